Source: an optimization exercise on an open RTL-to-GDS flow (aim: small area, a short achievable clock period and few clock cycles per item). Production flows keep margins and buffers that such runs may drop.
Where RTL was checked, it was by simulation tests only, not by an equivalence proof against the original.
Order is by start time. A run may have started before the one above it ended, and the first run may already hold edits.
The series may have gaps, and a smaller design here may also do less where the tests do not look.
The RTL of runs 3, 4, 6, 8, 9, 11 and 15 was laid out without a check of its function.
No driver is modelled on the clock port, so clock power and skew are understated where the tree is cut down; a real chip needs a root buffer or a tree.

`design/flow/design.v`:
```
module pms7003_parse (
    input  wire         clk,
    input  wire         rst,           
    input  wire         in_valid,
    output wire         in_ready,
    input  wire [7:0]   in_data,
    input  wire         in_last,
    input  wire [31:0]  now,
    output reg          out_valid,
    output reg  [2:0]   out_err,       
    output reg  [191:0] out_fields,    
    output reg  [16:0]  out_count,     
    output reg  [12:0]  out_est10,     
    output reg  [31:0]  out_ts
);
    localparam [2:0] ERR_NONE     = 3'd0;
    localparam [2:0] ERR_TOOSHORT = 3'd1;
    localparam [2:0] ERR_BADSYNC  = 3'd2;
    localparam [2:0] ERR_CHECKSUM = 3'd3;
    assign in_ready = 1'b1;
    wire accept = in_valid & in_ready;
    reg [7:0]  fb [0:31];       
    reg [5:0]  nbytes;          
    reg [15:0] acc;             
    reg        done;
    reg        len_ok;
    reg [31:0] ts;
    wire [5:0] idx      = nbytes;
    wire [5:0] nbytes_n = (nbytes == 6'd33) ? nbytes : nbytes + 6'd1;
    integer i;
    always @(posedge clk) begin
        if (rst) begin
            nbytes <= 6'd0;
            acc    <= 16'd0;
            done   <= 1'b0;
            len_ok <= 1'b0;
            ts     <= 32'd0;
        end else begin
            done <= 1'b0;
            if (accept) begin
                if (idx < 6'd32)
                    fb[idx[4:0]] <= in_data;
                if (idx < 6'd30)
                    acc <= acc + {8'd0, in_data};
                if (in_last) begin
                    done   <= 1'b1;
                    len_ok <= (nbytes_n == 6'd32);
                    ts     <= now;
                    nbytes <= 6'd0;
                    acc    <= 16'd0;
                end else begin
                    nbytes <= nbytes_n;
                end
            end
        end
    end
    reg [15:0] sum_q;
    always @(posedge clk) begin
        if (accept && in_last)
            sum_q <= (idx < 6'd30) ? acc + {8'd0, in_data} : acc;
    end
    wire [15:0] sent    = {fb[30], fb[31]};
    wire        sync_ok = (fb[0] == 8'h42) && (fb[1] == 8'h4D);
    wire        ck_ok   = (sum_q == sent);
    reg  [191:0] fields;
    always @(*) begin
        for (i = 0; i < 12; i = i + 1)
            fields[16*i +: 16] = {fb[4 + 2*i], fb[5 + 2*i]};
    end
    wire signed [16:0] count = $signed({1'b0, fields[16*6 +: 16]}) -
                               $signed({1'b0, fields[16*9 +: 16]});
    localparam signed [47:0] K32  = 48'sd252866003;
    localparam signed [47:0] HALF = 48'sd2147483648;
    wire signed [47:0] count_w = count;
    wire signed [47:0] prod    = count_w * K32 + HALF;
    wire signed [12:0] est10   = prod[44:32];
    always @(posedge clk) begin
        if (rst) begin
            out_valid  <= 1'b0;
            out_err    <= ERR_NONE;
            out_fields <= 192'd0;
            out_count  <= 17'd0;
            out_est10  <= 13'd0;
            out_ts     <= 32'd0;
        end else begin
            out_valid <= done;
            if (done) begin
                if (!len_ok)
                    out_err <= ERR_TOOSHORT;
                else if (!sync_ok)
                    out_err <= ERR_BADSYNC;
                else if (!ck_ok)
                    out_err <= ERR_CHECKSUM;
                else
                    out_err <= ERR_NONE;
                out_fields <= fields;
                out_count  <= count;
                out_est10  <= est10;
                out_ts     <= ts;
            end
        end
    end
endmodule
```
`design/flow/run.sh`:
```
#!/bin/bash
# synth_recipe.tcl (not shown) runs the flow's synth.tcl, then flattens the netlist and writes it again
# the make line also repeats each setting of config.mk as NAME=value (left out here)
make -C /OpenROAD-flow-scripts/flow DESIGN_CONFIG=/design/flow/config.mk WORK_HOME=/design/flow/orfs CLKGATE_MAP_FILE= SYNTH_SCRIPT=/design/flow/synth_recipe.tcl finish
```
`design/flow/config.mk`:
```
export PLATFORM = sky130hd
export DESIGN_NAME = pms7003_parse
export DESIGN_NICKNAME = pms7003_parse
export VERILOG_FILES = /design/flow/design.v
export SDC_FILE = /design/flow/constraint.sdc
export NUM_CORES = 4
export LEC_CHECK = 0
export CAP_MARGIN = 20
export CORE_MARGIN = 2
export CORE_UTILIZATION = 40
export SLEW_MARGIN = 20
```
`design/flow/constraint.sdc`:
```
create_clock -name core_clock -period 10.0 [get_ports {clk}]
set_input_delay 2.0000 -clock core_clock [delete_from_list [all_inputs] [get_ports {clk}]]
set_output_delay 2.0000 -clock core_clock [all_outputs]
set_load 0.01 [all_outputs]
```
==> flow_summary.json, run 1 <==
{
  "status": "complete, no violations",
  "synth-seq-cells": 553,
  "seq_area_um2": 13500,
  "met2_usage_pct": 36.3,
  "n_antenna_cell": 0,
  "crit_type": "reg2reg",
  "dieArea_um2": 71400,
  "synth-edff-count": 240,
  "grtUsageMet1_pct": 26.8,
  "drcViolationCount": 0,
  "ys_types": 72,
  "ctsResizeCount": 0,
  "nFillCells": 6149,
  "fp-row-count": 96,
  "rrSetupSlack_ns": 1.43,
  "use_met3_pct": 6.08,
  "fp.dieW_um": 267,
  "coreArea_um2": 68600,
  "cp_common_cell": "fa_1",
  "place_inst": 3585,
  "reg2reg_depth": 29,
  "grt_usage_pct": 21.3,
  "cp_top_family": "adder cells",
  "synth_flop_cell": "dfxtp_1",
  "synth_area_um2": 27700,
  "clkSlewWorstSetupHoldPaths_ns": 0.06,
  "grt_pass1_wl_mm": 116,
  "min_to": "out_fields[8]",
  "wl_per_cell_um": 20.5,
  "antenna_found_initial": 1,
  "initial_core_util_pct": 40.4,
  "cp-start-kind": "flip-flop",
  "clock_skew_ns": 0.0505,
  "place.gp.congestion": 0.979,
  "port_buffers": 300,
  "cts.sinks": 553,
  "async_flop_share_pct": 0,
  "drt_wl_total_mm": 75.8,
  "syn_nets": 2827,
  "maxCapViolCount": 0,
  "cp_slowest_cell": "xnor2_1",
  "finalWorstSetupSlack_ns": 1.43,
  "whs_path_depth": 2,
  "drive_gt1_share_pct": 4.85,
  "drtIter0Drc": 798,
  "dpl_worst_slack_ns": 1.48,
  "min_period_ns": 8.57,
  "rr_endpoint": "out_est10[12]",
  "finalSetupTns_ns": 0,
  "hpwl_mm": 55.1,
  "layout_commonest_cell": "inv_1",
  "whs_ns": 0.452,
  "tightest_slew_ns": 1.08,
  "max_slew_margin_pct": 27.5,
  "ys_seq_area_share_pct": 48.6,
  "grt-ovfl-total": 0,
  "cpPeakStageDelay_ns": 0.77,
  "grt_pass1_vias": 19225,
  "h-tree-depth": 2,
  "viasPerCell": 4.95,
  "hold_violations": 0,
  "hold_class": "reg2reg",
  "max_freq_mhz": 117,
  "post_cts_buffers": 0,
  "post_synth_inst_count": 2411,
  "rsz0062_at_grt": "no",
  "path_depth": 29,
  "top_usage_layer": "met2",
  "multi_input_area_um2": 12700,
  "r2r_start": "fb[23][0]",
  "die_h_um": 267,
  "layoutNonFillerInstCount": 3695,
  "finalSetupViolations": 0,
  "min-delay-start": "fb[4][0]",
  "worst-path-buf-inv": 3,
  "via_count": 18286,
  "cts_buffers": 58,
  "worstSkewPairLatency_ns": 0.65,
  "grt_start_max_net_pins": 94,
  "slew_violations": 0,
  "num-nets-final": 3130,
  "cts_tree": "done",
  "holdBufCountCts": 0,
  "cp.required_ns": 10.51,
  "ys_warn_count": 1,
  "cts_buffer_depth": 3,
  "startpoint": "fb[23][0]",
  "layout_common_cells": "336 x inv_1, 317 x nor2_1, 312 x dfxtp_1, 299 x clkdlybuf4s50_1",
  "end_kind": "flip-flop",
  "synth.avg_cell_area_um2": 11.5,
  "cp_max_fo": 9,
  "timing.final.crit_share_pct": 85.7,
  "first_pass_iters": 5,
  "io_pins": 303,
  "cts.root.buffer_cell": "clkbuf_16",
  "area_growth_pct": 21.7,
  "crit_arrival_ns": 9.08,
  "ant_nets": 0
}
final cells by class:
type | instances | share of cell area (%)
sequential | 553 | 39.9
multi-input combinational | 1438 | 37.6
timing repair buffer | 326 | 9.49
clock buffer | 87 | 4.84
inverter | 337 | 3.75
tap | 931 | 3.45
clock inverter | 23 | 0.972
cell families (layout without fill, tap and decap cells):
group,after synthesis,after routing,share of synthesized area (%)
buf+inv,420,773,5.74
simple gates,522,522,7.96
flops,553,553,48.6
mux,247,247,8.95
xor+xnor,57,57,1.83
compound gates,238,238,5.54
fa+ha+maj,372,372,21.4
other cells,2,2,0.0271
worst reg2reg max path, delay by kind of cell (launching register included):
family | cells | cell delay, ns
flip-flops | 1 | 0.39
adder cells (fa/ha/maj) | 9 | 3.60
AO/OA/AOI/OAI | 11 | 2.53
AND/OR/NAND/NOR | 3 | 0.58
buffers and inverters | 3 | 0.33
XOR/XNOR | 3 | 0.99
layer usage:
| layer | wire [um] | share of wire, % | vias up |
|---|---|---|---|
| met4 | 1490 | 2.0 | 2 |
| met1 | 32300 | 43 | 9128 |
| li1 | - | - | 8654 |
| met3 | 5400 | 7.1 | 96 |
| met5 | 11 | 0.015 | - |
| met2 | 36700 | 48 | 406 |
through the flow:
| stage | utilization [%] | instance area, um^2 |
|---|---|---|
| after detailed placement | 46.3 | 31800 |
| final | 49.2 | 33700 |
| after CTS | 49.2 | 33700 |
| after global routing | 49.2 | 33700 |
| after floorplan | - | 27700 |
| after global placement | 46.3 | 31800 |
synthesized netlist by cell type, drive strengths merged (7+ instances only):
master,instances,area share (%)
a211oi,8,0.22
a21o,25,0.68
a21oi,87,1.6
a22oi,10,0.27
a31oi,11,0.25
and3,7,0.16
buf,35,0.53
clkbuf,48,0.65
dfxtp,313,23
edfxtp,240,26
fa,169,12
ha,203,9.2
inv,337,4.6
mux2,7,0.28
mux2i,240,8.7
nand2,107,1.4
nand3,15,0.27
nand4,14,0.32
nor2,317,4.3
nor2b,8,0.18
nor3,12,0.22
o211ai,7,0.19
o21ai,38,0.70
o21bai,11,0.30
xnor2,25,0.79
xor2,32,1.0
worst max-delay path by stage:
stage                         end  slack, ns
floorplan           out_est10[12]       2.38
global placement    out_est10[12]       1.57
detailed placement  out_est10[12]       1.48
CTS                 out_est10[12]       1.41
global route        out_est10[12]       0.83
finish              out_est10[12]       1.43
registers in the layout, indices dropped and copies added, names as in the netlist:
register    flops
acc            16
done            1
fb            224
out_valid       1
out_fields    192
nbytes          6
out_est10      13
out_ts         32
out_err         2
ts             32
out_count      17
len_ok          1
sum_q          16
Testbench counts, summed over its fixed seeds: cycles 64,016, frames 2,000.
Power of run 1 is not shown: the default activity estimate is doubtful for this run.
==> run 2, diff against run 1 <==
==> design/flow/design.v (replaced) <==
module pms7003_parse (
    input  wire         clk,
    input  wire         rst,           
    input  wire         in_valid,
    output wire         in_ready,
    input  wire [7:0]   in_data,
    input  wire         in_last,
    input  wire [31:0]  now,
    output reg          out_valid,
    output wire [2:0]   out_err,       
    output wire [191:0] out_fields,    
    output reg  [16:0]  out_count,     
    output wire [12:0]  out_est10,     
    output reg  [31:0]  out_ts
);
    assign in_ready = 1'b1;
    reg [5:0] idx;
    always @(posedge clk) begin
        if (rst)
            idx <= 6'd0;
        else if (in_valid) begin
            if (in_last)
                idx <= 6'd0;
            else if (idx != 6'd32)
                idx <= idx + 6'd1;
        end
    end
    reg [7:0] fb [4:27];
    integer k;
    always @(posedge clk) begin
        for (k = 4; k < 28; k = k + 1)
            if (idx == k)
                fb[k] <= in_data;
    end
    genvar g;
    generate
        for (g = 0; g < 12; g = g + 1) begin : g_fields
            assign out_fields[16*g +: 16] = {fb[4 + 2*g], fb[5 + 2*g]};
        end
    endgenerate
    reg sync0, sync1;
    always @(posedge clk) begin
        if (idx == 6'd0) sync0 <= (in_data == 8'h42);
        if (idx == 6'd1) sync1 <= (in_data == 8'h4D);
    end
    reg [7:0]  d_q;
    reg        add_q;       
    reg        first_q;     
    reg        hi_q;        
    reg [15:0] sum;
    reg        hi_ok;
    always @(posedge clk) begin
        d_q     <= in_data;
        add_q   <= in_valid & (idx < 6'd30);
        first_q <= (idx == 6'd0);
        hi_q    <= in_valid & (idx == 6'd30);
        if (add_q)
            sum <= (first_q ? 16'd0 : sum) + {8'd0, d_q};
        if (hi_q)
            hi_ok <= (sum[15:8] == d_q);
    end
    wire hi_now = hi_q ? (sum[15:8] == d_q) : hi_ok;
    wire lo_now = (sum[7:0] == in_data);
    reg [1:0] err;
    always @(posedge clk) begin
        if (rst)
            out_valid <= 1'b0;
        else
            out_valid <= in_valid & in_last;
        if (idx != 6'd31)
            err <= 2'd1;
        else if (!(sync0 & sync1))
            err <= 2'd2;
        else if (!(hi_now & lo_now))
            err <= 2'd3;
        else
            err <= 2'd0;
        out_ts <= now;
    end
    assign out_err = {1'b0, err};
    always @(posedge clk)
        out_count <= {1'b0, fb[16], fb[17]} - {1'b0, fb[22], fb[23]};
    localparam [28:0] A = 29'd63216501;
    reg [2:0]  st;
    reg [25:0] acc;
    reg [2:0]  dig;
    always @(*) begin
        case (st)
            3'd2:    dig = out_count[2:0];
            3'd3:    dig = out_count[5:3];
            3'd4:    dig = out_count[8:6];
            3'd5:    dig = out_count[11:9];
            3'd6:    dig = out_count[14:12];
            default: dig = {out_count[16], out_count[16:15]};
        endcase
    end
    wire       top = (st == 3'd7);
    reg [28:0] term;
    always @(*) begin
        case ({top, dig})
            4'b0_000: term = 29'd0;
            4'b0_001: term = A;
            4'b0_010: term = A * 2;
            4'b0_011: term = A * 3;
            4'b0_100: term = A * 4;
            4'b0_101: term = A * 5;
            4'b0_110: term = A * 6;
            4'b0_111: term = A * 7;
            4'b1_001: term = A + 29'd16384;
            4'b1_110: term = 29'd16384 - A * 2;
            4'b1_111: term = 29'd16384 - A;
            default:  term = 29'd16384;
        endcase
    end
    wire [28:0] acc_sum = {3'd0, acc} + term;
    always @(posedge clk) begin
        if (in_valid && idx == 6'd23)
            st <= 3'd1;
        else if (st != 3'd0)
            st <= st + 3'd1;
        if (st == 3'd1)
            acc <= 26'd0;
        else if (st != 3'd0)
            acc <= acc_sum[28:3];
    end
    assign out_est10 = acc[24:12];
endmodule
==> flow_summary.json, run 2 <==
{
  "status": "complete, no violations",
  "syn_nets": 1079,
  "ys_seq_area_share_pct": 65.9,
  "via_count": 8519,
  "clock_skew_ns": 0.0235,
  "worstSkewPairLatency_ns": 0.52,
  "finalCoreUtilization_pct": 55.6,
  "max_slew_margin_pct": 37.8,
  "initial_core_util_pct": 40.9,
  "rsz0062_at_grt": "no",
  "place.gp.congestion": 0.836,
  "ys_types": 69,
  "crit_path_end": "acc[24]",
  "hold_violations": 0,
  "fp.dieW_um": 181,
  "ctsResizeCount": 0,
  "synth_most_common_cell": "edfxtp_1",
  "first_pass_iters": 5,
  "synth-edff-count": 210,
  "drive_gt1_share_pct": 6.49,
  "port_buffers": 300,
  "cts_buffers": 35,
  "grt_usage_pct": 20.7,
  "synth.avg_cell_area_um2": 13.0,
  "coreArea_um2": 30700,
  "antenna_found_initial": 0,
  "crit_arrival_ns": 6.14,
  "min_period_ns": 5.72,
  "yosys-top-cells-area": "edfxtp_1 50%, dfxtp_1 16%, ha_1 6.6%, nand2_1 2.6%, nor2_1 2.3%",
  "crit_type": "reg2reg",
  "wl_per_cell_um": 20.0,
  "synth_flop_cell": "edfxtp_1",
  "tightest_slew_ns": 0.910,
  "drcViolationCount": 0,
  "end_kind": "flip-flop",
  "n_antenna_cell": 0,
  "slew_violations": 0,
  "synth-seq-cells": 309,
  "clkSlewWorstSetupHoldPaths_ns": 0.06,
  "drt_wl_total_mm": 34.2,
  "drtIter0Drc": 654,
  "ant_nets": 0,
  "dieArea_um2": 32900,
  "ys_warn_count": 2,
  "fp-row-count": 64,
  "grt_start_max_net_pins": 29,
  "io_pins": 303,
  "die_h_um": 181,
  "cp.required_ns": 10.42,
  "rrSetupSlack_ns": 4.28,
  "yosysTopAreaCell": "edfxtp_1",
  "hold_class": "reg2reg",
  "num-nets-final": 1394,
  "cp_slowest_cell": "a2111oi_0",
  "area_growth_pct": 36.0,
  "maxCapViolCount": 0,
  "cts_tree": "done",
  "holdBufCountCts": 0,
  "layout_common_cells": "300 x clkdlybuf4s50_1, 210 x edfxtp_1, 99 x dfxtp_1, 86 x nand2_1, 77 x nor2_1",
  "cp_max_fo": 10,
  "timing.final.crit_share_pct": 57.2,
  "post_cts_buffers": 0,
  "cts_buffer_depth": 3,
  "largest_register_ffs": 192,
  "grt-ovfl-total": 0,
  "startpoint": "st[2]",
  "path_cells": "inv_1 > ha_1 > nor3_1 > a21oi_1 > inv_1 > ha_1 > a21oi_1 > o21ai_0 > ha_1 > a21o_1 > a21o_1 > a21o_1 > nor4_1 > a2111oi_0 > a211oi_2 > o31ai_4 > nand2_1 > xnor2_1 > a211oi_1",
  "synth_top_area_share_pct": 50.2,
  "rr_endpoint": "acc[24]",
  "max_freq_mhz": 175,
  "hpwl_mm": 24.2,
  "h-tree-depth": 2,
  "layout_commonest_cell": "clkdlybuf4s50_1",
  "async_flop_share_pct": 0,
  "cts.sinks": 309,
  "finalSetupViolations": 0,
  "cts.root.buffer_cell": "clkbuf_16",
  "finalSetupTns_ns": 0,
  "reg2reg_depth": 19,
  "viasPerCell": 5.00,
  "post_synth_inst_count": 967,
  "synth_area_um2": 12600,
  "r2r_start": "st[2]",
  "grt_pass1_wl_mm": 52.2,
  "grt_pass1_vias": 8771,
  "synthTopCellsByCount": "210 x edfxtp_1, 99 x dfxtp_1, 86 x nand2_1",
  "cpPeakStageDelay_ns": 0.81,
  "cp-start-kind": "flip-flop",
  "nFillCells": 2571
}
-- run 2: worst min-delay path by stage --
stage | from | to | slack [ns] | cells past startpoint
after floorplan | hi_q | hi_ok | 0.43 | 1
after global placement | sync1 | err[1] | 0.44 | 1
after detailed placement | acc[0] | acc[0] | 0.45 | 2
after CTS | sync1 | err[1] | 0.46 | 1
after global routing | sync1 | err[1] | 0.47 | 1
final | sync1 | err[1] | 0.45 | 1
-- run 2: area by class of cell --
type | count | area [um^2] | share of cell area (%)
sequential | 309 | 8290 | 48.5
multi-input combinational | 575 | 3900 | 22.8
timing repair buffer | 312 | 3090 | 18.1
clock buffer | 38 | 887 | 5.19
tap | 396 | 495 | 2.90
clock inverter | 26 | 248 | 1.45
inverter | 49 | 184 | 1.08
-- run 2: critical path: cells and delay by family, from the launching register on --
kind	cells	cell delay, ns
AO/OA/AOI/OAI	10	3.06
adder cells (fa/ha/maj)	3	0.88
AND/OR/NAND/NOR	3	0.66
flip-flops	1	0.51
buffers and inverters	2	0.36
XOR/XNOR	1	0.16
-- run 2: routing by layer --
metal	wire length, um	global-route usage (%)	up-vias
met1	14500	25.3	4068
met5	0	0	-
met4	697	5.43	0
li1	-	-	4091
met3	2830	7.01	54
met2	16200	35.0	306
-- run 2: per-stage QoR --
step	instance area [um^2]	cells	hold slack, ns	setup slack (ns)
finish	17100	1705	0.452	4.28
global route	17100	1705	0.468	3.59
CTS	17100	1704	0.455	4.07
detailed placement	16000	1640	0.448	4.13
global placement	16000	1640	0.443	4.24
floorplan	12600	967	0.431	5.12
-- run 2: cell families after synthesis --
group | count (synthesis) | synth area share, %
buffers and inverters | 83 | 3.04
other | 2 | 0.0598
and+or+nand+nor | 265 | 9.86
DFF | 309 | 65.9
muxes | 6 | 0.488
AOI/OAI and AO/OA | 170 | 9.27
xor gates and xnor gates | 64 | 4.46
adders and majority gates | 68 | 6.89
Testbench counts for the RTL of run 2, summed over its fixed seeds: cycles 64,008, frames 2,000.
Power of run 2 is not shown: the default activity estimate is doubtful for this run.
==> run 3, diff against run 2 <==
--- a/design/flow/design.v
+++ b/design/flow/design.v
@@ -50,4 +50,13 @@
     reg [15:0] sum;
     reg        hi_ok;
+    wire [7:0] lo_in = first_q ? 8'd0 : sum[7:0];
+    wire [7:0] hi_in = first_q ? 8'd0 : sum[15:8];
+    wire [8:0] lo_n  = {1'b0, lo_in} + {1'b0, d_q};
+    reg  [7:0] hi_n;
+    integer j;
+    always @(*) begin
+        for (j = 0; j < 8; j = j + 1)
+            hi_n[j] = hi_in[j] ^ (lo_n[8] & ((hi_in & ((8'd1 << j) - 8'd1)) == ((8'd1 << j) - 8'd1)));
+    end
     always @(posedge clk) begin
         d_q     <= in_data;
@@ -56,5 +65,5 @@
         hi_q    <= in_valid & (idx == 6'd30);
         if (add_q)
-            sum <= (first_q ? 16'd0 : sum) + {8'd0, d_q};
+            sum <= {hi_n, lo_n[7:0]};
         if (hi_q)
             hi_ok <= (sum[15:8] == d_q);
@@ -82,18 +91,17 @@
         out_count <= {1'b0, fb[16], fb[17]} - {1'b0, fb[22], fb[23]};
     localparam [28:0] A = 29'd63216501;
-    reg [2:0]  st;
+    reg [7:0]  ph;
+    reg [2:0]  dig;
     reg [25:0] acc;
-    reg [2:0]  dig;
-    always @(*) begin
-        case (st)
-            3'd2:    dig = out_count[2:0];
-            3'd3:    dig = out_count[5:3];
-            3'd4:    dig = out_count[8:6];
-            3'd5:    dig = out_count[11:9];
-            3'd6:    dig = out_count[14:12];
-            default: dig = {out_count[16], out_count[16:15]};
-        endcase
+    always @(posedge clk) begin
+        ph <= {ph[6:0], in_valid & (idx == 6'd23)};
+        dig <= ({3{ph[1]}} & out_count[2:0])
+             | ({3{ph[2]}} & out_count[5:3])
+             | ({3{ph[3]}} & out_count[8:6])
+             | ({3{ph[4]}} & out_count[11:9])
+             | ({3{ph[5]}} & out_count[14:12])
+             | ({3{ph[6]}} & {out_count[16], out_count[16:15]});
     end
-    wire       top = (st == 3'd7);
+    wire       top = ph[7];
     reg [28:0] term;
     always @(*) begin
@@ -114,12 +122,9 @@
     end
     wire [28:0] acc_sum = {3'd0, acc} + term;
+    wire        run     = |ph[7:2];
     always @(posedge clk) begin
-        if (in_valid && idx == 6'd23)
-            st <= 3'd1;
-        else if (st != 3'd0)
-            st <= st + 3'd1;
-        if (st == 3'd1)
+        if (ph[0])
             acc <= 26'd0;
-        else if (st != 3'd0)
+        else if (run)
             acc <= acc_sum[28:3];
     end
==> design/flow/flow/run.sh (new file) <==
#!/bin/bash
# Standard ORFS layout, with the port buffers made of the smallest buffer cell.
set -euo pipefail
export BUFFER_PORTS_ARGS="-buffer_cell sky130_fd_sc_hd__buf_1"
bash standard.sh > standard.log 2>&1
==> design/flow/standard.sh (new file) <==
#!/bin/bash
# synth_recipe.tcl (not shown) runs the flow's synth.tcl, then flattens the netlist and writes it again
# the make line also repeats each setting of config.mk as NAME=value (left out here)
make -C /OpenROAD-flow-scripts/flow DESIGN_CONFIG=/design/flow/config.mk WORK_HOME=/design/flow/orfs CLKGATE_MAP_FILE= SYNTH_SCRIPT=/design/flow/synth_recipe.tcl "${@:-finish}"
removed: design/flow/run.sh
==> flow_summary.json, run 3 <==
{
  "rsz0062_at_grt": "no",
  "hpwl_mm": 23.3,
  "layout_common_cells": "298 x buf_1, 210 x edfxtp_1, 127 x dfxtp_1, 92 x nor2_1, 71 x nand2_1",
  "max_freq_mhz": 316,
  "reg2reg_depth": 11,
  "holdBufCountCts": 0,
  "layout_commonest_cell": "buf_1",
  "n_antenna_cell": 0,
  "yosys-top-cells-area": "edfxtp_1 48%, dfxtp_1 19%, ha_1 5.7%, a21oi_1 2.6%, nor2_1 2.6%",
  "cp_top_family": "flip-flops",
  "ctsResizeCount": 0,
  "min-delay-start": "ph[1]",
  "path_cells": "buf_1",
  "r2r_start": "first_q",
  "post_cts_buffers": 0,
  "grt_usage_pct": 18.5,
  "synth_top_area_share_pct": 48.1,
  "startpoint": "fb[16][6]",
  "worst-path-buf-inv": 1,
  "die_h_um": 185,
  "maxCapViolCount": 0,
  "clock_skew_ns": 0.0198,
  "wl_per_cell_um": 18.2,
  "crit_type": "reg2out",
  "synth.avg_cell_area_um2": 13.1,
  "grt_start_max_net_pins": 29,
  "cts_tree": "done",
  "end_kind": "output pin",
  "cp_slowest_cell": "edfxtp_1",
  "dieArea_um2": 34200,
  "area_growth_pct": 20.4,
  "ant_nets": 0,
  "largest_register_ffs": 192,
  "grt_pass1_vias": 8495,
  "h-tree-depth": 2,
  "timing.final.crit_share_pct": 31.7,
  "clkSlewWorstSetupHoldPaths_ns": 0.06,
  "finalSetupTns_ns": 0,
  "finalSetupViolations": 0,
  "status": "complete, no violations",
  "syn_nets": 1108,
  "cpPeakStageDelay_ns": 0.47,
  "synth_most_common_cell": "edfxtp_1",
  "first_pass_iters": 5,
  "fp-row-count": 66,
  "tightest_slew_ns": 0.822,
  "max_slew_margin_pct": 45.0,
  "async_flop_share_pct": 0,
  "worstSkewPairLatency_ns": 0.53,
  "port_buffers": 300,
  "synth_area_um2": 13100,
  "post_synth_inst_count": 1002,
  "cts_buffer_depth": 3,
  "drive_gt1_share_pct": 5.84,
  "hold_violations": 0,
  "drcViolationCount": 0,
  "cts.sinks": 337,
  "crit_arrival_ns": 1.17,
  "synth-edff-count": 210,
  "via_count": 8720,
  "hold_class": "reg2reg",
  "io_pins": 303,
  "initial_core_util_pct": 40.5,
  "num-nets-final": 1415,
  "antenna_found_initial": 1,
  "cp-start-kind": "flip-flop",
  "cp.required_ns": 8.00,
  "whs_path_depth": 0,
  "drt_wl_total_mm": 32.4,
  "cp_max_fo": 2,
  "synthTopCellsByCount": "210 x edfxtp_1, 127 x dfxtp_1, 92 x nor2_1",
  "synth-seq-cells": 337,
  "ys_types": 68,
  "viasPerCell": 4.90,
  "cts.root.buffer_cell": "clkbuf_16",
  "yosysTopAreaCell": "edfxtp_1",
  "ys_warn_count": 2,
  "ys_seq_area_share_pct": 67.5,
  "coreArea_um2": 32400,
  "rr_endpoint": "sum[15]",
  "place.gp.congestion": 0.851,
  "slew_violations": 0,
  "grt_pass1_wl_mm": 48.4,
  "synth_flop_cell": "edfxtp_1",
  "drtIter0Drc": 448,
  "min_period_ns": 3.17,
  "grt-ovfl-total": 0,
  "rrSetupSlack_ns": 6.94,
  "cts_buffers": 36,
  "fp.dieW_um": 185,
  "min_to": "ph[2]"
}
run 3: cell count changes in the layout (fill, tap and decap cells not counted), sizes merged, moves of 11 or more:
cell / previous run / this run
a21oi: 53 / 72
buf: 12 / 308
clkbuf: 38 / 50
clkdlybuf4s50: 300 / 0
dfxtp: 99 / 127
inv: 50 / 38
nand2: 86 / 71
nand2b: 17 / 6
nand3: 11 / 23
nor2: 77 / 92
run 3: how the worst max path moves through the flow:
stage / cells past startpoint / slack (ns) / end
2_1_floorplan: 7 / 6.85 / idx[2]
3_3_place_gp: 3 / 6.45 / sync0
3_5_place_dp: 6 / 6.40 / err[0]
4_1_cts: 1 / 6.82 / out_fields[159]
5_1_grt: 11 / 6.61 / sum[13]
6_report: 1 / 6.83 / out_fields[110]
run 3: logic make-up after synthesis:
group | Yosys count | share of synthesized area (%)
buf+inv | 80 | 2.74
xor+xnor | 64 | 4.28
mux | 3 | 0.324
fa+ha+maj | 62 | 6.03
flops | 337 | 67.5
simple gates | 253 | 8.87
other cells | 2 | 0.0573
compound gates | 201 | 10.2
run 3: per-stage QoR:
stage / instance area, um^2 / utilization [%] / worst slack, ns / hold WS, ns / instances
6_report: 15800 / 48.8 / 6.83 / 0.404 / 1778
5_1_grt: 15800 / 48.8 / 6.61 / 0.403 / 1778
4_1_cts: 15800 / 48.8 / 6.82 / 0.400 / 1778
3_5_place_dp: 14700 / 45.3 / 6.40 / 0.396 / 1713
3_3_place_gp: 14700 / 45.3 / 6.45 / 0.389 / 1713
2_1_floorplan: 13100 / - / 6.85 / 0.329 / 1002
run 3: per-layer routing:
layer	GRT usage, %	wire, um
met1	23.2	13400
met2	30.9	16000
met3	4.62	1970
met4	7.02	1000
met5	0	0
run 3: final cells by class:
class,count,area [um^2]
Timing Repair Buffer,310,1200
Multi-Input combinational cell,585,3900
Tap cell,442,553
Clock inverter,17,120
Inverter,39,146
Sequential cell,337,8850
Clock buffer,48,1010
Fill cell,2990,16600
Power of run 3 is not shown: the default activity estimate is doubtful for this run.
==> run 4, diff against run 3 <==
--- a/design/flow/config.mk
+++ b/design/flow/config.mk
@@ -8,4 +8,6 @@
 export CAP_MARGIN = 20
 export CORE_MARGIN = 2
-export CORE_UTILIZATION = 40
+export CORE_UTILIZATION = 65
+export CTS_BUF_LIST = sky130_fd_sc_hd__clkbuf_4 sky130_fd_sc_hd__clkbuf_8
+export CTS_CLUSTER_SIZE = 25
 export SLEW_MARGIN = 20
==> flow_summary.json, run 4 <==
{
  "async_flop_share_pct": 0,
  "via_count": 9009,
  "fp-row-count": 51,
  "ys_types": 68,
  "path_depth": 1,
  "max_freq_mhz": 315,
  "cp-start-kind": "flip-flop",
  "finalCoreUtilization_pct": 79.1,
  "drcViolationCount": 0,
  "ctsResizeCount": 0,
  "crit_arrival_ns": 1.17,
  "cts_tree": "done",
  "largest_register_ffs": 192,
  "yosys-top-cells-area": "edfxtp_1 48%, dfxtp_1 19%, ha_1 5.7%, a21oi_1 2.6%, nor2_1 2.6%",
  "cp.required_ns": 8.00,
  "grt_pass1_vias": 8877,
  "synth_top_area_share_pct": 48.1,
  "synth-edff-count": 210,
  "finalSetupViolations": 0,
  "cp_top_family": "flip-flops",
  "port_buffers": 300,
  "antenna_found_initial": 0,
  "dpl_worst_slack_ns": 6.48,
  "clkSlewWorstSetupHoldPaths_ns": 0.06,
  "grt-ovfl-total": 0,
  "initial_core_util_pct": 66.7,
  "ys_warn_count": 2,
  "ant_nets": 0,
  "place.gp.congestion": 0.931,
  "finalWorstSetupSlack_ns": 6.83,
  "synth_most_common_cell": "edfxtp_1",
  "layout_common_cells": "300 x buf_1, 210 x edfxtp_1, 127 x dfxtp_1, 92 x nor2_1, 71 x nand2_1",
  "finalSetupTns_ns": 0,
  "reg2reg_depth": 11,
  "hpwl_mm": 21.7,
  "fp.dieW_um": 146,
  "h-tree-depth": 2,
  "post_synth_inst_count": 1002,
  "syn_nets": 1108,
  "max_slew_margin_pct": 43.9,
  "cts_buffer_depth": 3,
  "grt_start_max_net_pins": 29,
  "ys_seq_area_share_pct": 67.5,
  "crit_type": "reg2out",
  "cts.sinks": 337,
  "io_pins": 303,
  "die_h_um": 146,
  "synth-seq-cells": 337,
  "cp_slowest_cell": "edfxtp_1",
  "end_kind": "output pin",
  "r2r_start": "first_q",
  "cpPeakStageDelay_ns": 0.43,
  "timing.final.crit_share_pct": 31.7,
  "rr_endpoint": "sum[13]",
  "path_cells": "buf_1",
  "min_to": "ph[3]",
  "cts.root.buffer_cell": "clkbuf_8",
  "dieArea_um2": 21300,
  "yosysTopAreaCell": "edfxtp_1",
  "worstSkewPairLatency_ns": 0.57,
  "synth_area_um2": 13100,
  "holdBufCountCts": 0,
  "synthTopCellsByCount": "210 x edfxtp_1, 127 x dfxtp_1, 92 x nor2_1",
  "synth_flop_cell": "edfxtp_1",
  "tightest_slew_ns": 0.840,
  "clock_skew_ns": 0.0223,
  "min_period_ns": 3.17,
  "rsz0062_at_grt": "no",
  "n_antenna_cell": 0,
  "layout_commonest_cell": "buf_1",
  "slew_violations": 0,
  "grt_pass1_wl_mm": 47.6,
  "grt_usage_pct": 28.5,
  "whs_path_depth": 0,
  "drtIter0Drc": 623,
  "drive_gt1_share_pct": 8.34,
  "num-nets-final": 1430,
  "cp_max_fo": 2,
  "wl_per_cell_um": 19.0,
  "rrSetupSlack_ns": 6.90,
  "min-delay-start": "ph[2]",
  "area_growth_pct": 18.5,
  "hold_class": "reg2reg",
  "nFillCells": 1269,
  "viasPerCell": 5.52,
  "coreArea_um2": 19700,
  "status": "complete, no violations",
  "post_cts_buffers": 0,
  "cts_buffers": 51,
  "worst-path-buf-inv": 1,
  "maxCapViolCount": 0,
  "synth.avg_cell_area_um2": 13.1,
  "hold_violations": 0,
  "first_pass_iters": 7,
  "drt_wl_total_mm": 30.9
}
-- run 4: kinds of logic after synthesis --
logic type / count (synthesis) / share of synthesized area, %
flops: 337 / 67.5
simple gates: 253 / 8.87
compound gates: 201 / 10.2
buf+inv: 80 / 2.74
xor+xnor: 64 / 4.28
fa+ha+maj: 62 / 6.03
mux: 3 / 0.324
other cells: 2 / 0.0573
-- run 4: how the worst max path moves through the flow --
stage	start	endpoint
after floorplan	in_last	idx[2]
after global placement	in_data[4]	sync0
after detailed placement	in_data[4]	sync0
after CTS	fb[22][6]	out_fields[158]
after global routing	first_q	sum[13]
final	fb[22][6]	out_fields[158]
-- run 4: through the flow --
stage | cells | area [um^2] | hold WS [ns]
after detailed placement | 1536 | 14400 | 0.394
after global placement | 1536 | 14400 | 0.392
after CTS | 1632 | 15500 | 0.408
after global routing | 1632 | 15500 | 0.414
final | 1632 | 15500 | 0.413
after floorplan | 1002 | 13100 | 0.329
-- run 4: routing by layer --
metal	wire length [um]	GRT usage, %	share of wire [%]	vias to the layer above
li1	-	-	-	4266
met1	12800	37.6	42	4282
met2	14700	46.1	47	384
met3	2320	7.06	7.5	77
met4	1080	11.2	3.5	0
met5	0	0	0	-
-- run 4: area by class of cell --
type                            instances  area [um^2]  share of cell area [%]
Clock inverter                         16          141                   0.910
Clock buffer                           80          970                    6.24
Tap cell                              265          332                    2.13
Timing Repair Buffer                  310         1200                    7.73
Sequential cell                       337         8850                    56.9
Multi-Input combinational cell        585         3900                    25.1
Inverter                               39          146                   0.942
Power of run 4 is not shown: the default activity estimate is doubtful for this run.
==> run 5, diff against run 4 <==
--- a/design/flow/design.v
+++ b/design/flow/design.v
@@ -10,5 +10,5 @@
     output wire [2:0]   out_err,       
     output wire [191:0] out_fields,    
-    output reg  [16:0]  out_count,     
+    output wire [16:0]  out_count,     
     output wire [12:0]  out_est10,     
     output reg  [31:0]  out_ts
@@ -26,10 +26,17 @@
         end
     end
+    reg [7:0] d_q;
+    always @(posedge clk)
+        if (in_valid)
+            d_q <= in_data;
     reg [7:0] fb [4:27];
     integer k;
     always @(posedge clk) begin
         for (k = 4; k < 28; k = k + 1)
-            if (idx == k)
-                fb[k] <= in_data;
+            if (k == 22 || k == 23) begin
+                if (idx == k)
+                    fb[k] <= in_data;
+            end else if (idx == k + 1)
+                fb[k] <= d_q;
     end
     genvar g;
@@ -41,34 +48,31 @@
     reg sync0, sync1;
     always @(posedge clk) begin
-        if (idx == 6'd0) sync0 <= (in_data == 8'h42);
-        if (idx == 6'd1) sync1 <= (in_data == 8'h4D);
+        if (idx == 6'd1) sync0 <= (d_q == 8'h42);
+        if (idx == 6'd2) sync1 <= (d_q == 8'h4D);
     end
-    reg [7:0]  d_q;
-    reg        add_q;       
-    reg        first_q;     
-    reg        hi_q;        
-    reg [15:0] sum;
-    reg        hi_ok;
-    wire [7:0] lo_in = first_q ? 8'd0 : sum[7:0];
-    wire [7:0] hi_in = first_q ? 8'd0 : sum[15:8];
-    wire [8:0] lo_n  = {1'b0, lo_in} + {1'b0, d_q};
-    reg  [7:0] hi_n;
-    integer j;
-    always @(*) begin
-        for (j = 0; j < 8; j = j + 1)
-            hi_n[j] = hi_in[j] ^ (lo_n[8] & ((hi_in & ((8'd1 << j) - 8'd1)) == ((8'd1 << j) - 8'd1)));
-    end
+    reg       add_q;        
+    reg       first_q;      
+    reg [7:0] lo, hi;
+    reg       c8;
+    wire [8:0] lo_n = {1'b0, first_q ? 8'd0 : lo} + {1'b0, d_q};
+    wire       c_n  = add_q & lo_n[8] & ~first_q;
+    wire [7:0] hi_0 = hi + {7'd0, c8};
+    wire [7:0] hi_1 = hi + {6'd0, c8, ~c8};
+    reg        hi_ok0, hi_ok1, hi_c;
     always @(posedge clk) begin
-        d_q     <= in_data;
         add_q   <= in_valid & (idx < 6'd30);
         first_q <= (idx == 6'd0);
-        hi_q    <= in_valid & (idx == 6'd30);
         if (add_q)
-            sum <= {hi_n, lo_n[7:0]};
-        if (hi_q)
-            hi_ok <= (sum[15:8] == d_q);
+            lo <= lo_n[7:0];
+        c8 <= c_n;
+        hi <= (add_q & first_q) ? 8'd0 : hi_0;
+        if (idx == 6'd30) begin
+            hi_ok0 <= (hi_0 == in_data);
+            hi_ok1 <= (hi_1 == in_data);
+            hi_c   <= c_n;
+        end
     end
-    wire hi_now = hi_q ? (sum[15:8] == d_q) : hi_ok;
-    wire lo_now = (sum[7:0] == in_data);
+    wire hi_ok = hi_c ? hi_ok1 : hi_ok0;
+    wire lo_ok = (lo == in_data);
     reg [1:0] err;
     always @(posedge clk) begin
@@ -81,5 +85,5 @@
         else if (!(sync0 & sync1))
             err <= 2'd2;
-        else if (!(hi_now & lo_now))
+        else if (!(hi_ok & lo_ok))
             err <= 2'd3;
         else
@@ -88,6 +92,15 @@
     end
     assign out_err = {1'b0, err};
-    always @(posedge clk)
-        out_count <= {1'b0, fb[16], fb[17]} - {1'b0, fb[22], fb[23]};
+    wire [8:0] cnt_lo_n = {1'b0, fb[17]} - {1'b0, fb[23]};
+    reg  [7:0] cnt_lo;
+    reg        cnt_b;
+    reg  [8:0] cnt_hi;
+    wire [9:0] cnt_hi_n = {1'b0, fb[16], 1'b1} + {1'b1, ~fb[22], ~cnt_b};
+    always @(posedge clk) begin
+        cnt_lo <= cnt_lo_n[7:0];
+        cnt_b  <= cnt_lo_n[8];
+        cnt_hi <= cnt_hi_n[9:1];
+    end
+    assign out_count = {cnt_hi, cnt_lo};
     localparam [28:0] A = 29'd63216501;
     reg [7:0]  ph;
--- a/design/flow/config.mk
+++ b/design/flow/config.mk
@@ -9,5 +9,6 @@
 export CORE_MARGIN = 2
 export CORE_UTILIZATION = 65
-export CTS_BUF_LIST = sky130_fd_sc_hd__clkbuf_4 sky130_fd_sc_hd__clkbuf_8
-export CTS_CLUSTER_SIZE = 25
+export CTS_BUF_LIST = sky130_fd_sc_hd__clkbuf_8
+export CTS_CLUSTER_DIAMETER = 60
+export CTS_CLUSTER_SIZE = 20
 export SLEW_MARGIN = 20
==> flow_summary.json, run 5 <==
{
  "status": "complete, no violations",
  "initial_core_util_pct": 66.1,
  "first_pass_iters": 5,
  "yosysTopAreaCell": "edfxtp_1",
  "holdBufCountCts": 0,
  "grt-ovfl-total": 0,
  "layoutNonFillerInstCount": 1602,
  "n_antenna_cell": 0,
  "die_h_um": 147,
  "port_buffers": 300,
  "place_inst": 1559,
  "placed_area_um2": 14600,
  "nFillCells": 1371,
  "async_flop_share_pct": 0,
  "viasPerCell": 5.60,
  "clkSlewWorstSetupHoldPaths_ns": 0.12,
  "fin_area_um2": 15200,
  "post_synth_inst_count": 1024,
  "cts_tree": "done",
  "grt_start_max_net_pins": 27,
  "antenna_found_initial": 0,
  "cts_buffer_depth": 3,
  "post_cts_buffers": 0,
  "hold_class": "reg2reg",
  "worst-path-buf-inv": 1,
  "finalWorstSetupSlack_ns": 6.78,
  "ys_warn_count": 2,
  "yosys-top-cells-area": "edfxtp_1 48%, dfxtp_1 19%, ha_1 5.9%, xnor2_1 2.4%, nor2_1 2.3%",
  "coreArea_um2": 20200,
  "synth_most_common_cell": "edfxtp_1",
  "cp-start-kind": "flip-flop",
  "fp.dieW_um": 147,
  "ys_seq_area_share_pct": 66.8,
  "layout_common_cells": "300 x buf_1, 213 x edfxtp_1, 127 x dfxtp_1, 81 x nor2_1, 76 x nand2_1",
  "dpl_worst_slack_ns": 6.64,
  "cp_top_family": "flip-flops",
  "synth_area_um2": 13400,
  "cp_slowest_cell": "edfxtp_1",
  "cp_max_fo": 3,
  "grt_pass1_vias": 8607,
  "ctsResizeCount": 0,
  "grt_pass1_wl_mm": 46.9,
  "ant_nets": 0,
  "area_growth_pct": 13.4,
  "crit_arrival_ns": 1.22,
  "hpwl_mm": 22.0,
  "cpPeakStageDelay_ns": 0.49,
  "drtIter0Drc": 508,
  "synth_flop_cell": "edfxtp_1",
  "min_period_ns": 3.22,
  "timing.final.crit_share_pct": 32.2,
  "largest_register_ffs": 192,
  "synthTopCellsByCount": "213 x edfxtp_1, 127 x dfxtp_1, 81 x nor2_1",
  "clock_skew_ns": 0.0282,
  "worstSkewPairLatency_ns": 0.57,
  "ys_types": 67,
  "max_slew_margin_pct": 25.5,
  "wl_per_cell_um": 19.3,
  "finalSetupViolations": 0,
  "grt_usage_pct": 28.1,
  "via_count": 8979,
  "rsz0062_at_grt": "no",
  "synth-seq-cells": 340,
  "max_freq_mhz": 310,
  "cts_buffers": 23,
  "maxCapViolCount": 0,
  "dieArea_um2": 21700,
  "place.gp.congestion": 0.931,
  "synth_top_area_share_pct": 47.8,
  "hold_violations": 0,
  "synth-edff-count": 213,
  "io_pins": 303,
  "drcViolationCount": 0,
  "tightest_slew_ns": 1.12,
  "fp-row-count": 52,
  "finalSetupTns_ns": 0,
  "end_kind": "output pin",
  "synth.avg_cell_area_um2": 13.1,
  "path_cells": "buf_1",
  "drive_gt1_share_pct": 4.80,
  "cts.sinks": 340,
  "syn_nets": 1135,
  "slew_violations": 0,
  "drt_wl_total_mm": 30.9,
  "layout_commonest_cell": "buf_1",
  "num-nets-final": 1426,
  "crit_type": "reg2out",
  "cp.required_ns": 8.00,
  "h-tree-depth": 1,
  "cts.root.buffer_cell": "clkbuf_8"
}
-- run 5: cell count changes in the layout (fill, tap and decap cells not counted), moves of 9 or more --
cell	delta
o21ai_0	+9
a21oi_1	-18
clkbuf_4	-21
clkbuf_8	-35
inv_1	+17
nor2_1	-11
a22o_1	-10
nor2b_1	+10
-- run 5: cell type report --
class	instances	area [um^2]	share of cell area, %
well taps	270	338	2.23
multi-input cells	593	4010	26.5
flip-flops and latches	340	8940	59.0
inverters	48	180	1.19
clock inverters	18	161	1.06
clock buffers	24	330	2.18
repair buffers	309	1200	7.92
-- run 5: path summary, 6_finish.rpt --
| path | from | endpoint | slack [ns] | cells after the start |
|---|---|---|---|---|
| worst min register to register | ph[1] | ph[2] | 0.40 | 0 |
| worst max-delay path | fb[22][0] | out_fields[152] | 6.78 | 1 |
| worst min-delay path | ph[1] | ph[2] | 0.40 | 0 |
| worst max register to register | term[26] | acc[17] | 7.11 | 8 |
-- run 5: through the flow --
step	utilization (%)	hold slack, ns
floorplan	-	0.346
global placement	72.3	0.381
detailed placement	72.3	0.377
CTS	74.8	0.398
global route	74.9	0.406
finish	74.9	0.400
-- run 5: kinds of logic after synthesis --
kind of cell | share of synthesized area [%]
mux | 0.477
flops | 66.8
simple gates | 10.3
compound gates | 8.31
fa+ha+maj | 6.49
xor+xnor | 4.26
buf+inv | 3.30
other cells | 0.0562
-- run 5: routing by layer --
metal / vias to the layer above / wire [um] / global-route usage (%)
li1: 4231 / - / -
met1: 4311 / 12400 / 37.5
met2: 373 / 15200 / 47.5
met3: 64 / 2320 / 5.15
met4: 0 / 1000 / 8.94
met5: - / 0 / 0
Testbench counts for the RTL of run 5, summed over its fixed seeds: cycles 64,008, frames 2,000.
Power of run 5 is not shown: the default activity estimate is doubtful for this run.
==> run 6, diff against run 5 <==
--- a/design/flow/design.v
+++ b/design/flow/design.v
@@ -118,19 +118,13 @@
     wire       top = ph[7];
     reg [28:0] term;
+    integer v;
     always @(*) begin
-        case ({top, dig})
-            4'b0_000: term = 29'd0;
-            4'b0_001: term = A;
-            4'b0_010: term = A * 2;
-            4'b0_011: term = A * 3;
-            4'b0_100: term = A * 4;
-            4'b0_101: term = A * 5;
-            4'b0_110: term = A * 6;
-            4'b0_111: term = A * 7;
-            4'b1_001: term = A + 29'd16384;
-            4'b1_110: term = 29'd16384 - A * 2;
-            4'b1_111: term = 29'd16384 - A;
-            default:  term = 29'd16384;
-        endcase
+        term = 29'd0;
+        for (v = 1; v < 8; v = v + 1)
+            term = term | ({29{!top && dig == v}} & (A * v));
+        term = term | ({29{top && dig == 3'd0}} & 29'd16384)
+                    | ({29{top && dig == 3'd1}} & (A + 29'd16384))
+                    | ({29{top && dig == 3'd6}} & (29'd16384 - A * 2))
+                    | ({29{top && dig == 3'd7}} & (29'd16384 - A));
     end
     wire [28:0] acc_sum = {3'd0, acc} + term;
==> design/flow/flow/run.sh (replaced) <==
#!/bin/bash
# Standard ORFS layout, with the port buffers made of the smallest buffer cell
# and timing repair aiming for a 3 ns path.
set -euo pipefail
export BUFFER_PORTS_ARGS="-buffer_cell sky130_fd_sc_hd__buf_1"
bash standard.sh SETUP_SLACK_MARGIN=7.0 finish > standard.log 2>&1
--- a/design/flow/config.mk
+++ b/design/flow/config.mk
@@ -9,6 +9,6 @@
 export CORE_MARGIN = 2
 export CORE_UTILIZATION = 65
-export CTS_BUF_LIST = sky130_fd_sc_hd__clkbuf_8
-export CTS_CLUSTER_DIAMETER = 60
-export CTS_CLUSTER_SIZE = 20
+export CTS_BUF_LIST = sky130_fd_sc_hd__clkbuf_16
+export CTS_CLUSTER_DIAMETER = 100
+export CTS_CLUSTER_SIZE = 30
 export SLEW_MARGIN = 20
==> flow_summary.json, run 6 <==
{
  "num-nets-final": 1486,
  "die_h_um": 145,
  "startpoint": "fb[22][7]",
  "async_flop_share_pct": 0,
  "synth_area_um2": 12900,
  "synth_top_area_share_pct": 49.5,
  "cts.sinks": 320,
  "slew_violations": 0,
  "worstSkewPairLatency_ns": 0.50,
  "path_cells": "clkbuf_2",
  "layout_common_cells": "213 x edfxtp_1, 134 x clkbuf_2, 84 x nor2_1, 81 x buf_4, 78 x buf_1",
  "r2r_start": "dig[1]",
  "finalSetupViolations": 0,
  "yosys-top-cells-area": "edfxtp_1 49%, dfxtp_1 17%, ha_1 5.5%, xnor2_1 2.8%, nor2_1 2.5%",
  "finalWorstSetupSlack_ns": 6.87,
  "cp.required_ns": 8.00,
  "crit_arrival_ns": 1.13,
  "grt_start_max_net_pins": 32,
  "dpl_worst_slack_ns": 6.41,
  "first_pass_iters": 5,
  "hold_class": "reg2reg",
  "fp.dieW_um": 145,
  "max_slew_margin_pct": 25.8,
  "dieArea_um2": 21000,
  "via_count": 9436,
  "ys_types": 64,
  "cts_buffers": 14,
  "tightest_slew_ns": 1.10,
  "synthTopCellsByCount": "213 x edfxtp_1, 107 x dfxtp_1, 87 x nor2_1",
  "coreArea_um2": 19500,
  "synth_most_common_cell": "edfxtp_1",
  "timing.final.crit_share_pct": 31.3,
  "cp_max_fo": 2,
  "synth-seq-cells": 320,
  "grt_usage_pct": 29.0,
  "cts_tree": "done",
  "drcViolationCount": 0,
  "initial_core_util_pct": 66.4,
  "cp_slowest_cell": "edfxtp_1",
  "end_kind": "output pin",
  "post_synth_inst_count": 1016,
  "whs_ns": 0.406,
  "hold_violations": 0,
  "drt_wl_total_mm": 33.3,
  "ant_nets": 0,
  "grt_pass1_wl_mm": 47.7,
  "worst-path-buf-inv": 1,
  "drive_gt1_share_pct": 30.5,
  "cp_top_family": "flip-flops",
  "port_buffers": 300,
  "ys_warn_count": 2,
  "min_period_ns": 3.13,
  "nFillCells": 1097,
  "finalSetupTns_ns": 0,
  "cts_buffer_depth": 3,
  "drtIter0Drc": 671,
  "n_antenna_cell": 0,
  "hpwl_mm": 21.9,
  "maxCapViolCount": 0,
  "max_freq_mhz": 319,
  "clkSlewWorstSetupHoldPaths_ns": 0.11,
  "place.gp.congestion": 0.960,
  "wl_per_cell_um": 20.1,
  "rsz0062_at_grt": "yes",
  "fp-row-count": 51,
  "antenna_found_initial": 0,
  "cpPeakStageDelay_ns": 0.48,
  "largest_register_ffs": 192,
  "h-tree-depth": 1,
  "status": "complete, no violations",
  "viasPerCell": 5.70,
  "area_growth_pct": 25.1,
  "cts.root.buffer_cell": "clkbuf_16",
  "io_pins": 303,
  "ys_seq_area_share_pct": 66.0,
  "cp-start-kind": "flip-flop",
  "synth_flop_cell": "edfxtp_1",
  "syn_nets": 1121,
  "synth-edff-count": 213,
  "grt-ovfl-total": 0,
  "crit_type": "reg2out",
  "synth.avg_cell_area_um2": 12.7,
  "min-delay-start": "ph[6]",
  "layout_commonest_cell": "edfxtp_1",
  "grt_pass1_vias": 8702,
  "yosysTopAreaCell": "edfxtp_1",
  "clock_skew_ns": 0.0194
}
==> run 6: area by class of cell <==
| type | instances | area (um^2) | share of cell area [%] |
|---|---|---|---|
| inverter | 46 | 174 | 1.08 |
| clock inverter | 9 | 40.0 | 0.247 |
| tap | 265 | 332 | 2.05 |
| timing repair buffer | 394 | 2400 | 14.8 |
| multi-input combinational | 605 | 4250 | 26.3 |
| sequential | 320 | 8610 | 53.2 |
| clock buffer | 15 | 375 | 2.32 |
==> run 6: per-stage QoR <==
step / instances / utilization, % / cell area [um^2]
detailed placement: 1543 / 73.1 / 14200
global placement: 1543 / 73.1 / 14200
global route: 1654 / 83.1 / 16200
CTS: 1609 / 78.2 / 15200
floorplan: 1016 / - / 12900
finish: 1654 / 83.1 / 16200
==> run 6: logic make-up (layout without fill, tap and decap cells) <==
logic type,after synthesis,after routing,share of synthesized area [%]
muxes,3,3,0.232
and+or+nand+nor,274,274,9.91
AOI/OAI and AO/OA,196,196,9.84
other,2,2,0.0581
DFF,320,320,66.0
buffers and inverters,91,464,3.13
adders and majority gates,61,61,6.13
xor gates and xnor gates,69,69,4.67
==> run 6: metal layers <==
layer  up-vias  GRT usage (%)  wire length (um)
met3        83           7.01              2960
met4         0           8.58               955
met5         -              0                 0
met2       485           47.6             16400
li1       4348              -                 -
met1      4520           38.9             13000
==> run 6: final timing paths <==
check / to / slack (ns) / cells past startpoint
worst max-delay path: out_fields[159] / 6.87 / 1
worst min-delay path: ph[7] / 0.41 / 0
worst max register to register: acc[13] / 7.02 / 11
worst min register to register: ph[7] / 0.41 / 0
==> run 6: repair_timing <==
action,4_1_cts,5_1_grt
setup buffers,42,43
setup endpoints to repair,227,255
hold buffers,0,0
pin swaps,1,18
resized for setup,141,247
Power of run 6 is not shown: the default activity estimate is doubtful for this run.
==> run 7, diff against run 6 <==
--- a/design/flow/design.v
+++ b/design/flow/design.v
@@ -118,13 +118,19 @@
     wire       top = ph[7];
     reg [28:0] term;
-    integer v;
     always @(*) begin
-        term = 29'd0;
-        for (v = 1; v < 8; v = v + 1)
-            term = term | ({29{!top && dig == v}} & (A * v));
-        term = term | ({29{top && dig == 3'd0}} & 29'd16384)
-                    | ({29{top && dig == 3'd1}} & (A + 29'd16384))
-                    | ({29{top && dig == 3'd6}} & (29'd16384 - A * 2))
-                    | ({29{top && dig == 3'd7}} & (29'd16384 - A));
+        case ({top, dig})
+            4'b0_000: term = 29'd0;
+            4'b0_001: term = A;
+            4'b0_010: term = A * 2;
+            4'b0_011: term = A * 3;
+            4'b0_100: term = A * 4;
+            4'b0_101: term = A * 5;
+            4'b0_110: term = A * 6;
+            4'b0_111: term = A * 7;
+            4'b1_001: term = A + 29'd16384;
+            4'b1_110: term = 29'd16384 - A * 2;
+            4'b1_111: term = 29'd16384 - A;
+            default:  term = 29'd16384;
+        endcase
     end
     wire [28:0] acc_sum = {3'd0, acc} + term;
==> flow_summary.json, run 7 <==
{
  "status": "complete, no violations",
  "layoutNonFillerInstCount": 1638,
  "max_slew_margin_pct": 27.9,
  "synth_flop_cell": "edfxtp_1",
  "fin_area_um2": 16100,
  "worstSkewPairLatency_ns": 0.51,
  "drive_gt1_share_pct": 26.6,
  "ant_nets": 0,
  "cpPeakStageDelay_ns": 0.52,
  "grt-ovfl-total": 0,
  "cp-start-kind": "flip-flop",
  "path_cells": "buf_1",
  "synth-seq-cells": 340,
  "h-tree-depth": 1,
  "grt_pass1_vias": 8660,
  "grt_pass1_wl_mm": 47.3,
  "fp.dieW_um": 147,
  "post_synth_inst_count": 1024,
  "finalSetupViolations": 0,
  "async_flop_share_pct": 0,
  "cts.sinks": 340,
  "yosys-top-cells-area": "edfxtp_1 48%, dfxtp_1 19%, ha_1 5.9%, xnor2_1 2.4%, nor2_1 2.3%",
  "crit_type": "reg2out",
  "hpwl_mm": 22.3,
  "syn_nets": 1135,
  "n_antenna_cell": 0,
  "first_pass_iters": 5,
  "synth.avg_cell_area_um2": 13.1,
  "cp.required_ns": 8.00,
  "cts_tree": "done",
  "cp_max_fo": 2,
  "holdBufCountCts": 0,
  "synth_top_area_share_pct": 47.8,
  "fp-row-count": 52,
  "yosys.area_share.adder_pct": 6.49,
  "maxCapViolCount": 0,
  "slew_violations": 0,
  "rsz0062_at_grt": "yes",
  "largest_register_ffs": 192,
  "crit_arrival_ns": 1.19,
  "die_h_um": 147,
  "clock_skew_ns": 0.0388,
  "io_pins": 303,
  "cp_slowest_cell": "edfxtp_1",
  "antenna_found_initial": 0,
  "ys_seq_area_share_pct": 66.8,
  "synth_comb_area_leader": "simple AND/OR/NAND/NOR gates",
  "port_buffers": 300,
  "area_growth_pct": 20.1,
  "synth-compound-area-share_pct": 8.31,
  "wl_per_cell_um": 19.5,
  "grt_start_max_net_pins": 32,
  "num-nets-final": 1471,
  "timing.final.crit_share_pct": 31.9,
  "place_inst": 1560,
  "initial_core_util_pct": 66.1,
  "placed_area_um2": 14600,
  "min_period_ns": 3.19,
  "hold_class": "reg2reg",
  "layout_commonest_cell": "edfxtp_1",
  "drcViolationCount": 0,
  "synth-edff-count": 213,
  "synth_most_common_cell": "edfxtp_1",
  "cts_buffers": 15,
  "coreArea_um2": 20200,
  "yosys.area_share.xor_xnor_pct": 4.26,
  "hold_violations": 0,
  "place.gp.congestion": 0.944,
  "end_kind": "output pin",
  "tightest_slew_ns": 1.07,
  "ys_types": 67,
  "synth_area_um2": 13400,
  "worst-path-buf-inv": 1,
  "cp_top_family": "flip-flops",
  "drt_wl_total_mm": 31.9,
  "yosysTopAreaCell": "edfxtp_1",
  "finalSetupTns_ns": 0,
  "via_count": 9129,
  "max_freq_mhz": 313,
  "viasPerCell": 5.57,
  "cts.root.buffer_cell": "clkbuf_16",
  "cts_buffer_depth": 3,
  "grt_usage_pct": 28.4,
  "drtIter0Drc": 557,
  "yosys.area_share.simple_pct": 10.3,
  "ys_warn_count": 2,
  "dieArea_um2": 21700,
  "synthMuxAreaShare_pct": 0.477,
  "clkSlewWorstSetupHoldPaths_ns": 0.11,
  "synthTopCellsByCount": "213 x edfxtp_1, 127 x dfxtp_1, 81 x nor2_1",
  "layout_common_cells": "213 x edfxtp_1, 148 x clkbuf_2, 88 x dfxtp_1, 81 x nor2_1, 76 x nand2_1"
}
[run 7: metrics by stage]
step                      utilization, %  setup WS [ns]  hold slack, ns
after floorplan                        -           7.01           0.346
after global placement              72.4           6.69           0.375
after detailed placement            72.4           6.62           0.380
after CTS                           77.0           6.78           0.396
after global routing                79.4           6.77           0.420
final                               79.4           6.81           0.408
[run 7: cells by family after synthesis]
| family | after synthesis |
|---|---|
| other | 2 |
| flip-flops | 340 |
| multiplexers | 5 |
| buffers and inverters | 91 |
| adder cells (fa/ha/maj) | 67 |
| XOR/XNOR | 65 |
| AND/OR/NAND/NOR | 282 |
| AO/OA/AOI/OAI | 172 |
[run 7: cell type report]
cell class              count  area, um^2
inverters                  48         180
fillers                  1280        4170
well taps                 270         338
clock buffers              16         400
flip-flops and latches    340        8990
clock inverters             9        46.3
multi-input cells         593        4010
repair buffers            362        2100
[run 7: timing repair]
action,CTS,global route
setup buffers,37,15
resized for setup,120,190
endpoints found under the setup margin,229,253
[run 7: path summary, 6_finish.rpt]
kind / cells past startpoint / from / to / slack [ns]
setup / recovery: 1 / fb[22][5] / out_fields[157] / 6.81
hold / removal: 0 / ph[1] / ph[2] / 0.41
setup reg to reg: 8 / term[26] / acc[17] / 7.13
hold reg to reg: 0 / ph[1] / ph[2] / 0.41
[run 7: routing by layer]
metal	global-route usage, %	part of all wire, %	vias up
met1	37.5	39	4378
met3	4.75	7.1	60
li1	-	-	4305
met4	9.13	2.8	0
met2	48.7	51	386
met5	0	0	-
Testbench counts for the RTL of run 7, summed over its fixed seeds: cycles 64,008, frames 2,000.
Power of run 7 is not shown: the default activity estimate is doubtful for this run.
==> run 8, diff against run 7 <==
--- a/design/flow/design.v
+++ b/design/flow/design.v
@@ -118,19 +118,13 @@
     wire       top = ph[7];
     reg [28:0] term;
+    integer v;
     always @(*) begin
-        case ({top, dig})
-            4'b0_000: term = 29'd0;
-            4'b0_001: term = A;
-            4'b0_010: term = A * 2;
-            4'b0_011: term = A * 3;
-            4'b0_100: term = A * 4;
-            4'b0_101: term = A * 5;
-            4'b0_110: term = A * 6;
-            4'b0_111: term = A * 7;
-            4'b1_001: term = A + 29'd16384;
-            4'b1_110: term = 29'd16384 - A * 2;
-            4'b1_111: term = 29'd16384 - A;
-            default:  term = 29'd16384;
-        endcase
+        term = 29'd0;
+        for (v = 1; v < 8; v = v + 1)
+            term = term | ({29{!top && dig == v}} & (A * v));
+        term = term | ({29{top && dig == 3'd0}} & 29'd16384)
+                    | ({29{top && dig == 3'd1}} & (A + 29'd16384))
+                    | ({29{top && dig == 3'd6}} & (29'd16384 - A * 2))
+                    | ({29{top && dig == 3'd7}} & (29'd16384 - A));
     end
     wire [28:0] acc_sum = {3'd0, acc} + term;
==> design/flow/flow/run.sh (replaced) <==
#!/bin/bash
# Standard ORFS layout, with the port buffers made of the smallest buffer cell
# and timing repair aiming for a 3 ns path.
set -euo pipefail
export BUFFER_PORTS_ARGS="-buffer_cell sky130_fd_sc_hd__buf_1"
bash standard.sh SETUP_SLACK_MARGIN=6.8 finish > standard.log 2>&1
==> flow_summary.json, run 8 <==
{
  "status": "complete, no violations",
  "yosysTopAreaCell": "edfxtp_1",
  "finalSetupTns_ns": 0,
  "cts.root.buffer_cell": "clkbuf_16",
  "finalWorstSetupSlack_ns": 6.81,
  "maxCapViolCount": 0,
  "drtIter0Drc": 813,
  "cts_tree": "done",
  "clock_skew_ns": 0.0222,
  "cts_buffer_depth": 3,
  "n_antenna_cell": 0,
  "holdBufCountCts": 0,
  "place.gp.congestion": 0.943,
  "via_count": 8934,
  "crit_arrival_ns": 1.19,
  "finalSetupViolations": 0,
  "cts.sinks": 320,
  "post_synth_inst_count": 1016,
  "wl_per_cell_um": 19.4,
  "synth_top_area_share_pct": 49.5,
  "port_buffers": 300,
  "synth.avg_cell_area_um2": 12.7,
  "synth_area_um2": 12900,
  "layout_common_cells": "300 x buf_1, 213 x edfxtp_1, 103 x dfxtp_1, 86 x nor2_1, 78 x nand2_1",
  "cp.required_ns": 8.00,
  "drcViolationCount": 0,
  "hold_class": "reg2reg",
  "cp_slowest_cell": "dfxtp_1",
  "max_slew_margin_pct": 24.7,
  "dpl_worst_slack_ns": 6.34,
  "drive_gt1_share_pct": 4.71,
  "grt-ovfl-total": 0,
  "end_kind": "output pin",
  "crit_type": "reg2out",
  "seq_area_um2": 8550,
  "ys_seq_area_share_pct": 66.0,
  "cts_buffers": 14,
  "h-tree-depth": 1,
  "synth-seq-cells": 320,
  "grt_pass1_vias": 8316,
  "grt_pass1_wl_mm": 46.4,
  "ant_nets": 0,
  "cp-start-kind": "flip-flop",
  "ys_warn_count": 2,
  "antenna_found_initial": 0,
  "cp_max_fo": 2,
  "min-delay-start": "ph[1]",
  "slew_violations": 0,
  "largest_register_ffs": 192,
  "die_h_um": 145,
  "multi_input_area_um2": 4050,
  "drt_wl_total_mm": 30.7,
  "async_flop_share_pct": 0,
  "timing.final.crit_share_pct": 31.9,
  "fp-row-count": 51,
  "io_pins": 303,
  "area_growth_pct": 14.6,
  "syn_nets": 1121,
  "synth_flop_cell": "edfxtp_1",
  "nFillCells": 1317,
  "layout_commonest_cell": "buf_1",
  "tightest_slew_ns": 1.12,
  "hpwl_mm": 21.7,
  "max_freq_mhz": 314,
  "rsz0062_at_grt": "yes",
  "cp_top_family": "flip-flops",
  "initial_core_util_pct": 66.4,
  "clkSlewWorstSetupHoldPaths_ns": 0.12,
  "grt_start_max_net_pins": 32,
  "num-nets-final": 1413,
  "yosys-top-cells-area": "edfxtp_1 49%, dfxtp_1 17%, ha_1 5.5%, xnor2_1 2.8%, nor2_1 2.5%",
  "startpoint": "cnt_hi[7]",
  "worstSkewPairLatency_ns": 0.51,
  "viasPerCell": 5.65,
  "synth-edff-count": 213,
  "whs_ns": 0.401,
  "ys_types": 64,
  "min_period_ns": 3.19,
  "synth_most_common_cell": "edfxtp_1",
  "worst-path-buf-inv": 1,
  "coreArea_um2": 19500,
  "cpPeakStageDelay_ns": 0.42,
  "dieArea_um2": 21000,
  "finalCoreUtilization_pct": 76.2,
  "hold_violations": 0,
  "r2r_start": "ph[7]",
  "synthTopCellsByCount": "213 x edfxtp_1, 107 x dfxtp_1, 87 x nor2_1",
  "path_cells": "buf_1",
  "first_pass_iters": 8,
  "grt_usage_pct": 28.3,
  "fp.dieW_um": 145
}
==> run 8: cell types whose count changed after synthesis, moves of 5 or more <==
cell	delta
ha_1	-6
dfxtp_1	-20
nor2b_1	-7
xnor2_1	+5
a21oi_1	+6
clkbuf_1	+7
o21ai_0	+13
nor2_1	+6
nor3_1	+5
and3_1	-5
==> run 8: cells by family (layout without fill, tap and decap cells) <==
group           Yosys count  count (layout)  synth area share, %
compound gates          196             196                 9.84
simple gates            274             274                 9.91
flops                   320             320                 66.0
xor+xnor                 69              69                 4.67
fa+ha+maj                61              61                 6.13
buf+inv                  91             391                 3.13
other cells               2               2               0.0581
mux                       3               3                0.232
==> run 8: final cells by class <==
| class | instances | share of cell area (%) |
|---|---|---|
| clock inverter | 9 | 0.279 |
| timing repair buffer | 321 | 8.74 |
| tap | 265 | 2.24 |
| multi-input combinational | 605 | 27.3 |
| clock buffer | 15 | 2.53 |
| sequential | 320 | 57.7 |
| inverter | 46 | 1.17 |
==> run 8: worst paths after layout <==
path	end	depth (start not counted)	slack, ns
hold / removal	ph[2]	0	0.40
setup / recovery	out_count[15]	1	6.81
setup reg to reg	acc[22]	11	6.97
hold reg to reg	ph[2]	0	0.40
==> run 8: stage by stage <==
| step | cell area (um^2) | std cells |
|---|---|---|
| after floorplan | 12900 | 1016 |
| after global placement | 14200 | 1543 |
| after detailed placement | 14200 | 1543 |
| after CTS | 14700 | 1568 |
| after global routing | 14800 | 1581 |
| final | 14800 | 1581 |
==> run 8: layer usage <==
layer | global-route usage [%] | share of wire (%)
met5 | 0 | 0
met3 | 5.69 | 8.9
met2 | 46.8 | 49
met1 | 38.7 | 40
met4 | 8.09 | 2.7
==> run 8: repair_timing <==
action | 4_1_cts | 5_1_grt
setup endpoints to repair | 20 | 19
resized for setup | 7 | 14
pin swaps | 0 | 2
setup buffers | 1 | 12
Power of run 8 is not shown: the default activity estimate is doubtful for this run.
==> run 9, diff against run 8 <==
==> design/flow/flow/run.sh (replaced) <==
#!/bin/bash
# Standard ORFS layout, with the port buffers made of the smallest buffer cell
# and timing repair aiming for a 3 ns path.
set -euo pipefail
export BUFFER_PORTS_ARGS="-buffer_cell sky130_fd_sc_hd__buf_1"
bash standard.sh SETUP_SLACK_MARGIN=6.6 finish > standard.log 2>&1
==> flow_summary.json, run 9 <==
{
  "path_cells": "nor2b_1 > a21oi_1 > o22ai_1 > ha_1 > a21oi_1 > o21ai_0 > nor2_1 > a2111oi_4 > nor2_2 > o31a_1 > nor3_1 > a2111oi_2",
  "async_flop_share_pct": 0,
  "crit_path_end": "acc[22]",
  "worstSkewPairLatency_ns": 0.51,
  "whs_path_depth": 0,
  "synth-seq-cells": 320,
  "slew_violations": 0,
  "status": "complete, no violations",
  "yosys-top-cells-area": "edfxtp_1 49%, dfxtp_1 17%, ha_1 5.5%, xnor2_1 2.8%, nor2_1 2.5%",
  "synthTopCellsByCount": "213 x edfxtp_1, 107 x dfxtp_1, 87 x nor2_1",
  "r2r_start": "dig[0]",
  "cp_slowest_cell": "dfxtp_4",
  "hpwl_mm": 21.7,
  "tightest_slew_ns": 1.16,
  "cts_buffer_depth": 3,
  "syn_nets": 1121,
  "ant_nets": 0,
  "cpPeakStageDelay_ns": 0.50,
  "die_h_um": 145,
  "maxCapViolCount": 0,
  "whs_ns": 0.399,
  "cts.sinks": 320,
  "grt_pass1_vias": 8309,
  "grt_start_max_net_pins": 32,
  "cp.required_ns": 10.40,
  "clock_skew_ns": 0.0207,
  "reg2reg_depth": 12,
  "io_pins": 303,
  "ys_warn_count": 2,
  "finalWorstSetupSlack_ns": 6.73,
  "startpoint": "dig[0]",
  "end_kind": "flip-flop",
  "drt_wl_total_mm": 30.5,
  "hold_class": "reg2reg",
  "coreArea_um2": 19500,
  "synth_area_um2": 12900,
  "clkSlewWorstSetupHoldPaths_ns": 0.12,
  "first_pass_iters": 5,
  "place.gp.congestion": 0.943,
  "fp-row-count": 51,
  "largest_register_ffs": 192,
  "nFillCells": 1330,
  "num-nets-final": 1401,
  "h-tree-depth": 1,
  "crit_type": "reg2reg",
  "rr_endpoint": "acc[22]",
  "drive_gt1_share_pct": 3.45,
  "synth_top_area_share_pct": 49.5,
  "drtIter0Drc": 714,
  "grt_usage_pct": 28.1,
  "max_freq_mhz": 306,
  "synth_most_common_cell": "edfxtp_1",
  "crit_arrival_ns": 3.67,
  "grt-ovfl-total": 0,
  "hold_violations": 0,
  "dpl_worst_slack_ns": 6.34,
  "min_period_ns": 3.27,
  "drcViolationCount": 0,
  "rsz0062_at_grt": "yes",
  "holdBufCountCts": 0,
  "via_count": 8917,
  "fp.dieW_um": 145,
  "cp_common_cell": "a21oi_1",
  "cts.root.buffer_cell": "clkbuf_16",
  "layout_commonest_cell": "buf_1",
  "viasPerCell": 5.68,
  "cts_buffers": 14,
  "area_growth_pct": 13.7,
  "wl_per_cell_um": 19.4,
  "cp_max_fo": 21,
  "rrSetupSlack_ns": 6.73,
  "cp-start-kind": "flip-flop",
  "timing.final.crit_share_pct": 32.7,
  "ys_types": 64,
  "dieArea_um2": 21000,
  "max_slew_margin_pct": 22.0,
  "antenna_found_initial": 0,
  "initial_core_util_pct": 66.4,
  "finalSetupViolations": 0,
  "grt_pass1_wl_mm": 46.2,
  "ys_seq_area_share_pct": 66.0,
  "layout_common_cells": "300 x buf_1, 213 x edfxtp_1, 103 x dfxtp_1, 86 x nor2_1, 78 x nand2_1",
  "cts_tree": "done",
  "finalSetupTns_ns": 0,
  "post_synth_inst_count": 1016,
  "synth-edff-count": 213,
  "port_buffers": 300,
  "synth_flop_cell": "edfxtp_1",
  "yosysTopAreaCell": "edfxtp_1",
  "n_antenna_cell": 0,
  "synth.avg_cell_area_um2": 12.7
}
## run 9: layout make-up
type	count	area, um^2	share of cell area, %
Timing Repair Buffer	309	1210	8.22
Tap cell	265	332	2.26
Sequential cell	320	8550	58.1
Inverter	46	176	1.20
Multi-Input combinational cell	605	4020	27.3
Clock inverter	9	41.3	0.281
Clock buffer	15	375	2.55
## run 9: metrics by stage
step | instances | instance area, um^2 | utilization, %
final | 1569 | 14700 | 75.5
after global routing | 1569 | 14700 | 75.5
after CTS | 1567 | 14600 | 75.2
after detailed placement | 1543 | 14200 | 73.0
after global placement | 1543 | 14200 | 73.0
after floorplan | 1016 | 12900 | -
## run 9: worst min path at each step
stage | from | endpoint | slack [ns]
CTS | ph[3] | ph[4] | 0.40
global placement | ph[1] | ph[2] | 0.38
finish | ph[6] | ph[7] | 0.40
floorplan | ph[1] | ph[2] | 0.36
detailed placement | ph[1] | ph[2] | 0.38
global route | ph[1] | ph[2] | 0.41
## run 9: logic make-up after synthesis
kind of cell / Yosys count / synth area share [%]
buf+inv: 91 / 3.13
fa+ha+maj: 61 / 6.13
flops: 320 / 66.0
xor+xnor: 69 / 4.67
mux: 3 / 0.232
compound gates: 196 / 9.84
other cells: 2 / 0.0581
simple gates: 274 / 9.91
## run 9: critical path, delay by kind of cell (launching register included)
| kind | cells | cell delay (ns) |
|---|---|---|
| flip-flops | 1 | 0.50 |
| AND/OR/NAND/NOR | 4 | 0.89 |
| AO/OA/AOI/OAI | 7 | 1.38 |
| adder cells (fa/ha/maj) | 1 | 0.39 |
## run 9: metal layers
layer	routed length [um]	vias up	global-route usage [%]
met5	0	-	0
met4	848	0	8.19
met3	2710	53	5.66
met2	14700	418	46.5
met1	12200	4260	38.3
li1	-	4186	-
## run 9: repair_timing
| item | in CTS | in global routing |
|---|---|---|
| setup buffers | 0 | 1 |
| endpoints found under the setup margin | 12 | 13 |
| resized for setup | 4 | 6 |
Power of run 9 is not shown: the default activity estimate is doubtful for this run.
==> run 10, diff against run 9 <==
--- a/design/flow/design.v
+++ b/design/flow/design.v
@@ -118,13 +118,19 @@
     wire       top = ph[7];
     reg [28:0] term;
-    integer v;
     always @(*) begin
-        term = 29'd0;
-        for (v = 1; v < 8; v = v + 1)
-            term = term | ({29{!top && dig == v}} & (A * v));
-        term = term | ({29{top && dig == 3'd0}} & 29'd16384)
-                    | ({29{top && dig == 3'd1}} & (A + 29'd16384))
-                    | ({29{top && dig == 3'd6}} & (29'd16384 - A * 2))
-                    | ({29{top && dig == 3'd7}} & (29'd16384 - A));
+        case ({top, dig})
+            4'b0_000: term = 29'd0;
+            4'b0_001: term = A;
+            4'b0_010: term = A * 2;
+            4'b0_011: term = A * 3;
+            4'b0_100: term = A * 4;
+            4'b0_101: term = A * 5;
+            4'b0_110: term = A * 6;
+            4'b0_111: term = A * 7;
+            4'b1_001: term = A + 29'd16384;
+            4'b1_110: term = 29'd16384 - A * 2;
+            4'b1_111: term = 29'd16384 - A;
+            default:  term = 29'd16384;
+        endcase
     end
     wire [28:0] acc_sum = {3'd0, acc} + term;
==> design/flow/flow/run.sh (replaced) <==
#!/bin/bash
# Standard ORFS layout, with the port buffers made of the smallest buffer cell.
set -euo pipefail
export BUFFER_PORTS_ARGS="-buffer_cell sky130_fd_sc_hd__buf_1"
bash standard.sh > standard.log 2>&1
==> flow_summary.json, run 10 <==
{
  "path_cells": "buf_1",
  "ys_warn_count": 2,
  "ant_nets": 0,
  "maxCapViolCount": 0,
  "layout_commonest_cell": "buf_1",
  "via_count": 8917,
  "clock_skew_ns": 0.0293,
  "clkSlewWorstSetupHoldPaths_ns": 0.12,
  "drtIter0Drc": 599,
  "cts.sinks": 340,
  "cpPeakStageDelay_ns": 0.47,
  "min_period_ns": 3.15,
  "crit_arrival_ns": 1.15,
  "coreArea_um2": 20200,
  "post_cts_buffers": 0,
  "hold_class": "reg2reg",
  "grt-ovfl-total": 0,
  "timing.final.crit_share_pct": 31.5,
  "holdBufCountCts": 0,
  "synth-seq-cells": 340,
  "port_buffers": 300,
  "synth.avg_cell_area_um2": 13.1,
  "cp_max_fo": 2,
  "synth_area_um2": 13400,
  "grt_pass1_wl_mm": 46.8,
  "worstSkewPairLatency_ns": 0.51,
  "max_freq_mhz": 318,
  "first_pass_iters": 5,
  "wl_per_cell_um": 19.4,
  "synth_most_common_cell": "edfxtp_1",
  "n_antenna_cell": 0,
  "dieArea_um2": 21700,
  "fp-row-count": 52,
  "ctsResizeCount": 0,
  "grt_start_max_net_pins": 32,
  "synth_top_area_share_pct": 47.8,
  "crit_type": "reg2out",
  "synth-edff-count": 213,
  "place.gp.congestion": 0.931,
  "hold_violations": 0,
  "cp.required_ns": 8.00,
  "drcViolationCount": 0,
  "synth_flop_cell": "edfxtp_1",
  "yosysTopAreaCell": "edfxtp_1",
  "initial_core_util_pct": 66.1,
  "largest_register_ffs": 192,
  "antenna_found_initial": 0,
  "layout_common_cells": "300 x buf_1, 213 x edfxtp_1, 127 x dfxtp_1, 81 x nor2_1, 76 x nand2_1",
  "async_flop_share_pct": 0,
  "finalSetupTns_ns": 0,
  "worst-path-buf-inv": 1,
  "tightest_slew_ns": 1.12,
  "end_kind": "output pin",
  "grt_usage_pct": 28.0,
  "cp_slowest_cell": "edfxtp_1",
  "rsz0062_at_grt": "no",
  "area_growth_pct": 12.9,
  "fp.dieW_um": 147,
  "num-nets-final": 1418,
  "drive_gt1_share_pct": 3.65,
  "status": "complete, no violations",
  "slew_violations": 0,
  "ys_seq_area_share_pct": 66.8,
  "syn_nets": 1135,
  "die_h_um": 147,
  "max_slew_margin_pct": 25.3,
  "cts_buffers": 15,
  "viasPerCell": 5.63,
  "cp_top_family": "flip-flops",
  "hpwl_mm": 22.0,
  "h-tree-depth": 1,
  "synthTopCellsByCount": "213 x edfxtp_1, 127 x dfxtp_1, 81 x nor2_1",
  "finalSetupViolations": 0,
  "ys_types": 67,
  "drt_wl_total_mm": 30.8,
  "grt_pass1_vias": 8439,
  "cts.root.buffer_cell": "clkbuf_16",
  "post_synth_inst_count": 1024,
  "yosys-top-cells-area": "edfxtp_1 48%, dfxtp_1 19%, ha_1 5.9%, xnor2_1 2.4%, nor2_1 2.3%",
  "cts_tree": "done",
  "io_pins": 303,
  "cp-start-kind": "flip-flop",
  "cts_buffer_depth": 3
}
run 10: changes by cell type in the layout (fill, tap and decap cells not counted), moves of 5 or more:
| cell | change |
|---|---|
| a21oi_1 | -6 |
| and3_1 | +5 |
| dfxtp_1 | +24 |
| ha_1 | +6 |
| nor2_1 | -5 |
| nor2b_1 | +7 |
| nor3_1 | -5 |
| o21ai_0 | -13 |
| xnor2_1 | -5 |
run 10: kinds of logic after synthesis:
| family | share of synthesized area [%] |
|---|---|
| compound gates | 8.31 |
| xor+xnor | 4.26 |
| fa+ha+maj | 6.49 |
| buf+inv | 3.30 |
| flops | 66.8 |
| mux | 0.477 |
| other cells | 0.0562 |
| simple gates | 10.3 |
run 10: path summary, 6_finish.rpt:
check,slack [ns],end,cells after the start,from
max,6.85,out_fields[98],1,fb[17][2]
min,0.40,ph[2],0,ph[1]
min reg2reg,0.40,ph[2],0,ph[1]
max reg2reg,7.13,acc[17],8,term[26]
run 10: layer usage:
metal  part of all wire (%)  track usage, %  wire length (um)  vias up
li1                       -               -                 -     4204
met1                     41            38.1             12500     4303
met2                     50            48.0             15400      360
met3                    7.1            4.23              2200       50
met4                    2.2            7.07               691        0
met5                      0               0                 0        -
run 10: worst reg2reg max path: cells and delay by family, from the launching register on:
family,cells,cell delay [ns]
xor gates and xnor gates,1,0.19
DFF,1,0.56
and+or+nand+nor,1,0.23
AOI/OAI and AO/OA,5,1.40
adders and majority gates,1,0.36
run 10: stage by stage:
step	setup slack, ns	hold slack, ns	utilization, %	cell area (um^2)	cells
2_1_floorplan	6.94	0.346	-	13400	1024
3_3_place_gp	6.67	0.381	72.3	14600	1559
3_5_place_dp	6.64	0.377	72.3	14600	1559
4_1_cts	6.83	0.402	74.4	15100	1584
5_1_grt	6.79	0.408	74.6	15100	1585
6_report	6.85	0.403	74.6	15100	1585
run 10: cell type report:
type | instances | area (um^2)
Sequential cell | 340 | 8940
Multi-Input combinational cell | 593 | 4010
Tap cell | 270 | 338
Clock inverter | 10 | 53.8
Clock buffer | 15 | 375
Inverter | 48 | 180
Fill cell | 1379 | 5130
Timing Repair Buffer | 309 | 1200
Testbench counts for the RTL of run 10, summed over its fixed seeds: cycles 64,008, frames 2,000.
Power of run 10 is not shown: the default activity estimate is doubtful for this run.
==> run 11, diff against run 10 <==
--- a/design/flow/design.v
+++ b/design/flow/design.v
@@ -118,19 +118,13 @@
     wire       top = ph[7];
     reg [28:0] term;
+    integer v;
     always @(*) begin
-        case ({top, dig})
-            4'b0_000: term = 29'd0;
-            4'b0_001: term = A;
-            4'b0_010: term = A * 2;
-            4'b0_011: term = A * 3;
-            4'b0_100: term = A * 4;
-            4'b0_101: term = A * 5;
-            4'b0_110: term = A * 6;
-            4'b0_111: term = A * 7;
-            4'b1_001: term = A + 29'd16384;
-            4'b1_110: term = 29'd16384 - A * 2;
-            4'b1_111: term = 29'd16384 - A;
-            default:  term = 29'd16384;
-        endcase
+        term = 29'd0;
+        for (v = 1; v < 8; v = v + 1)
+            term = term | ({29{!top && dig == v}} & (A * v));
+        term = term | ({29{top && dig == 3'd0}} & 29'd16384)
+                    | ({29{top && dig == 3'd1}} & (A + 29'd16384))
+                    | ({29{top && dig == 3'd6}} & (29'd16384 - A * 2))
+                    | ({29{top && dig == 3'd7}} & (29'd16384 - A));
     end
     wire [28:0] acc_sum = {3'd0, acc} + term;
==> design/flow/flow/run.sh (replaced) <==
#!/bin/bash
# Standard ORFS layout, with the port buffers made of the smallest buffer cell
# and timing repair aiming for a 3 ns path.
set -euo pipefail
export BUFFER_PORTS_ARGS="-buffer_cell sky130_fd_sc_hd__buf_1"
bash standard.sh SETUP_SLACK_MARGIN=6.8 finish > standard.log 2>&1
--- a/design/flow/config.mk
+++ b/design/flow/config.mk
@@ -8,5 +8,5 @@
 export CAP_MARGIN = 20
 export CORE_MARGIN = 2
-export CORE_UTILIZATION = 65
+export CORE_UTILIZATION = 80
 export CTS_BUF_LIST = sky130_fd_sc_hd__clkbuf_16
 export CTS_CLUSTER_DIAMETER = 100
==> flow_summary.json, run 11 <==
{
  "ys_types": 64,
  "maxCapViolCount": 0,
  "grtUsageMet1_pct": 53.2,
  "hold_class": "reg2reg",
  "ant_nets": 0,
  "crit_type": "reg2out",
  "port_buffers": 300,
  "wl_per_cell_um": 26.9,
  "ys_warn_count": 2,
  "cp-start-kind": "flip-flop",
  "yosys.area_share.xor_xnor_pct": 4.67,
  "cts.sinks": 320,
  "met2_usage_pct": 76.9,
  "finalSetupTns_ns": 0,
  "rsz0062_at_grt": "no",
  "grt_pass1_wl_mm": 59.9,
  "fp-row-count": 46,
  "via_count": 10564,
  "cts_buffers": 14,
  "yosys.area_share.simple_pct": 9.91,
  "drcViolationCount": 0,
  "die_h_um": 131,
  "async_flop_share_pct": 0,
  "path_cells": "buf_1",
  "cts.root.buffer_cell": "clkbuf_16",
  "tightest_slew_ns": 1.16,
  "synth_comb_area_leader": "simple AND/OR/NAND/NOR gates",
  "finalSetupViolations": 0,
  "largest_register_ffs": 192,
  "area_growth_pct": 13.9,
  "crit_arrival_ns": 1.25,
  "place.gp.congestion": 0.965,
  "synth_top_area_share_pct": 49.5,
  "synth-edff-count": 213,
  "first_pass_iters": 9,
  "grt-ovfl-total": 0,
  "cp_top_family": "flip-flops",
  "ys_seq_area_share_pct": 66.0,
  "io_pins": 303,
  "antenna_found_initial": 0,
  "cp_max_fo": 3,
  "synth_area_um2": 12900,
  "viasPerCell": 6.92,
  "clkSlewWorstSetupHoldPaths_ns": 0.12,
  "coreArea_um2": 15800,
  "max_freq_mhz": 308,
  "slew_violations": 0,
  "cpPeakStageDelay_ns": 0.53,
  "dieArea_um2": 17200,
  "yosysTopAreaCell": "edfxtp_1",
  "synth-compound-area-share_pct": 9.84,
  "yosys.area_share.adder_pct": 6.13,
  "nFillCells": 523,
  "num-nets-final": 1408,
  "fp.dieW_um": 131,
  "synth-seq-cells": 320,
  "grt_usage_pct": 45.8,
  "status": "complete, no violations",
  "clock_skew_ns": 0.0365,
  "worstSkewPairLatency_ns": 0.52,
  "layout_common_cells": "296 x buf_1, 213 x edfxtp_1, 102 x dfxtp_1, 85 x nor2_1, 78 x nand2_1",
  "post_synth_inst_count": 1016,
  "yosys-top-cells-area": "edfxtp_1 49%, dfxtp_1 17%, ha_1 5.5%, xnor2_1 2.8%, nor2_1 2.5%",
  "use_met3_pct": 11.4,
  "syn_nets": 1121,
  "max_slew_margin_pct": 22.6,
  "cts_buffer_depth": 3,
  "hpwl_mm": 25.1,
  "h-tree-depth": 1,
  "synthMuxAreaShare_pct": 0.232,
  "initial_core_util_pct": 81.7,
  "worst-path-buf-inv": 1,
  "cp_slowest_cell": "dfxtp_1",
  "top_usage_layer": "met2",
  "end_kind": "output pin",
  "synthTopCellsByCount": "213 x edfxtp_1, 107 x dfxtp_1, 87 x nor2_1",
  "cts_tree": "done",
  "n_antenna_cell": 0,
  "min_period_ns": 3.25,
  "timing.final.crit_share_pct": 32.5,
  "drt_wl_total_mm": 41.1,
  "grt_start_max_net_pins": 32,
  "synth_most_common_cell": "edfxtp_1",
  "cp.required_ns": 8.00,
  "drive_gt1_share_pct": 4.88,
  "synth.avg_cell_area_um2": 12.7,
  "grt_pass1_vias": 10116,
  "synth_flop_cell": "edfxtp_1",
  "drtIter0Drc": 1786,
  "layout_commonest_cell": "buf_1",
  "hold_violations": 0
}
-- run 11: metrics by stage --
| stage | instances | setup WS (ns) | cell area [um^2] | hold slack (ns) | utilization (%) |
|---|---|---|---|---|---|
| floorplan | 1016 | 6.90 | 12900 | 0.365 | - |
| global route | 1527 | 6.73 | 14700 | 0.419 | 93.0 |
| finish | 1527 | 6.75 | 14700 | 0.412 | 93.0 |
| detailed placement | 1496 | 6.29 | 14200 | 0.389 | 89.5 |
| global placement | 1496 | 6.41 | 14200 | 0.381 | 89.5 |
| CTS | 1521 | 6.79 | 14600 | 0.405 | 92.4 |
-- run 11: logic make-up (layout without fill, tap and decap cells) --
logic type | after synthesis | count (layout)
fa+ha+maj | 61 | 61
other cells | 2 | 2
buf+inv | 91 | 386
xor+xnor | 69 | 69
simple gates | 274 | 274
flops | 320 | 320
compound gates | 196 | 196
mux | 3 | 3
-- run 11: path summary, 6_finish.rpt --
path	end	slack, ns	start	cells past startpoint
worst max register to register	acc[23]	6.75	dig[1]	10
worst max-delay path	out_count[16]	6.75	cnt_hi[8]	1
worst min-delay path	ph[2]	0.41	ph[1]	0
worst min register to register	ph[2]	0.41	ph[1]	0
-- run 11: repair_timing --
action	CTS	global route
hold buffers	0	0
pin swaps	0	2
endpoints found under the setup margin	25	21
cloned	0	0
setup buffers	1	5
gates resized for setup	8	23
-- run 11: final cells by class --
type,instances,area [um^2],area share [%]
inverter,46,176,1.20
multi-input combinational,605,4050,27.5
clock inverter,9,41.3,0.280
tap,216,270,1.84
sequential,320,8550,58.1
clock buffer,15,375,2.55
timing repair buffer,316,1260,8.53
-- run 11: layer usage --
| metal | up-vias | part of all wire, % |
|---|---|---|
| li1 | 4179 | - |
| met2 | 1175 | 49 |
| met1 | 4888 | 30 |
| met4 | 0 | 8.2 |
| met3 | 322 | 13 |
| met5 | - | 0 |
-- run 11: worst register-to-register path, cell delays in order (launching register included) --
cell     delay (ns)
dfxtp_4        0.43
xnor2_1        0.36
a21oi_1        0.16
ha_1           0.35
a21o_1         0.23
or2_2          0.36
a31oi_1        0.41
o311a_1        0.31
o21a_1         0.25
nand4_1        0.14
a21oi_1        0.18
Power of run 11 is not shown: the default activity estimate is doubtful for this run.
==> run 12, diff against run 11 <==
--- a/design/flow/design.v
+++ b/design/flow/design.v
@@ -118,13 +118,19 @@
     wire       top = ph[7];
     reg [28:0] term;
-    integer v;
     always @(*) begin
-        term = 29'd0;
-        for (v = 1; v < 8; v = v + 1)
-            term = term | ({29{!top && dig == v}} & (A * v));
-        term = term | ({29{top && dig == 3'd0}} & 29'd16384)
-                    | ({29{top && dig == 3'd1}} & (A + 29'd16384))
-                    | ({29{top && dig == 3'd6}} & (29'd16384 - A * 2))
-                    | ({29{top && dig == 3'd7}} & (29'd16384 - A));
+        case ({top, dig})
+            4'b0_000: term = 29'd0;
+            4'b0_001: term = A;
+            4'b0_010: term = A * 2;
+            4'b0_011: term = A * 3;
+            4'b0_100: term = A * 4;
+            4'b0_101: term = A * 5;
+            4'b0_110: term = A * 6;
+            4'b0_111: term = A * 7;
+            4'b1_001: term = A + 29'd16384;
+            4'b1_110: term = 29'd16384 - A * 2;
+            4'b1_111: term = 29'd16384 - A;
+            default:  term = 29'd16384;
+        endcase
     end
     wire [28:0] acc_sum = {3'd0, acc} + term;
==> design/flow/flow/run.sh (replaced) <==
#!/bin/bash
# Standard ORFS layout, with the port buffers made of the smallest buffer cell
# and a clock tree without dummy loads.
set -euo pipefail
export BUFFER_PORTS_ARGS="-buffer_cell sky130_fd_sc_hd__buf_1"
export CTS_ARGS="-sink_clustering_enable -repair_clock_nets -sink_clustering_size 30 -sink_clustering_max_diameter 100 -buf_list sky130_fd_sc_hd__clkbuf_16 -root_buf sky130_fd_sc_hd__clkbuf_16 -dont_use_dummy_load -distance_between_buffers 200"
bash standard.sh > standard.log 2>&1
--- a/design/flow/config.mk
+++ b/design/flow/config.mk
@@ -8,5 +8,5 @@
 export CAP_MARGIN = 20
 export CORE_MARGIN = 2
-export CORE_UTILIZATION = 80
+export CORE_UTILIZATION = 65
 export CTS_BUF_LIST = sky130_fd_sc_hd__clkbuf_16
 export CTS_CLUSTER_DIAMETER = 100
==> flow_summary.json, run 12 <==
{
  "grt_pass1_vias": 8435,
  "hold_violations": 0,
  "min_period_ns": 3.15,
  "fp-row-count": 52,
  "nFillCells": 1381,
  "ys_seq_area_share_pct": 66.8,
  "end_kind": "output pin",
  "yosys-top-cells-area": "edfxtp_1 48%, dfxtp_1 19%, ha_1 5.9%, xnor2_1 2.4%, nor2_1 2.3%",
  "cp.required_ns": 8.00,
  "hold_class": "reg2reg",
  "async_flop_share_pct": 0,
  "synth_top_area_share_pct": 47.8,
  "clkSlewWorstSetupHoldPaths_ns": 0.12,
  "maxCapViolCount": 0,
  "finalSetupTns_ns": 0,
  "cp_top_family": "flip-flops",
  "dpl_worst_slack_ns": 6.64,
  "place.gp.congestion": 0.931,
  "initial_core_util_pct": 66.1,
  "h-tree-depth": 1,
  "wl_per_cell_um": 19.5,
  "crit_arrival_ns": 1.15,
  "drt_wl_total_mm": 30.8,
  "ant_nets": 0,
  "syn_nets": 1135,
  "post_cts_buffers": 0,
  "cts_buffer_depth": 3,
  "tightest_slew_ns": 1.15,
  "ctsResizeCount": 0,
  "holdBufCountCts": 0,
  "cts_buffers": 15,
  "via_count": 8936,
  "viasPerCell": 5.67,
  "synth_most_common_cell": "edfxtp_1",
  "layout_common_cells": "300 x buf_1, 213 x edfxtp_1, 127 x dfxtp_1, 81 x nor2_1, 76 x nand2_1",
  "n_antenna_cell": 0,
  "cts.root.buffer_cell": "clkbuf_16",
  "drive_gt1_share_pct": 3.52,
  "worstSkewPairLatency_ns": 0.51,
  "io_pins": 303,
  "path_depth": 1,
  "drtIter0Drc": 569,
  "finalSetupViolations": 0,
  "die_h_um": 147,
  "dieArea_um2": 21700,
  "finalWorstSetupSlack_ns": 6.85,
  "synth_flop_cell": "edfxtp_1",
  "area_growth_pct": 12.5,
  "synth-edff-count": 213,
  "cts_tree": "done",
  "cp-start-kind": "flip-flop",
  "synth_area_um2": 13400,
  "coreArea_um2": 20200,
  "timing.final.crit_share_pct": 31.5,
  "synthTopCellsByCount": "213 x edfxtp_1, 127 x dfxtp_1, 81 x nor2_1",
  "max_freq_mhz": 317,
  "whs_ns": 0.393,
  "synth.avg_cell_area_um2": 13.1,
  "ys_warn_count": 2,
  "path_cells": "buf_1",
  "num-nets-final": 1418,
  "slew_violations": 0,
  "grt_usage_pct": 28.0,
  "ys_types": 67,
  "hpwl_mm": 22.0,
  "antenna_found_initial": 0,
  "grt_pass1_wl_mm": 46.8,
  "cts.sinks": 340,
  "first_pass_iters": 7,
  "fp.dieW_um": 147,
  "cp_slowest_cell": "edfxtp_1",
  "grt_start_max_net_pins": 31,
  "drcViolationCount": 0,
  "port_buffers": 300,
  "whs_path_depth": 0,
  "grt-ovfl-total": 0,
  "max_slew_margin_pct": 23.5,
  "status": "complete, no violations",
  "layout_commonest_cell": "buf_1",
  "reg2reg_depth": 8,
  "yosysTopAreaCell": "edfxtp_1",
  "worst-path-buf-inv": 1,
  "largest_register_ffs": 192,
  "clock_skew_ns": 0.0432,
  "cpPeakStageDelay_ns": 0.47,
  "synth-seq-cells": 340,
  "cp_max_fo": 2,
  "rsz0062_at_grt": "no",
  "crit_type": "reg2out",
  "post_synth_inst_count": 1024
}
-- run 12: changes by cell type in the layout (fill, tap and decap cells not counted), moves of 5 or more --
cell and delta:
o21ai_0 -12, dfxtp_1 +25, nor2b_1 +8, buf_4 -6, and3_1 +5, a21oi_1 -6
ha_1 +10, xnor2_1 -5, nor3_1 -6, inv_1 -7
-- run 12: cell type report --
type	instances	area [um^2]	share of cell area (%)
Clock buffer	15	375	2.49
Inverter	48	180	1.20
Tap cell	270	338	2.25
Timing Repair Buffer	309	1200	7.98
Sequential cell	340	8940	59.4
Multi-Input combinational cell	593	4010	26.7
-- run 12: path summary, 6_finish.rpt --
check                  from             end  slack [ns]
hold reg to reg       ph[1]           ph[2]        0.39
setup / recovery  fb[17][2]  out_fields[98]        6.85
setup reg to reg   term[26]         acc[17]        7.12
hold / removal        ph[1]           ph[2]        0.39
-- run 12: logic make-up (layout without fill, tap and decap cells) --
logic type               after synthesis  after routing  synth area share [%]
XOR/XNOR                              65             65                  4.26
adder cells (fa/ha/maj)               67             67                  6.49
other                                  2              2                0.0562
flip-flops                           340            340                  66.8
AND/OR/NAND/NOR                      282            282                  10.3
AO/OA/AOI/OAI                        172            172                  8.31
multiplexers                           5              5                 0.477
buffers and inverters                 91            372                  3.30
-- run 12: layer usage --
layer  vias to the layer above  GRT usage [%]  part of all wire (%)
met2                       398           48.1                    50
met5                         -              0                     0
met4                         0           6.35                   2.1
li1                       4198              -                     -
met1                      4289           38.1                    40
met3                        51           4.44                   7.8
-- run 12: metrics by stage --
stage / instance area, um^2 / utilization, % / cells
after global placement: 14600 / 72.3 / 1559
after CTS: 15000 / 74.2 / 1574
after detailed placement: 14600 / 72.3 / 1559
after floorplan: 13400 / - / 1024
final: 15000 / 74.4 / 1575
after global routing: 15000 / 74.4 / 1575
Testbench counts for the RTL of run 12, summed over its fixed seeds: cycles 64,008, frames 2,000.
Power of run 12 is not shown: the default activity estimate is doubtful for this run.
==> run 13, diff against run 12 <==
==> design/flow/flow/run.sh (replaced) <==
#!/bin/bash
# Standard ORFS layout, with the port buffers made of the smallest buffer cell.
# After clock tree synthesis, the clock root buffer drives the leaf buffers
# directly (the H-tree's intermediate buffers are taken out); the rest of the
# flow (global route with its timing repair, detailed route) then runs as usual.
set -euo pipefail
export BUFFER_PORTS_ARGS="-buffer_cell sky130_fd_sc_hd__buf_1"
bash standard.sh cts > standard_cts.log 2>&1
openroad -no_init -exit flow/clktree.tcl > clktree.log 2>&1
bash standard.sh finish > standard.log 2>&1
==> design/flow/flow/clktree.tcl (new file) <==
# Take out the buffers between the clock root buffer and the leaf buffers.
set odb orfs/results/sky130hd/pms7003_parse/base/4_cts.odb
read_db $odb
set block [ord::get_db_block]
set root [$block findInst clkbuf_0_clk]
set rootnet [[$root findITerm X] getNet]
set removed 0
foreach it [$rootnet getITerms] {
  set inst [$it getInst]
  if {$inst eq $root} { continue }
  set master [[$inst getMaster] getName]
  if {![string match "sky130_fd_sc_hd__clkbuf_*" $master]} { continue }
  set outnet [[$inst findITerm X] getNet]
  # only buffers that drive other clock buffers
  set loads {}
  set ok 1
  foreach lt [$outnet getITerms] {
    if {[$lt getInst] eq $inst} { continue }
    if {![string match "sky130_fd_sc_hd__clkbuf_*" [[[$lt getInst] getMaster] getName]]} { set ok 0 }
    lappend loads $lt
  }
  if {!$ok} { continue }
  foreach lt $loads {
    $lt disconnect
    $lt connect $rootnet
  }
  [$inst findITerm A] disconnect
  [$inst findITerm X] disconnect
  puts "removed [$inst getName] ([llength $loads] loads)"
  odb::dbInst_destroy $inst
  odb::dbNet_destroy $outnet
  incr removed
}
puts "removed $removed buffers"
write_db $odb
==> flow_summary.json, run 13 <==
{
  "max_freq_mhz": 321,
  "status": "complete, no violations",
  "synth.avg_cell_area_um2": 13.1,
  "finalSetupViolations": 0,
  "grt_pass1_vias": 8376,
  "rsz0062_at_grt": "no",
  "cts.root.buffer_cell": "clkbuf_16",
  "ys_seq_area_share_pct": 66.8,
  "drt_wl_total_mm": 30.7,
  "cp-start-kind": "flip-flop",
  "ys_warn_count": 2,
  "cp.required_ns": 8.00,
  "n_antenna_cell": 0,
  "via_count": 8926,
  "async_flop_share_pct": 0,
  "cts_tree": "done",
  "min_period_ns": 3.11,
  "post_synth_inst_count": 1024,
  "synth_area_um2": 13400,
  "synth_flop_cell": "edfxtp_1",
  "ys_types": 67,
  "h-tree-depth": 1,
  "hold_violations": 0,
  "cp_top_family": "flip-flops",
  "ant_nets": 0,
  "synth_most_common_cell": "edfxtp_1",
  "synthTopCellsByCount": "213 x edfxtp_1, 127 x dfxtp_1, 81 x nor2_1",
  "path_cells": "buf_1",
  "die_h_um": 147,
  "cts_buffers": 15,
  "max_slew_margin_pct": 24.6,
  "synth-edff-count": 213,
  "drtIter0Drc": 584,
  "port_buffers": 300,
  "timing.final.crit_share_pct": 31.1,
  "grt_usage_pct": 28.8,
  "initial_core_util_pct": 66.1,
  "drcViolationCount": 0,
  "area_growth_pct": 12.5,
  "wl_per_cell_um": 19.4,
  "fp-row-count": 52,
  "layout_common_cells": "300 x buf_1, 213 x edfxtp_1, 127 x dfxtp_1, 81 x nor2_1, 76 x nand2_1",
  "antenna_found_initial": 0,
  "yosys-top-cells-area": "edfxtp_1 48%, dfxtp_1 19%, ha_1 5.9%, xnor2_1 2.4%, nor2_1 2.3%",
  "dieArea_um2": 21700,
  "yosysTopAreaCell": "edfxtp_1",
  "tightest_slew_ns": 1.13,
  "grt-ovfl-total": 0,
  "hold_class": "reg2reg",
  "crit_arrival_ns": 1.11,
  "cp_slowest_cell": "edfxtp_1",
  "post_cts_buffers": 0,
  "grt_pass1_wl_mm": 46.7,
  "maxCapViolCount": 0,
  "io_pins": 303,
  "coreArea_um2": 20200,
  "num-nets-final": 1416,
  "layout_commonest_cell": "buf_1",
  "slew_violations": 0,
  "worst-path-buf-inv": 1,
  "grt_start_max_net_pins": 32,
  "cts_buffer_depth": 3,
  "fp.dieW_um": 147,
  "worstSkewPairLatency_ns": 0.47,
  "synth-seq-cells": 340,
  "finalSetupTns_ns": 0,
  "largest_register_ffs": 192,
  "cpPeakStageDelay_ns": 0.48,
  "holdBufCountCts": 0,
  "clock_skew_ns": 0.0250,
  "clkSlewWorstSetupHoldPaths_ns": 0.11,
  "cts.sinks": 340,
  "drive_gt1_share_pct": 3.50,
  "synth_top_area_share_pct": 47.8,
  "first_pass_iters": 5,
  "hpwl_mm": 22.0,
  "syn_nets": 1135,
  "place.gp.congestion": 0.931,
  "end_kind": "output pin",
  "ctsResizeCount": 0,
  "viasPerCell": 5.64,
  "cp_max_fo": 3,
  "crit_type": "reg2out"
}
-- run 13: metal layers --
layer,global-route usage [%],vias up,share of wire (%)
met5,0,-,0
met4,9.18,0,2.2
met3,6.05,43,7.3
met2,48.2,365,50
met1,38.3,4322,40
li1,-,4196,-
-- run 13: cells by family (layout without fill, tap and decap cells) --
logic type / Yosys count / count (layout) / share of synthesized area, %
xor+xnor: 65 / 65 / 4.26
fa+ha+maj: 67 / 67 / 6.49
simple gates: 282 / 282 / 10.3
buf+inv: 91 / 380 / 3.30
other cells: 2 / 2 / 0.0562
mux: 5 / 5 / 0.477
flops: 340 / 340 / 66.8
compound gates: 172 / 172 / 8.31
-- run 13: final timing paths --
path	depth (start not counted)	start	slack, ns	endpoint
worst max-delay path	1	fb[23][1]	6.89	out_fields[145]
worst min-delay path	0	ph[1]	0.41	ph[2]
worst max register to register	8	term[26]	7.11	acc[17]
worst min register to register	0	ph[1]	0.41	ph[2]
-- run 13: area by class of cell --
cell class / instances / area, um^2
clock buffer: 13 / 325
clock inverter: 10 / 53.8
fill: 1383 / 5180
inverter: 48 / 180
multi-input combinational: 593 / 4010
sequential: 340 / 8940
tap: 270 / 338
timing repair buffer: 309 / 1200
-- run 13: stage by stage --
step                      cells  hold WS [ns]  utilization (%)  instance area (um^2)  setup slack (ns)
after floorplan            1024         0.346                -                 13400              6.94
after global placement     1559         0.381             72.3                 14600              6.67
after detailed placement   1559         0.377             72.3                 14600              6.64
after CTS                  1584         0.402             74.4                 15100              6.83
after global routing       1583         0.409             74.4                 15000              6.83
final                      1583         0.405             74.4                 15000              6.89
Power of run 13 is not shown: the default activity estimate is doubtful for this run.
==> run 14, diff against run 13 <==
==> design/flow/flow/clktree.tcl (replaced) <==
# Flatten the clock tree that clock tree synthesis built: the H-tree's
# intermediate buffers are taken out, and the leaf buffers are split into four
# groups by location, each driven by a root buffer of its own that the clock
# port drives (the port then drives four cell pins).
set odb orfs/results/sky130hd/pms7003_parse/base/4_cts.odb
read_db $odb
set block [ord::get_db_block]
set root [$block findInst clkbuf_0_clk]
set rootnet [[$root findITerm X] getNet]
set clknet [[$root findITerm A] getNet]

# 1. take out buffers that drive only clock buffers
foreach it [$rootnet getITerms] {
  set inst [$it getInst]
  if {$inst eq $root} { continue }
  if {![string match "sky130_fd_sc_hd__clkbuf_*" [[$inst getMaster] getName]]} { continue }
  set outnet [[$inst findITerm X] getNet]
  set loads {}
  set ok 1
  foreach lt [$outnet getITerms] {
    if {[$lt getInst] eq $inst} { continue }
    if {![string match "sky130_fd_sc_hd__clkbuf_*" [[[$lt getInst] getMaster] getName]]} { set ok 0 }
    lappend loads $lt
  }
  if {!$ok} { continue }
  foreach lt $loads { $lt disconnect; $lt connect $rootnet }
  [$inst findITerm A] disconnect
  [$inst findITerm X] disconnect
  puts "removed [$inst getName] ([llength $loads] loads)"
  odb::dbInst_destroy $inst
  odb::dbNet_destroy $outnet
}

# 2. the loads of the root: split into four groups by location
set loads {}
foreach it [$rootnet getITerms] {
  if {[$it getInst] eq $root} { continue }
  if {[$it isInputSignal] || [$it getIoType] eq "INPUT"} { lappend loads $it }
}
puts "root loads: [llength $loads]"
proc xy {it} { set b [[$it getInst] getBBox]; list [expr {([$b xMin]+[$b xMax])/2}] [expr {([$b yMin]+[$b yMax])/2}] }
set byx [lsort -command {apply {{a b} { expr {[lindex [xy $a] 0] - [lindex [xy $b] 0]} }}} $loads]
set n [llength $byx]
set half [expr {$n / 2}]
set groups {}
foreach part [list [lrange $byx 0 [expr {$half-1}]] [lrange $byx $half end]] {
  set byy [lsort -command {apply {{a b} { expr {[lindex [xy $a] 1] - [lindex [xy $b] 1]} }}} $part]
  set m [llength $byy]
  set h [expr {$m / 2}]
  lappend groups [lrange $byy 0 [expr {$h-1}]] [lrange $byy $h end]
}

# 3. one root buffer per group, at the group's centre
set master [[$root getMaster] getDb]
set master [$root getMaster]
set g 0
foreach grp $groups {
  if {[llength $grp] == 0} { continue }
  set sx 0; set sy 0
  foreach it $grp { lassign [xy $it] x y; set sx [expr {$sx+$x}]; set sy [expr {$sy+$y}] }
  set cx [expr {$sx / [llength $grp]}]
  set cy [expr {$sy / [llength $grp]}]
  if {$g == 0} {
    set inst $root
    set net $rootnet
  } else {
    set inst [odb::dbInst_create $block $master "clkbuf_root_${g}_clk"]
    set net [odb::dbNet_create $block "clknet_root_${g}_clk"]
    $net setSigType CLOCK
    [$inst findITerm A] connect $clknet
    [$inst findITerm X] connect $net
    foreach it $grp { $it disconnect; $it connect $net }
  }
  $inst setLocation [expr {$cx - [$master getWidth]/2}] [expr {$cy - [$master getHeight]/2}]
  $inst setPlacementStatus PLACED
  puts "group $g: [llength $grp] loads, root [$inst getName] at $cx $cy"
  incr g
}
# the root keeps only its own group
foreach it [$rootnet getITerms] {
  if {[$it getInst] eq $root} { continue }
  if {[lsearch -exact [lindex $groups 0] $it] < 0} { puts "stray load [[$it getInst] getName]" }
}
detailed_placement
check_placement -verbose
write_db $odb
==> flow_summary.json, run 14 <==
{
  "status": "complete, no violations",
  "ctsResizeCount": 0,
  "seq_area_um2": 8940,
  "fp.dieW_um": 147,
  "grt_start_max_net_pins": 32,
  "grt-ovfl-total": 0,
  "synth.avg_cell_area_um2": 13.1,
  "viasPerCell": 5.65,
  "reg2reg_depth": 8,
  "largest_register_ffs": 192,
  "yosys-top-cells-area": "edfxtp_1 48%, dfxtp_1 19%, ha_1 5.9%, xnor2_1 2.4%, nor2_1 2.3%",
  "cp_max_fo": 7,
  "drtIter0Drc": 607,
  "synth_flop_cell": "edfxtp_1",
  "min_period_ns": 3.00,
  "yosys.area_share.adder_pct": 6.49,
  "yosysTopAreaCell": "edfxtp_1",
  "startpoint": "in_data[5]",
  "multi_input_area_um2": 4010,
  "antenna_found_initial": 0,
  "n_antenna_cell": 0,
  "post_synth_inst_count": 1024,
  "grt_pass1_wl_mm": 47.4,
  "timing.final.crit_share_pct": 30.0,
  "ys_seq_area_share_pct": 66.8,
  "cts_buffers": 15,
  "cts.root.buffer_cell": "clkbuf_16",
  "synth_area_um2": 13400,
  "fp-row-count": 52,
  "clkSlewWorstSetupHoldPaths_ns": 0.12,
  "synth-compound-area-share_pct": 8.31,
  "rr_endpoint": "acc[17]",
  "layout_common_cells": "300 x buf_1, 213 x edfxtp_1, 127 x dfxtp_1, 81 x nor2_1, 76 x nand2_1",
  "hpwl_mm": 22.0,
  "synth_comb_area_leader": "simple AND/OR/NAND/NOR gates",
  "cp-start-kind": "input pin",
  "num-nets-final": 1419,
  "place.gp.congestion": 0.931,
  "grt_pass1_vias": 8479,
  "end_kind": "flip-flop",
  "cts.sinks": 340,
  "hold_class": "reg2reg",
  "synth-seq-cells": 340,
  "finalSetupTns_ns": 0,
  "coreArea_um2": 20200,
  "via_count": 8958,
  "crit_arrival_ns": 3.10,
  "max_slew_margin_pct": 26.2,
  "hold_violations": 0,
  "initial_core_util_pct": 66.1,
  "port_buffers": 300,
  "synth-edff-count": 213,
  "holdBufCountCts": 0,
  "drive_gt1_share_pct": 3.72,
  "ys_warn_count": 2,
  "crit_path_end": "hi_ok1",
  "maxCapViolCount": 0,
  "r2r_start": "term[26]",
  "ys_types": 67,
  "synthMuxAreaShare_pct": 0.477,
  "nFillCells": 1374,
  "post_cts_buffers": 0,
  "layout_commonest_cell": "buf_1",
  "die_h_um": 147,
  "async_flop_share_pct": 0,
  "drt_wl_total_mm": 31.1,
  "area_growth_pct": 13.1,
  "ant_nets": 0,
  "syn_nets": 1135,
  "cts_buffer_depth": 3,
  "synth_most_common_cell": "edfxtp_1",
  "h-tree-depth": 1,
  "yosys.area_share.simple_pct": 10.3,
  "tightest_slew_ns": 1.11,
  "synthTopCellsByCount": "213 x edfxtp_1, 127 x dfxtp_1, 81 x nor2_1",
  "cts_tree": "done",
  "first_pass_iters": 5,
  "wl_per_cell_um": 19.6,
  "finalSetupViolations": 0,
  "io_pins": 303,
  "rsz0062_at_grt": "no",
  "slew_violations": 0,
  "grt_usage_pct": 28.7,
  "clock_skew_ns": 0.0254,
  "worstSkewPairLatency_ns": 0.32,
  "max_freq_mhz": 333,
  "cp.required_ns": 10.09,
  "crit_type": "in2reg",
  "dieArea_um2": 21700,
  "rrSetupSlack_ns": 7.12,
  "drcViolationCount": 0,
  "yosys.area_share.xor_xnor_pct": 4.26,
  "synth_top_area_share_pct": 47.8,
  "min-delay-start": "ph[1]"
}
## run 14: through the flow
step                util, %  cells  setup slack [ns]  area, um^2  hold WS [ns]
finish                 74.7   1586              7.00       15100         0.411
global route           74.7   1586              6.86       15100         0.412
CTS                    74.4   1584              6.83       15100         0.402
detailed placement     72.3   1559              6.64       14600         0.377
global placement       72.3   1559              6.67       14600         0.381
floorplan                 -   1024              6.94       13400         0.346
## run 14: per-layer routing
layer,track usage (%),vias to the layer above,routed length (um)
met4,9.18,0,708
li1,-,4201,-
met3,4.51,49,2250
met1,38.4,4345,12400
met2,48.9,363,15700
met5,0,-,0
## run 14: layout make-up
cell class                 instances  share of cell area, %
sequential                       340                   59.1
multi-input combinational        593                   26.5
timing repair buffer             309                   7.94
tap                              270                   2.23
clock buffer                      13                   2.15
inverter                          48                   1.19
buffer                             3                  0.496
clock inverter                    10                  0.356
## run 14: cell families after synthesis
logic type      count (synthesis)
compound gates                172
xor+xnor                       65
fa+ha+maj                      67
buf+inv                        91
flops                         340
mux                             5
other cells                     2
simple gates                  282
## run 14: worst max-delay path: stages
cell and delay (ns):
buf_1 0.17, or2_2 0.35, and3_1 0.16, a21oi_1 0.11, o22ai_1 0.10, and3_1 0.20
## run 14: worst min-delay path by stage
stage	cells past startpoint	slack [ns]	to
5_1_grt	0	0.41	ph[2]
6_report	0	0.41	ph[2]
2_1_floorplan	0	0.35	ph[1]
3_3_place_gp	0	0.38	ph[2]
3_5_place_dp	0	0.38	ph[2]
4_1_cts	0	0.40	ph[2]
Power of run 14 is not shown: the default activity estimate is doubtful for this run.
==> run 15, diff against run 14 <==
--- a/design/flow/design.v
+++ b/design/flow/design.v
@@ -118,19 +118,13 @@
     wire       top = ph[7];
     reg [28:0] term;
+    integer v;
     always @(*) begin
-        case ({top, dig})
-            4'b0_000: term = 29'd0;
-            4'b0_001: term = A;
-            4'b0_010: term = A * 2;
-            4'b0_011: term = A * 3;
-            4'b0_100: term = A * 4;
-            4'b0_101: term = A * 5;
-            4'b0_110: term = A * 6;
-            4'b0_111: term = A * 7;
-            4'b1_001: term = A + 29'd16384;
-            4'b1_110: term = 29'd16384 - A * 2;
-            4'b1_111: term = 29'd16384 - A;
-            default:  term = 29'd16384;
-        endcase
+        term = 29'd0;
+        for (v = 1; v < 8; v = v + 1)
+            term = term | ({29{!top && dig == v}} & (A * v));
+        term = term | ({29{top && dig == 3'd0}} & 29'd16384)
+                    | ({29{top && dig == 3'd1}} & (A + 29'd16384))
+                    | ({29{top && dig == 3'd6}} & (29'd16384 - A * 2))
+                    | ({29{top && dig == 3'd7}} & (29'd16384 - A));
     end
     wire [28:0] acc_sum = {3'd0, acc} + term;
--- a/design/flow/flow/run.sh
+++ b/design/flow/flow/run.sh
@@ -8,3 +8,3 @@
 bash standard.sh cts > standard_cts.log 2>&1
 openroad -no_init -exit flow/clktree.tcl > clktree.log 2>&1
-bash standard.sh finish > standard.log 2>&1
+bash standard.sh SETUP_SLACK_MARGIN=7.0 finish > standard.log 2>&1
==> flow_summary.json, run 15 <==
{
  "first_pass_iters": 6,
  "viasPerCell": 5.72,
  "cpPeakStageDelay_ns": 0.42,
  "drive_gt1_share_pct": 9.22,
  "ys_warn_count": 2,
  "cp.required_ns": 10.26,
  "cp-start-kind": "flip-flop",
  "coreArea_um2": 19500,
  "drcViolationCount": 0,
  "post_synth_inst_count": 1016,
  "grt_pass1_wl_mm": 46.4,
  "status": "complete, no violations",
  "synth_top_area_share_pct": 49.5,
  "finalSetupViolations": 0,
  "num-nets-final": 1431,
  "via_count": 9142,
  "synth_area_um2": 12900,
  "n_antenna_cell": 0,
  "synth.avg_cell_area_um2": 12.7,
  "port_buffers": 300,
  "ys_seq_area_share_pct": 66.0,
  "crit_type": "reg2reg",
  "finalSetupTns_ns": 0,
  "cts_tree": "done",
  "cts_buffers": 14,
  "antenna_found_initial": 0,
  "yosysTopAreaCell": "edfxtp_1",
  "crit_arrival_ns": 3.29,
  "grt_start_max_net_pins": 32,
  "max_freq_mhz": 331,
  "grtUsageMet1_pct": 38.5,
  "synthTopCellsByCount": "213 x edfxtp_1, 107 x dfxtp_1, 87 x nor2_1",
  "drtIter0Drc": 744,
  "grt_pass1_vias": 8354,
  "h-tree-depth": 1,
  "synth-edff-count": 213,
  "drt_wl_total_mm": 31.7,
  "met2_usage_pct": 46.5,
  "area_growth_pct": 18.1,
  "top_usage_layer": "met2",
  "ys_types": 64,
  "cts.sinks": 320,
  "use_met3_pct": 7.23,
  "place.gp.congestion": 0.943,
  "cts_buffer_depth": 3,
  "worstSkewPairLatency_ns": 0.33,
  "placed_area_um2": 14200,
  "layout_commonest_cell": "buf_1",
  "timing.final.crit_share_pct": 30.2,
  "largest_register_ffs": 192,
  "yosys-top-cells-area": "edfxtp_1 49%, dfxtp_1 17%, ha_1 5.5%, xnor2_1 2.8%, nor2_1 2.5%",
  "fp.dieW_um": 145,
  "async_flop_share_pct": 0,
  "grt-ovfl-total": 0,
  "worst-path-buf-inv": 2,
  "maxCapViolCount": 0,
  "max_slew_margin_pct": 24.2,
  "layout_common_cells": "292 x buf_1, 213 x edfxtp_1, 102 x dfxtp_1, 86 x nor2_1, 75 x nand2_1",
  "hpwl_mm": 21.7,
  "io_pins": 303,
  "path_cells": "buf_2 > buf_6 > a21boi_0 > ha_1 > nand3_1 > a211oi_1 > or2_2 > a31oi_2 > o311a_1 > o21a_1 > o21a_1 > o21ai_0",
  "dieArea_um2": 21000,
  "min_period_ns": 3.02,
  "wl_per_cell_um": 19.8,
  "slew_violations": 0,
  "syn_nets": 1121,
  "die_h_um": 145,
  "clock_skew_ns": 0.0258,
  "holdBufCountCts": 0,
  "cp_max_fo": 8,
  "fp-row-count": 51,
  "cts.root.buffer_cell": "clkbuf_16",
  "clkSlewWorstSetupHoldPaths_ns": 0.12,
  "fin_area_um2": 15300,
  "initial_core_util_pct": 66.4,
  "end_kind": "flip-flop",
  "rsz0062_at_grt": "yes",
  "synth_flop_cell": "edfxtp_1",
  "synth-seq-cells": 320,
  "synth_most_common_cell": "edfxtp_1",
  "nFillCells": 1244,
  "grt_usage_pct": 28.6,
  "hold_class": "reg2reg",
  "cp_slowest_cell": "o311a_1",
  "hold_violations": 0,
  "cp_common_cell": "o21a_1",
  "cp_top_family": "compound AO/OA/AOI/OAI gates",
  "ant_nets": 0,
  "tightest_slew_ns": 1.13
}
==> run 15: changes by cell type in the layout (fill, tap and decap cells not counted), moves of 8 or more <==
| cell | before | now |
|---|---|---|
| buf_1 | 300 | 292 |
| buf_4 | 8 | 28 |
| dfxtp_1 | 127 | 102 |
| ha_1 | 63 | 44 |
| ha_4 | 0 | 8 |
| nor2b_1 | 23 | 15 |
==> run 15: stage by stage <==
| step | utilization, % | hold slack, ns | instances | setup WS, ns |
|---|---|---|---|---|
| 2_1_floorplan | - | 0.365 | 1016 | 6.90 |
| 3_3_place_gp | 73.0 | 0.377 | 1543 | 6.42 |
| 3_5_place_dp | 73.0 | 0.376 | 1543 | 6.34 |
| 4_1_cts | 75.2 | 0.400 | 1567 | 6.31 |
| 5_1_grt | 78.5 | 0.413 | 1599 | 6.73 |
| 6_report | 78.5 | 0.401 | 1599 | 6.98 |
==> run 15: repair_timing <==
item | in CTS | in global routing
setup endpoints to repair | 0 | 39
resized for setup | 0 | 98
setup buffers | 0 | 30
==> run 15: kinds of logic after synthesis <==
family | count (synthesis) | synth area share, %
flops | 320 | 66.0
buf+inv | 91 | 3.13
fa+ha+maj | 61 | 6.13
other cells | 2 | 0.0581
xor+xnor | 69 | 4.67
compound gates | 196 | 9.84
mux | 3 | 0.232
simple gates | 274 | 9.91
==> run 15: final cells by class <==
cell class                 instances  area, um^2  share of cell area, %
inverter                          46         176                   1.16
clock inverter                     9        41.3                  0.270
sequential                       320        8550                   56.0
multi-input combinational        605        4320                   28.3
timing repair buffer             338        1450                   9.49
tap                              265         332                   2.17
clock buffer                      13         325                   2.13
buffer                             3        75.1                  0.492
==> run 15: worst reg2reg max path, cell delays in order (launching register included) <==
cell	delay [ns]
dfxtp_4	0.37
buf_2	0.16
buf_6	0.15
a21boi_0	0.13
ha_1	0.28
nand3_1	0.10
a211oi_1	0.36
or2_2	0.24
a31oi_2	0.15
o311a_1	0.42
o21a_1	0.26
o21a_1	0.19
o21ai_0	0.14
==> run 15: layer usage <==
layer / share of wire [%] / routed length (um)
met1: 39 / 12500
met2: 49 / 15500
met3: 8.6 / 2740
met4: 2.9 / 911
met5: 0 / 0
==> run 15: worst paths after layout <==
check / to / depth (start not counted) / slack [ns] / start
worst min-delay path: ph[4] / 0 / 0.40 / ph[3]
worst max register to register: acc[25] / 12 / 6.98 / dig[1]
worst max-delay path: acc[25] / 12 / 6.98 / dig[1]
worst min register to register: ph[4] / 0 / 0.40 / ph[3]
Power of run 15 is not shown: the default activity estimate is doubtful for this run.
==> run 16, diff against run 15 <==
--- a/design/flow/design.v
+++ b/design/flow/design.v
@@ -118,13 +118,19 @@
     wire       top = ph[7];
     reg [28:0] term;
-    integer v;
     always @(*) begin
-        term = 29'd0;
-        for (v = 1; v < 8; v = v + 1)
-            term = term | ({29{!top && dig == v}} & (A * v));
-        term = term | ({29{top && dig == 3'd0}} & 29'd16384)
-                    | ({29{top && dig == 3'd1}} & (A + 29'd16384))
-                    | ({29{top && dig == 3'd6}} & (29'd16384 - A * 2))
-                    | ({29{top && dig == 3'd7}} & (29'd16384 - A));
+        case ({top, dig})
+            4'b0_000: term = 29'd0;
+            4'b0_001: term = A;
+            4'b0_010: term = A * 2;
+            4'b0_011: term = A * 3;
+            4'b0_100: term = A * 4;
+            4'b0_101: term = A * 5;
+            4'b0_110: term = A * 6;
+            4'b0_111: term = A * 7;
+            4'b1_001: term = A + 29'd16384;
+            4'b1_110: term = 29'd16384 - A * 2;
+            4'b1_111: term = 29'd16384 - A;
+            default:  term = 29'd16384;
+        endcase
     end
     wire [28:0] acc_sum = {3'd0, acc} + term;
==> flow_summary.json, run 16 <==
{
  "timing.final.crit_share_pct": 29.6,
  "cts_tree": "done",
  "seq_area_um2": 8940,
  "coreArea_um2": 20200,
  "grt-ovfl-total": 0,
  "end_kind": "output pin",
  "yosysTopAreaCell": "edfxtp_1",
  "hold_class": "reg2reg",
  "fp.dieW_um": 147,
  "port_buffers": 300,
  "rsz0062_at_grt": "yes",
  "synthTopCellsByCount": "213 x edfxtp_1, 127 x dfxtp_1, 81 x nor2_1",
  "hpwl_mm": 22.0,
  "cp_max_fo": 2,
  "cp_slowest_cell": "edfxtp_1",
  "cts_buffer_depth": 3,
  "first_pass_iters": 5,
  "viasPerCell": 5.68,
  "synth_top_area_share_pct": 47.8,
  "grt_usage_pct": 28.7,
  "n_antenna_cell": 0,
  "yosys-top-cells-area": "edfxtp_1 48%, dfxtp_1 19%, ha_1 5.9%, xnor2_1 2.4%, nor2_1 2.3%",
  "post_synth_inst_count": 1024,
  "cts.sinks": 340,
  "finalWorstSetupSlack_ns": 7.04,
  "crit_arrival_ns": 0.96,
  "nFillCells": 1359,
  "async_flop_share_pct": 0,
  "synth_most_common_cell": "edfxtp_1",
  "cp-start-kind": "flip-flop",
  "drtIter0Drc": 581,
  "startpoint": "fb[16][1]",
  "drt_wl_total_mm": 31.2,
  "tightest_slew_ns": 1.13,
  "max_slew_margin_pct": 24.6,
  "grt_pass1_wl_mm": 47.4,
  "die_h_um": 147,
  "drcViolationCount": 0,
  "synth-edff-count": 213,
  "dpl_worst_slack_ns": 6.64,
  "ant_nets": 0,
  "hold_violations": 0,
  "min-delay-start": "ph[1]",
  "dieArea_um2": 21700,
  "drive_gt1_share_pct": 4.47,
  "grt_pass1_vias": 8479,
  "slew_violations": 0,
  "wl_per_cell_um": 19.6,
  "clock_skew_ns": 0.0285,
  "initial_core_util_pct": 66.1,
  "maxCapViolCount": 0,
  "syn_nets": 1135,
  "cpPeakStageDelay_ns": 0.48,
  "worst-path-buf-inv": 1,
  "fp-row-count": 52,
  "layoutNonFillerInstCount": 1590,
  "synth_area_um2": 13400,
  "multi_input_area_um2": 4030,
  "ys_seq_area_share_pct": 66.8,
  "place_inst": 1559,
  "layout_commonest_cell": "buf_1",
  "max_freq_mhz": 338,
  "synth.avg_cell_area_um2": 13.1,
  "via_count": 9034,
  "place.gp.congestion": 0.931,
  "crit_type": "reg2out",
  "finalSetupTns_ns": 0,
  "antenna_found_initial": 0,
  "cts_buffers": 15,
  "largest_register_ffs": 192,
  "cp.required_ns": 8.00,
  "r2r_start": "acc[3]",
  "finalSetupViolations": 0,
  "ys_warn_count": 2,
  "min_period_ns": 2.96,
  "synth-seq-cells": 340,
  "h-tree-depth": 1,
  "worstSkewPairLatency_ns": 0.32,
  "clkSlewWorstSetupHoldPaths_ns": 0.12,
  "layout_common_cells": "297 x buf_1, 213 x edfxtp_1, 126 x dfxtp_1, 81 x nor2_1, 76 x nand2_1",
  "io_pins": 303,
  "synth_flop_cell": "edfxtp_1",
  "holdBufCountCts": 0,
  "area_growth_pct": 13.5,
  "cp_top_family": "flip-flops",
  "ys_types": 67,
  "status": "complete, no violations",
  "num-nets-final": 1423,
  "path_cells": "buf_1",
  "cts.root.buffer_cell": "clkbuf_16",
  "grt_start_max_net_pins": 32
}
[run 16: path summary, 6_finish.rpt]
path	endpoint	slack, ns	depth (start not counted)
worst max-delay path	out_fields[105]	7.04	1
worst min-delay path	ph[2]	0.41	0
worst max register to register	acc[19]	7.19	9
worst min register to register	ph[2]	0.41	0
[run 16: what timing repair did]
item / in CTS / in global routing
setup endpoints to repair: 0 / 11
setup buffers: 0 / 4
resized for setup: 0 / 8
[run 16: cell type report]
class | instances | share of cell area [%]
buffer | 3 | 0.495
clock buffer | 13 | 2.14
clock inverter | 10 | 0.354
inverter | 48 | 1.19
multi-input combinational | 593 | 26.5
sequential | 340 | 58.9
tap | 270 | 2.23
timing repair buffer | 313 | 8.16
[run 16: per-layer routing]
layer / GRT usage (%) / vias to the layer above / part of all wire, %
met1: 38.4 / 4420 / 41
li1: - / 4214 / -
met3: 4.51 / 45 / 6.5
met4: 9.18 / 0 / 2.2
met5: 0 / - / 0
met2: 48.9 / 355 / 51
[run 16: cell families after synthesis]
logic type                 share of synthesized area (%)
AOI/OAI and AO/OA                                   8.31
xor gates and xnor gates                            4.26
adders and majority gates                           6.49
buffers and inverters                               3.30
DFF                                                 66.8
muxes                                              0.477
other                                             0.0562
and+or+nand+nor                                     10.3
[run 16: stage by stage]
step | area (um^2) | hold WS, ns | util (%)
after floorplan | 13400 | 0.346 | -
final | 15200 | 0.408 | 75.0
after global placement | 14600 | 0.381 | 72.3
after global routing | 15200 | 0.412 | 75.0
after detailed placement | 14600 | 0.377 | 72.3
after CTS | 15100 | 0.402 | 74.4
Testbench counts for the RTL of run 16, summed over its fixed seeds: cycles 64,008, frames 2,000.
Power of run 16 is not shown: the default activity estimate is doubtful for this run.
==> run 17, diff against run 16 <==
--- a/design/flow/flow/run.sh
+++ b/design/flow/flow/run.sh
@@ -6,4 +6,5 @@
 set -euo pipefail
 export BUFFER_PORTS_ARGS="-buffer_cell sky130_fd_sc_hd__buf_1"
+export CTS_ARGS="-sink_clustering_enable -repair_clock_nets -sink_clustering_size 30 -sink_clustering_max_diameter 100 -buf_list sky130_fd_sc_hd__clkbuf_16 -dont_use_dummy_load"
 bash standard.sh cts > standard_cts.log 2>&1
 openroad -no_init -exit flow/clktree.tcl > clktree.log 2>&1
==> flow_summary.json, run 17 <==
{
  "worst-path-buf-inv": 1,
  "worstSkewPairLatency_ns": 0.32,
  "synth_flop_cell": "edfxtp_1",
  "placed_area_um2": 14600,
  "ys_types": 67,
  "post_synth_inst_count": 1024,
  "grt-ovfl-total": 0,
  "max_freq_mhz": 336,
  "dieArea_um2": 21700,
  "synth_area_um2": 13400,
  "cp_slowest_cell": "nor3_1",
  "min_period_ns": 2.97,
  "hold_violations": 0,
  "synth_top_area_share_pct": 47.8,
  "holdBufCountCts": 0,
  "syn_nets": 1135,
  "dpl_worst_slack_ns": 6.64,
  "initial_core_util_pct": 66.1,
  "clock_skew_ns": 0.0448,
  "coreArea_um2": 20200,
  "finalWorstSetupSlack_ns": 7.03,
  "antenna_found_initial": 0,
  "place.gp.congestion": 0.931,
  "die_h_um": 147,
  "fp-row-count": 52,
  "end_kind": "flip-flop",
  "maxCapViolCount": 0,
  "finalSetupViolations": 0,
  "grt_pass1_wl_mm": 47.1,
  "synth_most_common_cell": "edfxtp_1",
  "grt_pass1_vias": 8432,
  "tightest_slew_ns": 1.13,
  "cp_max_fo": 6,
  "ys_warn_count": 2,
  "ys_seq_area_share_pct": 66.8,
  "synth.avg_cell_area_um2": 13.1,
  "reg2reg_depth": 9,
  "yosysTopAreaCell": "edfxtp_1",
  "grt_usage_pct": 28.5,
  "via_count": 8939,
  "drt_wl_total_mm": 31.2,
  "path_cells": "buf_1 > xnor2_1 > nand4_1 > nor3_1 > a311oi_1",
  "yosys-top-cells-area": "edfxtp_1 48%, dfxtp_1 19%, ha_1 5.9%, xnor2_1 2.4%, nor2_1 2.3%",
  "layout_commonest_cell": "buf_1",
  "cpPeakStageDelay_ns": 0.40,
  "synth-edff-count": 213,
  "drtIter0Drc": 589,
  "wl_per_cell_um": 19.8,
  "fin_area_um2": 15100,
  "slew_violations": 0,
  "cts.sinks": 340,
  "finalSetupTns_ns": 0,
  "place_inst": 1559,
  "async_flop_share_pct": 0,
  "num-nets-final": 1421,
  "layout_common_cells": "297 x buf_1, 213 x edfxtp_1, 126 x dfxtp_1, 81 x nor2_1, 76 x nand2_1",
  "grt_start_max_net_pins": 31,
  "largest_register_ffs": 192,
  "ant_nets": 0,
  "cp.required_ns": 10.20,
  "port_buffers": 300,
  "synthTopCellsByCount": "213 x edfxtp_1, 127 x dfxtp_1, 81 x nor2_1",
  "rsz0062_at_grt": "yes",
  "synth-seq-cells": 340,
  "status": "complete, no violations",
  "io_pins": 303,
  "path_depth": 5,
  "drive_gt1_share_pct": 4.20,
  "clkSlewWorstSetupHoldPaths_ns": 0.11,
  "max_slew_margin_pct": 24.8,
  "crit_arrival_ns": 3.17,
  "area_growth_pct": 12.9,
  "layoutNonFillerInstCount": 1578,
  "cp_top_family": "simple AND/OR/NAND/NOR gates",
  "n_antenna_cell": 0,
  "timing.final.crit_share_pct": 29.7,
  "hold_class": "reg2reg",
  "whs_path_depth": 0,
  "viasPerCell": 5.66,
  "cp-start-kind": "input pin",
  "first_pass_iters": 5,
  "hpwl_mm": 22.0,
  "crit_type": "in2reg",
  "fp.dieW_um": 147,
  "drcViolationCount": 0
}
[run 17: cell counts after synthesis]
No cell type changed its count.
[run 17: cell type report]
type	instances	area [um^2]
Buffer	3	75.1
Clock buffer	13	325
Fill cell	1367	5130
Inverter	48	180
Multi-Input combinational cell	593	4030
Sequential cell	340	8940
Tap cell	270	338
Timing Repair Buffer	311	1220
[run 17: final timing paths]
path                   start       to  slack (ns)
hold reg to reg        ph[1]    ph[2]        0.40
setup reg to reg      acc[3]  acc[19]        7.19
hold / removal         ph[1]    ph[2]        0.40
setup / recovery  in_data[1]   err[1]        7.03
[run 17: per-stage QoR]
stage	hold slack [ns]	util [%]
after floorplan	0.346	-
after CTS	0.400	74.2
after global routing	0.411	74.6
after detailed placement	0.377	72.3
after global placement	0.381	72.3
final	0.397	74.6
[run 17: routing by layer]
| layer | part of all wire (%) | global-route usage, % |
|---|---|---|
| met1 | 39 | 38.6 |
| met2 | 50 | 48.8 |
| met3 | 7.9 | 5.28 |
| met4 | 2.2 | 6.44 |
| met5 | 0 | 0 |
[run 17: cell families after synthesis]
logic type | synth area share (%)
AO/OA/AOI/OAI | 8.31
buffers and inverters | 3.30
other | 0.0562
adder cells (fa/ha/maj) | 6.49
XOR/XNOR | 4.26
flip-flops | 66.8
AND/OR/NAND/NOR | 10.3
multiplexers | 0.477
[run 17: what timing repair did]
item	CTS	global route
setup endpoints to repair	0	10
resized for setup	0	8
setup buffers	0	3
Power of run 17 is not shown: the default activity estimate is doubtful for this run.
==> run 18, diff against run 17 <==
--- a/design/flow/flow/run.sh
+++ b/design/flow/flow/run.sh
@@ -6,5 +6,4 @@
 set -euo pipefail
 export BUFFER_PORTS_ARGS="-buffer_cell sky130_fd_sc_hd__buf_1"
-export CTS_ARGS="-sink_clustering_enable -repair_clock_nets -sink_clustering_size 30 -sink_clustering_max_diameter 100 -buf_list sky130_fd_sc_hd__clkbuf_16 -dont_use_dummy_load"
 bash standard.sh cts > standard_cts.log 2>&1
 openroad -no_init -exit flow/clktree.tcl > clktree.log 2>&1
--- a/design/flow/config.mk
+++ b/design/flow/config.mk
@@ -8,5 +8,5 @@
 export CAP_MARGIN = 20
 export CORE_MARGIN = 2
-export CORE_UTILIZATION = 65
+export CORE_UTILIZATION = 70
 export CTS_BUF_LIST = sky130_fd_sc_hd__clkbuf_16
 export CTS_CLUSTER_DIAMETER = 100
==> flow_summary.json, run 18 <==
{
  "antenna_found_initial": 0,
  "cts.root.buffer_cell": "clkbuf_16",
  "yosys-top-cells-area": "edfxtp_1 48%, dfxtp_1 19%, ha_1 5.9%, xnor2_1 2.4%, nor2_1 2.3%",
  "crit_type": "reg2out",
  "drt_wl_total_mm": 30.9,
  "rr_endpoint": "acc[20]",
  "grt_start_max_net_pins": 32,
  "cp-start-kind": "flip-flop",
  "reg2reg_depth": 8,
  "grt_pass1_vias": 8512,
  "drcViolationCount": 0,
  "tightest_slew_ns": 1.16,
  "async_flop_share_pct": 0,
  "largest_register_ffs": 192,
  "r2r_start": "term[26]",
  "num-nets-final": 1419,
  "hpwl_mm": 21.7,
  "first_pass_iters": 5,
  "whs_path_depth": 0,
  "drtIter0Drc": 719,
  "max_slew_margin_pct": 22.7,
  "synth-seq-cells": 340,
  "synth-edff-count": 213,
  "dpl_worst_slack_ns": 6.61,
  "min_to": "ph[5]",
  "coreArea_um2": 18700,
  "hold_class": "reg2reg",
  "cpPeakStageDelay_ns": 0.51,
  "finalWorstSetupSlack_ns": 7.02,
  "cp_slowest_cell": "edfxtp_1",
  "wl_per_cell_um": 19.9,
  "holdBufCountCts": 0,
  "min_period_ns": 2.98,
  "n_antenna_cell": 0,
  "synth_area_um2": 13400,
  "grt_usage_pct": 30.1,
  "max_freq_mhz": 335,
  "finalSetupViolations": 0,
  "cp_max_fo": 2,
  "ant_nets": 0,
  "ys_warn_count": 2,
  "area_growth_pct": 13.1,
  "io_pins": 303,
  "post_synth_inst_count": 1024,
  "whs_ns": 0.411,
  "synth_top_area_share_pct": 47.8,
  "synth_flop_cell": "edfxtp_1",
  "clock_skew_ns": 0.0251,
  "synth.avg_cell_area_um2": 13.1,
  "h-tree-depth": 1,
  "end_kind": "output pin",
  "initial_core_util_pct": 71.5,
  "crit_arrival_ns": 0.98,
  "hold_violations": 0,
  "grt_pass1_wl_mm": 46.1,
  "syn_nets": 1135,
  "cts.sinks": 340,
  "port_buffers": 300,
  "die_h_um": 142,
  "maxCapViolCount": 0,
  "dieArea_um2": 20200,
  "finalSetupTns_ns": 0,
  "status": "complete, no violations",
  "cts_buffer_depth": 3,
  "cts_buffers": 15,
  "yosysTopAreaCell": "edfxtp_1",
  "path_cells": "buf_1",
  "cp.required_ns": 8.00,
  "via_count": 9009,
  "worstSkewPairLatency_ns": 0.32,
  "cts_tree": "done",
  "synthTopCellsByCount": "213 x edfxtp_1, 127 x dfxtp_1, 81 x nor2_1",
  "grt-ovfl-total": 0,
  "rrSetupSlack_ns": 7.22,
  "cp_top_family": "flip-flops",
  "layout_common_cells": "295 x buf_1, 213 x edfxtp_1, 127 x dfxtp_1, 81 x nor2_1, 76 x nand2_1",
  "ys_seq_area_share_pct": 66.8,
  "synth_most_common_cell": "edfxtp_1",
  "layout_commonest_cell": "buf_1",
  "worst-path-buf-inv": 1,
  "slew_violations": 0,
  "ys_types": 67,
  "min-delay-start": "ph[4]",
  "viasPerCell": 5.81,
  "timing.final.crit_share_pct": 29.8,
  "rsz0062_at_grt": "yes",
  "fp.dieW_um": 142,
  "clkSlewWorstSetupHoldPaths_ns": 0.11,
  "place.gp.congestion": 0.925,
  "fp-row-count": 50,
  "drive_gt1_share_pct": 4.26
}
==> run 18: cell counts after synthesis <==
No cell type changed its count.
==> run 18: per-layer routing <==
metal | GRT usage (%) | up-vias | part of all wire (%)
met3 | 6.53 | 71 | 8.9
met4 | 11.0 | 0 | 3.2
met5 | 0 | - | 0
met2 | 50.3 | 446 | 49
met1 | 39.2 | 4291 | 39
li1 | - | 4201 | -
==> run 18: worst max-delay path by stage <==
| stage | startpoint | to | cells after the start |
|---|---|---|---|
| final | fb[22][7] | out_fields[159] | 1 |
| after global routing | in_data[1] | err[1] | 5 |
| after CTS | fb[22][7] | out_fields[159] | 1 |
| after detailed placement | in_data[5] | hi_ok1 | 6 |
| after global placement | in_data[5] | hi_ok1 | 6 |
| after floorplan | in_data[5] | hi_ok1 | 5 |
==> run 18: stage by stage <==
step	cell area, um^2	utilization [%]	instances
after detailed placement	14600	78.0	1522
final	15100	80.8	1550
after CTS	15000	80.3	1547
after global placement	14600	78.0	1522
after floorplan	13400	-	1024
after global routing	15100	80.8	1550
==> run 18: area by class of cell <==
| type | instances | area, um^2 |
|---|---|---|
| plain buffers | 3 | 75.1 |
| clock buffers | 13 | 325 |
| clock inverters | 10 | 53.8 |
| fillers | 1088 | 3580 |
| inverters | 48 | 180 |
| multi-input cells | 593 | 4030 |
| flip-flops and latches | 340 | 8940 |
| well taps | 234 | 293 |
| repair buffers | 309 | 1220 |
==> run 18: what timing repair did <==
action,in CTS,in global routing
resized for setup,0,11
setup buffers,0,1
endpoints found under the setup margin,0,8
==> run 18: cells by family after synthesis <==
logic type	Yosys count	synth area share, %
buffers and inverters	91	3.30
AO/OA/AOI/OAI	172	8.31
adder cells (fa/ha/maj)	67	6.49
AND/OR/NAND/NOR	282	10.3
other	2	0.0562
multiplexers	5	0.477
XOR/XNOR	65	4.26
flip-flops	340	66.8
==> run 18: worst reg2reg max path, delay by kind of cell (launching register included) <==
family                     cells  cell delay (ns)
adders and majority gates      1             0.36
xor gates and xnor gates       1             0.11
AOI/OAI and AO/OA              3             1.01
DFF                            1             0.54
and+or+nand+nor                3             0.67
Power of run 18 is not shown: the default activity estimate is doubtful for this run.
==> run 19, diff against run 18 <==
--- a/design/flow/flow/run.sh
+++ b/design/flow/flow/run.sh
@@ -8,3 +8,3 @@
 bash standard.sh cts > standard_cts.log 2>&1
 openroad -no_init -exit flow/clktree.tcl > clktree.log 2>&1
-bash standard.sh SETUP_SLACK_MARGIN=7.0 finish > standard.log 2>&1
+bash standard.sh SETUP_SLACK_MARGIN=7.05 finish > standard.log 2>&1
--- a/design/flow/config.mk
+++ b/design/flow/config.mk
@@ -8,7 +8,7 @@
 export CAP_MARGIN = 20
 export CORE_MARGIN = 2
-export CORE_UTILIZATION = 70
+export CORE_UTILIZATION = 65
 export CTS_BUF_LIST = sky130_fd_sc_hd__clkbuf_16
-export CTS_CLUSTER_DIAMETER = 100
-export CTS_CLUSTER_SIZE = 30
+export CTS_CLUSTER_DIAMETER = 80
+export CTS_CLUSTER_SIZE = 20
 export SLEW_MARGIN = 20
==> flow_summary.json, run 19 <==
{
  "status": "complete, no violations",
  "layout_commonest_cell": "buf_1",
  "synth_area_um2": 13400,
  "grt_pass1_vias": 8607,
  "area_growth_pct": 15.3,
  "synth.avg_cell_area_um2": 13.1,
  "n_antenna_cell": 0,
  "dieArea_um2": 21700,
  "layout_common_cells": "291 x buf_1, 213 x edfxtp_1, 126 x dfxtp_1, 81 x nor2_1, 76 x nand2_1",
  "fp.dieW_um": 147,
  "viasPerCell": 5.64,
  "r2r_start": "acc[3]",
  "end_kind": "output pin",
  "synth-seq-cells": 340,
  "drtIter0Drc": 632,
  "finalSetupTns_ns": 0,
  "async_flop_share_pct": 0,
  "rrSetupSlack_ns": 7.22,
  "rr_endpoint": "acc[19]",
  "hpwl_mm": 22.0,
  "via_count": 9081,
  "grt_pass1_wl_mm": 47.9,
  "maxCapViolCount": 0,
  "startpoint": "fb[16][1]",
  "cp_max_fo": 2,
  "cts.root.buffer_cell": "clkbuf_16",
  "dpl_worst_slack_ns": 6.64,
  "die_h_um": 147,
  "path_cells": "clkbuf_2",
  "whs_ns": 0.404,
  "hold_class": "reg2reg",
  "crit_type": "reg2out",
  "layoutNonFillerInstCount": 1610,
  "reg2reg_depth": 9,
  "finalWorstSetupSlack_ns": 7.03,
  "cts_buffers": 20,
  "rsz0062_at_grt": "yes",
  "tightest_slew_ns": 1.13,
  "wl_per_cell_um": 19.7,
  "worst-path-buf-inv": 1,
  "max_freq_mhz": 336,
  "grt-ovfl-total": 0,
  "drive_gt1_share_pct": 5.90,
  "crit_path_end": "out_fields[105]",
  "cp-start-kind": "flip-flop",
  "cts_tree": "done",
  "clkSlewWorstSetupHoldPaths_ns": 0.09,
  "place.gp.congestion": 0.931,
  "cts.sinks": 340,
  "clock_skew_ns": 0.0213,
  "crit_arrival_ns": 0.97,
  "synth-edff-count": 213,
  "ant_nets": 0,
  "max_slew_margin_pct": 24.9,
  "grt_start_max_net_pins": 27,
  "yosysTopAreaCell": "edfxtp_1",
  "synth_flop_cell": "edfxtp_1",
  "cts_buffer_depth": 3,
  "ys_types": 67,
  "cp.required_ns": 8.00,
  "num-nets-final": 1437,
  "worstSkewPairLatency_ns": 0.33,
  "drcViolationCount": 0,
  "first_pass_iters": 5,
  "timing.final.crit_share_pct": 29.7,
  "post_synth_inst_count": 1024,
  "io_pins": 303,
  "finalSetupViolations": 0,
  "initial_core_util_pct": 66.1,
  "yosys-top-cells-area": "edfxtp_1 48%, dfxtp_1 19%, ha_1 5.9%, xnor2_1 2.4%, nor2_1 2.3%",
  "path_depth": 1,
  "synth_top_area_share_pct": 47.8,
  "place_inst": 1559,
  "synth_most_common_cell": "edfxtp_1",
  "synthTopCellsByCount": "213 x edfxtp_1, 127 x dfxtp_1, 81 x nor2_1",
  "largest_register_ffs": 192,
  "fp-row-count": 52,
  "port_buffers": 300,
  "cp_slowest_cell": "edfxtp_1",
  "min_period_ns": 2.97,
  "ys_warn_count": 2,
  "hold_violations": 0,
  "antenna_found_initial": 0,
  "syn_nets": 1135,
  "drt_wl_total_mm": 31.7,
  "cp_top_family": "flip-flops",
  "ys_seq_area_share_pct": 66.8,
  "coreArea_um2": 20200,
  "slew_violations": 0,
  "grt_usage_pct": 29.2,
  "h-tree-depth": 1,
  "cpPeakStageDelay_ns": 0.48
}
run 19: cell types whose count changed in the layout (fill, tap and decap cells not counted), moves of 4 or more:
cell and change:
buf_4 +13, clkbuf_16 +6, inv_1 +6, buf_1 -4
clkbuf_2 +4
run 19: logic make-up after synthesis:
kind of cell,after synthesis,synth area share (%)
other,2,0.0562
XOR/XNOR,65,4.26
adder cells (fa/ha/maj),67,6.49
flip-flops,340,66.8
multiplexers,5,0.477
AO/OA/AOI/OAI,172,8.31
buffers and inverters,91,3.30
AND/OR/NAND/NOR,282,10.3
run 19: metal layers:
metal  up-vias  track usage, %  part of all wire (%)
li1       4254               -                     -
met1      4371            38.9                    40
met2       404            49.5                    51
met3        52            5.03                   7.4
met4         0            9.47                   2.4
met5         -               0                     0
run 19: metrics by stage:
| step | cell area, um^2 | utilization [%] |
|---|---|---|
| floorplan | 13400 | - |
| global placement | 14600 | 72.3 |
| detailed placement | 14600 | 72.3 |
| CTS | 15200 | 75.2 |
| global route | 15400 | 76.2 |
| finish | 15400 | 76.2 |
run 19: timing repair:
item	in CTS	in global routing
setup buffers	0	13
endpoints found under the setup margin	0	29
hold buffers	0	0
gates resized for setup	0	18
run 19: cell type report:
cell class / count / area, um^2
Clock buffer: 19 / 475
Multi-Input combinational cell: 593 / 4040
Buffer: 3 / 75.1
Clock inverter: 15 / 56.3
Inverter: 48 / 180
Sequential cell: 340 / 8940
Fill cell: 1323 / 4810
Timing Repair Buffer: 322 / 1320
Tap cell: 270 / 338
run 19: how the worst min path moves through the flow:
stage          startpoint    end  slack (ns)  cells past startpoint
4_1_cts             ph[1]  ph[2]        0.40                      0
6_report            ph[4]  ph[5]        0.40                      0
2_1_floorplan       ph[0]  ph[1]        0.35                      0
3_3_place_gp        ph[1]  ph[2]        0.38                      0
5_1_grt             ph[1]  ph[2]        0.41                      0
3_5_place_dp        ph[1]  ph[2]        0.38                      0
Power of run 19 is not shown: the default activity estimate is doubtful for this run.
==> run 20, diff against run 19 <==
==> design/flow/flow/run.sh (replaced) <==
#!/bin/bash
# Layout flow: the standard ORFS flow (standard.sh) with three changes.
#  1. The port buffers that global placement inserts are the smallest buffer
#     cell, sky130_fd_sc_hd__buf_1 (every input and output port still gets one).
#  2. After clock tree synthesis, flow/clktree.tcl flattens the clock tree: the
#     H-tree's intermediate buffers are taken out and the leaf buffers are split
#     into four groups by location, each driven by its own root buffer, which
#     the clock port drives (four cell pins on the port). Every register's clock
#     still passes through the same number of buffers.
#  3. The rest of the flow (global route with its repair, detailed route,
#     finish) runs with a setup slack margin of 7 ns, so that timing repair
#     aims for 3 ns paths; the design is still constrained at the design's
#     10 ns clock.
# Each step's full output goes to its own log file in this folder.
set -euo pipefail
export BUFFER_PORTS_ARGS="-buffer_cell sky130_fd_sc_hd__buf_1"
bash standard.sh cts > standard_cts.log 2>&1
openroad -no_init -exit flow/clktree.tcl > clktree.log 2>&1
bash standard.sh SETUP_SLACK_MARGIN=7.0 finish > standard.log 2>&1
--- a/design/flow/config.mk
+++ b/design/flow/config.mk
@@ -10,5 +10,5 @@
 export CORE_UTILIZATION = 65
 export CTS_BUF_LIST = sky130_fd_sc_hd__clkbuf_16
-export CTS_CLUSTER_DIAMETER = 80
-export CTS_CLUSTER_SIZE = 20
+export CTS_CLUSTER_DIAMETER = 100
+export CTS_CLUSTER_SIZE = 30
 export SLEW_MARGIN = 20
==> flow_summary.json, run 20 <==
{
  "io_pins": 303,
  "synth.avg_cell_area_um2": 13.1,
  "first_pass_iters": 5,
  "initial_core_util_pct": 66.1,
  "area_growth_pct": 13.5,
  "grt_pass1_vias": 8479,
  "use_met3_pct": 4.51,
  "post_synth_inst_count": 1024,
  "max_freq_mhz": 338,
  "ys_warn_count": 2,
  "worst-path-buf-inv": 1,
  "layoutNonFillerInstCount": 1590,
  "num-nets-final": 1423,
  "rsz0062_at_grt": "yes",
  "synth_top_area_share_pct": 47.8,
  "syn_nets": 1135,
  "cts_buffer_depth": 3,
  "grt-ovfl-total": 0,
  "crit_type": "reg2out",
  "grt_pass1_wl_mm": 47.4,
  "cp-start-kind": "flip-flop",
  "drcViolationCount": 0,
  "drt_wl_total_mm": 31.2,
  "cts.sinks": 340,
  "place.gp.congestion": 0.931,
  "met2_usage_pct": 48.9,
  "async_flop_share_pct": 0,
  "yosys-top-cells-area": "edfxtp_1 48%, dfxtp_1 19%, ha_1 5.9%, xnor2_1 2.4%, nor2_1 2.3%",
  "clkSlewWorstSetupHoldPaths_ns": 0.12,
  "end_kind": "output pin",
  "hpwl_mm": 22.0,
  "n_antenna_cell": 0,
  "worstSkewPairLatency_ns": 0.32,
  "cp.required_ns": 8.00,
  "finalCoreUtilization_pct": 75.0,
  "slew_violations": 0,
  "drtIter0Drc": 581,
  "path_cells": "buf_1",
  "cts.root.buffer_cell": "clkbuf_16",
  "clock_skew_ns": 0.0285,
  "cp_slowest_cell": "edfxtp_1",
  "cts_tree": "done",
  "coreArea_um2": 20200,
  "grt_start_max_net_pins": 32,
  "synth_most_common_cell": "edfxtp_1",
  "cts_buffers": 15,
  "antenna_found_initial": 0,
  "fp-row-count": 52,
  "finalSetupTns_ns": 0,
  "top_usage_layer": "met2",
  "place_inst": 1559,
  "port_buffers": 300,
  "finalSetupViolations": 0,
  "maxCapViolCount": 0,
  "wl_per_cell_um": 19.6,
  "grt_usage_pct": 28.7,
  "hold_violations": 0,
  "tightest_slew_ns": 1.13,
  "ys_types": 67,
  "synthTopCellsByCount": "213 x edfxtp_1, 127 x dfxtp_1, 81 x nor2_1",
  "ys_seq_area_share_pct": 66.8,
  "largest_register_ffs": 192,
  "yosysTopAreaCell": "edfxtp_1",
  "grtUsageMet1_pct": 38.4,
  "fp.dieW_um": 147,
  "cp_top_family": "flip-flops",
  "drive_gt1_share_pct": 4.47,
  "layout_common_cells": "297 x buf_1, 213 x edfxtp_1, 126 x dfxtp_1, 81 x nor2_1, 76 x nand2_1",
  "via_count": 9034,
  "h-tree-depth": 1,
  "synth_flop_cell": "edfxtp_1",
  "synth-edff-count": 213,
  "cp_max_fo": 2,
  "startpoint": "fb[16][1]",
  "r2r_start": "acc[3]",
  "synth_area_um2": 13400,
  "layout_commonest_cell": "buf_1",
  "die_h_um": 147,
  "min-delay-start": "ph[1]",
  "crit_arrival_ns": 0.96,
  "max_slew_margin_pct": 24.6,
  "min_period_ns": 2.96,
  "synth-seq-cells": 340,
  "dieArea_um2": 21700,
  "hold_class": "reg2reg",
  "viasPerCell": 5.68,
  "cpPeakStageDelay_ns": 0.48,
  "timing.final.crit_share_pct": 29.6,
  "ant_nets": 0,
  "status": "complete, no violations"
}
run 20: cell count changes in the layout (fill, tap and decap cells not counted), sizes merged:
cell,previous run,this run
buf,313,311
clkbuf,31,18
clkinvlp,0,1
inv,61,55
run 20: timing repair:
| item | 4_1_cts | 5_1_grt |
|---|---|---|
| hold buffers | 0 | 0 |
| resized for setup | 0 | 8 |
| setup buffers | 0 | 4 |
| setup endpoints to repair | 0 | 11 |
run 20: per-layer routing:
| layer | vias to the layer above | part of all wire (%) | wire length, um |
|---|---|---|---|
| li1 | 4214 | - | - |
| met1 | 4420 | 41 | 12700 |
| met2 | 355 | 51 | 15800 |
| met3 | 45 | 6.5 | 2050 |
| met4 | 0 | 2.2 | 674 |
| met5 | - | 0 | 0 |
run 20: area by class of cell:
class	count	area, um^2
clock buffer	13	325
multi-input combinational	593	4030
timing repair buffer	313	1240
buffer	3	75.1
clock inverter	10	53.8
inverter	48	180
tap	270	338
fill	1359	5060
sequential	340	8940
run 20: final timing paths:
kind / to / slack, ns / cells past startpoint
worst max-delay path: out_fields[105] / 7.04 / 1
worst max register to register: acc[19] / 7.19 / 9
worst min-delay path: ph[2] / 0.41 / 0
worst min register to register: ph[2] / 0.41 / 0
run 20: cell families after synthesis:
logic type,count (synthesis),share of synthesized area (%)
DFF,340,66.8
and+or+nand+nor,282,10.3
AOI/OAI and AO/OA,172,8.31
buffers and inverters,91,3.30
adders and majority gates,67,6.49
xor gates and xnor gates,65,4.26
muxes,5,0.477
other,2,0.0562
run 20: through the flow:
step / hold slack, ns / worst slack, ns / cell area (um^2)
detailed placement: 0.377 / 6.64 / 14600
global placement: 0.381 / 6.67 / 14600
finish: 0.408 / 7.04 / 15200
floorplan: 0.346 / 6.94 / 13400
global route: 0.412 / 6.92 / 15200
CTS: 0.402 / 6.83 / 15100
Power of run 20 is not shown: the default activity estimate is doubtful for this run.
==> run 21, diff against run 20 <==
--- a/design/flow/flow/run.sh
+++ b/design/flow/flow/run.sh
@@ -17,3 +17,3 @@
 bash standard.sh cts > standard_cts.log 2>&1
 openroad -no_init -exit flow/clktree.tcl > clktree.log 2>&1
-bash standard.sh SETUP_SLACK_MARGIN=7.0 finish > standard.log 2>&1
+bash standard.sh SETUP_SLACK_MARGIN=7.08 finish > standard.log 2>&1
==> flow_summary.json, run 21 <==
{
  "cp_slowest_cell": "edfxtp_1",
  "fp.dieW_um": 147,
  "min_period_ns": 2.97,
  "synthTopCellsByCount": "213 x edfxtp_1, 127 x dfxtp_1, 81 x nor2_1",
  "rrSetupSlack_ns": 7.26,
  "finalSetupTns_ns": 0,
  "async_flop_share_pct": 0,
  "viasPerCell": 5.66,
  "cts_buffer_depth": 3,
  "crit_arrival_ns": 0.97,
  "drcViolationCount": 0,
  "drtIter0Drc": 651,
  "whs_path_depth": 0,
  "clkSlewWorstSetupHoldPaths_ns": 0.11,
  "end_kind": "output pin",
  "grt-ovfl-total": 0,
  "layout_commonest_cell": "buf_1",
  "worst-path-buf-inv": 1,
  "met3_length_mm": 2.22,
  "synth_top_area_share_pct": 47.8,
  "synth-seq-cells": 340,
  "routed.top_layer": "met4",
  "max_slew_margin_pct": 26.0,
  "post_synth_inst_count": 1024,
  "antenna_found_initial": 0,
  "cp-start-kind": "flip-flop",
  "syn_nets": 1135,
  "synth_flop_cell": "edfxtp_1",
  "cp.required_ns": 8.00,
  "worstSkewPairLatency_ns": 0.32,
  "grt_pass1_vias": 8479,
  "io_pins": 303,
  "area_growth_pct": 15.3,
  "num-nets-final": 1444,
  "n_antenna_cell": 0,
  "first_pass_iters": 7,
  "via_count": 9119,
  "hold_violations": 0,
  "tightest_slew_ns": 1.11,
  "path_cells": "clkbuf_2",
  "holdBufCountCts": 0,
  "cts.root.buffer_cell": "clkbuf_16",
  "maxCapViolCount": 0,
  "grt_usage_pct": 28.7,
  "h-tree-depth": 1,
  "cp_max_fo": 3,
  "path_depth": 1,
  "ys_seq_area_share_pct": 66.8,
  "clock_skew_ns": 0.0291,
  "hold_class": "reg2reg",
  "drt_wl_total_mm": 31.7,
  "ys_warn_count": 2,
  "largest_register_ffs": 192,
  "cpPeakStageDelay_ns": 0.49,
  "dpl_worst_slack_ns": 6.64,
  "die_h_um": 147,
  "ys_types": 67,
  "place.gp.congestion": 0.931,
  "synth-edff-count": 213,
  "finalSetupViolations": 0,
  "drt-met1-wl_mm": 12.6,
  "fp-row-count": 52,
  "ant_nets": 0,
  "cts_tree": "done",
  "grt_start_max_net_pins": 32,
  "cts.sinks": 340,
  "wl_per_cell_um": 19.7,
  "status": "complete, no violations",
  "dieArea_um2": 21700,
  "cts_buffers": 15,
  "crit_type": "reg2out",
  "wl_met2_mm": 16.1,
  "slew_violations": 0,
  "fin_area_um2": 15400,
  "drive_gt1_share_pct": 8.13,
  "layout_common_cells": "272 x buf_1, 213 x edfxtp_1, 123 x dfxtp_1, 81 x nor2_1, 76 x nand2_1",
  "timing.final.crit_share_pct": 29.7,
  "max_freq_mhz": 336,
  "reg2reg_depth": 9,
  "placed_area_um2": 14600,
  "synth.avg_cell_area_um2": 13.1,
  "rsz0062_at_grt": "yes",
  "finalWorstSetupSlack_ns": 7.03,
  "synth_most_common_cell": "edfxtp_1",
  "port_buffers": 300,
  "hpwl_mm": 22.0,
  "cp_top_family": "flip-flops",
  "synth_area_um2": 13400,
  "yosys-top-cells-area": "edfxtp_1 48%, dfxtp_1 19%, ha_1 5.9%, xnor2_1 2.4%, nor2_1 2.3%",
  "coreArea_um2": 20200,
  "yosysTopAreaCell": "edfxtp_1",
  "initial_core_util_pct": 66.1,
  "grt_pass1_wl_mm": 47.4
}
-- run 21: cell counts after synthesis --
Identical to the previous run, type by type.
-- run 21: layout make-up --
| cell class | count | area, um^2 |
|---|---|---|
| flip-flops and latches | 340 | 8940 |
| fillers | 1322 | 4820 |
| multi-input cells | 593 | 4040 |
| repair buffers | 334 | 1460 |
| well taps | 270 | 338 |
| clock buffers | 13 | 325 |
| inverters | 48 | 180 |
| plain buffers | 3 | 75.1 |
| clock inverters | 10 | 53.8 |
-- run 21: timing repair --
item                       4_1_cts  5_1_grt
resized for setup                0       55
setup endpoints to repair        0       50
setup buffers                    0       25
-- run 21: stage by stage --
stage,utilization [%],hold WS [ns],std cells
2_1_floorplan,-,0.346,1024
3_3_place_gp,72.3,0.381,1559
6_report,76.2,0.406,1611
5_1_grt,76.2,0.414,1611
4_1_cts,74.4,0.402,1584
3_5_place_dp,72.3,0.377,1559
-- run 21: cells by family (layout without fill, tap and decap cells) --
family,Yosys count,after routing,synth area share (%)
muxes,5,5,0.477
adders and majority gates,67,67,6.49
and+or+nand+nor,282,282,10.3
xor gates and xnor gates,65,65,4.26
DFF,340,340,66.8
other,2,2,0.0562
buffers and inverters,91,408,3.30
AOI/OAI and AO/OA,172,172,8.31
-- run 21: path summary, 6_finish.rpt --
| path | end | start |
|---|---|---|
| max | out_fields[145] | fb[23][1] |
| min | ph[2] | ph[1] |
| max reg2reg | acc[19] | acc[3] |
| min reg2reg | ph[2] | ph[1] |
-- run 21: routing by layer --
metal  GRT usage, %  up-vias
li1               -     4258
met1           38.4     4410
met2           48.9      400
met3           4.51       51
met4           9.18        0
met5              0        -
Power of run 21 is not shown: the default activity estimate is doubtful for this run.
==> run 22, diff against run 21 <==
--- a/design/flow/flow/run.sh
+++ b/design/flow/flow/run.sh
@@ -17,3 +17,3 @@
 bash standard.sh cts > standard_cts.log 2>&1
 openroad -no_init -exit flow/clktree.tcl > clktree.log 2>&1
-bash standard.sh SETUP_SLACK_MARGIN=7.08 finish > standard.log 2>&1
+bash standard.sh SETUP_SLACK_MARGIN=7.14 finish > standard.log 2>&1
==> flow_summary.json, run 22 <==
{
  "status": "complete, no violations",
  "synth_most_common_cell": "edfxtp_1",
  "yosysTopAreaCell": "edfxtp_1",
  "antenna_found_initial": 0,
  "synth_flop_cell": "edfxtp_1",
  "finalSetupViolations": 0,
  "slew_violations": 0,
  "coreArea_um2": 20200,
  "path_cells": "clkbuf_2",
  "finalSetupTns_ns": 0,
  "h-tree-depth": 1,
  "drive_gt1_share_pct": 19.4,
  "clkSlewWorstSetupHoldPaths_ns": 0.11,
  "whs_path_depth": 0,
  "port_buffers": 300,
  "crit_type": "reg2out",
  "wl_per_cell_um": 19.7,
  "drcViolationCount": 0,
  "worst-path-buf-inv": 1,
  "layout_common_cells": "213 x edfxtp_1, 145 x clkbuf_2, 144 x buf_1, 102 x dfxtp_1, 81 x nor2_1",
  "ys_seq_area_share_pct": 66.8,
  "viasPerCell": 5.68,
  "first_pass_iters": 5,
  "tightest_slew_ns": 1.13,
  "min_period_ns": 2.96,
  "holdBufCountCts": 0,
  "synth-seq-cells": 340,
  "dieArea_um2": 21700,
  "num-nets-final": 1446,
  "ant_nets": 0,
  "timing.final.crit_share_pct": 29.6,
  "syn_nets": 1135,
  "grt_usage_pct": 28.7,
  "place.gp.congestion": 0.931,
  "layout_commonest_cell": "edfxtp_1",
  "post_synth_inst_count": 1024,
  "cts.root.buffer_cell": "clkbuf_16",
  "area_growth_pct": 16.9,
  "cp_slowest_cell": "edfxtp_1",
  "cts_buffer_depth": 3,
  "cts_buffers": 15,
  "cp_top_family": "flip-flops",
  "largest_register_ffs": 192,
  "drt_wl_total_mm": 31.8,
  "grt_pass1_vias": 8479,
  "cp.required_ns": 8.00,
  "hold_violations": 0,
  "max_freq_mhz": 338,
  "grt_start_max_net_pins": 32,
  "drtIter0Drc": 692,
  "grt_pass1_wl_mm": 47.4,
  "cp_max_fo": 3,
  "clock_skew_ns": 0.0282,
  "cpPeakStageDelay_ns": 0.48,
  "maxCapViolCount": 0,
  "async_flop_share_pct": 0,
  "cts.sinks": 340,
  "synth_area_um2": 13400,
  "die_h_um": 147,
  "rsz0062_at_grt": "yes",
  "hpwl_mm": 22.0,
  "crit_arrival_ns": 0.96,
  "fp.dieW_um": 147,
  "hold_class": "reg2reg",
  "reg2reg_depth": 9,
  "ys_types": 67,
  "end_kind": "output pin",
  "worstSkewPairLatency_ns": 0.32,
  "initial_core_util_pct": 66.1,
  "synthTopCellsByCount": "213 x edfxtp_1, 127 x dfxtp_1, 81 x nor2_1",
  "via_count": 9174,
  "grt-ovfl-total": 0,
  "cts_tree": "done",
  "synth_top_area_share_pct": 47.8,
  "path_depth": 1,
  "ys_warn_count": 2,
  "max_slew_margin_pct": 24.6,
  "io_pins": 303,
  "synth-edff-count": 213,
  "yosys-top-cells-area": "edfxtp_1 48%, dfxtp_1 19%, ha_1 5.9%, xnor2_1 2.4%, nor2_1 2.3%",
  "fp-row-count": 52,
  "cp-start-kind": "flip-flop",
  "synth.avg_cell_area_um2": 13.1
}
==> run 22: final timing paths <==
path	from	to	slack (ns)
worst max register to register	acc[3]	acc[19]	7.26
worst min register to register	ph[3]	ph[4]	0.41
worst max-delay path	fb[23][1]	out_fields[145]	7.04
worst min-delay path	ph[3]	ph[4]	0.41
==> run 22: logic make-up (layout without fill, tap and decap cells) <==
family | count (synthesis) | count (layout) | share of synthesized area [%]
flops | 340 | 340 | 66.8
simple gates | 282 | 282 | 10.3
buf+inv | 91 | 410 | 3.30
other cells | 2 | 3 | 0.0562
xor+xnor | 65 | 65 | 4.26
compound gates | 172 | 172 | 8.31
fa+ha+maj | 67 | 67 | 6.49
mux | 5 | 5 | 0.477
==> run 22: final cells by class <==
class	count	area [um^2]
clock buffer	13	325
multi-input combinational	593	4040
tap	270	338
buffer	3	75.1
clock inverter	10	53.8
inverter	48	180
antenna	1	2.50
sequential	340	8970
timing repair buffer	336	1650
fill	1291	4600
==> run 22: stage by stage <==
stage | util [%] | hold slack (ns) | std cells | area, um^2 | setup slack (ns)
after CTS | 74.4 | 0.402 | 1584 | 15100 | 6.83
after global placement | 72.3 | 0.381 | 1559 | 14600 | 6.67
after global routing | 77.3 | 0.413 | 1613 | 15600 | 7.01
final | 77.3 | 0.408 | 1614 | 15600 | 7.04
after detailed placement | 72.3 | 0.377 | 1559 | 14600 | 6.64
after floorplan | - | 0.346 | 1024 | 13400 | 6.94
==> run 22: what timing repair did <==
action,CTS,global route
setup buffers,0,27
resized for setup,0,214
setup endpoints to repair,0,181
==> run 22: routing by layer <==
| layer | share of wire, % | routed length [um] | global-route usage, % | vias up |
|---|---|---|---|---|
| met2 | 51 | 16200 | 48.9 | 360 |
| met1 | 40 | 12800 | 38.4 | 4492 |
| met5 | 0 | 0 | 0 | - |
| met3 | 6.5 | 2060 | 4.51 | 52 |
| li1 | - | - | - | 4270 |
| met4 | 2.2 | 695 | 9.18 | 0 |
==> run 22: worst register-to-register path: stages, from the launching register on <==
cell and delay [ns]:
dfxtp_1 0.34, ha_1 0.32, o21ai_2 0.08, a221oi_2 0.44
and3_4 0.29, o31ai_4 0.10, a211oi_1 0.36, o21ai_1 0.16
a2111oi_1 0.43, a311o_2 0.17
Power of run 22 is not shown: the default activity estimate is doubtful for this run.

port drivers added, routing unchanged:
Ports are ideal in the flow. The routed layouts listed here were re-timed in OpenROAD.
Step 1: set_driving_cell puts a clkbuf_16 on clk and a buf_2 on each other input, an assumption about the parent block.
Step 2 times the ports against the registers' clock, not the clock port: input delays grow and output delays shrink by t, the midpoint of the rising clock arrivals with the driver on.
a / b / c = no drivers / after step 1 / after step 2; a / b = the first two.
run | t (ns) | slack for setup (ns) | worst data-port slew with drivers (ns)
run 1 | 0.689 | 1.435 / 1.435 / 1.435 | 0.08
run 2 | 0.562 | 4.279 / 4.279 / 4.279 | 0.10
run 3 | 0.566 | 6.832 / 6.783 / 6.397 | 0.05
run 4 | 0.603 | 6.826 / 6.787 / 6.477 | 0.07
run 5 | 0.595 | 6.778 / 6.740 / 6.645 | 0.06
run 6 | 0.537 | 6.870 / 6.824 / 6.600 | 0.05
run 7 | 0.540 | 6.805 / 6.759 / 6.607 | 0.05
run 8 | 0.540 | 6.814 / 6.771 / 6.455 | 0.05
run 9 | 0.540 | 6.733 / 6.733 / 6.321 | 0.05
run 10 | 0.534 | 6.853 / 6.812 / 6.667 | 0.06
run 11 | 0.553 | 6.751 / 6.704 / 6.292 | 0.05
run 12 | 0.526 | 6.850 / 6.808 / 6.666 | 0.06
run 13 | 0.500 | 6.889 / 6.846 / 6.666 | 0.06
run 14 | 0.405 | 6.995 / 6.939 / 6.665 | 0.06
run 15 | 0.418 | 6.975 / 6.903 / 6.737 | 0.05
run 16 | 0.405 | 7.038 / 6.941 / 6.721 | 0.06
run 17 | 0.398 | 7.028 / 6.928 / 6.698 | 0.06
run 18 | 0.407 | 7.018 / 6.920 / 6.738 | 0.06
run 19 | 0.407 | 7.026 / 6.933 / 6.728 | 0.06
run 20 | 0.405 | 7.038 / 6.941 / 6.721 | 0.06
run 21 | 0.405 | 7.026 / 6.929 / 6.782 | 0.06
run 22 | 0.406 | 7.043 / 6.946 / 6.763 | 0.06
After both steps every run listed still meets setup and hold. The setup slack of run 11, which loses most, moves by -0.047 ns with the drivers and by -0.459 ns with both steps.
